Source: an optimization exercise on an open RTL-to-GDS flow (aim: small area, a short achievable clock period and few clock cycles per item). Production flows keep margins and buffers that such runs may drop.
The RTL was checked by simulation tests, not by an equivalence proof against the original design.
Order is by start time. A run may have started before the one above it ended, and the first run may already hold edits.
Some runs may be left out. An edit can pass the tests and still lose a function that they never use.
Power and IR drop assume default switching activity.

### design/flow/run.sh
#!/bin/bash
# synth_recipe.tcl (not shown) runs the flow's synth.tcl, then flattens the netlist and writes it again
# the make line also repeats each setting of config.mk as NAME=value (left out here)
make -C /OpenROAD-flow-scripts/flow DESIGN_CONFIG=/design/flow/config.mk WORK_HOME=/design/flow/orfs CLKGATE_MAP_FILE= SYNTH_SCRIPT=/design/flow/synth_recipe.tcl finish
### design/flow/config.mk
export PLATFORM = sky130hd
export DESIGN_NAME = sigpcm_geneval
export DESIGN_NICKNAME = sigpcm_geneval
export VERILOG_FILES = /design/flow/design.v
export SDC_FILE = /design/flow/constraint.sdc
export NUM_CORES = 4
export LEC_CHECK = 0
export CAP_MARGIN = 35
export CELL_PAD_IN_SITES_DETAIL_PLACEMENT = 1
export CELL_PAD_IN_SITES_GLOBAL_PLACEMENT = 2
export CORE_MARGIN = 2
export CORE_UTILIZATION = 25
export PLACE_DENSITY = 0.4
export SLEW_MARGIN = 35
export SYNTH_MEMORY_MAX_BITS = 32768
### design/flow/constraint.sdc
create_clock -name core_clock -period 14.0 [get_ports {clk}]
set_input_delay 2.8000 -clock core_clock [delete_from_list [all_inputs] [get_ports {clk}]]
set_output_delay 2.8000 -clock core_clock [all_outputs]
set_load 0.01 [all_outputs]
### design/flow/design.v
module sigpcm_sine_lut (
    input  wire [7:0]  idx,
    output reg  [63:0] level
);
    always @(*) begin
        case (idx)
            8'd0: level = 64'h0000000000000000;
            8'd1: level = 64'h03242abef46ccfbf;
            8'd2: level = 64'h0647d97c437604fa;
            8'd3: level = 64'h096a9049670cfae6;
            8'd4: level = 64'h0c8bd35e14da15f1;
            8'd5: level = 64'h0fab272b54b9871a;
            8'd6: level = 64'h12c8106e8e613a22;
            8'd7: level = 64'h15e214448b3fc655;
            8'd8: level = 64'h18f8b83c69a60ab6;
            8'd9: level = 64'h1c0b826a7e4f62fc;
            8'd10: level = 64'h1f19f97b215f1aaf;
            8'd11: level = 64'h2223a4c563eceec1;
            8'd12: level = 64'h25280c5dab3e0b51;
            8'd13: level = 64'h2826b9282ecc0286;
            8'd14: level = 64'h2b1f34eb563fb9fc;
            8'd15: level = 64'h2e110a61f48b3d5d;
            8'd16: level = 64'h30fbc54d5d52c5a3;
            8'd17: level = 64'h33def28751db145b;
            8'd18: level = 64'h36ba2013c2b98056;
            8'd19: level = 64'h398cdd326388bc2d;
            8'd20: level = 64'h3c56ba700dec763c;
            8'd21: level = 64'h3f1749b7f13573f6;
            8'd22: level = 64'h41ce1e648bffb65a;
            8'd23: level = 64'h447acd506d2c8a10;
            8'd24: level = 64'h471cece6b9a321b2;
            8'd25: level = 64'h49b41533744b7aa2;
            8'd26: level = 64'h4c3fdff385c0d383;
            8'd27: level = 64'h4ebfe8a48142e4f1;
            8'd28: level = 64'h5133cc942477585f;
            8'd29: level = 64'h539b2aef8f97a44e;
            8'd30: level = 64'h55f5a4d233b27e8a;
            8'd31: level = 64'h5842dd5474b37b6d;
            8'd32: level = 64'h5a827999fcef3241;
            8'd33: level = 64'h5cb420dfbffe590d;
            8'd34: level = 64'h5ed77c89aabebb78;
            8'd35: level = 64'h60ec382ffe5db748;
            8'd36: level = 64'h62f201ac545d02d3;
            8'd37: level = 64'h64e88926498fed3c;
            8'd38: level = 64'h66cf811fce1d02ce;
            8'd39: level = 64'h68a69e81189e0776;
            8'd40: level = 64'h6a6d98a43a868c0c;
            8'd41: level = 64'h6c2429605407fe6d;
            8'd42: level = 64'h6dca0d1465b8f643;
            8'd43: level = 64'h6f5f02b1be54a67d;
            8'd44: level = 64'h70e2cbc602f6c348;
            8'd45: level = 64'h72552c84d047d3d9;
            8'd46: level = 64'h73b5ebd0f31dcbc2;
            8'd47: level = 64'h7504d3453724e6b0;
            8'd48: level = 64'h7641af3cca3518a2;
            8'd49: level = 64'h776c4edb3308f183;
            8'd50: level = 64'h78848413da1b92fe;
            8'd51: level = 64'h798a23b1238447b9;
            8'd52: level = 64'h7a7d055b18b76975;
            8'd53: level = 64'h7b5d039da1258cf3;
            8'd54: level = 64'h7c29fbee48c35ca8;
            8'd55: level = 64'h7ce3ceb193962313;
            8'd56: level = 64'h7d8a5f3fdd72c0aa;
            8'd57: level = 64'h7e1d93e9c52ea4d5;
            8'd58: level = 64'h7e9d55fc22945a85;
            8'd59: level = 64'h7f0991c3867f4d1e;
            8'd60: level = 64'h7f62368f44949677;
            8'd61: level = 64'h7fa736b40620e854;
            8'd62: level = 64'h7fd8878de5b5f78e;
            8'd63: level = 64'h7ff62182133432ec;
            8'd64: level = 64'h7fffffffffffffff;
            8'd65: level = 64'h7ff62182133432ec;
            8'd66: level = 64'h7fd8878de5b5f78e;
            8'd67: level = 64'h7fa736b40620e854;
            8'd68: level = 64'h7f62368f44949677;
            8'd69: level = 64'h7f0991c3867f4d1e;
            8'd70: level = 64'h7e9d55fc22945a85;
            8'd71: level = 64'h7e1d93e9c52ea4d5;
            8'd72: level = 64'h7d8a5f3fdd72c0aa;
            8'd73: level = 64'h7ce3ceb193962313;
            8'd74: level = 64'h7c29fbee48c35ca8;
            8'd75: level = 64'h7b5d039da1258cf3;
            8'd76: level = 64'h7a7d055b18b76975;
            8'd77: level = 64'h798a23b1238447b9;
            8'd78: level = 64'h78848413da1b92fe;
            8'd79: level = 64'h776c4edb3308f183;
            8'd80: level = 64'h7641af3cca3518a2;
            8'd81: level = 64'h7504d3453724e6b0;
            8'd82: level = 64'h73b5ebd0f31dcbc2;
            8'd83: level = 64'h72552c84d047d3d9;
            8'd84: level = 64'h70e2cbc602f6c348;
            8'd85: level = 64'h6f5f02b1be54a67d;
            8'd86: level = 64'h6dca0d1465b8f643;
            8'd87: level = 64'h6c2429605407fe6d;
            8'd88: level = 64'h6a6d98a43a868c0c;
            8'd89: level = 64'h68a69e81189e0776;
            8'd90: level = 64'h66cf811fce1d02ce;
            8'd91: level = 64'h64e88926498fed3c;
            8'd92: level = 64'h62f201ac545d02d3;
            8'd93: level = 64'h60ec382ffe5db748;
            8'd94: level = 64'h5ed77c89aabebb78;
            8'd95: level = 64'h5cb420dfbffe590d;
            8'd96: level = 64'h5a827999fcef3241;
            8'd97: level = 64'h5842dd5474b37b6d;
            8'd98: level = 64'h55f5a4d233b27e8a;
            8'd99: level = 64'h539b2aef8f97a44e;
            8'd100: level = 64'h5133cc942477585f;
            8'd101: level = 64'h4ebfe8a48142e4f1;
            8'd102: level = 64'h4c3fdff385c0d383;
            8'd103: level = 64'h49b41533744b7aa2;
            8'd104: level = 64'h471cece6b9a321b2;
            8'd105: level = 64'h447acd506d2c8a10;
            8'd106: level = 64'h41ce1e648bffb65a;
            8'd107: level = 64'h3f1749b7f13573f6;
            8'd108: level = 64'h3c56ba700dec763c;
            8'd109: level = 64'h398cdd326388bc2d;
            8'd110: level = 64'h36ba2013c2b98056;
            8'd111: level = 64'h33def28751db145b;
            8'd112: level = 64'h30fbc54d5d52c5a3;
            8'd113: level = 64'h2e110a61f48b3d5d;
            8'd114: level = 64'h2b1f34eb563fb9fc;
            8'd115: level = 64'h2826b9282ecc0286;
            8'd116: level = 64'h25280c5dab3e0b51;
            8'd117: level = 64'h2223a4c563eceec1;
            8'd118: level = 64'h1f19f97b215f1aaf;
            8'd119: level = 64'h1c0b826a7e4f62fc;
            8'd120: level = 64'h18f8b83c69a60ab6;
            8'd121: level = 64'h15e214448b3fc655;
            8'd122: level = 64'h12c8106e8e613a22;
            8'd123: level = 64'h0fab272b54b9871a;
            8'd124: level = 64'h0c8bd35e14da15f1;
            8'd125: level = 64'h096a9049670cfae6;
            8'd126: level = 64'h0647d97c437604fa;
            8'd127: level = 64'h03242abef46ccfbf;
            8'd128: level = 64'h0000000000000000;
            8'd129: level = 64'hfcdbd5410b933041;
            8'd130: level = 64'hf9b82683bc89fb06;
            8'd131: level = 64'hf6956fb698f3051a;
            8'd132: level = 64'hf3742ca1eb25ea0f;
            8'd133: level = 64'hf054d8d4ab4678e6;
            8'd134: level = 64'hed37ef91719ec5de;
            8'd135: level = 64'hea1debbb74c039ab;
            8'd136: level = 64'he70747c39659f54a;
            8'd137: level = 64'he3f47d9581b09d04;
            8'd138: level = 64'he0e60684dea0e551;
            8'd139: level = 64'hdddc5b3a9c13113f;
            8'd140: level = 64'hdad7f3a254c1f4af;
            8'd141: level = 64'hd7d946d7d133fd7a;
            8'd142: level = 64'hd4e0cb14a9c04604;
            8'd143: level = 64'hd1eef59e0b74c2a3;
            8'd144: level = 64'hcf043ab2a2ad3a5d;
            8'd145: level = 64'hcc210d78ae24eba5;
            8'd146: level = 64'hc945dfec3d467faa;
            8'd147: level = 64'hc67322cd9c7743d3;
            8'd148: level = 64'hc3a9458ff21389c4;
            8'd149: level = 64'hc0e8b6480eca8c0a;
            8'd150: level = 64'hbe31e19b740049a6;
            8'd151: level = 64'hbb8532af92d375f0;
            8'd152: level = 64'hb8e31319465cde4e;
            8'd153: level = 64'hb64beacc8bb4855e;
            8'd154: level = 64'hb3c0200c7a3f2c7d;
            8'd155: level = 64'hb140175b7ebd1b0f;
            8'd156: level = 64'haecc336bdb88a7a1;
            8'd157: level = 64'hac64d51070685bb2;
            8'd158: level = 64'haa0a5b2dcc4d8176;
            8'd159: level = 64'ha7bd22ab8b4c8493;
            8'd160: level = 64'ha57d86660310cdbf;
            8'd161: level = 64'ha34bdf204001a6f3;
            8'd162: level = 64'ha128837655414488;
            8'd163: level = 64'h9f13c7d001a248b8;
            8'd164: level = 64'h9d0dfe53aba2fd2d;
            8'd165: level = 64'h9b1776d9b67012c4;
            8'd166: level = 64'h99307ee031e2fd32;
            8'd167: level = 64'h9759617ee761f88a;
            8'd168: level = 64'h9592675bc57973f4;
            8'd169: level = 64'h93dbd69fabf80193;
            8'd170: level = 64'h9235f2eb9a4709bd;
            8'd171: level = 64'h90a0fd4e41ab5983;
            8'd172: level = 64'h8f1d3439fd093cb8;
            8'd173: level = 64'h8daad37b2fb82c27;
            8'd174: level = 64'h8c4a142f0ce2343e;
            8'd175: level = 64'h8afb2cbac8db1950;
            8'd176: level = 64'h89be50c335cae75e;
            8'd177: level = 64'h8893b124ccf70e7d;
            8'd178: level = 64'h877b7bec25e46d02;
            8'd179: level = 64'h8675dc4edc7bb847;
            8'd180: level = 64'h8582faa4e748968b;
            8'd181: level = 64'h84a2fc625eda730d;
            8'd182: level = 64'h83d60411b73ca358;
            8'd183: level = 64'h831c314e6c69dced;
            8'd184: level = 64'h8275a0c0228d3f56;
            8'd185: level = 64'h81e26c163ad15b2b;
            8'd186: level = 64'h8162aa03dd6ba57b;
            8'd187: level = 64'h80f66e3c7980b2e2;
            8'd188: level = 64'h809dc970bb6b6989;
            8'd189: level = 64'h8058c94bf9df17ac;
            8'd190: level = 64'h802778721a4a0872;
            8'd191: level = 64'h8009de7deccbcd14;
            8'd192: level = 64'h8000000000000001;
            8'd193: level = 64'h8009de7deccbcd14;
            8'd194: level = 64'h802778721a4a0872;
            8'd195: level = 64'h8058c94bf9df17ac;
            8'd196: level = 64'h809dc970bb6b6989;
            8'd197: level = 64'h80f66e3c7980b2e2;
            8'd198: level = 64'h8162aa03dd6ba57b;
            8'd199: level = 64'h81e26c163ad15b2b;
            8'd200: level = 64'h8275a0c0228d3f56;
            8'd201: level = 64'h831c314e6c69dced;
            8'd202: level = 64'h83d60411b73ca358;
            8'd203: level = 64'h84a2fc625eda730d;
            8'd204: level = 64'h8582faa4e748968b;
            8'd205: level = 64'h8675dc4edc7bb847;
            8'd206: level = 64'h877b7bec25e46d02;
            8'd207: level = 64'h8893b124ccf70e7d;
            8'd208: level = 64'h89be50c335cae75e;
            8'd209: level = 64'h8afb2cbac8db1950;
            8'd210: level = 64'h8c4a142f0ce2343e;
            8'd211: level = 64'h8daad37b2fb82c27;
            8'd212: level = 64'h8f1d3439fd093cb8;
            8'd213: level = 64'h90a0fd4e41ab5983;
            8'd214: level = 64'h9235f2eb9a4709bd;
            8'd215: level = 64'h93dbd69fabf80193;
            8'd216: level = 64'h9592675bc57973f4;
            8'd217: level = 64'h9759617ee761f88a;
            8'd218: level = 64'h99307ee031e2fd32;
            8'd219: level = 64'h9b1776d9b67012c4;
            8'd220: level = 64'h9d0dfe53aba2fd2d;
            8'd221: level = 64'h9f13c7d001a248b8;
            8'd222: level = 64'ha128837655414488;
            8'd223: level = 64'ha34bdf204001a6f3;
            8'd224: level = 64'ha57d86660310cdbf;
            8'd225: level = 64'ha7bd22ab8b4c8493;
            8'd226: level = 64'haa0a5b2dcc4d8176;
            8'd227: level = 64'hac64d51070685bb2;
            8'd228: level = 64'haecc336bdb88a7a1;
            8'd229: level = 64'hb140175b7ebd1b0f;
            8'd230: level = 64'hb3c0200c7a3f2c7d;
            8'd231: level = 64'hb64beacc8bb4855e;
            8'd232: level = 64'hb8e31319465cde4e;
            8'd233: level = 64'hbb8532af92d375f0;
            8'd234: level = 64'hbe31e19b740049a6;
            8'd235: level = 64'hc0e8b6480eca8c0a;
            8'd236: level = 64'hc3a9458ff21389c4;
            8'd237: level = 64'hc67322cd9c7743d3;
            8'd238: level = 64'hc945dfec3d467faa;
            8'd239: level = 64'hcc210d78ae24eba5;
            8'd240: level = 64'hcf043ab2a2ad3a5d;
            8'd241: level = 64'hd1eef59e0b74c2a3;
            8'd242: level = 64'hd4e0cb14a9c04604;
            8'd243: level = 64'hd7d946d7d133fd7a;
            8'd244: level = 64'hdad7f3a254c1f4af;
            8'd245: level = 64'hdddc5b3a9c13113f;
            8'd246: level = 64'he0e60684dea0e551;
            8'd247: level = 64'he3f47d9581b09d04;
            8'd248: level = 64'he70747c39659f54a;
            8'd249: level = 64'hea1debbb74c039ab;
            8'd250: level = 64'hed37ef91719ec5de;
            8'd251: level = 64'hf054d8d4ab4678e6;
            8'd252: level = 64'hf3742ca1eb25ea0f;
            8'd253: level = 64'hf6956fb698f3051a;
            8'd254: level = 64'hf9b82683bc89fb06;
            8'd255: level = 64'hfcdbd5410b933041;
            default: level = 64'h0;
        endcase
    end
endmodule
module sigpcm_geneval (
    input  wire        clk,
    input  wire        rst,           
    input  wire        req_valid,
    output wire        req_ready,
    input  wire [63:0] req_kind,      
    input  wire [63:0] req_param,     
    input  wire [63:0] req_delay,     
    input  wire [63:0] req_time,      
    input  wire [3:0]  req_width,     
    output reg         resp_valid,
    output reg  [2:0]  resp_err,
    output reg  [63:0] resp_info,
    output reg  [63:0] resp_level,
    output reg  [63:0] resp_quant
);
    localparam [63:0] UNIT_LEVEL = 64'h7FFF_FFFF_FFFF_FFFF;
    localparam [63:0] NEG_UNIT   = 64'h8000_0000_0000_0001;
    localparam [2:0] K_NONE   = 3'd0,
                     K_SINE   = 3'd1,
                     K_PULSE  = 3'd2,
                     K_SQUARE = 3'd3,
                     K_RUP    = 3'd4,
                     K_RDOWN  = 3'd5;
    localparam [2:0] E_OK      = 3'd0,
                     E_WIDTH   = 3'd1,
                     E_KIND    = 3'd2,
                     E_PARAM   = 3'd3,
                     E_BUFFER  = 3'd4;
    localparam [2:0] S_IDLE  = 3'd0,
                     S_START = 3'd1,
                     S_MOD   = 3'd2,    
                     S_IDX   = 3'd3,    
                     S_RAMP  = 3'd4;    
    reg [2:0]  state;
    reg [2:0]  kind;
    reg [63:0] p;
    reg [63:0] tau;
    reg [3:0]  width;
    reg [2:0]  err;
    reg [63:0] info;
    reg [63:0] rem;
    reg [63:0] dq;        
    reg [6:0]  cnt;
    assign req_ready = (state == S_IDLE);
    reg [2:0]  chk_err;
    reg [63:0] chk_info;
    wire width_ok = (req_width == 4'd1) || (req_width == 4'd2) || (req_width == 4'd3) ||
                    (req_width == 4'd4) || (req_width == 4'd6) || (req_width == 4'd8);
    wire param_neg    = req_param[63];
    wire param_zero   = (req_param == 64'd0);
    always @(*) begin
        chk_err  = E_OK;
        chk_info = 64'd0;
        if (!width_ok) begin
            chk_err  = E_WIDTH;
            chk_info = {60'd0, req_width};
        end else if (req_kind >= 64'd7) begin
            chk_err  = E_KIND;
            chk_info = req_kind;
        end else if ((req_kind == 64'd1 || req_kind == 64'd3 || req_kind == 64'd4 ||
                      req_kind == 64'd5) && (param_neg || param_zero)) begin
            chk_err  = E_PARAM;
            chk_info = req_param;
        end else if (req_kind == 64'd2 && param_neg) begin
            chk_err  = E_PARAM;
            chk_info = req_param;
        end else if (req_kind == 64'd6) begin
            chk_err  = E_BUFFER;
            chk_info = req_kind;
        end
    end
    wire [64:0] div_shift = {rem, dq[63]};
    wire [64:0] div_trial = div_shift - {1'b0, p};
    wire        div_qbit  = ~div_trial[64];
    wire [63:0] div_rem_n = div_qbit ? div_trial[63:0] : div_shift[63:0];
    wire [63:0] div_dq_n  = {dq[62:0], div_qbit};
    wire [63:0] tau_abs  = tau[63] ? (64'd0 - tau) : tau;
    wire [63:0] ph       = (tau[63] && (div_rem_n != 64'd0)) ? (p - div_rem_n) : div_rem_n;
    wire [64:0] ph2      = {ph, 1'b0};
    wire [62:0] ramp_lo  = 63'd0 - tau[62:0];           
    wire [63:0] lut_level;
    sigpcm_sine_lut u_lut (
        .idx   (div_dq_n[7:0]),
        .level (lut_level)
    );
    reg        fin;
    reg [63:0] fin_level;
    reg [63:0] fin_quant;
    always @(*) begin
        case (width)
            4'd1:    fin_quant = {56'd0, fin_level[63:56] ^ 8'h80};
            4'd2:    fin_quant = {48'd0, fin_level[63:48]};
            4'd3:    fin_quant = {40'd0, fin_level[63:40]};
            4'd4:    fin_quant = {32'd0, fin_level[63:32]};
            4'd6:    fin_quant = {16'd0, fin_level[63:16]};
            default: fin_quant = fin_level;
        endcase
    end
    always @(*) begin
        fin       = 1'b0;
        fin_level = 64'd0;
        case (state)
            S_START: begin
                if (err != E_OK) begin
                    fin = 1'b1;
                end else begin
                    case (kind)
                        K_NONE: fin = 1'b1;
                        K_PULSE: begin
                            fin = 1'b1;
                            if (!tau[63] && ($signed(tau) < $signed(p)))
                                fin_level = UNIT_LEVEL;
                        end
                        K_RUP, K_RDOWN: begin
                            if (tau[63] || tau == 64'd0) begin
                                fin       = 1'b1;
                                fin_level = (kind == K_RUP) ? 64'd0 : UNIT_LEVEL;
                            end else if ($signed(tau) >= $signed(p)) begin
                                fin       = 1'b1;
                                fin_level = (kind == K_RUP) ? UNIT_LEVEL : 64'd0;
                            end
                        end
                        default: ;
                    endcase
                end
            end
            S_MOD: begin
                if (cnt == 7'd1 && kind == K_SQUARE) begin
                    fin       = 1'b1;
                    fin_level = (ph2 < {1'b0, p}) ? UNIT_LEVEL : NEG_UNIT;
                end
            end
            S_IDX: begin
                if (cnt == 7'd1) begin
                    fin       = 1'b1;
                    fin_level = lut_level;
                end
            end
            S_RAMP: begin
                if (cnt == 7'd1) begin
                    fin       = 1'b1;
                    fin_level = (kind == K_RUP) ? {1'b0, div_dq_n[62:0]}
                                                : (UNIT_LEVEL - {1'b0, div_dq_n[62:0]});
                end
            end
            default: ;
        endcase
    end
    always @(posedge clk) begin
        if (rst) begin
            state      <= S_IDLE;
            resp_valid <= 1'b0;
            resp_err   <= 3'd0;
            resp_info  <= 64'd0;
            resp_level <= 64'd0;
            resp_quant <= 64'd0;
            kind       <= 3'd0;
            p          <= 64'd0;
            tau        <= 64'd0;
            width      <= 4'd0;
            err        <= 3'd0;
            info       <= 64'd0;
            rem        <= 64'd0;
            dq         <= 64'd0;
            cnt        <= 7'd0;
        end else begin
            resp_valid <= 1'b0;
            case (state)
                S_IDLE: begin
                    if (req_valid) begin
                        kind  <= req_kind[2:0];
                        p     <= req_param;
                        tau   <= req_time - req_delay;
                        width <= req_width;
                        err   <= chk_err;
                        info  <= chk_info;
                        state <= S_START;
                    end
                end
                S_START: begin
                    if (!fin) begin
                        if (kind == K_SINE || kind == K_SQUARE) begin
                            rem   <= 64'd0;
                            dq    <= tau_abs;
                            cnt   <= 7'd64;
                            state <= S_MOD;
                        end else begin
                            rem   <= tau - 64'd1;
                            dq    <= {ramp_lo[62:0], 1'b0};
                            cnt   <= 7'd63;
                            state <= S_RAMP;
                        end
                    end
                end
                S_MOD: begin
                    rem <= div_rem_n;
                    dq  <= div_dq_n;
                    cnt <= cnt - 7'd1;
                    if (cnt == 7'd1 && kind == K_SINE) begin
                        rem   <= ph;
                        dq    <= 64'd0;
                        cnt   <= 7'd8;
                        state <= S_IDX;
                    end
                end
                S_IDX, S_RAMP: begin
                    rem <= div_rem_n;
                    dq  <= div_dq_n;
                    cnt <= cnt - 7'd1;
                end
                default: state <= S_IDLE;
            endcase
            if (fin) begin
                resp_valid <= 1'b1;
                resp_err   <= err;
                resp_info  <= info;
                resp_level <= (err == E_OK) ? fin_level : 64'd0;
                resp_quant <= (err == E_OK) ? fin_quant : 64'd0;
                state      <= S_IDLE;
            end
        end
    end
endmodule
==> results of run 1 <==
[area by class of cell]
type                       count  area, µm²
inverter                     215      807.0
multi-input combinational   6675      42000
antenna                      111      277.8
clock buffer                  99       2097
fill                       26595     149200
sequential                   536      10760
clock inverter                37      536.8
timing repair buffer         882       8162
tap                         2854       3571
[registers in the layout, indices dropped and copies added, names as in the netlist]
register and count:
resp_level 64, resp_info 64, kind 3, rem 64, p 64, resp_valid 1, info 64, cnt 7
resp_err 3, dq 64, width 4, state 3, tau 64, err 3, resp_quant 64
[stage by stage]
stage	hold WS [ns]	cells	instance area, µm²
6_report	0.4372	11409	68210
3_3_place_gp	0.4320	11137	64020
5_1_grt	0.4612	11317	67980
3_5_place_dp	0.4314	11144	64510
2_1_floorplan	0.4316	8079	54770
4_1_cts	0.4392	11280	67140
[layout by cell type, fill, tap and decap left out, types with 128 or more instances in the layout]
master / Yosys / final
a21o_1: 197 / 197
inv_1: 211 / 210
mux2i_1: 138 / 138
nor3_1: 165 / 158
o21ai_0: 595 / 551
clkdlybuf4s50_1: 0 / 458
ha_1: 334 / 327
nand2_1: 954 / 926
a211oi_1: 193 / 187
a21oi_1: 1015 / 997
xnor2_1: 231 / 224
nor2_1: 992 / 918
buf_4: 2 / 390
dfxtp_1: 536 / 526
nand3_1: 129 / 128
[power breakdown]
part           internal, µW  leakage, µW  switching [µW]
Sequential             1660      0.00437             246
Combinational          3410       0.0208           10000
Clock                  1220      0.00128             865
Total                  6280       0.0264           11100
[cells by family (layout without fill, tap and decap cells)]
family,after synthesis,after routing,share of synthesized area
adders and majority gates,342,342,0.07831
xor gates and xnor gates,358,358,0.05724
AOI/OAI and AO/OA,3080,3080,0.3588
other,0,111,0
and+or+nand+nor,2745,2745,0.2198
DFF,536,536,0.1959
buffers and inverters,868,1233,0.06058
muxes,150,150,0.02933
[worst reg2reg max path: cells and delay by family (launching register included)]
kind	cells	cell delay, ns
buffers and inverters	3	0.63
flip-flops	1	0.42
multiplexers	2	0.56
adder cells (fa/ha/maj)	3	1.00
AO/OA/AOI/OAI	22	6.70
XOR/XNOR	1	0.28
AND/OR/NAND/NOR	14	2.83
[per-layer routing]
layer | wire [µm] | vias to the layer above | GRT usage
li1 | - | 30523 | -
met1 | 193700 | 38365 | 0.5069
met2 | 220900 | 5699 | 0.6669
met3 | 61820 | 2239 | 0.2405
met4 | 60940 | 80 | 0.4395
met5 | 800 | - | 0.01904
[worst paths after layout]
path / startpoint / depth (start not counted) / end / slack (ns)
max reg2reg: p[5]$_SDFFE_PP0P_ / 45 / resp_quant[12]$_SDFFE_PP0P_ / 1.46
min reg2reg: resp_quant[37]$_SDFFE_PP0P_ / 2 / resp_quant[37]$_SDFFE_PP0P_ / 0.44
min: resp_quant[37]$_SDFFE_PP0P_ / 2 / resp_quant[37]$_SDFFE_PP0P_ / 0.44
max: p[5]$_SDFFE_PP0P_ / 45 / resp_quant[12]$_SDFFE_PP0P_ / 1.46
==> impl_metrics.csv, run 1 <==
group,metric,value,unit
status,outcome,"no timing/DRC/antenna violations",
power_and_ir_drop,total_power,17410,µW
job,cap_violations,0,
clock_network,htreeDepth,3,
logic_synthesis,syn_nets,8679,
route,wire_per_inst,47.17,µm
logic_synthesis,synth_top_area_frac,0.1959,
min_path,hp-class,"flop to flop",
logic_synthesis,seq_area_frac_synth,0.1959,
die,io_pins,460,
route,drt-total-wl,538.1,mm
logic_synthesis,ys_ff_latch,536,
clock_network,ctsResizeCount,0,
setup_path,cp_num_buf_inv,3,
route,routed_via_density,6.741,
finish,layout-drive-gt1-share,0.1021,
timing,max_freq,79.73,MHz
finish,final_core_utilization,0.3138,
timing,worst_slew_pin_slew,1.193,ns
die,num_rows,171,
setup_path,crit_fanout,31,
grt,grtUsageTotal,0.4724,
logic_synthesis,yosys_warnings,2,
power_and_ir_drop,vdd_drop_max,0.1189,mV
grt,grt_pass1_vias,72646,
clock_network,cts.clk_slew.worst_paths,0.06,ns
logic_synthesis,synth_area,54770,µm²
setup_path,critPathLaunchType,"flop",
setup_path,arrival,13.20,ns
route,dr.pass1.iters,6,
finish,area_growth,24.53,%
grt,grt-ovfl-total,0,
grt,grt_pass1_wl,710.3,mm
logic_synthesis,synthFlopType,"dfxtp_1",
finish,nets,8985,
setup_path,path_common_cell,"a21oi_1",
timing,setup_viol,0,
clock_network,cts_setup_buffers,0,
setup_path,cp.required,14.66,ns
place,dp_hpwl,400.0,mm
timing,period_share,0.8959,
route,drtIter0Drc,10157,
clock_network,postCtsHoldBufs,0,
die,die_area,222900,µm²
die,start_util,0.2520,
logic_synthesis,avgSynthCellArea,6.780,µm²
place,gp_congestion,1.125,
clock_network,cts-root-buf,"clkbuf_16",
place,port_buffers,459,
logic_synthesis,yosys.cell_count.top_type,"a21oi_1",
die,die_x,472.1,µm
clock_network,cts.sinks,536,
setup_path,slowest_delay,0.69,ns
power_and_ir_drop,powerDensity,255.2,nW/µm²
timing,relSlewSlack,0.1985,
route,vias,76906,
setup_path,endpoint_kind,"flop",
place,place_ws,1.734,ns
setup_path,path_class,"flop to flop",
grt,grt_start_max_net_pins,195,
timing,min_period,12.54,ns
timing,rsz0062_at_grt,"no",
clock_network,clk_latency,0.75,ns
logic_synthesis,synthTopCellsByArea,"dfxtp_1 20%, a21oi_1 9.3%, ha_1 7.6%, nor2_1 6.8%, nand2_1 6.5%",
clock_network,numCtsBuffers,75,
clock_network,cts_tree,"built",
timing,maxSlewViolCount,0,
timing,hold_viol,0,
setup_path,crit_family,"compound AO/OA/AOI/OAI gates",
logic_synthesis,syn_inst,8079,
route,final_antenna_net_count,0,
logic_synthesis,synthTopCellsByCount,"1015 x a21oi_1, 992 x nor2_1, 954 x nand2_1, 595 x o21ai_0, 538 x clkbuf_1",
die,core,217400,µm²
logic_synthesis,ys_types,96,
grt,grt_antenna_before_repair,119,
logic_synthesis,postSynth.asyncResetShare,0,
timing,clock-skew-final,0.06888,ns
die,die_h,472.1,µm
power_and_ir_drop,p_leak,0.02642,µW
route,drc_errors,0,
timing,fin_tns_setup,0,ns
setup_path,cp_slowest_cell,"a32o_1",
clock_network,clk_path_buf_depth,3,
logic_synthesis,synth-edff-count,0,
timing,setup_ws,1.458,ns
logic_synthesis,yosysTopAreaCell,"dfxtp_1",
Testbench counts, summed over its fixed seeds: cycles 259,758, items 4,800.
==> run 2, diff against run 1 <==
==> design/flow/design.v (replaced) <==
module sigpcm_sine_lut (
    input  wire [6:0]  j,
    output reg  [62:0] level
);
    always @(*) begin
        case (j)
            7'd0: level = 63'h0000000000000000;
            7'd1: level = 63'h03242abef46ccfbf;
            7'd2: level = 63'h0647d97c437604fa;
            7'd3: level = 63'h096a9049670cfae6;
            7'd4: level = 63'h0c8bd35e14da15f1;
            7'd5: level = 63'h0fab272b54b9871a;
            7'd6: level = 63'h12c8106e8e613a22;
            7'd7: level = 63'h15e214448b3fc655;
            7'd8: level = 63'h18f8b83c69a60ab6;
            7'd9: level = 63'h1c0b826a7e4f62fc;
            7'd10: level = 63'h1f19f97b215f1aaf;
            7'd11: level = 63'h2223a4c563eceec1;
            7'd12: level = 63'h25280c5dab3e0b51;
            7'd13: level = 63'h2826b9282ecc0286;
            7'd14: level = 63'h2b1f34eb563fb9fc;
            7'd15: level = 63'h2e110a61f48b3d5d;
            7'd16: level = 63'h30fbc54d5d52c5a3;
            7'd17: level = 63'h33def28751db145b;
            7'd18: level = 63'h36ba2013c2b98056;
            7'd19: level = 63'h398cdd326388bc2d;
            7'd20: level = 63'h3c56ba700dec763c;
            7'd21: level = 63'h3f1749b7f13573f6;
            7'd22: level = 63'h41ce1e648bffb65a;
            7'd23: level = 63'h447acd506d2c8a10;
            7'd24: level = 63'h471cece6b9a321b2;
            7'd25: level = 63'h49b41533744b7aa2;
            7'd26: level = 63'h4c3fdff385c0d383;
            7'd27: level = 63'h4ebfe8a48142e4f1;
            7'd28: level = 63'h5133cc942477585f;
            7'd29: level = 63'h539b2aef8f97a44e;
            7'd30: level = 63'h55f5a4d233b27e8a;
            7'd31: level = 63'h5842dd5474b37b6d;
            7'd32: level = 63'h5a827999fcef3241;
            7'd33: level = 63'h5cb420dfbffe590d;
            7'd34: level = 63'h5ed77c89aabebb78;
            7'd35: level = 63'h60ec382ffe5db748;
            7'd36: level = 63'h62f201ac545d02d3;
            7'd37: level = 63'h64e88926498fed3c;
            7'd38: level = 63'h66cf811fce1d02ce;
            7'd39: level = 63'h68a69e81189e0776;
            7'd40: level = 63'h6a6d98a43a868c0c;
            7'd41: level = 63'h6c2429605407fe6d;
            7'd42: level = 63'h6dca0d1465b8f643;
            7'd43: level = 63'h6f5f02b1be54a67d;
            7'd44: level = 63'h70e2cbc602f6c348;
            7'd45: level = 63'h72552c84d047d3d9;
            7'd46: level = 63'h73b5ebd0f31dcbc2;
            7'd47: level = 63'h7504d3453724e6b0;
            7'd48: level = 63'h7641af3cca3518a2;
            7'd49: level = 63'h776c4edb3308f183;
            7'd50: level = 63'h78848413da1b92fe;
            7'd51: level = 63'h798a23b1238447b9;
            7'd52: level = 63'h7a7d055b18b76975;
            7'd53: level = 63'h7b5d039da1258cf3;
            7'd54: level = 63'h7c29fbee48c35ca8;
            7'd55: level = 63'h7ce3ceb193962313;
            7'd56: level = 63'h7d8a5f3fdd72c0aa;
            7'd57: level = 63'h7e1d93e9c52ea4d5;
            7'd58: level = 63'h7e9d55fc22945a85;
            7'd59: level = 63'h7f0991c3867f4d1e;
            7'd60: level = 63'h7f62368f44949677;
            7'd61: level = 63'h7fa736b40620e854;
            7'd62: level = 63'h7fd8878de5b5f78e;
            7'd63: level = 63'h7ff62182133432ec;
            7'd64: level = 63'h7fffffffffffffff;
            default: level = 63'd0;
        endcase
    end
endmodule
module sigpcm_geneval (
    input  wire        clk,
    input  wire        rst,           
    input  wire        req_valid,
    output wire        req_ready,
    input  wire [63:0] req_kind,      
    input  wire [63:0] req_param,     
    input  wire [63:0] req_delay,     
    input  wire [63:0] req_time,      
    input  wire [3:0]  req_width,     
    output wire        resp_valid,
    output wire [2:0]  resp_err,
    output wire [63:0] resp_info,
    output wire [63:0] resp_level,
    output wire [63:0] resp_quant
);
    localparam [63:0] UNIT_LEVEL = 64'h7FFF_FFFF_FFFF_FFFF;
    localparam [63:0] NEG_UNIT   = 64'h8000_0000_0000_0001;
    localparam [2:0] K_NONE   = 3'd0,
                     K_SINE   = 3'd1,
                     K_PULSE  = 3'd2,
                     K_SQUARE = 3'd3,
                     K_RUP    = 3'd4,
                     K_RDOWN  = 3'd5;
    localparam [2:0] E_OK      = 3'd0,
                     E_WIDTH   = 3'd1,
                     E_KIND    = 3'd2,
                     E_PARAM   = 3'd3,
                     E_BUFFER  = 3'd4;
    localparam [3:0] S_IDLE   = 4'd0,
                     S_C1     = 4'd1,    
                     S_C2     = 4'd2,    
                     S_C3     = 4'd3,    
                     S_MOD    = 4'd4,    
                     S_NEGFIX = 4'd5,    
                     S_IDX    = 4'd6,    
                     S_SQ     = 4'd7,    
                     S_LUT    = 4'd8,    
                     S_NEGL   = 4'd9,    
                     S_DIV    = 4'd10,   
                     S_FO     = 4'd11;   
    localparam ARCH = 0;
    localparam [1:0] C_ZERO = 2'd0, C_UNIT = 2'd1, C_NEGU = 2'd2;
    reg [3:0]  state;
    reg        rdy;
    reg        vld;
    reg [2:0]  err_r;
    reg [2:0]  kind;
    reg [3:0]  width;
    reg        neg;       
    reg        lneg;      
    reg [4:0]  cnt;
    reg [4:0]  sh;        
    reg [63:0] R;         
    reg [63:0] D;         
    reg [63:0] Q;         
    reg [63:0] QN;        
    assign req_ready  = rdy;
    assign resp_valid = vld;
    assign resp_err   = err_r;
    assign resp_info  = Q;
    assign resp_level = R;
    assign resp_quant = QN;
    wire width_ok = (width == 4'd1) || (width == 4'd2) || (width == 4'd3) ||
                    (width == 4'd4) || (width == 4'd6) || (width == 4'd8);
    wire kind_big  = (|QN[63:3]) || (QN[2:0] == 3'd7);
    wire p_neg     = Q[63];
    wire p_zero    = (Q == 64'd0);
    wire kind_pos  = (kind == K_SINE) || (kind == K_SQUARE) || (kind == K_RUP) || (kind == K_RDOWN);
    wire is_ramp   = (kind == K_RUP) || (kind == K_RDOWN);
    reg [2:0] chk_err;
    always @(*) begin
        if (!width_ok)                              chk_err = E_WIDTH;
        else if (kind_big)                          chk_err = E_KIND;
        else if (kind_pos && (p_neg || p_zero))     chk_err = E_PARAM;
        else if (kind == K_PULSE && p_neg)          chk_err = E_PARAM;
        else if (kind == 3'd6)                      chk_err = E_BUFFER;
        else                                        chk_err = E_OK;
    end
    wire        divmode = (state == S_IDX) || (state == S_DIV) || (state == S_SQ);
    wire [65:0] A  = divmode ? {R, Q[63:62]} : {2'b00, R};
    wire [65:0] d1 = {2'b00, D};
    wire [65:0] d2 = {1'b0, D, 1'b0};
    wire        cin1 = !((state == S_C1 && is_ramp) || state == S_NEGL);
    wire [65:0] Y1, Y2, Y3;
    wire [65:0] cs_s = A ^ ~d1 ^ ~d2;
    wire [65:0] cs_c = {(A[64:0] & ~d1[64:0]) | (A[64:0] & ~d2[64:0]) | (~d1[64:0] & ~d2[64:0]), 1'b1};
    pfx_add #(.W(66), .ARCH(ARCH)) u_add1 (.a(A),    .b(~d1),  .cin(cin1), .s(Y1));
    pfx_add #(.W(66), .ARCH(ARCH)) u_add2 (.a(A),    .b(~d2),  .cin(1'b1), .s(Y2));
    pfx_add #(.W(66), .ARCH(ARCH)) u_add3 (.a(cs_s), .b(cs_c), .cin(1'b1), .s(Y3));
    wire        ge1 = !Y1[65];
    wire        ge2 = !Y2[65];
    wire        ge3 = !Y3[65];
    wire [1:0]  dig = {ge2, ge3 | (ge1 & !ge2)};
    wire [63:0] rstep = ge3 ? Y3[63:0] : ge2 ? Y2[63:0] : ge1 ? Y1[63:0] : A[63:0];
    function [6:0] bitlen;
        input [63:0] x;
        integer i;
        begin
            bitlen = 7'd0;
            for (i = 0; i < 64; i = i + 1)
                if (x[i]) bitlen = i + 1;
        end
    endfunction
    wire [7:0] e_len = {1'b0, bitlen(R)} - {1'b0, bitlen(Q)};
    wire [4:0] m_len = e_len[7] ? 5'd0 : e_len[5:1];
    wire [63:0] p_shl = Q << {sh, 1'b0};
    wire [7:0]  idx  = Q[7:0];
    wire [6:0]  lj   = idx[6] ? (7'd64 - {1'b0, idx[5:0]}) : {1'b0, idx[5:0]};
    wire [62:0] lval;
    sigpcm_sine_lut u_lut (
        .j     (lj),
        .level (lval)
    );
    wire ramp_le0 = R[63] || (R[62:0] == {63{1'b1}});    
    reg        fin;
    reg [1:0]  fsrc;      
    reg [1:0]  fconst;
    always @(*) begin
        fin    = 1'b0;
        fsrc   = 2'd0;
        fconst = C_ZERO;
        case (state)
            S_C1: if (chk_err != E_OK || kind == K_NONE) fin = 1'b1;
            S_C2: begin
                if (is_ramp) begin
                    if (ramp_le0) begin
                        fin = 1'b1;
                        fconst = (kind == K_RUP) ? C_ZERO : C_UNIT;
                    end else if (ge1) begin
                        fin = 1'b1;
                        fconst = (kind == K_RUP) ? C_UNIT : C_ZERO;
                    end
                end else if (kind == K_PULSE) begin
                    fin = 1'b1;
                    fconst = (!R[63] && !ge1) ? C_UNIT : C_ZERO;
                end
            end
            S_SQ: begin
                fin = 1'b1;
                fconst = ge2 ? C_NEGU : C_UNIT;
            end
            S_FO: begin
                fin = 1'b1;
                fsrc = (kind == K_SINE) ? 2'd1 : 2'd2;
            end
            default: ;
        endcase
    end
    reg [63:0] flevel;
    always @(*) begin
        case (fsrc)
            2'd1:    flevel = R;
            2'd2:    flevel = {1'b0, Q[63:1] ^ {63{kind == K_RDOWN}}};
            default: flevel = (fconst == C_UNIT) ? UNIT_LEVEL :
                              (fconst == C_NEGU) ? NEG_UNIT : 64'd0;
        endcase
    end
    reg [63:0] fquant;
    always @(*) begin
        case (width)
            4'd1:    fquant = {56'd0, flevel[63:56] ^ 8'h80};
            4'd2:    fquant = {48'd0, flevel[63:48]};
            4'd3:    fquant = {40'd0, flevel[63:40]};
            4'd4:    fquant = {32'd0, flevel[63:32]};
            4'd6:    fquant = {16'd0, flevel[63:16]};
            default: fquant = flevel;
        endcase
    end
    wire [63:0] err_info = (chk_err == E_WIDTH) ? {60'd0, width} :
                           (chk_err == E_PARAM) ? Q : QN;
    reg [3:0] nstate;
    always @(*) begin
        nstate = state;
        case (state)
            S_IDLE:   if (req_valid) nstate = S_C1;
            S_C1:     nstate = S_C2;
            S_C2:     nstate = is_ramp ? S_DIV : S_C3;
            S_C3:     nstate = S_MOD;
            S_MOD:    if (cnt == 5'd0) nstate = neg ? S_NEGFIX : (kind == K_SINE) ? S_IDX : S_SQ;
            S_NEGFIX: nstate = (kind == K_SINE) ? S_IDX : S_SQ;
            S_IDX:    if (cnt == 5'd0) nstate = S_LUT;
            S_LUT:    nstate = idx[7] ? S_NEGL : S_FO;
            S_NEGL:   nstate = S_FO;
            S_DIV:    if (cnt == 5'd0) nstate = S_FO;
            default:  nstate = S_IDLE;
        endcase
        if (fin) nstate = S_IDLE;
    end
    always @(posedge clk) begin
        if (rst) begin
            state <= S_IDLE;
            rdy   <= 1'b1;
            vld   <= 1'b0;
            sh    <= 5'd0;
        end else begin
            state <= nstate;
            rdy   <= (nstate == S_IDLE);
            vld   <= fin;
            case (state)
                S_IDLE: if (req_valid) begin
                    R     <= req_time;
                    D     <= req_delay;
                    Q     <= req_param;
                    QN    <= req_kind;
                    kind  <= req_kind[2:0];
                    width <= req_width;
                end
                S_C1: begin
                    neg <= Y1[63];
                    if ((kind == K_SINE || kind == K_SQUARE) && Y1[63])
                        R <= ~Y1[63:0];
                    else
                        R <= Y1[63:0];
                    D <= p_shl;                             
                    if (is_ramp) Q <= {~Y1[62:0], 1'b0};    
                end
                S_C2: begin
                    if (nstate == S_C3) sh <= m_len;
                    cnt <= is_ramp ? 5'd31 : m_len;
                end
                S_C3: begin
                    D  <= p_shl;                            
                    sh <= 5'd0;
                end
                S_MOD: begin
                    R   <= rstep;
                    cnt <= cnt - 5'd1;
                    if (cnt == 5'd0) begin
                        D   <= p_shl;                       
                        Q   <= 64'd0;
                        cnt <= 5'd3;
                    end else begin
                        D <= {2'b00, D[63:2]};
                    end
                end
                S_NEGFIX: R <= ~Y1[63:0];                   
                S_IDX, S_DIV: begin
                    R   <= rstep;
                    Q   <= {Q[61:0], dig};
                    cnt <= cnt - 5'd1;
                end
                S_LUT: begin
                    R    <= {1'b0, lval};
                    lneg <= idx[7];
                    D    <= 64'd0;
                end
                S_NEGL: R <= ~Y1[63:0];                     
                default: ;
            endcase
            if (fin) begin
                err_r <= (state == S_C1) ? chk_err : E_OK;
                R     <= (state == S_C1) ? 64'd0 : flevel;
                QN    <= (state == S_C1 && chk_err != E_OK) ? 64'd0 : fquant;
                Q     <= (state == S_C1 && chk_err != E_OK) ? err_info : 64'd0;
            end
        end
    end
endmodule
module pfx_add #(parameter W = 66, parameter ARCH = 1) (
    input  wire [W-1:0] a,
    input  wire [W-1:0] b,
    input  wire         cin,
    output wire [W-1:0] s
);
    localparam N = W + 1;
    localparam L = 7;            
    wire [N-1:0] g0 = {a & b, cin};
    wire [N-1:0] p0 = {a ^ b, 1'b0};
    wire [N-1:0] c;    
    genvar l, i;
    generate
    if (ARCH == 0) begin : skl
        wire [N-1:0] G [0:L];
        wire [N-1:0] P [0:L];
        assign G[0] = g0; assign P[0] = p0;
        for (l = 0; l < L; l = l + 1) begin : lv
            for (i = 0; i < N; i = i + 1) begin : b
                if (((i >> l) & 1) == 1) begin : m
                    localparam integer j = ((i >> l) << l) - 1;
                    assign G[l+1][i] = G[l][i] | (P[l][i] & G[l][j]);
                    assign P[l+1][i] = P[l][i] & P[l][j];
                end else begin : t
                    assign G[l+1][i] = G[l][i];
                    assign P[l+1][i] = P[l][i];
                end
            end
        end
        assign c = G[L];
    end else if (ARCH == 1) begin : bk
        wire [N-1:0] G [0:2*L];
        wire [N-1:0] P [0:2*L];
        assign G[0] = g0; assign P[0] = p0;
        for (l = 0; l < L; l = l + 1) begin : up
            for (i = 0; i < N; i = i + 1) begin : b
                if ((i % (2 << l)) == ((2 << l) - 1)) begin : m
                    assign G[l+1][i] = G[l][i] | (P[l][i] & G[l][i - (1 << l)]);
                    assign P[l+1][i] = P[l][i] & P[l][i - (1 << l)];
                end else begin : t
                    assign G[l+1][i] = G[l][i];
                    assign P[l+1][i] = P[l][i];
                end
            end
        end
        for (l = L - 2; l >= 0; l = l - 1) begin : dn
            for (i = 0; i < N; i = i + 1) begin : b
                if ((i % (2 << l)) == ((1 << l) - 1) && i >= (2 << l)) begin : m
                    assign G[2*L-1-l][i] = G[2*L-2-l][i] | (P[2*L-2-l][i] & G[2*L-2-l][i - (1 << l)]);
                    assign P[2*L-1-l][i] = P[2*L-2-l][i] & P[2*L-2-l][i - (1 << l)];
                end else begin : t
                    assign G[2*L-1-l][i] = G[2*L-2-l][i];
                    assign P[2*L-1-l][i] = P[2*L-2-l][i];
                end
            end
        end
        assign c = G[2*L-1];
    end else begin : rc
        assign c[0] = cin;
        for (i = 1; i < N; i = i + 1) begin : b
            assign c[i] = g0[i] | (p0[i] & c[i-1]);
        end
    end
    endgenerate
    assign s = p0[N-1:1] ^ c[N-2:0];
endmodule
==> impl_metrics.csv, run 2 <==
group,metric,value,unit
route,wire_per_inst,44.13,µm
finish,final_cell_mix,"575 x nor2_1, 539 x nand2_1, 484 x o21ai_0, 471 x a21oi_1, 459 x clkdlybuf4s50_1",
timing,period_share,0.6679,
setup_path,cp.required,14.34,ns
clock_network,cts.clk_slew.worst_paths,0.06,ns
clock_network,postCtsHoldBufs,0,
setup_path,path_common_cell,"buf_4",
finish,multi_input_area,30760,µm²
logic_synthesis,syn_nets,6117,
finish,nets,6419,
timing,fin_tns_setup,0,ns
finish,final_core_utilization,0.3128,
setup_path,endpoint_kind,"flop",
die,start_util,0.2514,
grt,grt_start_max_net_pins,130,
grt,grtUsageTotal,0.4073,
setup_path,reg2reg_from,"state[3]$_SDFF_PP0_",
route,drt-total-wl,357.0,mm
place,placed_cells,7992,
setup_path,reg2reg_depth,26,
logic_synthesis,postSynth.asyncResetShare,0,
job,cap_violations,0,
finish,area_growth,24.44,%
timing,rsz0062_at_grt,"no",
logic_synthesis,synth_area,41420,µm²
grt,grt-ovfl-total,0,
logic_synthesis,syn_inst,5552,
finish,ff_latch_area,8398,µm²
route,dr.pass1.iters,8,
timing,worst_slew_pin_slew,1.105,ns
logic_synthesis,ys_types,102,
timing,clock-skew-final,0.02658,ns
route,vias,51676,
setup_path,worstSetupEndpoint,"QN[17]$_DFFE_PP_",
route,drtIter0Drc,7732,
finish,finalInstanceArea,51550,µm²
setup_path,crit_cells,26,
timing,min_period,9.351,ns
setup_path,crit_family,"compound AO/OA/AOI/OAI gates",
logic_synthesis,synth_top_area_frac,0.1972,
die,die_area,169000,µm²
logic_synthesis,yosys.cell_count.top_type,"nor2_1",
route,final_antenna_net_count,0,
timing,setup_viol,0,
setup_path,slowest_delay,0.76,ns
die,die_h,411.1,µm
finish,final_cells,8089,
logic_synthesis,yosys_warnings,3,
setup_path,critPathLaunchType,"flop",
finish,layout_commonest_cell,"nor2_1",
clock_network,cts-root-buf,"clkbuf_16",
clock_network,htreeDepth,2,
clock_network,cts_tree,"built",
setup_path,cp-startpoint,"state[3]$_SDFF_PP0_",
logic_synthesis,synthTopCellsByCount,"584 x nor2_1, 543 x nand2_1, 501 x o21ai_0, 488 x a21oi_1, 340 x inv_1",
setup_path,cp_num_buf_inv,4,
setup_path,cp_slowest_cell,"dfxtp_1",
clock_network,clk_path_buf_depth,3,
die,core,164800,µm²
setup_path,crit_fanout,47,
logic_synthesis,avgSynthCellArea,7.461,µm²
route,routed_via_density,6.388,
finish,layout-drive-gt1-share,0.09868,
status,outcome,"no timing/DRC/antenna violations",
min_path,hp-class,"flop to flop",
logic_synthesis,synth-edff-count,272,
die,die_x,411.1,µm
finish,fillers,19723,
clock_network,cts.sinks,283,
setup_path,arrival,9.69,ns
clock_network,ctsResizeCount,0,
die,num_rows,149,
place,gp_congestion,0.9918,
timing,max_freq,106.9,MHz
grt,grt_pass1_vias,49859,
setup_path,path_class,"flop to flop",
logic_synthesis,synthFlopType,"edfxtp_1",
timing,hold_viol,0,
route,drc_errors,0,
timing,maxSlewViolCount,0,
grt,grt_antenna_before_repair,35,
logic_synthesis,synthTopCellsByArea,"edfxtp_1 20%, ha_1 6.8%, o21ai_0 6.1%, a21oi_1 5.9%, nor2_1 5.3%",
place,port_buffers,459,
logic_synthesis,yosysTopAreaCell,"edfxtp_1",
timing,relSlewSlack,0.2600,
logic_synthesis,ys_ff_latch,283,
place,postPlaceCellArea,49700,µm²
setup_path,crit-reg2reg-capture,"QN[17]$_DFFE_PP_",
clock_network,clk_latency,0.65,ns
setup_path,ff2ff_setup_slack,4.65,ns
clock_network,cts_setup_buffers,0,
die,io_pins,460,
grt,grt_pass1_wl,471.2,mm
clock_network,numCtsBuffers,44,
logic_synthesis,seq_area_frac_synth,0.2025,
place,dp_hpwl,282.1,mm
==> run 2: cell count changes in the layout (fill, tap and decap cells not counted), sizes merged, moves of 146 or more <==
| cell | change |
|---|---|
| a21o | -146 |
| buf | -163 |
| nor2 | -407 |
| nand2 | -411 |
| dfxtp | -525 |
| a21oi | -529 |
| edfxtp | +272 |
==> run 2: cells by family (layout without fill, tap and decap cells) <==
group	after synthesis	in the layout	share of synthesized area
XOR/XNOR	269	269	0.05724
buffers and inverters	807	1143	0.07720
multiplexers	152	152	0.04981
flip-flops	283	283	0.2025
AO/OA/AOI/OAI	2074	2074	0.3298
adder cells (fa/ha/maj)	302	302	0.1054
AND/OR/NAND/NOR	1665	1665	0.1781
other	0	12	0
==> run 2: per-layer routing <==
metal	GRT usage	routed length, µm
met1	0.5673	155900
met2	0.5733	143100
met3	0.1014	35190
met4	0.2138	22620
met5	0	196
==> run 2: worst min-delay path by stage <==
stage | depth (start not counted) | startpoint | endpoint | slack, ns
final | 1 | cnt[0]$_DFFE_PP_ | cnt[0]$_DFFE_PP_ | 0.65
after global routing | 2 | QN[20]$_DFFE_PP_ | Q[20]$_DFFE_PP_ | 0.66
after CTS | 2 | QN[52]$_DFFE_PP_ | Q[52]$_DFFE_PP_ | 0.64
after detailed placement | 2 | QN[35]$_DFFE_PP_ | Q[35]$_DFFE_PP_ | 0.62
after global placement | 2 | QN[52]$_DFFE_PP_ | Q[52]$_DFFE_PP_ | 0.61
after floorplan | 1 | cnt[0]$_DFFE_PP_ | cnt[0]$_DFFE_PP_ | 0.59
==> run 2: metrics by stage <==
step	hold slack, ns	setup slack, ns
after global routing	0.6617	4.238
after detailed placement	0.6213	4.673
after CTS	0.6424	4.633
final	0.6469	4.649
after global placement	0.6109	4.130
after floorplan	0.5941	4.545
==> run 2: worst reg2reg max path, delay by kind of cell, from the launching register on <==
family / cells / cell delay [ns]
AO/OA/AOI/OAI: 13 / 4.09
multiplexers: 1 / 0.38
flip-flops: 1 / 0.76
buffers and inverters: 4 / 1.39
adder cells (fa/ha/maj): 2 / 0.67
AND/OR/NAND/NOR: 6 / 1.74
==> run 2: layout make-up <==
type                            instances  share of cell area
Antenna cell                           12           0.0005825
Clock buffer                           47             0.02199
Clock inverter                         33             0.01068
Inverter                              345             0.02512
Multi-Input combinational cell       4462              0.5966
Sequential cell                       283              0.1629
Tap cell                             2189             0.05313
Timing Repair Buffer                  718              0.1289
Testbench counts for the RTL of run 2, summed over its fixed seeds: cycles 108,838, items 4,800.
Power of run 2 is not shown: default switching activity piles up to over one toggle a cycle in this logic, so the estimate is an artifact.
==> run 3, diff against run 2 <==
--- a/design/flow/design.v
+++ b/design/flow/design.v
@@ -90,4 +90,5 @@
     output wire [63:0] resp_quant
 );
+    localparam ARCH = 0;    
     localparam [63:0] UNIT_LEVEL = 64'h7FFF_FFFF_FFFF_FFFF;
     localparam [63:0] NEG_UNIT   = 64'h8000_0000_0000_0001;
@@ -106,5 +107,4 @@
                      S_C1     = 4'd1,    
                      S_C2     = 4'd2,    
-                     S_C3     = 4'd3,    
                      S_MOD    = 4'd4,    
                      S_NEGFIX = 4'd5,    
@@ -113,7 +113,5 @@
                      S_LUT    = 4'd8,    
                      S_NEGL   = 4'd9,    
-                     S_DIV    = 4'd10,   
-                     S_FO     = 4'd11;   
-    localparam ARCH = 0;
+                     S_DIV    = 4'd10;   
     localparam [1:0] C_ZERO = 2'd0, C_UNIT = 2'd1, C_NEGU = 2'd2;
     reg [3:0]  state;
@@ -122,13 +120,13 @@
     reg [2:0]  err_r;
     reg [2:0]  kind;
+    reg        kind_big;   
+    reg        kind_buf;   
     reg [3:0]  width;
-    reg        neg;       
-    reg        lneg;      
+    reg [5:0]  qsel;       
+    reg        neg;        
     reg [4:0]  cnt;
-    reg [4:0]  sh;        
-    reg [63:0] R;         
-    reg [63:0] D;         
-    reg [63:0] Q;         
-    reg [63:0] QN;        
+    reg [63:0] R;          
+    reg [63:0] D;          
+    reg [63:0] Q;          
     assign req_ready  = rdy;
     assign resp_valid = vld;
@@ -136,8 +134,13 @@
     assign resp_info  = Q;
     assign resp_level = R;
-    assign resp_quant = QN;
-    wire width_ok = (width == 4'd1) || (width == 4'd2) || (width == 4'd3) ||
-                    (width == 4'd4) || (width == 4'd6) || (width == 4'd8);
-    wire kind_big  = (|QN[63:3]) || (QN[2:0] == 3'd7);
+    assign resp_quant = ({64{qsel[0]}} & {56'd0, R[63:56] ^ 8'h80}) |
+                        ({64{qsel[1]}} & {48'd0, R[63:48]}) |
+                        ({64{qsel[2]}} & {40'd0, R[63:40]}) |
+                        ({64{qsel[3]}} & {32'd0, R[63:32]}) |
+                        ({64{qsel[4]}} & {16'd0, R[63:16]}) |
+                        ({64{qsel[5]}} & R);
+    wire [5:0] wdec = {width == 4'd8, width == 4'd6, width == 4'd4,
+                       width == 4'd3, width == 4'd2, width == 4'd1};
+    wire width_ok  = |wdec;
     wire p_neg     = Q[63];
     wire p_zero    = (Q == 64'd0);
@@ -150,5 +153,5 @@
         else if (kind_pos && (p_neg || p_zero))     chk_err = E_PARAM;
         else if (kind == K_PULSE && p_neg)          chk_err = E_PARAM;
-        else if (kind == 3'd6)                      chk_err = E_BUFFER;
+        else if (kind_buf)                          chk_err = E_BUFFER;
         else                                        chk_err = E_OK;
     end
@@ -169,16 +172,12 @@
     wire [1:0]  dig = {ge2, ge3 | (ge1 & !ge2)};
     wire [63:0] rstep = ge3 ? Y3[63:0] : ge2 ? Y2[63:0] : ge1 ? Y1[63:0] : A[63:0];
-    function [6:0] bitlen;
-        input [63:0] x;
-        integer i;
-        begin
-            bitlen = 7'd0;
-            for (i = 0; i < 64; i = i + 1)
-                if (x[i]) bitlen = i + 1;
-        end
-    endfunction
-    wire [7:0] e_len = {1'b0, bitlen(R)} - {1'b0, bitlen(Q)};
-    wire [4:0] m_len = e_len[7] ? 5'd0 : e_len[5:1];
-    wire [63:0] p_shl = Q << {sh, 1'b0};
+    wire        r_nz, p_nz;
+    wire [5:0]  r_lz, p_lz;
+    sigpcm_lzc u_lzr (.x(R), .nz(r_nz), .lz(r_lz));
+    sigpcm_lzc u_lzp (.x(Q), .nz(p_nz), .lz(p_lz));
+    wire [6:0]  e_len = {1'b0, p_lz} - {1'b0, r_lz};
+    wire [4:0]  m_len = (r_nz && !e_len[6]) ? e_len[5:1] : 5'd0;
+    wire [5:0]  shamt = (state == S_C2 && !is_ramp) ? {m_len, 1'b0} : 6'd0;
+    wire [63:0] p_shl = Q << shamt;
     wire [7:0]  idx  = Q[7:0];
     wire [6:0]  lj   = idx[6] ? (7'd64 - {1'b0, idx[5:0]}) : {1'b0, idx[5:0]};
@@ -189,4 +188,5 @@
     );
     wire ramp_le0 = R[63] || (R[62:0] == {63{1'b1}});    
+    wire [63:0] q_next = {Q[61:0], dig};
     reg        fin;
     reg [1:0]  fsrc;      
@@ -216,7 +216,15 @@
                 fconst = ge2 ? C_NEGU : C_UNIT;
             end
-            S_FO: begin
-                fin = 1'b1;
-                fsrc = (kind == K_SINE) ? 2'd1 : 2'd2;
+            S_LUT: if (!idx[7]) begin
+                fin  = 1'b1;
+                fsrc = 2'd1;
+            end
+            S_NEGL: begin
+                fin  = 1'b1;
+                fsrc = 2'd2;
+            end
+            S_DIV: if (cnt == 5'd0) begin
+                fin  = 1'b1;
+                fsrc = 2'd3;
             end
             default: ;
@@ -226,23 +234,11 @@
     always @(*) begin
         case (fsrc)
-            2'd1:    flevel = R;
-            2'd2:    flevel = {1'b0, Q[63:1] ^ {63{kind == K_RDOWN}}};
+            2'd1:    flevel = {1'b0, lval};
+            2'd2:    flevel = ~Y1[63:0];
+            2'd3:    flevel = {1'b0, q_next[63:1] ^ {63{kind == K_RDOWN}}};
             default: flevel = (fconst == C_UNIT) ? UNIT_LEVEL :
                               (fconst == C_NEGU) ? NEG_UNIT : 64'd0;
         endcase
     end
-    reg [63:0] fquant;
-    always @(*) begin
-        case (width)
-            4'd1:    fquant = {56'd0, flevel[63:56] ^ 8'h80};
-            4'd2:    fquant = {48'd0, flevel[63:48]};
-            4'd3:    fquant = {40'd0, flevel[63:40]};
-            4'd4:    fquant = {32'd0, flevel[63:32]};
-            4'd6:    fquant = {16'd0, flevel[63:16]};
-            default: fquant = flevel;
-        endcase
-    end
-    wire [63:0] err_info = (chk_err == E_WIDTH) ? {60'd0, width} :
-                           (chk_err == E_PARAM) ? Q : QN;
     reg [3:0] nstate;
     always @(*) begin
@@ -251,16 +247,16 @@
             S_IDLE:   if (req_valid) nstate = S_C1;
             S_C1:     nstate = S_C2;
-            S_C2:     nstate = is_ramp ? S_DIV : S_C3;
-            S_C3:     nstate = S_MOD;
+            S_C2:     nstate = is_ramp ? S_DIV : S_MOD;
             S_MOD:    if (cnt == 5'd0) nstate = neg ? S_NEGFIX : (kind == K_SINE) ? S_IDX : S_SQ;
             S_NEGFIX: nstate = (kind == K_SINE) ? S_IDX : S_SQ;
             S_IDX:    if (cnt == 5'd0) nstate = S_LUT;
-            S_LUT:    nstate = idx[7] ? S_NEGL : S_FO;
-            S_NEGL:   nstate = S_FO;
-            S_DIV:    if (cnt == 5'd0) nstate = S_FO;
+            S_LUT:    nstate = S_NEGL;
+            S_DIV:    nstate = S_DIV;            
             default:  nstate = S_IDLE;
         endcase
         if (fin) nstate = S_IDLE;
     end
+    wire acc_kbig = (|req_kind[63:3]) || (req_kind[2:0] == 3'd7);
+    wire acc_kbuf = !(|req_kind[63:3]) && (req_kind[2:0] == 3'd6);
     always @(posedge clk) begin
         if (rst) begin
@@ -268,5 +264,4 @@
             rdy   <= 1'b1;
             vld   <= 1'b0;
-            sh    <= 5'd0;
         end else begin
             state <= nstate;
@@ -275,10 +270,11 @@
             case (state)
                 S_IDLE: if (req_valid) begin
-                    R     <= req_time;
-                    D     <= req_delay;
-                    Q     <= req_param;
-                    QN    <= req_kind;
-                    kind  <= req_kind[2:0];
-                    width <= req_width;
+                    R        <= req_time;
+                    D        <= req_delay;
+                    Q        <= (acc_kbig || acc_kbuf) ? req_kind : req_param;
+                    kind     <= req_kind[2:0];
+                    kind_big <= acc_kbig;
+                    kind_buf <= acc_kbuf;
+                    width    <= req_width;
                 end
                 S_C1: begin
@@ -292,11 +288,7 @@
                 end
                 S_C2: begin
-                    if (nstate == S_C3) sh <= m_len;
+                    if (!is_ramp) D <= p_shl;               
                     cnt <= is_ramp ? 5'd31 : m_len;
                 end
-                S_C3: begin
-                    D  <= p_shl;                            
-                    sh <= 5'd0;
-                end
                 S_MOD: begin
                     R   <= rstep;
@@ -313,24 +305,65 @@
                 S_IDX, S_DIV: begin
                     R   <= rstep;
-                    Q   <= {Q[61:0], dig};
+                    Q   <= q_next;
                     cnt <= cnt - 5'd1;
                 end
                 S_LUT: begin
-                    R    <= {1'b0, lval};
-                    lneg <= idx[7];
-                    D    <= 64'd0;
+                    R <= {1'b0, lval};
+                    D <= 64'd0;
                 end
-                S_NEGL: R <= ~Y1[63:0];                     
                 default: ;
             endcase
             if (fin) begin
                 err_r <= (state == S_C1) ? chk_err : E_OK;
-                R     <= (state == S_C1) ? 64'd0 : flevel;
-                QN    <= (state == S_C1 && chk_err != E_OK) ? 64'd0 : fquant;
-                Q     <= (state == S_C1 && chk_err != E_OK) ? err_info : 64'd0;
+                if (state == S_C1 && chk_err != E_OK) begin
+                    R    <= 64'd0;
+                    Q    <= (chk_err == E_WIDTH) ? {60'd0, width} : Q;
+                    qsel <= 6'd0;
+                end else begin
+                    R    <= flevel;
+                    Q    <= 64'd0;
+                    qsel <= wdec;
+                end
             end
         end
     end
 endmodule
+module sigpcm_lzc (
+    input  wire [63:0] x,
+    output wire        nz,
+    output wire [5:0]  lz
+);
+    wire [63:0]  v0 = x;
+    wire [31:0]  v1;  wire [31:0]  c1;
+    wire [15:0]  v2;  wire [31:0]  c2;
+    wire [7:0]   v3;  wire [23:0]  c3;
+    wire [3:0]   v4;  wire [15:0]  c4;
+    wire [1:0]   v5;  wire [9:0]   c5;
+    genvar i;
+    generate
+        for (i = 0; i < 32; i = i + 1) begin : l1
+            assign v1[i] = v0[2*i+1] | v0[2*i];
+            assign c1[i] = !v0[2*i+1];
+        end
+        for (i = 0; i < 16; i = i + 1) begin : l2
+            assign v2[i] = v1[2*i+1] | v1[2*i];
+            assign c2[2*i+1 -: 2] = v1[2*i+1] ? {1'b0, c1[2*i+1]} : {1'b1, c1[2*i]};
+        end
+        for (i = 0; i < 8; i = i + 1) begin : l3
+            assign v3[i] = v2[2*i+1] | v2[2*i];
+            assign c3[3*i+2 -: 3] = v2[2*i+1] ? {1'b0, c2[4*i+3 -: 2]} : {1'b1, c2[4*i+1 -: 2]};
+        end
+        for (i = 0; i < 4; i = i + 1) begin : l4
+            assign v4[i] = v3[2*i+1] | v3[2*i];
+            assign c4[4*i+3 -: 4] = v3[2*i+1] ? {1'b0, c3[6*i+5 -: 3]} : {1'b1, c3[6*i+2 -: 3]};
+        end
+        for (i = 0; i < 2; i = i + 1) begin : l5
+            assign v5[i] = v4[2*i+1] | v4[2*i];
+            assign c5[5*i+4 -: 5] = v4[2*i+1] ? {1'b0, c4[8*i+7 -: 4]} : {1'b1, c4[8*i+3 -: 4]};
+        end
+    endgenerate
+    assign nz = v5[1] | v5[0];
+    assign lz = v5[1] ? {1'b0, c5[9:5]} : {1'b1, c5[4:0]};
+endmodule
 module pfx_add #(parameter W = 66, parameter ARCH = 1) (
     input  wire [W-1:0] a,
==> impl_metrics.csv, run 3 <==
group,metric,value,unit
grt,grtUsageTotal,0.3899,
setup_path,crit_fanout,41,
logic_synthesis,yosysTopAreaCell,"edfxtp_1",
finish,final_cell_mix,"482 x nand2_1, 466 x a21oi_1, 459 x clkdlybuf4s50_1, 415 x o21ai_0, 393 x nor2_1",
place,port_buffers,459,
job,cap_violations,0,
route,wire_per_inst,41.99,µm
clock_network,cts.clk_slew.worst_paths,0.07,ns
setup_path,critPathLaunchType,"flop",
setup_path,path_class,"flop to flop",
clock_network,postCtsHoldBufs,0,
logic_synthesis,synth_top_area_frac,0.1693,
logic_synthesis,synthTopCellsByArea,"edfxtp_1 17%, ha_1 7.1%, mux2i_1 6.5%, a21oi_1 6.2%, o21ai_0 5.5%",
grt,grt_start_max_net_pins,112,
clock_network,clk_path_buf_depth,3,
timing,maxSlewViolCount,0,
route,drtIter0Drc,6160,
die,die_x,395.4,µm
die,die_h,395.4,µm
clock_network,cts_setup_buffers,0,
grt,grt_pass1_wl,424.2,mm
finish,area_growth,24.64,%
die,die_area,156400,µm²
setup_path,slowest_delay,0.71,ns
finish,final_core_utilization,0.3139,
clock_network,clk_latency,0.64,ns
setup_path,cp_slowest_cell,"buf_4",
finish,fillers,18290,
finish,ff_latch_area,6606,µm²
logic_synthesis,postSynth.asyncResetShare,0,
setup_path,arrival,8.86,ns
setup_path,crit_family,"compound AO/OA/AOI/OAI gates",
clock_network,cts_tree,"built",
finish,layout-drive-gt1-share,0.08802,
timing,worst_slew_pin_slew,1.053,ns
logic_synthesis,avgSynthCellArea,7.406,µm²
finish,reg_top3,"D: 64 flops, Q: 64 flops, R: 64 flops",
logic_synthesis,yosys_warnings,3,
setup_path,ff2ff_setup_slack,5.49,ns
timing,relSlewSlack,0.2926,
grt,grt-ovfl-total,0,
place,dp_hpwl,248.6,mm
setup_path,cp.required,14.35,ns
die,num_rows,143,
finish,multi_input_area,29210,µm²
timing,rsz0062_at_grt,"no",
clock_network,cts.sinks,222,
setup_path,path_cells,"nor2b_1 -> o21a_4 -> buf_4 -> mux2i_1 -> inv_1 -> ha_1 -> a21oi_1 -> o21ai_0 -> a221o_1 -> a221o_1 -> nand2_1 -> a41o_1 -> a221o_1 -> and4_2 -> buf_4 -> or3_1 -> buf_4 -> o22ai_1 -> o21bai_1",
clock_network,htreeDepth,2,
setup_path,cp_num_buf_inv,4,
finish,nets,6038,
place,gp_congestion,0.9865,
timing,min_period,8.512,ns
status,outcome,"no timing/DRC/antenna violations",
timing,fin_tns_setup,0,ns
logic_synthesis,synthFlopType,"edfxtp_1",
die,start_util,0.2519,
setup_path,endpoint_kind,"flop",
timing,setup_viol,0,
logic_synthesis,synth_area,38300,µm²
finish,layout_commonest_cell,"nand2_1",
route,drt-total-wl,317.1,mm
route,drc_errors,0,
logic_synthesis,seq_area_frac_synth,0.1725,
timing,period_share,0.6080,
logic_synthesis,syn_inst,5172,
route,vias,47865,
min_path,hp-class,"flop to flop",
route,final_antenna_net_count,0,
logic_synthesis,synthTopCellsByCount,"487 x nand2_1, 472 x a21oi_1, 419 x o21ai_0, 412 x nor2_1, 351 x inv_1",
timing,clock-skew-final,0.02976,ns
clock_network,cts-root-buf,"clkbuf_16",
logic_synthesis,ys_ff_latch,222,
die,core,152100,µm²
logic_synthesis,synth-edff-count,216,
logic_synthesis,syn_nets,5730,
grt,grt_antenna_before_repair,27,
logic_synthesis,ys_types,94,
route,routed_via_density,6.337,
grt,grt_pass1_vias,46184,
clock_network,ctsResizeCount,0,
clock_network,numCtsBuffers,38,
logic_synthesis,yosys.cell_count.top_type,"nand2_1",
timing,max_freq,117.5,MHz
die,io_pins,460,
route,dr.pass1.iters,10,
timing,hold_viol,0,
==> run 3: cell count changes after synthesis, sizes merged, moves of 33 or more <==
| cell | change |
|---|---|
| nor2 | -175 |
| nand2 | -56 |
| edfxtp | -56 |
| nor3 | -33 |
| a31oi | -55 |
| o221ai | +57 |
| a22oi | +43 |
| mux4 | -40 |
| o221a | +40 |
| o21ai | -81 |
| mux2i | +161 |
==> run 3: cell families after synthesis <==
kind of cell / synth area share
XOR/XNOR: 0.06494
adder cells (fa/ha/maj): 0.1117
buffers and inverters: 0.08023
multiplexers: 0.06860
flip-flops: 0.1725
AO/OA/AOI/OAI: 0.3348
AND/OR/NAND/NOR: 0.1673
==> run 3: layout make-up <==
type | instances | area share
clock buffers | 44 | 0.02105
repair buffers | 710 | 0.1389
inverters | 355 | 0.02791
well taps | 2030 | 0.05320
multi-input cells | 4153 | 0.6119
diodes | 13 | 0.0006814
clock inverters | 26 | 0.008020
flip-flops and latches | 222 | 0.1384
==> run 3: worst paths after layout <==
path	startpoint	to	cells after the start
worst min-delay path	cnt[0]$_DFFE_PP_	cnt[0]$_DFFE_PP_	1
worst max-delay path	state[2]$_SDFF_PP0_	R[30]$_DFFE_PP_	19
worst max register to register	state[2]$_SDFF_PP0_	R[30]$_DFFE_PP_	19
worst min register to register	cnt[0]$_DFFE_PP_	cnt[0]$_DFFE_PP_	1
==> run 3: per-layer routing <==
metal	up-vias	track usage	share of wire
met4	26	0.1619	0.049
met2	2806	0.5843	0.42
li1	20026	-	-
met3	466	0.09499	0.098
met5	-	0	0.00057
met1	24541	0.5308	0.43
==> run 3: per-stage QoR <==
step / instance area (µm²) / cells / hold slack (ns) / setup WS, ns
after floorplan: 38300 / 5172 / 0.5673 / 5.489
after global placement: 45890 / 7458 / 0.5982 / 5.232
after detailed placement: 46230 / 7468 / 0.5979 / 5.666
after CTS: 47620 / 7538 / 0.6077 / 5.649
after global routing: 47710 / 7540 / 0.6332 / 5.232
final: 47740 / 7553 / 0.6256 / 5.488
==> run 3: worst register-to-register path, delay by kind of cell (launching register included) <==
kind,cells,cell delay [ns]
compound gates,9,3.29
mux,1,0.56
flops,1,0.58
buf+inv,4,1.89
fa+ha+maj,1,0.24
simple gates,4,1.67
Testbench counts for the RTL of run 3, summed over its fixed seeds: cycles 103,556, items 4,800.
Power of run 3 is not shown: the default activity estimate is doubtful for this run.
==> run 4, diff against run 3 <==
--- a/design/flow/design.v
+++ b/design/flow/design.v
@@ -126,4 +126,6 @@
     reg        neg;        
     reg [4:0]  cnt;
+    reg        f_div;      
+    reg        f_cin0;     
     reg [63:0] R;          
     reg [63:0] D;          
@@ -156,9 +158,8 @@
         else                                        chk_err = E_OK;
     end
-    wire        divmode = (state == S_IDX) || (state == S_DIV) || (state == S_SQ);
-    wire [65:0] A  = divmode ? {R, Q[63:62]} : {2'b00, R};
+    wire [65:0] A  = f_div ? {R, Q[63:62]} : {2'b00, R};
     wire [65:0] d1 = {2'b00, D};
     wire [65:0] d2 = {1'b0, D, 1'b0};
-    wire        cin1 = !((state == S_C1 && is_ramp) || state == S_NEGL);
+    wire        cin1 = !f_cin0;
     wire [65:0] Y1, Y2, Y3;
     wire [65:0] cs_s = A ^ ~d1 ^ ~d2;
@@ -268,4 +269,7 @@
             rdy   <= (nstate == S_IDLE);
             vld   <= fin;
+            f_div  <= (nstate == S_IDX) || (nstate == S_DIV) || (nstate == S_SQ);
+            f_cin0 <= (state == S_IDLE && ((req_kind[2:0] == K_RUP) || (req_kind[2:0] == K_RDOWN))) ||
+                      (nstate == S_NEGL);
             case (state)
                 S_IDLE: if (req_valid) begin
==> design/flow/flow/run.sh (new file) <==
#!/bin/bash
set -euo pipefail
SETUP_MARGIN=${SETUP_MARGIN:-8.5}
bash standard.sh synth > synth.log 2>&1
bash standard.sh "SETUP_SLACK_MARGIN=$SETUP_MARGIN" finish > layout.log 2>&1
==> design/flow/standard.sh (new file) <==
#!/bin/bash
# synth_recipe.tcl (not shown) runs the flow's synth.tcl, then flattens the netlist and writes it again
# the make line also repeats each setting of config.mk as NAME=value (left out here)
make -C /OpenROAD-flow-scripts/flow DESIGN_CONFIG=/design/flow/config.mk WORK_HOME=/design/flow/orfs CLKGATE_MAP_FILE= SYNTH_SCRIPT=/design/flow/synth_recipe.tcl "${@:-finish}"
removed: design/flow/run.sh
==> impl_metrics.csv, run 4 <==
group,metric,value,unit
clock_network,cts-root-buf,"clkbuf_16",
grt,grt_pass1_vias,50215,
logic_synthesis,yosys.cell_count.top_type,"a21oi_1",
grt,grt-ovfl-total,0,
timing,fin_tns_setup,0,ns
setup_path,cp_slowest_cell,"edfxtp_1",
setup_path,slowest_delay,0.56,ns
route,vias,53157,
die,die_x,401.7,µm
logic_synthesis,ys_ff_latch,224,
die,io_pins,460,
grt,grt_antenna_before_repair,20,
die,die_h,401.7,µm
logic_synthesis,syn_inst,5201,
timing,rsz0062_at_grt,"yes",
setup_path,cp.required,14.34,ns
timing,maxSlewViolCount,0,
grt,grt_pass1_wl,476.1,mm
logic_synthesis,synthTopCellsByCount,"537 x a21oi_1, 478 x nor2_1, 422 x nand2_1, 405 x o21ai_0, 312 x clkbuf_1",
finish,area_growth,46.37,%
die,core,156600,µm²
finish,fillers,18211,
logic_synthesis,yosysTopAreaCell,"edfxtp_1",
setup_path,ff2ff_setup_slack,8.24,ns
setup_path,critPathLaunchType,"flop",
finish,layout_commonest_cell,"buf_4",
setup_path,endpoint_kind,"flop",
timing,max_freq,173.6,MHz
route,drc_errors,0,
logic_synthesis,syn_nets,5759,
timing,period_share,0.4115,
timing,hold_viol,0,
setup_path,arrival,6.10,ns
clock_network,cts_tree,"built",
logic_synthesis,synthTopCellsByArea,"edfxtp_1 17%, ha_1 6.9%, a21oi_1 6.8%, o21ai_0 5.1%, nor2_1 4.5%",
logic_synthesis,synthFlopType,"edfxtp_1",
finish,layout-drive-gt1-share,0.2616,
timing,worst_slew_pin_slew,1.062,ns
timing,setup_viol,0,
route,drt-total-wl,365.4,mm
route,dr.pass1.iters,9,
setup_path,path_class,"flop to flop",
timing,clock-skew-final,0.03849,ns
place,port_buffers,459,
clock_network,cts.clk_slew.worst_paths,0.06,ns
status,outcome,"no timing/DRC/antenna violations",
route,final_antenna_net_count,0,
finish,ff_latch_area,6666,µm²
logic_synthesis,synth_top_area_frac,0.1656,
clock_network,clk_latency,0.62,ns
die,start_util,0.2525,
logic_synthesis,synth-edff-count,218,
logic_synthesis,synth_area,39540,µm²
setup_path,path_cells,"buf_8 -> nor4_1 -> nand4_1 -> a31oi_2 -> a221oi_4 -> nand4_4 -> inv_4 -> fa_2 -> nor2b_2 -> o31a_1 -> o21ai_4 -> a2111oi_4 -> buf_4 -> buf_12 -> buf_12 -> mux4_2 -> mux4_2 -> nand2_2 -> o211ai_1",
finish,reg_top3,"D: 64 flops, Q: 64 flops, R: 64 flops",
clock_network,htreeDepth,2,
logic_synthesis,yosys_warnings,3,
timing,min_period,5.762,ns
die,die_area,161300,µm²
logic_synthesis,postSynth.asyncResetShare,0,
route,routed_via_density,6.589,
clock_network,numCtsBuffers,35,
grt,grt_start_max_net_pins,67,
clock_network,clk_path_buf_depth,3,
finish,nets,6539,
grt,grtUsageTotal,0.4277,
min_path,hp-class,"flop to flop",
logic_synthesis,seq_area_frac_synth,0.1686,
clock_network,cts.sinks,224,
setup_path,crit_fanout,8,
job,cap_violations,0,
logic_synthesis,avgSynthCellArea,7.602,µm²
place,dp_hpwl,267.7,mm
place,gp_congestion,0.9973,
die,num_rows,145,
route,drtIter0Drc,7228,
finish,multi_input_area,34840,µm²
timing,relSlewSlack,0.2847,
finish,final_cell_mix,"565 x buf_4, 477 x a21oi_1, 459 x clkdlybuf4s50_1, 431 x nor2_1, 378 x nand2_1",
route,wire_per_inst,45.29,µm
logic_synthesis,ys_types,109,
[run 4: per-layer routing]
metal / share of wire / vias up / track usage
met5: 0.00038 / - / 0
met2: 0.41 / 3587 / 0.6230
li1: - / 21542 / -
met1: 0.41 / 27228 / 0.5716
met4: 0.071 / 22 / 0.2336
met3: 0.11 / 778 / 0.1115
[run 4: final cells by class]
class | instances | area share
antenna | 5 | 0.0002162
inverter | 182 | 0.01204
timing repair buffer | 1200 | 0.2064
sequential | 224 | 0.1152
tap | 2058 | 0.04450
clock buffer | 48 | 0.01652
multi-input combinational | 4338 | 0.6020
clock inverter | 13 | 0.003113
[run 4: worst max-delay path, delay by kind of cell, from the launching register on]
kind | cells | cell delay (ns)
mux | 2 | 1.03
flops | 1 | 0.56
fa+ha+maj | 1 | 0.39
compound gates | 6 | 1.49
buf+inv | 5 | 0.79
simple gates | 5 | 1.17
[run 4: path summary, 6_finish.rpt]
path / from / end / cells after the start
setup / recovery: R[52]$_DFFE_PP_ / D[40]$_DFFE_PP_ / 19
hold / removal: D[28]$_DFFE_PP_ / D[26]$_DFFE_PP_ / 2
setup reg to reg: R[52]$_DFFE_PP_ / D[40]$_DFFE_PP_ / 19
hold reg to reg: D[28]$_DFFE_PP_ / D[26]$_DFFE_PP_ / 2
[run 4: logic make-up after synthesis]
logic type | Yosys count | share of synthesized area
buffers and inverters | 646 | 0.06665
AOI/OAI and AO/OA | 2062 | 0.3523
adders and majority gates | 295 | 0.1082
DFF | 224 | 0.1686
xor gates and xnor gates | 259 | 0.05738
and+or+nand+nor | 1503 | 0.1814
muxes | 212 | 0.06554
[run 4: metrics by stage]
step	cells	hold slack, ns	setup slack, ns	area [µm²]	utilization
6_report	8068	0.6070	8.238	57870	0.3696
5_1_grt	8063	0.6276	8.047	57860	0.3695
4_1_cts	7893	0.6001	8.234	54320	0.3469
3_5_place_dp	7527	0.5867	5.742	47490	0.3033
3_3_place_gp	7514	0.5889	5.586	47180	0.3013
2_1_floorplan	5201	0.5405	8.501	39590	-
[run 4: timing repair]
item                                   in CTS  in global routing
cloned                                     31                 13
setup endpoints to repair                 334                176
hold buffers                                0                  0
pin swaps                                 139                152
endpoints found under the hold margin       0                  0
resized for setup                         587                407
setup buffers                             274                157
Testbench counts for the RTL of run 4, summed over its fixed seeds: cycles 103,556, items 4,800.
Power of run 4 is not shown: default switching activity piles up to over one toggle a cycle in this logic, so the estimate is an artifact.
==> run 5, diff against run 4 <==
--- a/design/flow/design.v
+++ b/design/flow/design.v
@@ -126,7 +126,6 @@
     reg        neg;        
     reg [4:0]  cnt;
-    reg        f_div;      
+    reg [65:0] R;          
     reg        f_cin0;     
-    reg [63:0] R;          
     reg [63:0] D;          
     reg [63:0] Q;          
@@ -135,5 +134,5 @@
     assign resp_err   = err_r;
     assign resp_info  = Q;
-    assign resp_level = R;
+    assign resp_level = R[63:0];
     assign resp_quant = ({64{qsel[0]}} & {56'd0, R[63:56] ^ 8'h80}) |
                         ({64{qsel[1]}} & {48'd0, R[63:48]}) |
@@ -141,5 +140,5 @@
                         ({64{qsel[3]}} & {32'd0, R[63:32]}) |
                         ({64{qsel[4]}} & {16'd0, R[63:16]}) |
-                        ({64{qsel[5]}} & R);
+                        ({64{qsel[5]}} & R[63:0]);
     wire [5:0] wdec = {width == 4'd8, width == 4'd6, width == 4'd4,
                        width == 4'd3, width == 4'd2, width == 4'd1};
@@ -158,5 +157,5 @@
         else                                        chk_err = E_OK;
     end
-    wire [65:0] A  = f_div ? {R, Q[63:62]} : {2'b00, R};
+    wire [65:0] A  = R;
     wire [65:0] d1 = {2'b00, D};
     wire [65:0] d2 = {1'b0, D, 1'b0};
@@ -175,5 +174,5 @@
     wire        r_nz, p_nz;
     wire [5:0]  r_lz, p_lz;
-    sigpcm_lzc u_lzr (.x(R), .nz(r_nz), .lz(r_lz));
+    sigpcm_lzc u_lzr (.x(R[63:0]), .nz(r_nz), .lz(r_lz));
     sigpcm_lzc u_lzp (.x(Q), .nz(p_nz), .lz(p_lz));
     wire [6:0]  e_len = {1'b0, p_lz} - {1'b0, r_lz};
@@ -269,10 +268,7 @@
             rdy   <= (nstate == S_IDLE);
             vld   <= fin;
-            f_div  <= (nstate == S_IDX) || (nstate == S_DIV) || (nstate == S_SQ);
-            f_cin0 <= (state == S_IDLE && ((req_kind[2:0] == K_RUP) || (req_kind[2:0] == K_RDOWN))) ||
-                      (nstate == S_NEGL);
             case (state)
                 S_IDLE: if (req_valid) begin
-                    R        <= req_time;
+                    R        <= {2'b00, req_time};
                     D        <= req_delay;
                     Q        <= (acc_kbig || acc_kbuf) ? req_kind : req_param;
@@ -281,22 +277,31 @@
                     kind_buf <= acc_kbuf;
                     width    <= req_width;
+                    f_cin0   <= (req_kind[2:0] == K_RUP) || (req_kind[2:0] == K_RDOWN);
                 end
                 S_C1: begin
                     neg <= Y1[63];
                     if ((kind == K_SINE || kind == K_SQUARE) && Y1[63])
-                        R <= ~Y1[63:0];
+                        R <= {2'b00, ~Y1[63:0]};
                     else
-                        R <= Y1[63:0];
+                        R <= {2'b00, Y1[63:0]};
                     D <= p_shl;                             
                     if (is_ramp) Q <= {~Y1[62:0], 1'b0};    
+                    f_cin0 <= 1'b0;
                 end
                 S_C2: begin
-                    if (!is_ramp) D <= p_shl;               
+                    if (is_ramp) begin
+                        R     <= {R[63:0], Q[63:62]};       
+                    end else begin
+                        D <= p_shl;                         
+                    end
                     cnt <= is_ramp ? 5'd31 : m_len;
                 end
                 S_MOD: begin
-                    R   <= rstep;
+                    R   <= {2'b00, rstep};
                     cnt <= cnt - 5'd1;
                     if (cnt == 5'd0) begin
+                        if (!neg) begin
+                            R     <= {rstep, 2'b00};        
+                        end
                         D   <= p_shl;                       
                         Q   <= 64'd0;
@@ -306,24 +311,28 @@
                     end
                 end
-                S_NEGFIX: R <= ~Y1[63:0];                   
+                S_NEGFIX: begin
+                    R     <= {~Y1[63:0], 2'b00};            
+                end
                 S_IDX, S_DIV: begin
-                    R   <= rstep;
+                    R   <= {rstep, Q[61:60]};
                     Q   <= q_next;
                     cnt <= cnt - 5'd1;
                 end
                 S_LUT: begin
-                    R <= {1'b0, lval};
-                    D <= 64'd0;
+                    R      <= {3'b000, lval};
+                    D      <= 64'd0;
+                    f_cin0 <= 1'b1;                         
                 end
                 default: ;
             endcase
             if (fin) begin
-                err_r <= (state == S_C1) ? chk_err : E_OK;
+                err_r  <= (state == S_C1) ? chk_err : E_OK;
+                f_cin0 <= 1'b0;
                 if (state == S_C1 && chk_err != E_OK) begin
-                    R    <= 64'd0;
+                    R    <= 66'd0;
                     Q    <= (chk_err == E_WIDTH) ? {60'd0, width} : Q;
                     qsel <= 6'd0;
                 end else begin
-                    R    <= flevel;
+                    R    <= {2'b00, flevel};
                     Q    <= 64'd0;
                     qsel <= wdec;
==> impl_metrics.csv, run 5 <==
group,metric,value,unit
setup_path,crit-reg2reg-capture,"D[51]$_DFFE_PP_",
grt,grtUsageTotal,0.4267,
status,outcome,"no timing/DRC/antenna violations",
logic_synthesis,synthTopCellsByCount,"571 x a21oi_1, 468 x nand2_1, 451 x nor2_1, 430 x o21ai_0, 340 x clkbuf_1",
die,die_area,164000,µm²
logic_synthesis,yosysTopAreaCell,"edfxtp_1",
route,wire_per_inst,45.24,µm
clock_network,numCtsBuffers,36,
grt,grt_start_max_net_pins,95,
setup_path,crit_fanout,9,
clock_network,cts_tree,"built",
timing,maxSlewViolCount,0,
timing,relSlewSlack,0.2133,
clock_network,htreeDepth,2,
finish,reg_top3,"R: 66 flops, D: 64 flops, Q: 64 flops",
route,routed_via_density,6.625,
route,drtIter0Drc,7253,
logic_synthesis,synthFlopType,"edfxtp_1",
setup_path,arrival,6.61,ns
clock_network,clk_path_buf_depth,3,
logic_synthesis,postSynth.asyncResetShare,0,
logic_synthesis,yosys-mux-area-fraction,0.05134,
logic_synthesis,yosys_warnings,3,
finish,layout-drive-gt1-share,0.2166,
clock_network,cts-root-buf,"clkbuf_16",
die,die_x,404.9,µm
grt,grt_pass1_vias,51800,
clock_network,postCtsHoldBufs,0,
timing,setup_viol,0,
timing,worst_slew_pin_slew,1.168,ns
grt,grt-ovfl-total,0,
die,die_h,404.9,µm
timing,clock-skew-final,0.04464,ns
die,core,160000,µm²
finish,layout_commonest_cell,"a21oi_1",
setup_path,reg2reg_depth,23,
logic_synthesis,seq_area_frac_synth,0.1666,
logic_synthesis,avgSynthCellArea,7.473,µm²
setup_path,ff2ff_setup_slack,7.79,ns
grt,grt_pass1_wl,480.1,mm
timing,rsz0062_at_grt,"yes",
logic_synthesis,synth-edff-count,219,
setup_path,worstSetupEndpoint,"D[51]$_DFFE_PP_",
finish,largest-register,"R",
finish,finalInstanceArea,56240,µm²
logic_synthesis,synth_top_area_frac,0.1636,
setup_path,path_class,"flop to flop",
finish,largest_reg_flops,66,
logic_synthesis,ys_types,114,
timing,fin_tns_setup,0,ns
clock_network,cts.sinks,225,
timing,max_freq,161.0,MHz
finish,nets,6548,
place,postPlaceCellArea,47720,µm²
die,num_rows,147,
grt,grt_antenna_before_repair,50,
setup_path,critPathLaunchType,"flop",
clock_network,clk_latency,0.65,ns
finish,area_growth,39.95,%
place,gp_congestion,1.005,
setup_path,reg2reg_from,"Q[30]$_SDFFCE_PN0P_",
logic_synthesis,synth_area,40190,µm²
route,drc_errors,0,
setup_path,endpoint_kind,"flop",
place,dp_hpwl,269.7,mm
logic_synthesis,synthTopCellsByArea,"edfxtp_1 16%, a21oi_1 7.1%, ha_1 6.8%, o21ai_0 5.4%, nand2_1 4.4%",
logic_synthesis,synth_compound_area_frac,0.3575,
clock_network,cts.clk_slew.worst_paths,0.06,ns
setup_path,cp-startpoint,"Q[30]$_SDFFCE_PN0P_",
timing,min_period,6.210,ns
logic_synthesis,synth_comb_area_leader,"compound AO/OA/AOI/OAI gates",
logic_synthesis,synth-xor-area-share,0.06451,
die,start_util,0.2511,
logic_synthesis,synthAdderAreaFrac,0.1064,
finish,final_cell_mix,"529 x a21oi_1, 473 x buf_4, 459 x clkdlybuf4s50_1, 439 x nand2_1, 413 x nor2_1",
route,drt-total-wl,367.1,mm
timing,period_share,0.4435,
route,vias,53760,
logic_synthesis,yosys.cell_count.top_type,"a21oi_1",
logic_synthesis,syn_inst,5378,
min_path,hp-class,"flop to flop",
job,cap_violations,0,
place,port_buffers,459,
logic_synthesis,ys_ff_latch,225,
logic_synthesis,synth-simple-area-share,0.1755,
route,final_antenna_net_count,0,
timing,hold_viol,0,
die,io_pins,460,
route,dr.pass1.iters,7,
logic_synthesis,syn_nets,5936,
setup_path,cp.required,14.40,ns
run 5: cell count changes in the layout (fill, tap and decap cells not counted), sizes merged, moves of 18 or more:
cell    previous run  this run
a211oi            96        78
o21ai            417       452
nor2             485       460
o221a             19        38
mux2i            101       151
xor2             103       141
mux2              82        26
nand2            422       469
mux4              29        11
a222oi            19        38
buf              719       633
a21oi            538       572
run 5: cells by family (layout without fill, tap and decap cells):
group,after synthesis,in the layout
compound gates,2137,2137
xor+xnor,296,296
fa+ha+maj,295,295
buf+inv,721,1348
flops,225,225
mux,188,188
other cells,0,14
simple gates,1516,1526
run 5: layout make-up:
cell class                      count  area, µm²
Antenna cell                       14      35.03
Clock buffer                       47      962.2
Clock inverter                     16      186.4
Fill cell                       18665     103800
Inverter                          179      739.5
Multi-Input combinational cell   4442      33840
Sequential cell                   225       6696
Tap cell                         2086       2610
Timing Repair Buffer             1106      11180
run 5: stage by stage:
stage          hold WS [ns]    util  instances  worst slack, ns
2_1_floorplan        0.5219       -       5378            8.505
3_3_place_gp         0.5890  0.2962       7640            5.867
3_5_place_dp         0.5901  0.2982       7651            6.484
4_1_cts              0.6056  0.3378       7994            7.660
5_1_grt              0.6199  0.3513       8103            7.654
6_report             0.6007  0.3515       8115            7.790
run 5: worst min path at each step:
stage / slack (ns) / cells past startpoint / endpoint / startpoint
final: 0.60 / 2 / D[38]$_DFFE_PP_ / D[40]$_DFFE_PP_
after global routing: 0.62 / 1 / D[43]$_DFFE_PP_ / D[45]$_DFFE_PP_
after CTS: 0.61 / 2 / D[38]$_DFFE_PP_ / D[40]$_DFFE_PP_
after detailed placement: 0.59 / 2 / D[38]$_DFFE_PP_ / D[40]$_DFFE_PP_
after global placement: 0.59 / 2 / D[38]$_DFFE_PP_ / D[40]$_DFFE_PP_
after floorplan: 0.52 / 2 / D[39]$_DFFE_PP_ / D[41]$_DFFE_PP_
run 5: critical path, cell delays in order, from the launching register on:
cell and delay, ns:
edfxtp_1 0.80, nor4_1 0.82, nand4_1 0.32, nor2_1 0.17, o221ai_1 0.14, a31o_2 0.31
and2_1 0.19, fa_2 0.41, nor2b_2 0.13, o21ai_2 0.08, a21boi_2 0.17, o21ai_2 0.11
buf_4 0.18, a211oi_4 0.31, buf_4 0.18, buf_4 0.12, buf_12 0.12, and2_4 0.23
buf_4 0.14, mux2i_1 0.06, mux2i_1 0.29, mux2i_2 0.20, a222oi_1 0.24, a21bo_2 0.26
run 5: per-layer routing:
| layer | vias up | track usage | share of wire |
|---|---|---|---|
| li1 | 21767 | - | - |
| met1 | 27490 | 0.5526 | 0.40 |
| met2 | 3596 | 0.6340 | 0.42 |
| met3 | 861 | 0.1246 | 0.11 |
| met4 | 46 | 0.2309 | 0.069 |
| met5 | - | 0 | 0.00089 |
run 5: timing repair:
item | in CTS | in global routing
setup buffers | 253 | 96
resized for setup | 497 | 259
setup endpoints to repair | 321 | 193
pin swaps | 75 | 102
gates cloned | 27 | 8
Testbench counts for the RTL of run 5, summed over its fixed seeds: cycles 103,556, items 4,800.
Power of run 5 is not shown: the default activity estimate is doubtful for this run.
==> run 6, diff against run 5 <==
==> design/flow/design.v: back to that of run 4 <==
==> design/flow/flow/run.sh (replaced) <==
#!/bin/bash
set -euo pipefail
SETUP_MARGIN=${SETUP_MARGIN:-8.5}
bash standard.sh synth > synth.log 2>&1
bash standard.sh "SETUP_SLACK_MARGIN=$SETUP_MARGIN" \
    "BUFFER_PORTS_ARGS=-buffer_cell sky130_fd_sc_hd__buf_1" finish > layout.log 2>&1
==> impl_metrics.csv, run 6 <==
group,metric,value,unit
timing,min_period,5.824,ns
finish,final_cell_mix,"483 x buf_4, 480 x a21oi_1, 459 x buf_1, 435 x nor2_1, 380 x nand2_1",
timing,hold_viol,0,
timing,relSlewSlack,0.1307,
die,start_util,0.2525,
clock_network,numCtsBuffers,36,
setup_path,crit_fanout,8,
setup_path,critPathLaunchType,"flop",
grt,grt_pass1_wl,472.0,mm
setup_path,cp_num_buf_inv,10,
grt,grtUsageTotal,0.4244,
job,cap_violations,0,
finish,area_growth,37.65,%
route,final_antenna_net_count,0,
finish,nets,6450,
logic_synthesis,synthTopCellsByArea,"edfxtp_1 17%, ha_1 6.9%, a21oi_1 6.8%, o21ai_0 5.1%, nor2_1 4.5%",
finish,final_cells,7989,
finish,ff_latch_area,6666,µm²
setup_path,cp.required,14.41,ns
route,wire_per_inst,44.94,µm
die,die_x,401.7,µm
logic_synthesis,avgSynthCellArea,7.602,µm²
timing,maxSlewViolCount,0,
place,dp_hpwl,265.5,mm
logic_synthesis,ys_types,109,
setup_path,crit_family,"compound AO/OA/AOI/OAI gates",
timing,worst_slew_pin_slew,1.290,ns
route,drc_errors,0,
place,placed_cells,7520,
clock_network,cts.clk_slew.worst_paths,0.06,ns
route,vias,52472,
setup_path,cp_slowest_cell,"or4_4",
place,port_buffers,459,
route,dr.pass1.iters,7,
logic_synthesis,seq_area_frac_synth,0.1686,
logic_synthesis,synth-edff-count,218,
min_path,hp-class,"flop to flop",
status,outcome,"no timing/DRC/antenna violations",
timing,period_share,0.4160,
die,io_pins,460,
place,gp_congestion,0.9838,
finish,layout_commonest_cell,"buf_4",
logic_synthesis,yosys.cell_count.top_type,"a21oi_1",
die,num_rows,145,
logic_synthesis,postSynth.asyncResetShare,0,
grt,grt_antenna_before_repair,30,
clock_network,cts-root-buf,"clkbuf_16",
clock_network,clk_path_buf_depth,3,
setup_path,arrival,6.24,ns
logic_synthesis,synth_area,39540,µm²
clock_network,cts_tree,"built",
finish,multi_input_area,34980,µm²
route,drtIter0Drc,7017,
die,die_h,401.7,µm
grt,grt_pass1_vias,50497,
logic_synthesis,syn_inst,5201,
clock_network,htreeDepth,2,
timing,setup_viol,0,
die,core,156600,µm²
grt,grt_start_max_net_pins,103,
finish,fillers,18424,
setup_path,slowest_delay,0.51,ns
setup_path,path_class,"flop to flop",
timing,max_freq,171.7,MHz
logic_synthesis,yosys_warnings,3,
finish,reg_top3,"D: 64 flops, Q: 64 flops, R: 64 flops",
clock_network,clk_latency,0.64,ns
logic_synthesis,syn_nets,5759,
logic_synthesis,synth_top_area_frac,0.1656,
route,drt-total-wl,359.1,mm
logic_synthesis,synthFlopType,"edfxtp_1",
timing,fin_tns_setup,0,ns
timing,rsz0062_at_grt,"yes",
clock_network,cts.sinks,224,
finish,layout-drive-gt1-share,0.2470,
grt,grt-ovfl-total,0,
timing,clock-skew-final,0.03569,ns
logic_synthesis,synthTopCellsByCount,"537 x a21oi_1, 478 x nor2_1, 422 x nand2_1, 405 x o21ai_0, 312 x clkbuf_1",
clock_network,postCtsHoldBufs,0,
logic_synthesis,ys_ff_latch,224,
die,die_area,161300,µm²
setup_path,endpoint_kind,"flop",
setup_path,ff2ff_setup_slack,8.18,ns
route,routed_via_density,6.568,
logic_synthesis,yosysTopAreaCell,"edfxtp_1",
## run 6: cell count changes in the layout (fill, tap and decap cells not counted), sizes merged, moves of 24 or more
cell / change
buf: +469
clkdlybuf4s50: -459
mux2: +56
mux2i: -50
nand2: -47
xor2: -38
o21ai: -35
a21oi: -34
nor2: +24
## run 6: cell families after synthesis
group	after synthesis	share of synthesized area
mux	212	0.06554
compound gates	2062	0.3523
xor+xnor	259	0.05738
simple gates	1503	0.1814
flops	224	0.1686
fa+ha+maj	295	0.1082
buf+inv	646	0.06665
## run 6: cell type report
cell class | instances | share of cell area
Inverter | 182 | 0.01264
Clock buffer | 48 | 0.01775
Tap cell | 2058 | 0.04731
Antenna cell | 12 | 0.0005518
Multi-Input combinational cell | 4332 | 0.6428
Clock inverter | 17 | 0.001839
Sequential cell | 224 | 0.1225
Timing Repair Buffer | 1116 | 0.1546
## run 6: worst paths after layout
check              startpoint                to  cells past startpoint
min          cnt[0]$_DFFE_PP_  cnt[0]$_DFFE_PP_                      1
max           f_div$_DFFE_PN_    R[8]$_DFFE_PP_                     29
max reg2reg   f_div$_DFFE_PN_    R[8]$_DFFE_PP_                     29
min reg2reg  cnt[0]$_DFFE_PP_  cnt[0]$_DFFE_PP_                      1
## run 6: worst register-to-register path: cells and delay by family (launching register included)
family / cells / cell delay, ns
AO/OA/AOI/OAI: 11 / 1.97
AND/OR/NAND/NOR: 5 / 1.00
adder cells (fa/ha/maj): 2 / 0.41
multiplexers: 1 / 0.34
flip-flops: 1 / 0.43
buffers and inverters: 10 / 1.49
## run 6: per-layer routing
layer,up-vias,part of all wire,track usage
met1,27018,0.41,0.5642
met4,18,0.065,0.2258
met2,3391,0.42,0.6238
met5,-,0.00034,0
li1,21341,-,-
met3,704,0.10,0.1118
## run 6: stage by stage
stage	util	hold WS [ns]	setup slack, ns	area [µm²]
3_3_place_gp	0.2833	0.5965	5.955	44350
2_1_floorplan	-	0.5405	8.501	39590
6_report	0.3476	0.6244	8.176	54420
4_1_cts	0.3329	0.6228	8.260	52130
5_1_grt	0.3474	0.6594	8.062	54390
3_5_place_dp	0.2850	0.6115	5.952	44630
## run 6: timing repair
item,in CTS,in global routing
resized for setup,648,324
endpoints found under the setup margin,338,263
endpoints found under the hold margin,0,0
gates cloned,32,6
pin swaps,119,117
setup buffers,285,68
Testbench counts for the RTL of run 6, summed over its fixed seeds: cycles 103,556, items 4,800.
Power of run 6 is left out: the tool's default activity adds up to more than one toggle a clock period on the data nets, which glitch-free logic cannot reach.
==> run 7, diff against run 6 <==
--- a/design/flow/design.v
+++ b/design/flow/design.v
@@ -90,5 +90,5 @@
     output wire [63:0] resp_quant
 );
-    localparam ARCH = 0;    
+    localparam ARCH = 3;    
     localparam [63:0] UNIT_LEVEL = 64'h7FFF_FFFF_FFFF_FFFF;
     localparam [63:0] NEG_UNIT   = 64'h8000_0000_0000_0001;
@@ -427,4 +427,20 @@
         end
         assign c = G[2*L-1];
+    end else if (ARCH == 3) begin : ks
+        wire [N-1:0] G [0:L];
+        wire [N-1:0] P [0:L];
+        assign G[0] = g0; assign P[0] = p0;
+        for (l = 0; l < L; l = l + 1) begin : lv
+            for (i = 0; i < N; i = i + 1) begin : b
+                if (i >= (1 << l)) begin : m
+                    assign G[l+1][i] = G[l][i] | (P[l][i] & G[l][i - (1 << l)]);
+                    assign P[l+1][i] = P[l][i] & P[l][i - (1 << l)];
+                end else begin : t
+                    assign G[l+1][i] = G[l][i];
+                    assign P[l+1][i] = P[l][i];
+                end
+            end
+        end
+        assign c = G[L];
     end else begin : rc
         assign c[0] = cin;
==> design/flow/flow/run.sh (replaced) <==
#!/bin/bash
set -euo pipefail
SETUP_MARGIN=${SETUP_MARGIN:-8.5}
bash standard.sh synth > synth.log 2>&1
bash standard.sh "SETUP_SLACK_MARGIN=$SETUP_MARGIN" finish > layout.log 2>&1
==> impl_metrics.csv, run 7 <==
group,metric,value,unit
status,outcome,"no timing/DRC/antenna violations",
logic_synthesis,synthTopCellsByCount,"662 x nand2_1, 591 x a21oi_1, 518 x nor2_1, 512 x o21ai_0, 396 x clkbuf_1",
route,routed_via_density,6.512,
setup_path,cp.required,14.39,ns
timing,min_period,6.258,ns
logic_synthesis,yosys_warnings,3,
route,vias,55897,
grt,grt_pass1_vias,53320,
place,gp_congestion,1.006,
route,dr.pass1.iters,30,
die,die_x,411.5,µm
route,drtIter0Drc,7573,
logic_synthesis,synth_top_area_frac,0.1577,
finish,nets,6907,
clock_network,htreeDepth,1,
grt,grt_antenna_before_repair,26,
logic_synthesis,yosys.cell_count.top_type,"nand2_1",
timing,hold_viol,0,
route,final_antenna_net_count,0,
logic_synthesis,avgSynthCellArea,7.196,µm²
setup_path,path_common_cell,"buf_4",
finish,layout_commonest_cell,"nand2_1",
setup_path,cp-startpoint,"Q[2]$_DFFE_PP_",
timing,clock-skew-final,0.03944,ns
grt,grt-ovfl-total,0,
die,num_rows,149,
grt,grt-busiest-layer,"met2",
logic_synthesis,yosysTopAreaCell,"edfxtp_1",
grt,met2_usage,0.6179,
grt,grt_pass1_wl,485.7,mm
setup_path,path_cells,"buf_4 -> o31ai_1 -> xnor2_2 -> buf_4 -> buf_4 -> nor2_1 -> a21oi_1 -> o221ai_1 -> nand3_1 -> nand3_1 -> a221oi_1 -> o21ai_0 -> nand2_1 -> nand4_1",
setup_path,path_class,"flop to flop",
finish,final_cell_mix,"625 x nand2_1, 541 x a21oi_1, 483 x nor2_1, 476 x buf_4, 459 x clkdlybuf4s50_1",
logic_synthesis,ys_types,103,
clock_network,cts_tree,"built",
setup_path,slowest_delay,0.87,ns
timing,setup_viol,0,
setup_path,crit_fanout,45,
clock_network,numCtsBuffers,31,
route,drt-total-wl,370.8,mm
logic_synthesis,ys_ff_latch,224,
clock_network,cts.clk_slew.worst_paths,0.07,ns
setup_path,endpoint_kind,"flop",
clock_network,cts-root-buf,"clkbuf_16",
timing,max_freq,159.8,MHz
job,cap_violations,0,
place,postPlaceCellArea,49410,µm²
timing,rsz0062_at_grt,"yes",
clock_network,cts.sinks,224,
logic_synthesis,postSynth.asyncResetShare,0,
grt,grt_use_met1,0.5671,
logic_synthesis,synth_area,41520,µm²
grt,grtUsageTotal,0.4138,
timing,fin_tns_setup,0,ns
die,core,165000,µm²
timing,worst_slew_pin_slew,1.098,ns
clock_network,clk_latency,0.69,ns
route,wire_per_inst,43.19,µm
finish,layout-drive-gt1-share,0.2196,
finish,reg_top3,"D: 64 flops, Q: 64 flops, R: 64 flops",
finish,finalInstanceArea,58110,µm²
logic_synthesis,syn_inst,5769,
setup_path,cp_num_buf_inv,3,
die,io_pins,460,
setup_path,cp_slowest_cell,"a221oi_1",
place,port_buffers,459,
timing,maxSlewViolCount,0,
place,dp_hpwl,283.8,mm
min_path,hp-class,"flop to flop",
finish,fillers,19508,
timing,period_share,0.4470,
logic_synthesis,seq_area_frac_synth,0.1606,
logic_synthesis,synthTopCellsByArea,"edfxtp_1 16%, a21oi_1 7.1%, ha_1 6.5%, o21ai_0 6.2%, nand2_1 6.0%",
logic_synthesis,synthFlopType,"edfxtp_1",
grt,grt_start_max_net_pins,69,
route,drc_errors,0,
die,start_util,0.2516,
clock_network,clk_path_buf_depth,3,
die,die_h,411.5,µm
setup_path,critPathLaunchType,"flop",
die,die_area,169300,µm²
setup_path,reg2reg_from,"Q[2]$_DFFE_PP_",
logic_synthesis,syn_nets,6313,
setup_path,crit_family,"compound AO/OA/AOI/OAI gates",
finish,area_growth,39.98,%
grt,use_met3,0.06664,
min_path,hold_path_startpoint,"D[25]$_DFFE_PP_",
setup_path,arrival,6.65,ns
logic_synthesis,synth-edff-count,218,
timing,relSlewSlack,0.2600,
## run 7: cell count changes in the layout (fill, tap and decap cells not counted), sizes merged, moves of 37 or more
cell           delta
mux2i            +39
nand2           +241
nor2             +37
buf             -509
o21ai           +121
clkdlybuf4s50   +459
o211ai           +38
a21oi            +53
## run 7: repair_timing
item / in CTS / in global routing
gates resized for setup: 436 / 482
cloned: 24 / 10
hold buffers: 0 / 0
pin swaps: 68 / 111
setup buffers: 144 / 175
setup endpoints to repair: 335 / 251
hold endpoints to repair: 0 / 0
## run 7: final timing paths
kind,to,slack (ns),cells after the start
max reg2reg,R[46]$_DFFE_PP_,7.74,14
max,R[46]$_DFFE_PP_,7.74,14
min,D[23]$_DFFE_PP_,0.57,2
min reg2reg,D[23]$_DFFE_PP_,0.57,2
## run 7: per-stage QoR
stage                       util  hold WS (ns)  worst slack (ns)  std cells
after floorplan                -        0.5303             8.474       5769
after global placement    0.2980        0.5892             5.998       8162
after detailed placement  0.2995        0.5662             6.273       8165
after CTS                 0.3285        0.5737             8.058       8391
after global routing      0.3521        0.5999             7.899       8578
final                     0.3522        0.5714             7.742       8584
## run 7: worst reg2reg max path, stage by stage (launching register included)
cell and delay (ns):
edfxtp_1 0.38, buf_4 0.33, o31ai_1 0.85, xnor2_2 0.17
buf_4 0.49, buf_4 0.62, nor2_1 0.22, a21oi_1 0.19
o221ai_1 0.32, nand3_1 0.27, nand3_1 0.47, a221oi_1 0.87
o21ai_0 0.54, nand2_1 0.18, nand4_1 0.09
## run 7: final cells by class
cell class,instances,area (µm²),share of cell area
antenna,7,17.52,0.0003014
clock buffer,37,808.3,0.01391
clock inverter,21,252.7,0.004349
inverter,190,725.7,0.01249
multi-input combinational,4846,36310,0.6249
sequential,224,6666,0.1147
tap,2189,2739,0.04713
timing repair buffer,1070,10590,0.1823
## run 7: layer usage
| metal | vias up | routed length [µm] |
|---|---|---|
| met1 | 28668 | 156200 |
| met2 | 3426 | 156700 |
| met5 | - | 90 |
| met3 | 707 | 32660 |
| met4 | 12 | 25100 |
| li1 | 23084 | - |
## run 7: cells by family (layout without fill, tap and decap cells)
group                    Yosys count  in the layout  synth area share
flip-flops                       224            224            0.1606
AND/OR/NAND/NOR                 1818           1822            0.1981
other                              0              7                 0
adder cells (fa/ha/maj)          281            281           0.09644
multiplexers                     240            240           0.06820
buffers and inverters            703           1318           0.06754
XOR/XNOR                         259            259           0.05464
AO/OA/AOI/OAI                   2244           2244            0.3545
Testbench counts for the RTL of run 7, summed over its fixed seeds: cycles 103,556, items 4,800.
Power of run 7 is left out for the same reason.
==> run 8, diff against run 7 <==
--- a/design/flow/design.v
+++ b/design/flow/design.v
@@ -90,5 +90,5 @@
     output wire [63:0] resp_quant
 );
-    localparam ARCH = 3;    
+    localparam ARCH = 0;    
     localparam [63:0] UNIT_LEVEL = 64'h7FFF_FFFF_FFFF_FFFF;
     localparam [63:0] NEG_UNIT   = 64'h8000_0000_0000_0001;
@@ -172,5 +172,7 @@
     wire        ge3 = !Y3[65];
     wire [1:0]  dig = {ge2, ge3 | (ge1 & !ge2)};
-    wire [63:0] rstep = ge3 ? Y3[63:0] : ge2 ? Y2[63:0] : ge1 ? Y1[63:0] : A[63:0];
+    wire        t3 = ge3, t2 = ge2 & !ge3, t1 = ge1 & !ge2, t0 = !ge1;
+    wire [63:0] rstep = ({64{t3}} & Y3[63:0]) | ({64{t2}} & Y2[63:0]) |
+                        ({64{t1}} & Y1[63:0]) | ({64{t0}} & A[63:0]);
     wire        r_nz, p_nz;
     wire [5:0]  r_lz, p_lz;
@@ -260,4 +262,22 @@
     wire acc_kbig = (|req_kind[63:3]) || (req_kind[2:0] == 3'd7);
     wire acc_kbuf = !(|req_kind[63:3]) && (req_kind[2:0] == 3'd6);
+    wire        r_step = (state == S_MOD) || (state == S_IDX) || (state == S_DIV && cnt != 5'd0);
+    wire        r_inv  = (state == S_NEGFIX) ||
+                         (state == S_C1 && (kind == K_SINE || kind == K_SQUARE) && Y1[63]);
+    reg  [63:0] r_other;
+    always @(*) begin
+        if (fin)
+            r_other = (state == S_C1 && chk_err != E_OK) ? 64'd0 : flevel;
+        else case (state)
+            S_IDLE:           r_other = req_valid ? req_time : R;
+            S_C1, S_NEGFIX:   r_other = Y1[63:0] ^ {64{r_inv}};
+            S_LUT:            r_other = {1'b0, lval};
+            default:          r_other = R;
+        endcase
+    end
+    wire [63:0] r_next = r_step ? rstep : r_other;
+    always @(posedge clk) begin
+        R <= r_next;
+    end
     always @(posedge clk) begin
         if (rst) begin
@@ -274,5 +294,4 @@
             case (state)
                 S_IDLE: if (req_valid) begin
-                    R        <= req_time;
                     D        <= req_delay;
                     Q        <= (acc_kbig || acc_kbuf) ? req_kind : req_param;
@@ -284,8 +303,4 @@
                 S_C1: begin
                     neg <= Y1[63];
-                    if ((kind == K_SINE || kind == K_SQUARE) && Y1[63])
-                        R <= ~Y1[63:0];
-                    else
-                        R <= Y1[63:0];
                     D <= p_shl;                             
                     if (is_ramp) Q <= {~Y1[62:0], 1'b0};    
@@ -296,5 +311,4 @@
                 end
                 S_MOD: begin
-                    R   <= rstep;
                     cnt <= cnt - 5'd1;
                     if (cnt == 5'd0) begin
@@ -306,12 +320,9 @@
                     end
                 end
-                S_NEGFIX: R <= ~Y1[63:0];                   
                 S_IDX, S_DIV: begin
-                    R   <= rstep;
                     Q   <= q_next;
                     cnt <= cnt - 5'd1;
                 end
                 S_LUT: begin
-                    R <= {1'b0, lval};
                     D <= 64'd0;
                 end
@@ -320,10 +331,8 @@
             if (fin) begin
                 err_r <= (state == S_C1) ? chk_err : E_OK;
-                if (state == S_C1 && chk_err != E_OK) begin
-                    R    <= 64'd0;
+ if (state == S_C1 && chk_err != E_OK) begin
                     Q    <= (chk_err == E_WIDTH) ? {60'd0, width} : Q;
                     qsel <= 6'd0;
                 end else begin
-                    R    <= flevel;
                     Q    <= 64'd0;
                     qsel <= wdec;
@@ -427,20 +436,4 @@
         end
         assign c = G[2*L-1];
-    end else if (ARCH == 3) begin : ks
-        wire [N-1:0] G [0:L];
-        wire [N-1:0] P [0:L];
-        assign G[0] = g0; assign P[0] = p0;
-        for (l = 0; l < L; l = l + 1) begin : lv
-            for (i = 0; i < N; i = i + 1) begin : b
-                if (i >= (1 << l)) begin : m
-                    assign G[l+1][i] = G[l][i] | (P[l][i] & G[l][i - (1 << l)]);
-                    assign P[l+1][i] = P[l][i] & P[l][i - (1 << l)];
-                end else begin : t
-                    assign G[l+1][i] = G[l][i];
-                    assign P[l+1][i] = P[l][i];
-                end
-            end
-        end
-        assign c = G[L];
     end else begin : rc
         assign c[0] = cin;
==> design/flow/flow/run.sh (replaced) <==
#!/bin/bash
set -euo pipefail
SETUP_MARGIN=${SETUP_MARGIN:-8.5}
bash standard.sh synth > synth.log 2>&1
bash standard.sh "SETUP_SLACK_MARGIN=$SETUP_MARGIN" \
    "BUFFER_PORTS_ARGS=-buffer_cell sky130_fd_sc_hd__buf_1" finish > layout.log 2>&1
==> impl_metrics.csv, run 8 <==
group,metric,value,unit
logic_synthesis,synthFlopType,"edfxtp_1",
setup_path,cp_slowest_cell,"edfxtp_1",
grt,grtUsageTotal,0.4193,
logic_synthesis,synth_area,37870,µm²
die,die_x,393.2,µm
finish,area_growth,36.13,%
logic_synthesis,syn_nets,5576,
die,core,150100,µm²
timing,relSlewSlack,0.3193,
setup_path,cp.required,14.33,ns
logic_synthesis,yosys-mux-area-fraction,0.05574,
timing,period_share,0.4364,
grt,grt_pass1_wl,442.1,mm
grt,grt_start_max_net_pins,98,
setup_path,reg2reg_depth,20,
logic_synthesis,seq_area_frac_synth,0.1761,
logic_synthesis,syn_inst,5018,
logic_synthesis,ys_ff_latch,224,
finish,layout_commonest_cell,"a21oi_1",
grt,grt_pass1_vias,48116,
setup_path,critPathLaunchType,"flop",
logic_synthesis,synth-simple-area-share,0.1692,
route,routed_via_density,6.587,
finish,reg_top3,"D: 64 flops, Q: 64 flops, R: 64 flops",
timing,worst_slew_pin_slew,1.018,ns
logic_synthesis,synth_compound_area_frac,0.3518,
timing,hold_viol,0,
setup_path,crit_cells,20,
setup_path,cp_num_buf_inv,4,
place,postPlaceCellArea,43010,µm²
route,final_antenna_net_count,0,
clock_network,clk_path_buf_depth,3,
die,start_util,0.2522,
job,cap_violations,0,
timing,min_period,6.110,ns
place,port_buffers,459,
route,route.top_layer_used,"met5",
route,wl_met3,34.21,mm
setup_path,slowest_delay,0.73,ns
route,drc_errors,0,
finish,finalInstanceArea,51550,µm²
grt,grt-ovfl-total,0,
timing,max_freq,163.7,MHz
setup_path,path_class,"flop to flop",
timing,fin_tns_setup,0,ns
place,dp_hpwl,253.9,mm
route,dr.pass1.iters,9,
timing,timing.hold.ws,0.5711,ns
logic_synthesis,synthTopCellsByCount,"515 x a21oi_1, 433 x nand2_1, 417 x nor2_1, 399 x o21ai_0, 357 x clkbuf_1",
status,outcome,"no timing/DRC/antenna violations",
finish,layout-drive-gt1-share,0.2287,
clock_network,cts.clk_slew.worst_paths,0.07,ns
die,die_area,154600,µm²
die,num_rows,142,
min_path,min_path_cells,2,
finish,final_core_utilization,0.3433,
route,wl_met2,145.9,mm
min_path,hp-class,"flop to flop",
route,drt-total-wl,341.1,mm
logic_synthesis,yosys_warnings,3,
finish,multi_input_area,32430,µm²
finish,final_cell_mix,"475 x a21oi_1, 459 x buf_1, 443 x buf_4, 405 x nand2_1, 385 x nor2_1",
setup_path,crit_family,"compound AO/OA/AOI/OAI gates",
route,wire_per_inst,44.09,µm
die,die_h,393.2,µm
timing,setup_viol,0,
timing,maxSlewViolCount,0,
logic_synthesis,ys_types,107,
place,gp_congestion,1.027,
logic_synthesis,synthTopCellsByArea,"edfxtp_1 17%, ha_1 7.2%, a21oi_1 6.8%, o21ai_0 5.3%, nand2_1 4.3%",
die,io_pins,460,
logic_synthesis,yosysTopAreaCell,"edfxtp_1",
logic_synthesis,synth-xor-area-share,0.06642,
finish,fillers,17827,
route,m1WireLength,137.9,mm
logic_synthesis,postSynth.asyncResetShare,0,
clock_network,cts-root-buf,"clkbuf_16",
clock_network,numCtsBuffers,35,
route,vias,50967,
clock_network,cts.sinks,224,
route,drtIter0Drc,6799,
setup_path,endpoint_kind,"flop",
logic_synthesis,yosys.cell_count.top_type,"a21oi_1",
finish,nets,6237,
clock_network,clk_latency,0.62,ns
timing,clock-skew-final,0.03347,ns
setup_path,path_cells,"or4_1 -> or4b_4 -> o32a_1 -> o221ai_2 -> o211ai_4 -> inv_2 -> fa_2 -> nor2b_4 -> o311ai_4 -> buf_4 -> a21oi_4 -> nand3_4 -> buf_12 -> mux2i_1 -> mux2i_4 -> mux2i_1 -> buf_4 -> mux2i_4 -> a222oi_1 -> o31ai_1",
timing,rsz0062_at_grt,"yes",
clock_network,cts_tree,"built",
finish,ff_latch_area,6666,µm²
setup_path,crit_fanout,13,
logic_synthesis,avgSynthCellArea,7.546,µm²
logic_synthesis,synth_comb_area_leader,"compound AO/OA/AOI/OAI gates",
grt,grt_antenna_before_repair,52,
logic_synthesis,synthAdderAreaFrac,0.1129,
logic_synthesis,synth_top_area_frac,0.1729,
setup_path,arrival,6.44,ns
clock_network,postCtsHoldBufs,0,
logic_synthesis,synth-edff-count,218,
clock_network,htreeDepth,2,
run 8: cell types whose count changed in the layout (fill, tap and decap cells not counted), sizes merged, moves of 40 or more:
cell,delta
a21oi,-74
a221oi,+83
buf,+467
clkdlybuf4s50,-459
nand2,-227
nand4,-40
nor2,-102
o211ai,-58
o21ai,-92
run 8: layout make-up:
type	count	share of cell area
Inverter	191	0.01398
Timing Repair Buffer	1077	0.1568
Clock buffer	44	0.01765
Clock inverter	19	0.003301
Antenna cell	16	0.0007768
Tap cell	2016	0.04894
Multi-Input combinational cell	4150	0.6292
Sequential cell	224	0.1293
run 8: path summary, 6_finish.rpt:
kind                      to                 from  slack (ns)
max          D[61]$_DFFE_PP_  Q[21]$_SDFFCE_PN0P_        7.89
max reg2reg  D[61]$_DFFE_PP_  Q[21]$_SDFFCE_PN0P_        7.89
min reg2reg  D[19]$_DFFE_PP_      D[21]$_DFFE_PP_        0.57
min          D[19]$_DFFE_PP_      D[21]$_DFFE_PP_        0.57
run 8: cells by family (layout without fill, tap and decap cells):
group / Yosys count / after routing
buffers and inverters: 649 / 1331
and+or+nand+nor: 1386 / 1388
muxes: 196 / 196
DFF: 224 / 224
other: 0 / 16
AOI/OAI and AO/OA: 1984 / 1986
xor gates and xnor gates: 284 / 285
adders and majority gates: 295 / 295
run 8: worst reg2reg max path, delay by kind of cell (launching register included):
family | cells | cell delay (ns)
DFF | 1 | 0.73
and+or+nand+nor | 4 | 1.45
buffers and inverters | 4 | 0.64
muxes | 4 | 0.85
AOI/OAI and AO/OA | 7 | 1.92
adders and majority gates | 1 | 0.26
run 8: per-stage QoR:
step,setup slack (ns),instances
after global routing,7.742,7722
after global placement,4.840,7246
after detailed placement,5.069,7272
after floorplan,8.536,5018
after CTS,8.030,7541
final,7.890,7737
run 8: metal layers:
layer / vias up / global-route usage
met5: - / 0
met1: 26259 / 0.5421
li1: 20547 / -
met4: 32 / 0.2281
met3: 837 / 0.1031
met2: 3292 / 0.6383
run 8: repair_timing:
action,in CTS,in global routing
setup endpoints to repair,336,253
pin swaps,72,116
cloned,22,15
resized for setup,517,269
setup buffers,184,161
Testbench counts for the RTL of run 8, summed over its fixed seeds: cycles 103,556, items 4,800.
Power of run 8 is left out for the same reason.
==> run 9, diff against run 8 <==
--- a/design/flow/design.v
+++ b/design/flow/design.v
@@ -331,5 +331,5 @@
             if (fin) begin
                 err_r <= (state == S_C1) ? chk_err : E_OK;
- if (state == S_C1 && chk_err != E_OK) begin
+                if (state == S_C1 && chk_err != E_OK) begin
                     Q    <= (chk_err == E_WIDTH) ? {60'd0, width} : Q;
                     qsel <= 6'd0;
--- a/design/flow/config.mk
+++ b/design/flow/config.mk
@@ -6,5 +6,5 @@
 export NUM_CORES = 4
 export LEC_CHECK = 0
-export CAP_MARGIN = 35
+export CAP_MARGIN = 20
 export CELL_PAD_IN_SITES_DETAIL_PLACEMENT = 1
 export CELL_PAD_IN_SITES_GLOBAL_PLACEMENT = 2
@@ -12,4 +12,4 @@
 export CORE_UTILIZATION = 25
 export PLACE_DENSITY = 0.4
-export SLEW_MARGIN = 35
+export SLEW_MARGIN = 20
 export SYNTH_MEMORY_MAX_BITS = 32768
==> impl_metrics.csv, run 9 <==
group,metric,value,unit
setup_path,cp-startpoint,"R[6]$_DFFE_PP_",
grt,grt-ovfl-total,0,
clock_network,cts_tree,"built",
route,drtIter0Drc,6804,
logic_synthesis,yosys_warnings,3,
finish,ff_latch_area,6666,µm²
logic_synthesis,synthFlopType,"edfxtp_1",
finish,final_cell_mix,"478 x a21oi_1, 459 x buf_1, 437 x buf_4, 411 x nand2_1, 385 x nor2_1",
die,num_rows,142,
min_path,hp-class,"flop to flop",
setup_path,slowest_delay,0.66,ns
finish,layout_commonest_cell,"a21oi_1",
grt,grtUsageTotal,0.4201,
setup_path,cp_num_buf_inv,8,
route,final_antenna_net_count,0,
timing,fin_tns_setup,0,ns
logic_synthesis,yosys.cell_count.top_type,"a21oi_1",
route,drc_errors,0,
route,vias,50573,
die,start_util,0.2522,
timing,clock-skew-final,0.06764,ns
grt,grt_antenna_before_repair,52,
grt,grt_pass1_vias,48051,
status,outcome,"no timing/DRC/antenna violations",
setup_path,arrival,6.27,ns
finish,nets,6195,
logic_synthesis,synth_top_area_frac,0.1729,
route,routed_via_density,6.563,
logic_synthesis,syn_nets,5576,
timing,relSlewSlack,0.1339,
clock_network,cts.clk_slew.worst_paths,0.06,ns
route,drt-total-wl,340.3,mm
logic_synthesis,synthTopCellsByCount,"515 x a21oi_1, 433 x nand2_1, 417 x nor2_1, 399 x o21ai_0, 357 x clkbuf_1",
clock_network,htreeDepth,2,
timing,period_share,0.4234,
setup_path,worstSetupEndpoint,"D[25]$_DFFE_PP_",
logic_synthesis,synthTopCellsByArea,"edfxtp_1 17%, ha_1 7.2%, a21oi_1 6.8%, o21ai_0 5.3%, nand2_1 4.3%",
timing,maxSlewViolCount,0,
place,dp_hpwl,251.4,mm
die,io_pins,460,
logic_synthesis,seq_area_frac_synth,0.1761,
setup_path,crit_cells,26,
logic_synthesis,ys_types,107,
finish,area_growth,34.54,%
setup_path,path_class,"flop to flop",
setup_path,crit_fanout,11,
die,core,150100,µm²
logic_synthesis,ys_ff_latch,224,
setup_path,reg2reg_from,"R[6]$_DFFE_PP_",
grt,grt_pass1_wl,442.5,mm
setup_path,endpoint_kind,"flop",
finish,multi_input_area,32420,µm²
timing,min_period,5.928,ns
finish,reg_top3,"D: 64 flops, Q: 64 flops, R: 64 flops",
setup_path,critPathLaunchType,"flop",
setup_path,crit-reg2reg-capture,"D[25]$_DFFE_PP_",
place,port_buffers,459,
timing,hold_viol,0,
die,die_x,393.2,µm
setup_path,cp_slowest_cell,"edfxtp_1",
setup_path,ff2ff_setup_slack,8.07,ns
clock_network,clk_latency,0.65,ns
logic_synthesis,syn_inst,5018,
setup_path,cp.required,14.34,ns
timing,setup_viol,0,
setup_path,crit_family,"compound AO/OA/AOI/OAI gates",
clock_network,clk_path_buf_depth,3,
logic_synthesis,yosysTopAreaCell,"edfxtp_1",
logic_synthesis,postSynth.asyncResetShare,0,
route,wire_per_inst,44.16,µm
die,die_area,154600,µm²
timing,worst_slew_pin_slew,1.283,ns
logic_synthesis,avgSynthCellArea,7.546,µm²
place,gp_congestion,1.027,
die,die_h,393.2,µm
route,dr.pass1.iters,6,
clock_network,cts.sinks,224,
logic_synthesis,synth-edff-count,218,
grt,grt_start_max_net_pins,98,
clock_network,cts-root-buf,"clkbuf_16",
job,cap_violations,0,
logic_synthesis,synth_area,37870,µm²
timing,rsz0062_at_grt,"yes",
setup_path,path_common_cell,"buf_4",
finish,fillers,17722,
finish,layout-drive-gt1-share,0.2195,
clock_network,numCtsBuffers,34,
timing,max_freq,168.7,MHz
setup_path,reg2reg_depth,26,
clock_network,postCtsHoldBufs,0,
run 9: cell types whose count changed in the layout (fill, tap and decap cells not counted), sizes merged:
cell,delta
buf,-39
bufbuf,-1
clkbuf,-8
clkinv,+3
diode,+12
inv,+2
run 9: final cells by class:
type                            count  area share
Sequential cell                   224      0.1309
Multi-Input combinational cell   4150      0.6363
Timing Repair Buffer             1036      0.1468
Clock buffer                       37     0.01692
Clock inverter                     24    0.004028
Inverter                          191     0.01415
Tap cell                         2016     0.04951
Antenna cell                       28    0.001375
run 9: worst min path at each step:
| stage | startpoint | end | slack [ns] | depth (start not counted) |
|---|---|---|---|---|
| floorplan | D[18]$_DFFE_PP_ | D[16]$_DFFE_PP_ | 0.53 | 2 |
| global placement | D[18]$_DFFE_PP_ | D[16]$_DFFE_PP_ | 0.55 | 2 |
| detailed placement | D[21]$_DFFE_PP_ | D[19]$_DFFE_PP_ | 0.55 | 2 |
| CTS | D[21]$_DFFE_PP_ | D[19]$_DFFE_PP_ | 0.57 | 2 |
| global route | D[18]$_DFFE_PP_ | D[16]$_DFFE_PP_ | 0.59 | 2 |
| finish | D[21]$_DFFE_PP_ | D[19]$_DFFE_PP_ | 0.56 | 2 |
run 9: cells by family (layout without fill, tap and decap cells):
logic type                 count (synthesis)  in the layout  share of synthesized area
adders and majority gates                295            295                     0.1129
muxes                                    196            196                    0.05574
buffers and inverters                    649           1288                    0.06774
xor gates and xnor gates                 284            285                    0.06642
and+or+nand+nor                         1386           1388                     0.1692
AOI/OAI and AO/OA                       1984           1986                     0.3518
DFF                                      224            224                     0.1761
other                                      0             28                          0
run 9: through the flow:
stage / hold WS (ns) / std cells / utilization / worst slack, ns / cell area, µm²
2_1_floorplan: 0.5303 / 5018 / - / 8.536 / 37910
3_3_place_gp: 0.5510 / 7246 / 0.2823 / 4.840 / 42390
3_5_place_dp: 0.5549 / 7257 / 0.2836 / 4.995 / 42570
4_1_cts: 0.5673 / 7555 / 0.3211 / 8.079 / 48210
5_1_grt: 0.5930 / 7680 / 0.3389 / 7.855 / 50880
6_report: 0.5638 / 7706 / 0.3393 / 8.072 / 50940
run 9: worst reg2reg max path: stages, from the launching register on:
cell	delay [ns]
edfxtp_1	0.66
or4_1	0.57
a21o_1	0.21
nand2_1	0.06
nand2_1	0.06
a21boi_0	0.28
o221ai_1	0.17
a21boi_0	0.21
o21ai_0	0.11
buf_4	0.23
ha_1	0.42
nor2b_4	0.18
o311ai_4	0.31
nand2_2	0.11
nand4bb_4	0.18
nor2_4	0.07
buf_12	0.14
buf_6	0.11
buf_6	0.12
buf_16	0.15
buf_4	0.16
mux2i_2	0.18
mux2i_1	0.22
buf_4	0.18
mux2i_4	0.11
a222oi_1	0.39
inv_1	0.08
run 9: timing repair:
item / CTS / global route
resized for setup: 506 / 288
setup buffers: 217 / 112
gates cloned: 20 / 11
setup endpoints to repair: 341 / 227
pin swaps: 92 / 113
run 9: layer usage:
| layer | global-route usage | vias to the layer above | routed length (µm) |
|---|---|---|---|
| li1 | - | 20481 | - |
| met1 | 0.5425 | 25886 | 138400 |
| met2 | 0.6344 | 3371 | 144700 |
| met3 | 0.1135 | 813 | 35080 |
| met4 | 0.2246 | 22 | 21960 |
| met5 | 0 | - | 168 |
Testbench counts for the RTL of run 9, summed over its fixed seeds: cycles 103,556, items 4,800.
Power of run 9 is left out for the same reason.
==> run 10, diff against run 9 <==
--- a/design/flow/design.v
+++ b/design/flow/design.v
@@ -107,4 +107,5 @@
                      S_C1     = 4'd1,    
                      S_C2     = 4'd2,    
+                     S_C3     = 4'd3,    
                      S_MOD    = 4'd4,    
                      S_NEGFIX = 4'd5,    
@@ -126,4 +127,5 @@
     reg        neg;        
     reg [4:0]  cnt;
+    reg [4:0]  sh;         
     reg        f_div;      
     reg        f_cin0;     
@@ -181,5 +183,5 @@
     wire [6:0]  e_len = {1'b0, p_lz} - {1'b0, r_lz};
     wire [4:0]  m_len = (r_nz && !e_len[6]) ? e_len[5:1] : 5'd0;
-    wire [5:0]  shamt = (state == S_C2 && !is_ramp) ? {m_len, 1'b0} : 6'd0;
+    wire [5:0]  shamt = (state == S_C3) ? {sh, 1'b0} : 6'd0;
     wire [63:0] p_shl = Q << shamt;
     wire [7:0]  idx  = Q[7:0];
@@ -250,5 +252,6 @@
             S_IDLE:   if (req_valid) nstate = S_C1;
             S_C1:     nstate = S_C2;
-            S_C2:     nstate = is_ramp ? S_DIV : S_MOD;
+            S_C2:     nstate = is_ramp ? S_DIV : S_C3;
+            S_C3:     nstate = S_MOD;
             S_MOD:    if (cnt == 5'd0) nstate = neg ? S_NEGFIX : (kind == K_SINE) ? S_IDX : S_SQ;
             S_NEGFIX: nstate = (kind == K_SINE) ? S_IDX : S_SQ;
@@ -307,7 +310,10 @@
                 end
                 S_C2: begin
-                    if (!is_ramp) D <= p_shl;               
+                    sh  <= m_len;
                     cnt <= is_ramp ? 5'd31 : m_len;
                 end
+                S_C3: begin
+                    D <= p_shl;                             
+                end
                 S_MOD: begin
                     cnt <= cnt - 5'd1;
--- a/design/flow/config.mk
+++ b/design/flow/config.mk
@@ -6,5 +6,5 @@
 export NUM_CORES = 4
 export LEC_CHECK = 0
-export CAP_MARGIN = 20
+export CAP_MARGIN = 35
 export CELL_PAD_IN_SITES_DETAIL_PLACEMENT = 1
 export CELL_PAD_IN_SITES_GLOBAL_PLACEMENT = 2
@@ -12,4 +12,4 @@
 export CORE_UTILIZATION = 25
 export PLACE_DENSITY = 0.4
-export SLEW_MARGIN = 20
+export SLEW_MARGIN = 35
 export SYNTH_MEMORY_MAX_BITS = 32768
==> impl_metrics.csv, run 10 <==
group,metric,value,unit
setup_path,arrival,6.06,ns
logic_synthesis,synth-edff-count,223,
logic_synthesis,seq_area_frac_synth,0.1817,
min_path,hp-class,"flop to flop",
finish,nets,6014,
min_path,hold_path_startpoint,"D[4]$_DFFE_PP_",
grt,grt-ovfl-total,0,
setup_path,crit-reg2reg-capture,"R[8]$_DFFE_PP_",
die,die_x,391.4,µm
setup_path,path_cells,"inv_1 -> ha_1 -> buf_6 -> nand2b_1 -> xnor2_2 -> inv_6 -> buf_4 -> buf_4 -> nor2_2 -> buf_4 -> nand2_1 -> a31oi_1 -> a311oi_1 -> a21oi_2 -> a21oi_1 -> a2111oi_0 -> buf_4 -> o22ai_4 -> and2_1",
timing,worst_slew_pin_slew,1.108,ns
job,cap_violations,0,
logic_synthesis,synth_compound_area_frac,0.3356,
clock_network,htreeDepth,2,
route,wire_per_inst,42.59,µm
finish,layout_commonest_cell,"a21oi_1",
grt,grt_antenna_before_repair,40,
route,dr.pass1.iters,6,
logic_synthesis,syn_nets,5491,
logic_synthesis,syn_inst,4933,
setup_path,cp_slowest_cell,"xnor2_2",
die,io_pins,460,
setup_path,crit_fanout,29,
logic_synthesis,synth-xor-area-share,0.06601,
setup_path,cp.required,14.39,ns
grt,grt_start_max_net_pins,65,
clock_network,cts.sinks,229,
setup_path,slowest_delay,0.54,ns
logic_synthesis,ys_ff_latch,229,
setup_path,path_common_cell,"buf_4",
route,final_antenna_net_count,0,
clock_network,clk_latency,0.68,ns
logic_synthesis,synth_comb_area_leader,"compound AO/OA/AOI/OAI gates",
logic_synthesis,postSynth.asyncResetShare,0,
timing,maxSlewViolCount,0,
min_path,min_path_cells,1,
logic_synthesis,synth-simple-area-share,0.1788,
grt,grt_pass1_vias,45733,
place,gp_congestion,1.010,
die,core,149400,µm²
timing,setup_viol,0,
logic_synthesis,synthAdderAreaFrac,0.1140,
logic_synthesis,synthFlopType,"edfxtp_1",
logic_synthesis,synthTopCellsByArea,"edfxtp_1 18%, ha_1 7.2%, a21oi_1 6.7%, nand2_1 4.5%, nor2_1 4.5%",
logic_synthesis,yosys.cell_count.top_type,"a21oi_1",
setup_path,reg2reg_depth,19,
timing,period_share,0.4050,
timing,clock-skew-final,0.08111,ns
logic_synthesis,ys_types,118,
setup_path,crit_family,"buffers and inverters",
setup_path,path_class,"flop to flop",
route,vias,47557,
finish,layout-drive-gt1-share,0.1639,
place,port_buffers,459,
logic_synthesis,synth_area,37510,µm²
grt,grt_pass1_wl,422.8,mm
logic_synthesis,yosys-mux-area-fraction,0.06114,
clock_network,cts.clk_slew.worst_paths,0.06,ns
logic_synthesis,avgSynthCellArea,7.604,µm²
timing,max_freq,176.4,MHz
clock_network,clk_path_buf_depth,3,
timing,fin_tns_setup,0,ns
setup_path,ff2ff_setup_slack,8.33,ns
place,dp_hpwl,246.3,mm
die,start_util,0.2511,
finish,reg_top3,"D: 64 flops, Q: 64 flops, R: 64 flops",
die,num_rows,142,
status,outcome,"no timing/DRC/antenna violations",
die,die_h,391.4,µm
die,die_area,153200,µm²
setup_path,cp_num_buf_inv,7,
timing,min_period,5.670,ns
timing,hold_viol,0,
setup_path,endpoint_kind,"flop",
route,drt-total-wl,319.8,mm
logic_synthesis,yosysTopAreaCell,"edfxtp_1",
finish,area_growth,26.84,%
route,routed_via_density,6.332,
timing,rsz0062_at_grt,"yes",
grt,grtUsageTotal,0.4017,
logic_synthesis,yosys_warnings,3,
logic_synthesis,synthTopCellsByCount,"504 x a21oi_1, 453 x nand2_1, 451 x nor2_1, 338 x o21ai_0, 304 x clkbuf_1",
route,drtIter0Drc,5895,
clock_network,cts-root-buf,"clkbuf_16",
min_path,holdPathEnd,"D[2]$_DFFE_PP_",
finish,final_cell_mix,"483 x a21oi_1, 459 x buf_1, 441 x nand2_1, 425 x nor2_1, 364 x buf_4",
setup_path,reg2reg_from,"Q[1]$_DFFE_PP_",
route,drc_errors,0,
clock_network,cts_tree,"built",
logic_synthesis,synth_top_area_frac,0.1785,
timing,relSlewSlack,0.2571,
setup_path,critPathLaunchType,"flop",
clock_network,numCtsBuffers,37,
[run 10: cell count changes after synthesis, moves of 13 or more]
cell,delta
a221oi_1,-25
a311oi_1,-13
a31oi_1,+38
clkbuf_1,-53
mux2i_1,+48
nand2_1,+20
nor2_1,+34
nor3_1,+14
o211ai_1,-15
o21ai_0,-61
o221ai_1,+24
o22ai_1,-21
[run 10: cell families after synthesis]
family,Yosys count
flip-flops,229
multiplexers,220
AND/OR/NAND/NOR,1448
XOR/XNOR,281
adder cells (fa/ha/maj),295
buffers and inverters,598
AO/OA/AOI/OAI,1862
[run 10: through the flow]
stage	setup slack [ns]	area, µm²	util	std cells	hold slack [ns]
after floorplan	8.512	37520	-	4933	0.5303
after global placement	6.622	42110	0.2818	7210	0.5875
after detailed placement	7.012	42390	0.2837	7218	0.5783
after CTS	8.457	46050	0.3082	7390	0.5923
after global routing	8.339	47560	0.3183	7501	0.6045
final	8.330	47580	0.3184	7510	0.5942
[run 10: timing repair]
action / in CTS / in global routing
endpoints found under the setup margin: 278 / 193
hold buffers: 0 / 0
cloned: 10 / 1
setup buffers: 95 / 107
pin swaps: 42 / 49
resized for setup: 234 / 117
[run 10: worst max path at each step]
stage / startpoint / to / slack [ns] / cells past startpoint
2_1_floorplan: f_div$_DFFE_PN_ / R[19]$_DFFE_PP_ / 8.51 / 23
4_1_cts: f_div$_DFFE_PN_ / R[53]$_DFFE_PP_ / 8.46 / 17
6_report: Q[1]$_DFFE_PP_ / R[8]$_DFFE_PP_ / 8.33 / 19
3_3_place_gp: f_div$_DFFE_PN_ / R[54]$_DFFE_PP_ / 6.62 / 21
5_1_grt: f_div$_DFFE_PN_ / R[41]$_DFFE_PP_ / 8.34 / 17
3_5_place_dp: f_div$_DFFE_PN_ / R[48]$_DFFE_PP_ / 7.01 / 21
[run 10: final cells by class]
type	count	area, µm²
Sequential cell	229	6817
Multi-Input combinational cell	4108	30590
Tap cell	2016	2522
Antenna cell	10	25.02
Clock inverter	24	321.6
Clock buffer	43	948.4
Fill cell	17822	101800
Timing Repair Buffer	892	5645
Inverter	188	710.7
[run 10: per-layer routing]
metal / vias up / track usage / part of all wire / wire [µm]
met4: 34 / 0.1657 / 0.050 / 16130
met1: 24425 / 0.5441 / 0.43 / 138200
met3: 515 / 0.1258 / 0.10 / 33360
li1: 19877 / - / - / -
met5: - / 0 / 0.00093 / 299
met2: 2706 / 0.5840 / 0.41 / 131900
Testbench counts for the RTL of run 10, summed over its fixed seeds: cycles 105,715, items 4,800.
Power of run 10 is left out for the same reason.
==> run 11, diff against run 10 <==
--- a/design/flow/config.mk
+++ b/design/flow/config.mk
@@ -6,5 +6,5 @@
 export NUM_CORES = 4
 export LEC_CHECK = 0
-export CAP_MARGIN = 35
+export CAP_MARGIN = 20
 export CELL_PAD_IN_SITES_DETAIL_PLACEMENT = 1
 export CELL_PAD_IN_SITES_GLOBAL_PLACEMENT = 2
@@ -12,4 +12,4 @@
 export CORE_UTILIZATION = 25
 export PLACE_DENSITY = 0.4
-export SLEW_MARGIN = 35
+export SLEW_MARGIN = 20
 export SYNTH_MEMORY_MAX_BITS = 32768
==> impl_metrics.csv, run 11 <==
group,metric,value,unit
status,outcome,"no timing/DRC/antenna violations",
die,die_h,391.4,µm
logic_synthesis,seq_area_frac_synth,0.1817,
finish,layout_commonest_cell,"a21oi_1",
die,start_util,0.2511,
clock_network,cts.clk_slew.worst_paths,0.06,ns
finish,reg_top3,"D: 64 flops, Q: 64 flops, R: 64 flops",
setup_path,arrival,6.02,ns
setup_path,endpoint_kind,"flop",
route,drt-total-wl,318.5,mm
route,dr.pass1.iters,6,
grt,grt-ovfl-total,0,
place,gp_congestion,1.010,
timing,period_share,0.4016,
grt,grt_antenna_before_repair,46,
logic_synthesis,yosys_warnings,3,
clock_network,htreeDepth,2,
finish,area_growth,24.42,%
logic_synthesis,synth_area,37510,µm²
setup_path,critPathLaunchType,"flop",
logic_synthesis,avgSynthCellArea,7.604,µm²
setup_path,crit_fanout,25,
setup_path,path_class,"flop to flop",
clock_network,cts-root-buf,"clkbuf_16",
clock_network,clk_path_buf_depth,3,
job,cap_violations,0,
timing,fin_tns_setup,0,ns
timing,rsz0062_at_grt,"yes",
finish,layout-drive-gt1-share,0.1497,
clock_network,cts_tree,"built",
clock_network,postCtsHoldBufs,0,
logic_synthesis,postSynth.asyncResetShare,0,
logic_synthesis,ys_types,118,
logic_synthesis,synthTopCellsByArea,"edfxtp_1 18%, ha_1 7.2%, a21oi_1 6.7%, nand2_1 4.5%, nor2_1 4.5%",
logic_synthesis,yosysTopAreaCell,"edfxtp_1",
logic_synthesis,syn_inst,4933,
route,routed_via_density,6.384,
timing,max_freq,177.8,MHz
min_path,hp-class,"flop to flop",
timing,setup_viol,0,
route,wire_per_inst,42.61,µm
grt,grt_pass1_vias,45318,
clock_network,cts.sinks,229,
timing,clock-skew-final,0.03833,ns
grt,grtUsageTotal,0.3982,
die,num_rows,142,
logic_synthesis,ys_ff_latch,229,
timing,worst_slew_pin_slew,1.297,ns
route,drtIter0Drc,6028,
route,final_antenna_net_count,0,
logic_synthesis,synthTopCellsByCount,"504 x a21oi_1, 453 x nand2_1, 451 x nor2_1, 338 x o21ai_0, 304 x clkbuf_1",
grt,grt_pass1_wl,419.7,mm
logic_synthesis,synth-edff-count,223,
timing,maxSlewViolCount,0,
timing,min_period,5.623,ns
route,drc_errors,0,
logic_synthesis,synthFlopType,"edfxtp_1",
clock_network,numCtsBuffers,38,
die,core,149400,µm²
finish,final_cell_mix,"488 x a21oi_1, 459 x buf_1, 441 x nand2_1, 427 x nor2_1, 332 x buf_4",
die,die_x,391.4,µm
route,vias,47712,
setup_path,cp.required,14.40,ns
finish,nets,5967,
die,io_pins,460,
clock_network,clk_latency,0.64,ns
setup_path,reg2reg_from,"f_div$_DFFE_PN_",
place,port_buffers,459,
logic_synthesis,yosys.cell_count.top_type,"a21oi_1",
timing,relSlewSlack,0.1287,
logic_synthesis,syn_nets,5491,
logic_synthesis,synth_top_area_frac,0.1785,
min_path,hold_path_startpoint,"D[4]$_DFFE_PP_",
timing,hold_viol,0,
place,dp_hpwl,245.7,mm
finish,fillers,17926,
die,die_area,153200,µm²
setup_path,cp-startpoint,"f_div$_DFFE_PN_",
grt,grt_start_max_net_pins,65,
-- run 11: worst max-delay path, stage by stage, from the launching register on --
cell and delay, ns:
edfxtp_1 0.43, buf_6 0.14, buf_12 0.15, clkbuf_16 0.22, mux2_2 0.40, fa_1 0.46, ha_1 0.38, nand4_1 0.15
or2_1 0.27, nor4_2 0.31, o21ai_2 0.12, nand3_4 0.22, a31oi_4 0.12, a311oi_2 0.24, buf_4 0.18, xnor2_4 0.14
nor2_2 0.12, buf_12 0.22, a222oi_1 0.58, o211ai_1 0.26, and2_1 0.21
-- run 11: timing repair --
| action | CTS | global route |
|---|---|---|
| cloned | 6 | 6 |
| resized for setup | 179 | 161 |
| setup buffers | 63 | 100 |
| pin swaps | 19 | 48 |
| setup endpoints to repair | 282 | 195 |
-- run 11: cell families after synthesis --
| logic type | after synthesis | share of synthesized area |
|---|---|---|
| AO/OA/AOI/OAI | 1862 | 0.3356 |
| XOR/XNOR | 281 | 0.06601 |
| adder cells (fa/ha/maj) | 295 | 0.1140 |
| buffers and inverters | 598 | 0.06274 |
| flip-flops | 229 | 0.1817 |
| multiplexers | 220 | 0.06114 |
| AND/OR/NAND/NOR | 1448 | 0.1788 |
-- run 11: metrics by stage --
| step | instance area [µm²] | setup WS, ns | util | hold WS (ns) | std cells |
|---|---|---|---|---|---|
| 2_1_floorplan | 37520 | 8.512 | - | 0.5303 | 4933 |
| 3_3_place_gp | 42110 | 6.622 | 0.2818 | 0.5875 | 7210 |
| 3_5_place_dp | 42120 | 6.614 | 0.2819 | 0.5759 | 7210 |
| 4_1_cts | 44860 | 8.310 | 0.3002 | 0.5888 | 7349 |
| 5_1_grt | 46620 | 8.321 | 0.3120 | 0.6111 | 7455 |
| 6_report | 46670 | 8.377 | 0.3123 | 0.5861 | 7474 |
-- run 11: routing by layer --
layer  share of wire  GRT usage
met3            0.10     0.1083
met1            0.43     0.5486
met2            0.42     0.5892
met5         0.00046          0
met4           0.046     0.1444
-- run 11: area by class of cell --
cell class	count	area (µm²)	area share
multi-input combinational	4108	30220	0.6475
sequential	229	6817	0.1461
timing repair buffer	844	5147	0.1103
tap	2016	2522	0.05405
clock buffer	47	1005	0.02153
inverter	188	710.7	0.01523
clock inverter	23	202.7	0.004343
antenna	19	47.55	0.001019
-- run 11: path summary, 6_finish.rpt --
| kind | to | slack [ns] | depth (start not counted) |
|---|---|---|---|
| max | R[4]$_DFFE_PP_ | 8.38 | 20 |
| min reg2reg | D[2]$_DFFE_PP_ | 0.59 | 1 |
| min | D[2]$_DFFE_PP_ | 0.59 | 1 |
| max reg2reg | R[4]$_DFFE_PP_ | 8.38 | 20 |
Power of run 11 is left out for the same reason.
==> run 12, diff against run 11 <==
==> design/flow/flow/run.sh (replaced) <==
#!/bin/bash
set -euo pipefail
SETUP_MARGIN=${SETUP_MARGIN:-9.0}
bash standard.sh synth > synth.log 2>&1
bash standard.sh "SETUP_SLACK_MARGIN=$SETUP_MARGIN" \
    "BUFFER_PORTS_ARGS=-buffer_cell sky130_fd_sc_hd__buf_1" finish > layout.log 2>&1
==> impl_metrics.csv, run 12 <==
group,metric,value,unit
die,io_pins,460,
logic_synthesis,postSynth.asyncResetShare,0,
setup_path,cp.required,14.41,ns
logic_synthesis,syn_inst,4933,
die,die_x,391.4,µm
grt,grt_pass1_vias,46496,
setup_path,endpoint_kind,"flop",
route,dr.pass1.iters,6,
min_path,hp-class,"flop to flop",
logic_synthesis,synth_top_area_frac,0.1785,
setup_path,critPathLaunchType,"flop",
die,core,149400,µm²
place,dp_hpwl,244.8,mm
die,die_h,391.4,µm
route,final_antenna_net_count,0,
grt,grt_start_max_net_pins,99,
timing,setup_viol,0,
finish,fillers,17609,
route,drtIter0Drc,6003,
logic_synthesis,ys_types,118,
timing,clock-skew-final,0.05331,ns
timing,timing.hold.ws,0.7225,ns
logic_synthesis,synthTopCellsByArea,"edfxtp_1 18%, ha_1 7.2%, a21oi_1 6.7%, nand2_1 4.5%, nor2_1 4.5%",
finish,reg_top3,"D: 64 flops, Q: 64 flops, R: 64 flops",
grt,grt-ovfl-total,0,
grt,grt_antenna_before_repair,37,
die,die_area,153200,µm²
route,wire_per_inst,42.60,µm
logic_synthesis,ys_ff_latch,229,
clock_network,numCtsBuffers,36,
die,num_rows,142,
setup_path,path_class,"flop to flop",
finish,layout_commonest_cell,"buf_4",
clock_network,htreeDepth,2,
clock_network,cts_tree,"built",
logic_synthesis,yosysTopAreaCell,"edfxtp_1",
setup_path,crit_fanout,7,
job,cap_violations,0,
setup_path,arrival,5.81,ns
clock_network,cts.sinks,229,
logic_synthesis,synthTopCellsByCount,"504 x a21oi_1, 453 x nand2_1, 451 x nor2_1, 338 x o21ai_0, 304 x clkbuf_1",
route,vias,48901,
place,gp_congestion,1.010,
logic_synthesis,seq_area_frac_synth,0.1817,
timing,relSlewSlack,0.1147,
route,routed_via_density,6.343,
logic_synthesis,synthFlopType,"edfxtp_1",
logic_synthesis,synth_area,37510,µm²
grt,grt_pass1_wl,432.0,mm
finish,finalInstanceArea,52410,µm²
place,postPlaceCellArea,42260,µm²
timing,min_period,5.401,ns
timing,period_share,0.3858,
clock_network,cts.clk_slew.worst_paths,0.06,ns
logic_synthesis,avgSynthCellArea,7.604,µm²
place,port_buffers,459,
logic_synthesis,syn_nets,5491,
timing,fin_tns_setup,0,ns
clock_network,clk_path_buf_depth,3,
finish,area_growth,39.73,%
finish,layout-drive-gt1-share,0.2434,
logic_synthesis,yosys.cell_count.top_type,"a21oi_1",
timing,rsz0062_at_grt,"yes",
grt,grtUsageTotal,0.4095,
die,start_util,0.2511,
finish,final_cell_mix,"471 x buf_4, 457 x buf_1, 440 x a21oi_1, 429 x nand2_1, 406 x nor2_1",
logic_synthesis,synth-edff-count,223,
timing,worst_slew_pin_slew,1.318,ns
status,outcome,"no timing/DRC/antenna violations",
timing,max_freq,185.1,MHz
clock_network,cts-root-buf,"clkbuf_16",
route,drt-total-wl,328.5,mm
route,drc_errors,0,
finish,nets,6214,
timing,hold_viol,0,
logic_synthesis,yosys_warnings,3,
clock_network,clk_latency,0.66,ns
timing,maxSlewViolCount,0,
[run 12: path summary, 6_finish.rpt]
check                   startpoint               end  slack (ns)  depth (start not counted)
setup / recovery   f_div$_DFFE_PN_   R[36]$_DFFE_PP_        8.60                         23
hold / removal    cnt[0]$_DFFE_PP_  cnt[0]$_DFFE_PP_        0.72                          2
setup reg to reg   f_div$_DFFE_PN_   R[36]$_DFFE_PP_        8.60                         23
hold reg to reg   cnt[0]$_DFFE_PP_  cnt[0]$_DFFE_PP_        0.72                          2
[run 12: metal layers]
metal	global-route usage	vias to the layer above	part of all wire
li1	-	20314	-
met1	0.5697	25181	0.43
met2	0.5963	2881	0.42
met3	0.1051	497	0.10
met4	0.1649	28	0.048
met5	0	-	0.00056
[run 12: logic make-up after synthesis]
kind of cell | share of synthesized area
simple gates | 0.1788
fa+ha+maj | 0.1140
xor+xnor | 0.06601
flops | 0.1817
mux | 0.06114
buf+inv | 0.06274
compound gates | 0.3356
[run 12: final cells by class]
cell class | instances | area [µm²] | share of cell area
clock buffers | 47 | 952.2 | 0.01817
clock inverters | 13 | 197.7 | 0.003772
repair buffers | 1094 | 8193 | 0.1563
inverters | 188 | 718.2 | 0.01370
multi-input cells | 4107 | 32970 | 0.6291
well taps | 2016 | 2522 | 0.04812
flip-flops and latches | 229 | 6817 | 0.1301
diodes | 16 | 40.04 | 0.0007639
[run 12: repair_timing]
item,CTS,global route
setup buffers,235,157
hold buffers,0,0
gates cloned,21,6
gates resized for setup,639,281
setup endpoints to repair,316,229
pin swaps,144,140
[run 12: worst max-delay path: stages, from the launching register on]
cell and delay, ns:
edfxtp_1 0.38, buf_6 0.16, buf_12 0.15, buf_16 0.16, mux2_4 0.34, fa_1 0.53, ha_4 0.21, a211o_1 0.34
a2111oi_4 0.35, nor3_4 0.08, a221oi_4 0.38, o21ai_2 0.10, nand3_2 0.09, a311oi_2 0.09, buf_4 0.18, xnor2_4 0.19
buf_12 0.18, nor2_4 0.08, buf_12 0.16, buf_4 0.14, buf_6 0.11, a222oi_1 0.31, o21ai_1 0.12, a211o_1 0.29
[run 12: through the flow]
step                      utilization  std cells  worst slack (ns)
after floorplan                     -       4933             9.022
after CTS                      0.3306       7530             8.588
after detailed placement       0.2828       7214             6.575
after global routing           0.3506       7697             8.491
final                          0.3508       7710             8.599
after global placement         0.2826       7214             6.109
Power of run 12 is left out for the same reason.
==> run 13, diff against run 12 <==
==> design/flow/flow/run.sh (replaced) <==
#!/bin/bash
set -euo pipefail
SETUP_MARGIN=${SETUP_MARGIN:-8.0}
bash standard.sh synth > synth.log 2>&1
bash standard.sh "SETUP_SLACK_MARGIN=$SETUP_MARGIN" \
    "BUFFER_PORTS_ARGS=-buffer_cell sky130_fd_sc_hd__buf_1" finish > layout.log 2>&1
==> impl_metrics.csv, run 13 <==
group,metric,value,unit
status,outcome,"no timing/DRC/antenna violations",
logic_synthesis,synth-edff-count,223,
finish,multi_input_area,29230,µm²
place,placed_cells,7209,
setup_path,cp.required,14.36,ns
clock_network,cts.clk_slew.worst_paths,0.06,ns
clock_network,cts_tree,"built",
timing,setup_viol,0,
route,drtIter0Drc,6320,
logic_synthesis,synthFlopType,"edfxtp_1",
die,io_pins,460,
finish,area_growth,18.99,%
route,drt-total-wl,314.1,mm
timing,worst_slew_pin_slew,1.275,ns
clock_network,htreeDepth,2,
route,drc_errors,0,
timing,period_share,0.4366,
timing,max_freq,163.6,MHz
clock_network,cts.sinks,229,
finish,ff_latch_area,6817,µm²
grt,grt_start_max_net_pins,88,
die,die_area,153200,µm²
route,final_antenna_net_count,0,
route,wire_per_inst,42.67,µm
route,wl_met3,32.79,mm
logic_synthesis,yosys_warnings,3,
clock_network,postCtsHoldBufs,0,
die,die_h,391.4,µm
clock_network,clk_latency,0.66,ns
grt,grt-ovfl-total,0,
setup_path,critPathLaunchType,"flop",
clock_network,clk_path_buf_depth,3,
timing,relSlewSlack,0.1441,
finish,layout_commonest_cell,"a21oi_1",
die,num_rows,142,
route,route.top_layer_used,"met5",
route,wl_met2,131.0,mm
grt,grt_antenna_before_repair,27,
finish,nets,5854,
logic_synthesis,synth_top_area_frac,0.1785,
logic_synthesis,ys_ff_latch,229,
timing,maxSlewViolCount,0,
place,dp_hpwl,246.6,mm
timing,hold_viol,0,
timing,clock-skew-final,0.04098,ns
timing,min_period,6.112,ns
place,place_ws,6.607,ns
grt,grt_pass1_vias,44815,
min_path,hp-class,"flop to flop",
finish,reg_top3,"D: 64 flops, Q: 64 flops, R: 64 flops",
die,core,149400,µm²
logic_synthesis,synth_area,37510,µm²
logic_synthesis,avgSynthCellArea,7.604,µm²
die,die_x,391.4,µm
timing,fin_tns_setup,0,ns
finish,final_cells,7360,
route,routed_via_density,6.399,
grt,grt_pass1_wl,415.9,mm
setup_path,path_class,"flop to flop",
finish,final_cell_mix,"493 x a21oi_1, 460 x buf_1, 446 x nand2_1, 436 x nor2_1, 323 x o21ai_0",
setup_path,endpoint_kind,"flop",
place,port_buffers,459,
logic_synthesis,seq_area_frac_synth,0.1817,
finish,fillers,18022,
setup_path,crit_fanout,36,
logic_synthesis,syn_nets,5491,
logic_synthesis,synthTopCellsByArea,"edfxtp_1 18%, ha_1 7.2%, a21oi_1 6.7%, nand2_1 4.5%, nor2_1 4.5%",
logic_synthesis,ys_types,118,
setup_path,arrival,6.47,ns
logic_synthesis,yosys.cell_count.top_type,"a21oi_1",
logic_synthesis,yosysTopAreaCell,"edfxtp_1",
clock_network,numCtsBuffers,38,
route,vias,47096,
timing,rsz0062_at_grt,"yes",
logic_synthesis,synthTopCellsByCount,"504 x a21oi_1, 453 x nand2_1, 451 x nor2_1, 338 x o21ai_0, 304 x clkbuf_1",
place,gp_congestion,1.022,
logic_synthesis,syn_inst,4933,
grt,grtUsageTotal,0.3955,
clock_network,cts-root-buf,"clkbuf_16",
route,dr.pass1.iters,7,
die,start_util,0.2511,
timing,timing.hold.ws,0.5743,ns
timing,setup_ws,7.888,ns
job,cap_violations,0,
finish,layout-drive-gt1-share,0.1113,
logic_synthesis,postSynth.asyncResetShare,0,
route,m1WireLength,137.7,mm
run 13: cell types whose count changed in the layout (fill, tap and decap cells not counted), sizes merged, moves of 2 or more:
| cell | delta |
|---|---|
| bufinv | -2 |
| clkinv | +11 |
| diode | +2 |
| clkbuf | -10 |
| clkinvlp | +2 |
| buf | -352 |
| inv | +2 |
| bufbuf | -5 |
run 13: layout make-up:
cell class	instances	area share
diodes	18	0.001009
clock buffers	44	0.02181
clock inverters	26	0.005382
inverters	188	0.01581
multi-input cells	4108	0.6548
flip-flops and latches	229	0.1527
well taps	2016	0.05651
repair buffers	731	0.09197
run 13: worst paths after layout:
check	endpoint	start	slack (ns)	cells past startpoint
worst max-delay path	R[40]$_DFFE_PP_	Q[0]$_DFFE_PP_	7.89	18
worst min-delay path	D[31]$_DFFE_PP_	D[33]$_DFFE_PP_	0.57	2
worst max register to register	R[40]$_DFFE_PP_	Q[0]$_DFFE_PP_	7.89	18
worst min register to register	D[31]$_DFFE_PP_	D[33]$_DFFE_PP_	0.57	2
run 13: cell families (layout without fill, tap and decap cells):
| kind of cell | after synthesis | after routing | synth area share |
|---|---|---|---|
| adder cells (fa/ha/maj) | 295 | 295 | 0.1140 |
| AO/OA/AOI/OAI | 1862 | 1863 | 0.3356 |
| multiplexers | 220 | 220 | 0.06114 |
| other | 0 | 18 | 0 |
| flip-flops | 229 | 229 | 0.1817 |
| AND/OR/NAND/NOR | 1448 | 1449 | 0.1788 |
| buffers and inverters | 598 | 989 | 0.06274 |
| XOR/XNOR | 281 | 281 | 0.06601 |
run 13: metrics by stage:
step / area [µm²] / utilization
6_report: 44630 / 0.2987
5_1_grt: 44590 / 0.2984
4_1_cts: 44040 / 0.2947
3_5_place_dp: 42120 / 0.2819
3_3_place_gp: 42010 / 0.2811
2_1_floorplan: 37520 / -
run 13: worst max-delay path: stages (launching register included):
cell and delay, ns:
edfxtp_1 0.44, inv_1 0.09, buf_4 0.25, ha_1 0.18
buf_4 0.41, nand2b_1 0.21, xnor2_2 0.07, buf_4 0.17
inv_2 0.43, buf_6 0.44, nand2_1 0.46, nand3_1 0.51
a31oi_1 0.18, a221oi_1 0.40, o21ai_1 0.35, a221oi_1 0.43
o21ai_0 0.19, a211oi_2 0.46, a31oi_1 0.08
run 13: metal layers:
metal / GRT usage / vias to the layer above
met4: 0.1318 / 14
met1: 0.5507 / 24304
met5: 0 / -
met2: 0.5810 / 2801
met3: 0.1102 / 393
li1: - / 19584
run 13: what timing repair did:
| action | CTS | global route |
|---|---|---|
| pin swaps | 5 | 14 |
| gates resized for setup | 66 | 51 |
| setup endpoints to repair | 269 | 67 |
| setup buffers | 25 | 33 |
| cloned | 3 | 2 |
Power of run 13 is left out for the same reason.
==> run 14, diff against run 13 <==
--- a/design/flow/design.v
+++ b/design/flow/design.v
@@ -128,5 +128,5 @@
     reg [4:0]  cnt;
     reg [4:0]  sh;         
-    reg        f_div;      
+    reg        f_div_lo, f_div_hi;
     reg        f_cin0;     
     reg [63:0] R;          
@@ -160,5 +160,6 @@
         else                                        chk_err = E_OK;
     end
-    wire [65:0] A  = f_div ? {R, Q[63:62]} : {2'b00, R};
+    wire [65:0] A  = {f_div_hi ? R[63:31] : {2'b00, R[63:33]},
+                      f_div_lo ? {R[30:0], Q[63:62]} : R[32:0]};
     wire [65:0] d1 = {2'b00, D};
     wire [65:0] d2 = {1'b0, D, 1'b0};
@@ -292,5 +293,6 @@
             rdy   <= (nstate == S_IDLE);
             vld   <= fin;
-            f_div  <= (nstate == S_IDX) || (nstate == S_DIV) || (nstate == S_SQ);
+            f_div_lo <= (nstate == S_IDX) || (nstate == S_DIV) || (nstate == S_SQ);
+            f_div_hi <= (nstate == S_IDX) || (nstate == S_DIV) || (nstate == S_SQ) || (nstate == S_LUT);
             f_cin0 <= (state == S_IDLE && ((req_kind[2:0] == K_RUP) || (req_kind[2:0] == K_RDOWN))) ||
                       (nstate == S_NEGL);
==> design/flow/flow/run.sh (replaced) <==
#!/bin/bash
set -euo pipefail
SETUP_MARGIN=${SETUP_MARGIN:-8.5}
bash standard.sh synth > synth.log 2>&1
bash standard.sh "SETUP_SLACK_MARGIN=$SETUP_MARGIN" \
    "BUFFER_PORTS_ARGS=-buffer_cell sky130_fd_sc_hd__buf_1" finish > layout.log 2>&1
==> impl_metrics.csv, run 14 <==
group,metric,value,unit
clock_network,postCtsHoldBufs,0,
place,gp_congestion,0.9935,
job,cap_violations,0,
route,drtIter0Drc,6109,
grt,grt-ovfl-total,0,
timing,clock-skew-final,0.03562,ns
finish,layout_commonest_cell,"a21oi_1",
place,port_buffers,459,
logic_synthesis,ys_types,99,
logic_synthesis,yosysTopAreaCell,"edfxtp_1",
logic_synthesis,syn_nets,5489,
timing,relSlewSlack,0.1108,
logic_synthesis,synthTopCellsByCount,"511 x a21oi_1, 441 x nand2_1, 433 x nor2_1, 412 x o21ai_0, 316 x clkbuf_1",
logic_synthesis,seq_area_frac_synth,0.1835,
clock_network,clk_path_buf_depth,3,
clock_network,cts.sinks,230,
status,outcome,"no timing/DRC/antenna violations",
place,place_ws,6.544,ns
logic_synthesis,synth_area,37310,µm²
grt,grt_antenna_before_repair,30,
die,num_rows,141,
clock_network,htreeDepth,2,
finish,area_growth,27.52,%
timing,setup_viol,0,
logic_synthesis,synthTopCellsByArea,"edfxtp_1 18%, ha_1 7.3%, a21oi_1 6.9%, o21ai_0 5.5%, nand2_1 4.4%",
clock_network,cts_tree,"built",
clock_network,numCtsBuffers,37,
clock_network,cts.clk_slew.worst_paths,0.06,ns
grt,grt_pass1_vias,46207,
finish,nets,5943,
setup_path,endpoint_kind,"flop",
logic_synthesis,synth-edff-count,224,
clock_network,clk_latency,0.62,ns
logic_synthesis,synth_top_area_frac,0.1803,
grt,grtUsageTotal,0.3966,
clock_network,cts-root-buf,"clkbuf_16",
grt,grt_pass1_wl,416.9,mm
timing,maxSlewViolCount,0,
logic_synthesis,synthFlopType,"edfxtp_1",
setup_path,cp_slowest_cell,"o211ai_1",
timing,hold_viol,0,
min_path,hp-class,"flop to flop",
logic_synthesis,postSynth.asyncResetShare,0,
route,dr.pass1.iters,7,
logic_synthesis,ys_ff_latch,230,
route,vias,47297,
grt,grt_start_max_net_pins,99,
timing,period_share,0.4187,
finish,final_cell_mix,"481 x a21oi_1, 459 x buf_1, 416 x nand2_1, 407 x nor2_1, 344 x o21ai_0",
setup_path,critPathLaunchType,"flop",
timing,setup_ws,8.138,ns
logic_synthesis,syn_inst,4931,
finish,reg_top3,"D: 64 flops, Q: 64 flops, R: 64 flops",
setup_path,crit_fanout,5,
die,die_h,390.3,µm
die,io_pins,460,
route,wire_per_inst,42.89,µm
timing,rsz0062_at_grt,"yes",
logic_synthesis,yosys.cell_count.top_type,"a21oi_1",
logic_synthesis,yosys_warnings,3,
die,die_area,152300,µm²
place,dp_hpwl,238.7,mm
setup_path,slowest_delay,0.44,ns
finish,layout-drive-gt1-share,0.1639,
route,final_antenna_net_count,0,
logic_synthesis,avgSynthCellArea,7.566,µm²
timing,min_period,5.862,ns
die,die_x,390.3,µm
setup_path,cp.required,14.44,ns
setup_path,arrival,6.31,ns
timing,fin_tns_setup,0,ns
setup_path,path_class,"flop to flop",
timing,max_freq,170.6,MHz
timing,worst_slew_pin_slew,1.327,ns
die,start_util,0.2520,
route,drt-total-wl,315.5,mm
route,drc_errors,0,
route,routed_via_density,6.430,
die,core,148000,µm²
run 14: logic make-up (layout without fill, tap and decap cells):
family / Yosys count / in the layout / synth area share
fa+ha+maj: 295 / 295 / 0.1146
simple gates: 1343 / 1344 / 0.1633
other cells: 0 / 13 / 0
xor+xnor: 300 / 300 / 0.07094
flops: 230 / 230 / 0.1835
buf+inv: 631 / 1111 / 0.06641
mux: 207 / 207 / 0.05749
compound gates: 1925 / 1926 / 0.3437
run 14: per-stage QoR:
step	instances	util	hold slack [ns]	cell area, µm²
after detailed placement	7104	0.2828	0.5501	41860
after CTS	7287	0.3103	0.5694	45930
after global routing	7344	0.3212	0.5963	47540
after global placement	7104	0.2828	0.5466	41860
after floorplan	4931	-	0.5303	37330
final	7356	0.3214	0.5671	47570
run 14: final timing paths:
kind	cells after the start	slack, ns	end	start
max	26	8.14	R[28]$_DFFE_PP_	f_div_lo$_DFFE_PN_
min reg2reg	2	0.57	D[27]$_DFFE_PP_	D[29]$_DFFE_PP_
max reg2reg	26	8.14	R[28]$_DFFE_PP_	f_div_lo$_DFFE_PN_
min	2	0.57	D[27]$_DFFE_PP_	D[29]$_DFFE_PP_
run 14: critical path, delay by kind of cell (launching register included):
family	cells	cell delay (ns)
and+or+nand+nor	6	1.19
DFF	1	0.41
xor gates and xnor gates	1	0.15
adders and majority gates	2	0.47
buffers and inverters	6	0.89
muxes	1	0.33
AOI/OAI and AO/OA	10	2.22
run 14: area by class of cell:
class | count | area, µm²
Sequential cell | 230 | 6847
Fill cell | 17554 | 100400
Clock buffer | 45 | 998.5
Multi-Input combinational cell | 4072 | 30670
Inverter | 193 | 728.2
Timing Repair Buffer | 851 | 5647
Tap cell | 1930 | 2415
Clock inverter | 22 | 235.2
Antenna cell | 13 | 32.53
run 14: per-layer routing:
metal	track usage	vias up	wire, µm
met4	0.1810	16	16870
met5	0	-	103
met1	0.5173	24365	132500
li1	-	19683	-
met3	0.09792	581	28210
met2	0.6143	2652	137800
run 14: timing repair:
item | in CTS | in global routing
setup endpoints to repair | 252 | 153
pin swaps | 75 | 91
hold endpoints to repair | 0 | 0
gates resized for setup | 347 | 213
setup buffers | 102 | 51
gates cloned | 14 | 5
Testbench counts for the RTL of run 14, summed over its fixed seeds: cycles 105,715, items 4,800.
Power of run 14 is not shown: the default activity estimate is doubtful for this run.
==> run 15, diff against run 14 <==
--- a/design/flow/design.v
+++ b/design/flow/design.v
@@ -128,5 +128,5 @@
     reg [4:0]  cnt;
     reg [4:0]  sh;         
-    reg        f_div_lo, f_div_hi;
+    reg        f_div;      
     reg        f_cin0;     
     reg [63:0] R;          
@@ -160,6 +160,5 @@
         else                                        chk_err = E_OK;
     end
-    wire [65:0] A  = {f_div_hi ? R[63:31] : {2'b00, R[63:33]},
-                      f_div_lo ? {R[30:0], Q[63:62]} : R[32:0]};
+    wire [65:0] A  = f_div ? {R, Q[63:62]} : {2'b00, R};
     wire [65:0] d1 = {2'b00, D};
     wire [65:0] d2 = {1'b0, D, 1'b0};
@@ -293,6 +292,5 @@
             rdy   <= (nstate == S_IDLE);
             vld   <= fin;
-            f_div_lo <= (nstate == S_IDX) || (nstate == S_DIV) || (nstate == S_SQ);
-            f_div_hi <= (nstate == S_IDX) || (nstate == S_DIV) || (nstate == S_SQ) || (nstate == S_LUT);
+            f_div  <= (nstate == S_IDX) || (nstate == S_DIV) || (nstate == S_SQ);
             f_cin0 <= (state == S_IDLE && ((req_kind[2:0] == K_RUP) || (req_kind[2:0] == K_RDOWN))) ||
                       (nstate == S_NEGL);
--- a/design/flow/config.mk
+++ b/design/flow/config.mk
@@ -10,6 +10,6 @@
 export CELL_PAD_IN_SITES_GLOBAL_PLACEMENT = 2
 export CORE_MARGIN = 2
-export CORE_UTILIZATION = 25
-export PLACE_DENSITY = 0.4
+export CORE_UTILIZATION = 30
+export PLACE_DENSITY = 0.45
 export SLEW_MARGIN = 20
 export SYNTH_MEMORY_MAX_BITS = 32768
==> impl_metrics.csv, run 15 <==
group,metric,value,unit
die,die_h,357.6,µm
logic_synthesis,ys_types,118,
timing,worst_slew_pin_slew,1.314,ns
place,postPlaceCellArea,41580,µm²
timing,fin_tns_setup,0,ns
setup_path,reg2reg_depth,15,
timing,hold_viol,0,
logic_synthesis,synth-edff-count,223,
place,gp_congestion,1.035,
logic_synthesis,avgSynthCellArea,7.604,µm²
setup_path,cp_slowest_cell,"a2111oi_0",
grt,grt-ovfl-total,0,
clock_network,clk_latency,0.61,ns
logic_synthesis,yosys_warnings,3,
logic_synthesis,synth_top_area_frac,0.1785,
route,routed_via_density,6.795,
logic_synthesis,yosysTopAreaCell,"edfxtp_1",
setup_path,reg2reg_from,"Q[0]$_DFFE_PP_",
clock_network,numCtsBuffers,37,
logic_synthesis,synthFlopType,"edfxtp_1",
setup_path,arrival,6.18,ns
finish,finalInstanceArea,45640,µm²
finish,final_core_utilization,0.3682,
grt,grtUsageTotal,0.4368,
clock_network,htreeDepth,2,
finish,area_growth,21.66,%
logic_synthesis,ys_ff_latch,229,
place,dp_hpwl,220.2,mm
min_path,hold_path_startpoint,"D[23]$_DFFE_PP_",
clock_network,clk_path_buf_depth,3,
clock_network,cts_tree,"built",
die,die_x,357.6,µm
status,outcome,"no timing/DRC/antenna violations",
grt,grt_pass1_wl,390.1,mm
min_path,min_path_cells,2,
finish,layout-drive-gt1-share,0.1406,
finish,nets,5910,
timing,setup_viol,0,
logic_synthesis,syn_nets,5491,
setup_path,slowest_delay,0.92,ns
logic_synthesis,seq_area_frac_synth,0.1817,
logic_synthesis,yosys.cell_count.top_type,"a21oi_1",
timing,relSlewSlack,0.1219,
logic_synthesis,postSynth.asyncResetShare,0,
die,core,124000,µm²
clock_network,cts-root-buf,"clkbuf_16",
timing,period_share,0.4100,
timing,min_period,5.740,ns
die,io_pins,460,
setup_path,endpoint_kind,"flop",
clock_network,cts.clk_slew.worst_paths,0.06,ns
route,final_antenna_net_count,0,
job,cap_violations,0,
logic_synthesis,synth_area,37510,µm²
setup_path,cp.required,14.44,ns
route,wire_per_inst,41.40,µm
timing,rsz0062_at_grt,"yes",
finish,layout_commonest_cell,"a21oi_1",
logic_synthesis,synthTopCellsByCount,"504 x a21oi_1, 453 x nand2_1, 451 x nor2_1, 338 x o21ai_0, 304 x clkbuf_1",
route,drtIter0Drc,7146,
timing,max_freq,174.2,MHz
grt,grt_start_max_net_pins,107,
logic_synthesis,synthTopCellsByArea,"edfxtp_1 18%, ha_1 7.2%, a21oi_1 6.7%, nand2_1 4.5%, nor2_1 4.5%",
setup_path,crit-reg2reg-capture,"R[55]$_DFFE_PP_",
setup_path,path_common_cell,"nand2_1",
clock_network,postCtsHoldBufs,0,
setup_path,cp_num_buf_inv,5,
route,dr.pass1.iters,9,
die,num_rows,129,
place,port_buffers,459,
grt,grt_pass1_vias,45664,
route,drc_errors,0,
grt,grt_antenna_before_repair,37,
setup_path,ff2ff_setup_slack,8.26,ns
setup_path,path_class,"flop to flop",
setup_path,critPathLaunchType,"flop",
die,die_area,127900,µm²
timing,clock-skew-final,0.02047,ns
logic_synthesis,syn_inst,4933,
setup_path,path_cells,"clkbuf_8 -> inv_1 -> buf_6 -> ha_1 -> buf_4 -> clkinv_1 -> nand2_1 -> nor2_1 -> a2111oi_0 -> nor3_1 -> a21oi_1 -> o21ai_0 -> o221ai_1 -> nand2_1 -> a211oi_1",
clock_network,cts.sinks,229,
timing,maxSlewViolCount,0,
finish,final_cell_mix,"489 x a21oi_1, 459 x buf_1, 438 x nand2_1, 431 x nor2_1, 310 x o21ai_0",
finish,reg_top3,"D: 64 flops, Q: 64 flops, R: 64 flops",
setup_path,crit_family,"compound AO/OA/AOI/OAI gates",
min_path,hp-class,"flop to flop",
route,vias,47759,
route,drt-total-wl,291.0,mm
setup_path,crit_fanout,43,
min_path,holdPathEnd,"D[21]$_DFFE_PP_",
die,start_util,0.3026,
-- run 15: kinds of logic (layout without fill, tap and decap cells) --
group                      Yosys count  in the layout  share of synthesized area
xor gates and xnor gates           281            282                    0.06601
DFF                                229            229                     0.1817
muxes                              220            220                    0.06114
AOI/OAI and AO/OA                 1862           1865                     0.3356
other                                0             14                          0
buffers and inverters              598           1038                    0.06274
and+or+nand+nor                   1448           1449                     0.1788
adders and majority gates          295            295                     0.1140
-- run 15: final cells by class --
| type | count | area, µm² |
|---|---|---|
| Multi-Input combinational cell | 4111 | 30200 |
| Inverter | 188 | 708.2 |
| Clock inverter | 18 | 185.2 |
| Fill cell | 15082 | 78320 |
| Timing Repair Buffer | 785 | 4642 |
| Tap cell | 1637 | 2048 |
| Antenna cell | 14 | 35.03 |
| Sequential cell | 229 | 6817 |
| Clock buffer | 47 | 1005 |
-- run 15: stage by stage --
| step | instances | hold slack [ns] | setup slack (ns) |
|---|---|---|---|
| after global placement | 6827 | 0.5502 | 6.355 |
| after global routing | 7015 | 0.6187 | 8.443 |
| after floorplan | 4933 | 0.5303 | 8.512 |
| after CTS | 6951 | 0.5719 | 8.480 |
| after detailed placement | 6829 | 0.5552 | 6.675 |
| final | 7029 | 0.5730 | 8.260 |
-- run 15: routing by layer --
layer  vias up  share of wire  GRT usage  routed length, µm
met5         -         0.0012   0.006667                336
li1      19697              -          -                  -
met4        32          0.069     0.2593              20130
met1     24186           0.41     0.5735             118800
met3       748           0.10     0.1122              29770
met2      3096           0.42     0.6420             122000
-- run 15: worst register-to-register path, stage by stage, from the launching register on --
cell and delay, ns:
edfxtp_1 0.38, clkbuf_8 0.31, inv_1 0.20, buf_6 0.36, ha_1 0.22, buf_4 0.41
clkinv_1 0.68, nand2_1 0.66, nor2_1 0.13, a2111oi_0 0.92, nor3_1 0.09, a21oi_1 0.37
o21ai_0 0.25, o221ai_1 0.27, nand2_1 0.09, a211oi_1 0.23
-- run 15: timing repair --
item,in CTS,in global routing
gates resized for setup,166,163
setup endpoints to repair,276,89
pin swaps,29,46
cloned,11,3
setup buffers,46,61
hold endpoints to repair,0,0
-- run 15: worst max-delay path by stage --
stage | startpoint | endpoint | slack (ns) | cells after the start
after floorplan | f_div$_DFFE_PN_ | R[19]$_DFFE_PP_ | 8.51 | 23
after global placement | f_div$_DFFE_PN_ | R[61]$_DFFE_PP_ | 6.36 | 18
after detailed placement | f_div$_DFFE_PN_ | R[33]$_DFFE_PP_ | 6.68 | 19
after CTS | f_div$_DFFE_PN_ | R[36]$_DFFE_PP_ | 8.48 | 21
after global routing | f_div$_DFFE_PN_ | R[58]$_DFFE_PP_ | 8.44 | 22
final | Q[0]$_DFFE_PP_ | R[55]$_DFFE_PP_ | 8.26 | 15
Testbench counts for the RTL of run 15, summed over its fixed seeds: cycles 105,715, items 4,800.
Power of run 15 is not shown: default switching activity piles up to over one toggle a cycle in this logic, so the estimate is an artifact.
==> run 16, diff against run 15 <==
--- a/design/flow/design.v
+++ b/design/flow/design.v
@@ -128,4 +128,5 @@
     reg [4:0]  cnt;
     reg [4:0]  sh;         
+    reg [5:0]  qm;         
     reg        f_div;      
     reg        f_cin0;     
@@ -186,5 +187,5 @@
     wire [63:0] p_shl = Q << shamt;
     wire [7:0]  idx  = Q[7:0];
-    wire [6:0]  lj   = idx[6] ? (7'd64 - {1'b0, idx[5:0]}) : {1'b0, idx[5:0]};
+    wire [6:0]  lj   = idx[6] ? {idx[5:0] == 6'd0, ~qm} : {1'b0, idx[5:0]};
     wire [62:0] lval;
     sigpcm_sine_lut u_lut (
@@ -321,4 +322,5 @@
                         D   <= p_shl;                       
                         Q   <= 64'd0;
+                        qm  <= 6'h3f;
                         cnt <= 5'd3;
                     end else begin
@@ -328,4 +330,5 @@
                 S_IDX, S_DIV: begin
                     Q   <= q_next;
+                    qm  <= (dig != 2'd0) ? {Q[3:0], dig - 2'd1} : {qm[3:0], 2'b11};
                     cnt <= cnt - 5'd1;
                 end
--- a/design/flow/config.mk
+++ b/design/flow/config.mk
@@ -10,6 +10,6 @@
 export CELL_PAD_IN_SITES_GLOBAL_PLACEMENT = 2
 export CORE_MARGIN = 2
-export CORE_UTILIZATION = 30
-export PLACE_DENSITY = 0.45
+export CORE_UTILIZATION = 25
+export PLACE_DENSITY = 0.4
 export SLEW_MARGIN = 20
 export SYNTH_MEMORY_MAX_BITS = 32768
==> impl_metrics.csv, run 16 <==
group,metric,value,unit
die,io_pins,460,
setup_path,worstSetupEndpoint,"R[62]$_DFFE_PP_",
clock_network,clk_latency,0.64,ns
grt,grt_pass1_wl,437.7,mm
clock_network,cts.sinks,235,
logic_synthesis,synth_area,38600,µm²
logic_synthesis,synthTopCellsByArea,"edfxtp_1 18%, ha_1 7.2%, a21oi_1 6.6%, o21ai_0 4.8%, nand2_1 4.1%",
logic_synthesis,synth_top_area_frac,0.1782,
setup_path,cp-startpoint,"D[6]$_DFFE_PP_",
route,drc_errors,0,
setup_path,critPathLaunchType,"flop",
logic_synthesis,yosys.cell_count.top_type,"a21oi_1",
die,die_x,396.9,µm
setup_path,endpoint_kind,"flop",
route,drtIter0Drc,6151,
finish,final_cell_mix,"468 x a21oi_1, 459 x buf_1, 381 x nand2_1, 378 x nor2_1, 343 x o21ai_0",
route,routed_via_density,6.454,
clock_network,cts-root-buf,"clkbuf_16",
finish,layout-drive-gt1-share,0.1658,
timing,maxSlewViolCount,0,
logic_synthesis,ys_types,114,
die,core,153700,µm²
timing,fin_tns_setup,0,ns
place,gp_congestion,0.9736,
min_path,hp-class,"flop to flop",
place,port_buffers,459,
finish,fillers,18360,
timing,hold_viol,0,
grt,grtUsageTotal,0.4015,
setup_path,cp.required,14.35,ns
finish,layout_commonest_cell,"a21oi_1",
job,cap_violations,0,
logic_synthesis,seq_area_frac_synth,0.1813,
finish,nets,6020,
timing,worst_slew_pin_slew,1.319,ns
clock_network,postCtsHoldBufs,0,
grt,grt_start_max_net_pins,74,
logic_synthesis,avgSynthCellArea,7.646,µm²
route,wire_per_inst,43.41,µm
route,drt-total-wl,327.8,mm
clock_network,cts_tree,"built",
clock_network,numCtsBuffers,37,
timing,period_share,0.4169,
die,num_rows,144,
logic_synthesis,postSynth.asyncResetShare,0,
grt,grt-ovfl-total,0,
setup_path,reg2reg_from,"D[6]$_DFFE_PP_",
logic_synthesis,synth-edff-count,229,
timing,clock-skew-final,0.03378,ns
die,die_area,157600,µm²
status,outcome,"no timing/DRC/antenna violations",
timing,relSlewSlack,0.1161,
place,dp_hpwl,249.2,mm
route,vias,48738,
finish,area_growth,26.07,%
logic_synthesis,syn_nets,5610,
clock_network,htreeDepth,2,
logic_synthesis,yosysTopAreaCell,"edfxtp_1",
setup_path,path_class,"flop to flop",
setup_path,reg2reg_depth,25,
setup_path,ff2ff_setup_slack,8.16,ns
die,start_util,0.2512,
timing,min_period,5.837,ns
route,final_antenna_net_count,0,
timing,setup_viol,0,
clock_network,clk_path_buf_depth,3,
setup_path,arrival,6.19,ns
logic_synthesis,synthTopCellsByCount,"506 x a21oi_1, 425 x nand2_1, 403 x nor2_1, 374 x o21ai_0, 369 x clkbuf_1",
logic_synthesis,ys_ff_latch,235,
finish,reg_top3,"D: 64 flops, Q: 64 flops, R: 64 flops",
grt,grt_antenna_before_repair,49,
timing,rsz0062_at_grt,"yes",
clock_network,cts.clk_slew.worst_paths,0.06,ns
logic_synthesis,synthFlopType,"edfxtp_1",
die,die_h,396.9,µm
timing,max_freq,171.3,MHz
grt,grt_pass1_vias,47870,
route,dr.pass1.iters,8,
setup_path,crit_fanout,4,
logic_synthesis,syn_inst,5048,
setup_path,crit-reg2reg-capture,"R[62]$_DFFE_PP_",
logic_synthesis,yosys_warnings,3,
==> run 16: changes by cell type after synthesis, moves of 28 or more <==
cell	previous run	this run
nor2_1	451	403
nand2_1	453	425
o21ai_1	57	13
a221o_1	25	54
nand3_1	102	130
clkbuf_1	304	369
o21ai_0	338	374
==> run 16: worst min-delay path by stage <==
stage | from | endpoint | slack [ns] | depth (start not counted)
2_1_floorplan | D[18]$_DFFE_PP_ | D[16]$_DFFE_PP_ | 0.53 | 2
3_3_place_gp | D[26]$_DFFE_PP_ | D[24]$_DFFE_PP_ | 0.55 | 2
6_report | D[24]$_DFFE_PP_ | D[22]$_DFFE_PP_ | 0.58 | 2
4_1_cts | D[33]$_DFFE_PP_ | D[31]$_DFFE_PP_ | 0.58 | 2
3_5_place_dp | D[33]$_DFFE_PP_ | D[31]$_DFFE_PP_ | 0.56 | 2
5_1_grt | D[26]$_DFFE_PP_ | D[24]$_DFFE_PP_ | 0.61 | 2
==> run 16: final cells by class <==
| type | instances | area, µm² | share of cell area |
|---|---|---|---|
| multi-input cells | 4174 | 32010 | 0.6578 |
| flip-flops and latches | 235 | 6997 | 0.1438 |
| repair buffers | 825 | 5141 | 0.1057 |
| well taps | 2044 | 2557 | 0.05256 |
| clock buffers | 44 | 962.2 | 0.01977 |
| inverters | 185 | 696.9 | 0.01432 |
| clock inverters | 24 | 246.5 | 0.005065 |
| diodes | 21 | 52.55 | 0.001080 |
==> run 16: layer usage <==
metal | global-route usage | wire (µm) | up-vias
met2 | 0.6174 | 142300 | 2660
met3 | 0.08916 | 28230 | 561
met4 | 0.1644 | 15940 | 30
met5 | 0 | 201 | -
met1 | 0.5403 | 141100 | 25298
li1 | - | - | 20189
==> run 16: cells by family (layout without fill, tap and decap cells) <==
kind of cell | count (synthesis) | after routing | synth area share
other | 0 | 21 | 0
xor gates and xnor gates | 273 | 273 | 0.06337
adders and majority gates | 299 | 299 | 0.1121
buffers and inverters | 645 | 1078 | 0.06532
muxes | 208 | 208 | 0.05728
and+or+nand+nor | 1445 | 1448 | 0.1767
AOI/OAI and AO/OA | 1943 | 1946 | 0.3440
DFF | 235 | 235 | 0.1813
==> run 16: metrics by stage <==
step           area [µm²]  hold WS, ns  worst slack [ns]    util  cells
6_report            48660       0.5778             8.163  0.3166   7552
5_1_grt             48610       0.6103             8.101  0.3163   7533
4_1_cts             47990       0.5806             8.307  0.3122   7518
3_5_place_dp        43340       0.5637             5.846  0.2820   7332
3_3_place_gp        43320       0.5491             5.943  0.2819   7332
2_1_floorplan       38710       0.5303             8.506       -   5048
==> run 16: what timing repair did <==
action                                  in CTS  in global routing
setup buffers                               99                 13
pin swaps                                   76                 42
gates cloned                                19                  0
endpoints found under the setup margin     273                138
resized for setup                          419                 93
==> run 16: worst max-delay path, stage by stage (launching register included) <==
cell and delay [ns]:
edfxtp_1 0.77, inv_1 0.35, ha_4 0.37, nand4_1 0.17, a2111oi_4 0.29, o41ai_4 0.14
buf_6 0.16, a211oi_4 0.42, o2111ai_4 0.25, a2111oi_4 0.33, buf_4 0.20, nor2_4 0.05
xor2_1 0.16, buf_4 0.17, inv_4 0.04, and3_4 0.18, a21oi_4 0.15, nor2_4 0.06
ha_4 0.16, nor2_4 0.12, buf_6 0.12, nor2_4 0.03, buf_12 0.17, buf_8 0.13
a311oi_2 0.41, a31oi_1 0.15
Testbench counts for the RTL of run 16, summed over its fixed seeds: cycles 105,715, items 4,800.
Power of run 16 is not shown: the default activity estimate is doubtful for this run.
==> run 17, diff against run 16 <==
--- a/design/flow/design.v
+++ b/design/flow/design.v
@@ -128,5 +128,4 @@
     reg [4:0]  cnt;
     reg [4:0]  sh;         
-    reg [5:0]  qm;         
     reg        f_div;      
     reg        f_cin0;     
@@ -187,5 +186,5 @@
     wire [63:0] p_shl = Q << shamt;
     wire [7:0]  idx  = Q[7:0];
-    wire [6:0]  lj   = idx[6] ? {idx[5:0] == 6'd0, ~qm} : {1'b0, idx[5:0]};
+    wire [6:0]  lj   = idx[6] ? (7'd64 - {1'b0, idx[5:0]}) : {1'b0, idx[5:0]};
     wire [62:0] lval;
     sigpcm_sine_lut u_lut (
@@ -322,5 +321,4 @@
                         D   <= p_shl;                       
                         Q   <= 64'd0;
-                        qm  <= 6'h3f;
                         cnt <= 5'd3;
                     end else begin
@@ -330,5 +328,4 @@
                 S_IDX, S_DIV: begin
                     Q   <= q_next;
-                    qm  <= (dig != 2'd0) ? {Q[3:0], dig - 2'd1} : {qm[3:0], 2'b11};
                     cnt <= cnt - 5'd1;
                 end
--- a/design/flow/config.mk
+++ b/design/flow/config.mk
@@ -7,6 +7,6 @@
 export LEC_CHECK = 0
 export CAP_MARGIN = 20
-export CELL_PAD_IN_SITES_DETAIL_PLACEMENT = 1
-export CELL_PAD_IN_SITES_GLOBAL_PLACEMENT = 2
+export CELL_PAD_IN_SITES_DETAIL_PLACEMENT = 0
+export CELL_PAD_IN_SITES_GLOBAL_PLACEMENT = 1
 export CORE_MARGIN = 2
 export CORE_UTILIZATION = 25
==> impl_metrics.csv, run 17 <==
group,metric,value,unit
finish,finalInstanceArea,46540,µm²
die,io_pins,460,
setup_path,critPathLaunchType,"flop",
timing,maxSlewViolCount,0,
logic_synthesis,synthTopCellsByArea,"edfxtp_1 18%, ha_1 7.2%, a21oi_1 6.7%, nand2_1 4.5%, nor2_1 4.5%",
timing,setup_ws,8.386,ns
place,place_ws,6.636,ns
setup_path,arrival,5.97,ns
min_path,hold_path_startpoint,"D[3]$_DFFE_PP_",
clock_network,cts.sinks,229,
logic_synthesis,ys_types,118,
logic_synthesis,synthFlopType,"edfxtp_1",
die,start_util,0.2511,
logic_synthesis,synth_area,37510,µm²
clock_network,clk_latency,0.65,ns
place,dp_hpwl,239.1,mm
job,cap_violations,0,
min_path,hp-class,"flop to flop",
setup_path,crit_fanout,48,
grt,grt-ovfl-total,0,
route,drt-total-wl,314.7,mm
finish,reg_top3,"D: 64 flops, Q: 64 flops, R: 64 flops",
clock_network,cts_tree,"built",
place,postPlaceCellArea,42390,µm²
timing,min_period,5.614,ns
logic_synthesis,seq_area_frac_synth,0.1817,
logic_synthesis,syn_nets,5491,
logic_synthesis,ys_ff_latch,229,
timing,relSlewSlack,0.1750,
logic_synthesis,yosys_warnings,3,
min_path,min_path_cells,2,
finish,area_growth,24.06,%
status,outcome,"no timing/DRC/antenna violations",
finish,final_core_utilization,0.3114,
place,port_buffers,459,
clock_network,postCtsHoldBufs,0,
setup_path,path_class,"flop to flop",
clock_network,cts-root-buf,"clkbuf_16",
min_path,holdPathEnd,"D[1]$_DFFE_PP_",
grt,grtUsageTotal,0.3924,
die,core,149400,µm²
route,wire_per_inst,42.32,µm
grt,grt_pass1_wl,411.2,mm
setup_path,crit-reg2reg-capture,"R[16]$_DFFE_PP_",
clock_network,clk_path_buf_depth,3,
route,final_antenna_net_count,0,
setup_path,endpoint_kind,"flop",
timing,hold_viol,0,
die,num_rows,142,
setup_path,cp.required,14.36,ns
timing,max_freq,178.1,MHz
setup_path,reg2reg_depth,16,
timing,setup_viol,0,
route,dr.pass1.iters,8,
setup_path,reg2reg_from,"Q[2]$_DFFE_PP_",
logic_synthesis,synthTopCellsByCount,"504 x a21oi_1, 453 x nand2_1, 451 x nor2_1, 338 x o21ai_0, 304 x clkbuf_1",
place,gp_congestion,1.009,
clock_network,numCtsBuffers,36,
grt,grt_antenna_before_repair,39,
logic_synthesis,synth-edff-count,223,
grt,grt_start_max_net_pins,87,
route,vias,47230,
logic_synthesis,yosys.cell_count.top_type,"a21oi_1",
setup_path,ff2ff_setup_slack,8.39,ns
logic_synthesis,synth_top_area_frac,0.1785,
route,drtIter0Drc,5654,
route,routed_via_density,6.351,
timing,period_share,0.4010,
clock_network,cts.clk_slew.worst_paths,0.06,ns
timing,worst_slew_pin_slew,1.233,ns
logic_synthesis,syn_inst,4933,
clock_network,htreeDepth,2,
timing,rsz0062_at_grt,"yes",
finish,final_cell_mix,"491 x a21oi_1, 459 x buf_1, 440 x nand2_1, 419 x nor2_1, 311 x o21ai_0",
finish,layout_commonest_cell,"a21oi_1",
die,die_x,391.4,µm
route,drc_errors,0,
die,die_area,153200,µm²
logic_synthesis,avgSynthCellArea,7.604,µm²
logic_synthesis,yosysTopAreaCell,"edfxtp_1",
timing,clock-skew-final,0.06201,ns
finish,layout-drive-gt1-share,0.1469,
logic_synthesis,postSynth.asyncResetShare,0,
timing,fin_tns_setup,0,ns
finish,nets,5935,
grt,grt_pass1_vias,44736,
die,die_h,391.4,µm
-- run 17: cell types whose count changed in the layout (fill, tap and decap cells not counted), sizes merged, moves of 16 or more --
cell    change
nand2      +29
a311oi     -18
mux2i      +19
a222oi     +17
a221o      -29
nor2       +49
o211ai     -16
buf        -20
nand3      -26
o221ai     +24
or4        +16
a21o       -23
-- run 17: area by class of cell --
cell class | instances | area, µm²
sequential | 229 | 6817
clock inverter | 15 | 220.2
multi-input combinational | 4107 | 30240
clock buffer | 50 | 983.4
tap | 2016 | 2522
inverter | 188 | 715.7
antenna | 17 | 42.54
timing repair buffer | 815 | 4994
fill | 16491 | 102900
-- run 17: kinds of logic (layout without fill, tap and decap cells) --
kind of cell	count (synthesis)	in the layout	share of synthesized area
XOR/XNOR	281	281	0.06601
multiplexers	220	220	0.06114
flip-flops	229	229	0.1817
AND/OR/NAND/NOR	1448	1449	0.1788
adder cells (fa/ha/maj)	295	295	0.1140
AO/OA/AOI/OAI	1862	1862	0.3356
buffers and inverters	598	1068	0.06274
other	0	17	0
-- run 17: worst max-delay path, stage by stage (launching register included) --
cell      delay (ns)
edfxtp_1        0.67
buf_4           0.37
o31ai_2         0.45
xnor2_2         0.16
buf_6           0.38
buf_6           0.46
nor2_2          0.05
buf_4           0.24
nand2_1         0.33
nand2_1         0.10
a211o_1         0.30
o31ai_1         0.15
a21oi_1         0.29
a222oi_1        0.59
o21ai_1         0.26
a21oi_1         0.36
a21oi_1         0.12
-- run 17: what timing repair did --
item                                    in CTS  in global routing
pin swaps                                   27                 49
resized for setup                          175                171
setup buffers                               48                 51
cloned                                       5                  8
endpoints found under the setup margin     279                184
-- run 17: routing by layer --
metal | wire length [µm] | track usage | share of wire | vias up
li1 | - | - | - | 19754
met1 | 134200 | 0.5235 | 0.43 | 24214
met2 | 134300 | 0.5946 | 0.43 | 2639
met3 | 27660 | 0.08557 | 0.088 | 601
met4 | 18340 | 0.1929 | 0.058 | 22
met5 | 148 | 0 | 0.00047 | -
-- run 17: worst max path at each step --
stage / startpoint / end / slack [ns] / depth (start not counted)
floorplan: f_div$_DFFE_PN_ / R[19]$_DFFE_PP_ / 8.51 / 23
global placement: f_div$_DFFE_PN_ / R[61]$_DFFE_PP_ / 5.83 / 19
detailed placement: f_div$_DFFE_PN_ / R[49]$_DFFE_PP_ / 6.64 / 15
CTS: f_div$_DFFE_PN_ / R[49]$_DFFE_PP_ / 8.43 / 16
global route: Q[43]$_SDFFCE_PN0P_ / cnt[4]$_DFFE_PP_ / 8.46 / 23
finish: Q[2]$_DFFE_PP_ / R[16]$_DFFE_PP_ / 8.39 / 16
-- run 17: through the flow --
stage / hold slack [ns] / std cells
after global placement: 0.5630 / 7242
after global routing: 0.5966 / 7423
after detailed placement: 0.5632 / 7243
after CTS: 0.5751 / 7361
after floorplan: 0.5303 / 4933
final: 0.5814 / 7437
Testbench counts for the RTL of run 17, summed over its fixed seeds: cycles 105,715, items 4,800.
Power of run 17 is left out: the tool's default activity adds up to more than one toggle a clock period on the data nets, which glitch-free logic cannot reach.
==> run 18, diff against run 17 <==
==> design/flow/run.sh (new file) <==
#!/bin/bash
# synth_recipe.tcl (not shown) runs the flow's synth.tcl, then flattens the netlist and writes it again
# the make line also repeats each setting of config.mk as NAME=value (left out here)
make -C /OpenROAD-flow-scripts/flow DESIGN_CONFIG=/design/flow/config.mk WORK_HOME=/design/flow/orfs CLKGATE_MAP_FILE= SYNTH_SCRIPT=/design/flow/synth_recipe.tcl finish
--- a/design/flow/config.mk
+++ b/design/flow/config.mk
@@ -7,9 +7,10 @@
 export LEC_CHECK = 0
 export CAP_MARGIN = 20
-export CELL_PAD_IN_SITES_DETAIL_PLACEMENT = 0
-export CELL_PAD_IN_SITES_GLOBAL_PLACEMENT = 1
+export CELL_PAD_IN_SITES_DETAIL_PLACEMENT = 1
+export CELL_PAD_IN_SITES_GLOBAL_PLACEMENT = 2
 export CORE_MARGIN = 2
 export CORE_UTILIZATION = 25
 export PLACE_DENSITY = 0.4
+export SETUP_SLACK_MARGIN = 5
 export SLEW_MARGIN = 20
 export SYNTH_MEMORY_MAX_BITS = 32768
removed: design/flow/flow/run.sh
removed: design/flow/standard.sh
==> impl_metrics.csv, run 18 <==
group,metric,value,unit
place,dp_hpwl,247.4,mm
setup_path,crit_fanout,54,
timing,relSlewSlack,0.1645,
finish,area_growth,24.13,%
clock_network,clk_latency,0.64,ns
logic_synthesis,synthTopCellsByArea,"edfxtp_1 18%, ha_1 7.2%, a21oi_1 6.7%, nand2_1 4.5%, nor2_1 4.5%",
clock_network,cts_setup_buffers,0,
route,vias,46818,
finish,nets,5810,
logic_synthesis,yosys.cell_count.top_type,"a21oi_1",
die,core,149400,µm²
setup_path,arrival,7.59,ns
clock_network,cts_tree,"built",
die,io_pins,460,
place,gp_congestion,1.016,
clock_network,cts.sinks,229,
route,wire_per_inst,42.92,µm
clock_network,cts.clk_slew.worst_paths,0.06,ns
clock_network,cts-root-buf,"clkbuf_16",
logic_synthesis,yosysTopAreaCell,"edfxtp_1",
finish,final_cell_mix,"501 x a21oi_1, 459 x clkdlybuf4s50_1, 446 x nand2_1, 437 x nor2_1, 336 x o21ai_0",
logic_synthesis,synth_top_area_frac,0.1785,
logic_synthesis,avgSynthCellArea,7.604,µm²
place,port_buffers,459,
clock_network,postCtsHoldBufs,0,
logic_synthesis,synthFlopType,"edfxtp_1",
finish,layout-drive-gt1-share,0.09544,
setup_path,cp.required,14.33,ns
logic_synthesis,ys_ff_latch,229,
route,drc_errors,0,
logic_synthesis,yosys_warnings,3,
finish,reg_top3,"D: 64 flops, Q: 64 flops, R: 64 flops",
route,drtIter0Drc,6493,
setup_path,endpoint_kind,"flop",
timing,period_share,0.5185,
timing,setup_viol,0,
die,die_x,391.4,µm
logic_synthesis,postSynth.asyncResetShare,0,
logic_synthesis,seq_area_frac_synth,0.1817,
die,start_util,0.2511,
route,final_antenna_net_count,0,
grt,grt-ovfl-total,0,
timing,maxSlewViolCount,0,
route,drt-total-wl,313.8,mm
timing,fin_tns_setup,0,ns
setup_path,crit_family,"compound AO/OA/AOI/OAI gates",
timing,rsz0062_at_grt,"no",
die,die_h,391.4,µm
setup_path,slowest_delay,0.77,ns
setup_path,path_class,"flop to flop",
setup_path,critPathLaunchType,"flop",
timing,min_period,7.259,ns
grt,grt_start_max_net_pins,89,
die,die_area,153200,µm²
clock_network,numCtsBuffers,38,
min_path,hp-class,"flop to flop",
setup_path,path_cells,"buf_4 -> buf_4 -> o21ai_0 -> fa_1 -> ha_1 -> a21oi_1 -> o21ai_0 -> a22oi_1 -> a32o_1 -> o21ai_1 -> nand3_1 -> a311oi_2 -> xor2_1 -> buf_4 -> nand2_2 -> nor2_1 -> a2111oi_0 -> o32ai_1",
job,cap_violations,0,
clock_network,ctsResizeCount,0,
setup_path,path_common_cell,"buf_4",
timing,max_freq,137.8,MHz
logic_synthesis,syn_nets,5491,
setup_path,cp_slowest_cell,"a2111oi_0",
grt,grtUsageTotal,0.3961,
clock_network,htreeDepth,2,
logic_synthesis,syn_inst,4933,
die,num_rows,142,
finish,layout_commonest_cell,"a21oi_1",
grt,grt_antenna_before_repair,40,
timing,worst_slew_pin_slew,1.247,ns
logic_synthesis,synth-edff-count,223,
route,routed_via_density,6.404,
status,outcome,"no timing/DRC/antenna violations",
route,dr.pass1.iters,7,
grt,grt_pass1_vias,45653,
logic_synthesis,ys_types,118,
clock_network,clk_path_buf_depth,3,
timing,hold_viol,0,
setup_path,cp_num_buf_inv,3,
timing,clock-skew-final,0.04138,ns
logic_synthesis,synth_area,37510,µm²
grt,grt_pass1_wl,417.4,mm
logic_synthesis,synthTopCellsByCount,"504 x a21oi_1, 453 x nand2_1, 451 x nor2_1, 338 x o21ai_0, 304 x clkbuf_1",
==> run 18: worst paths after layout <==
kind	from	to	slack [ns]	cells past startpoint
worst min-delay path	D[30]$_DFFE_PP_	D[28]$_DFFE_PP_	0.59	2
worst max-delay path	f_div$_DFFE_PN_	R[61]$_DFFE_PP_	6.74	18
worst min register to register	D[30]$_DFFE_PP_	D[28]$_DFFE_PP_	0.59	2
worst max register to register	f_div$_DFFE_PN_	R[61]$_DFFE_PP_	6.74	18
==> run 18: layout make-up <==
class                           count  area, µm²
Fill cell                       17759     102900
Clock buffer                       47      994.7
Timing Repair Buffer              689       6370
Antenna cell                       14      35.03
Multi-Input combinational cell   4106      28810
Sequential cell                   229       6817
Clock inverter                     22      305.3
Inverter                          188      705.7
Tap cell                         2016       2522
==> run 18: tightest hold or removal path, delay by kind of cell, from the launching register on <==
family | cells | cell delay (ns)
AO/OA/AOI/OAI | 1 | 0.07
flip-flops | 1 | 0.36
buffers and inverters | 1 | 0.06
==> run 18: metrics by stage <==
| step | worst slack (ns) | utilization | hold slack (ns) | instance area [µm²] | cells |
|---|---|---|---|---|---|
| after floorplan | 5.878 | - | 0.5303 | 37510 | 4933 |
| after global placement | 6.838 | 0.3021 | 0.5655 | 45130 | 7225 |
| after detailed placement | 6.806 | 0.3024 | 0.5587 | 45190 | 7227 |
| after CTS | 6.767 | 0.3111 | 0.5772 | 46490 | 7296 |
| after global routing | 6.480 | 0.3114 | 0.6079 | 46530 | 7298 |
| final | 6.741 | 0.3116 | 0.5880 | 46560 | 7311 |
==> run 18: routing by layer <==
layer  vias to the layer above  global-route usage  wire [µm]  part of all wire
met3                       453              0.1083      31710              0.10
met4                        22              0.1532      13840             0.044
met1                     24104              0.5418     136300              0.43
li1                      19479                   -          -                 -
met2                      2760              0.5860     131700              0.42
met5                         -                   0        174           0.00055
==> run 18: logic make-up after synthesis <==
| family | count (synthesis) | share of synthesized area |
|---|---|---|
| flip-flops | 229 | 0.1817 |
| AO/OA/AOI/OAI | 1862 | 0.3356 |
| XOR/XNOR | 281 | 0.06601 |
| adder cells (fa/ha/maj) | 295 | 0.1140 |
| AND/OR/NAND/NOR | 1448 | 0.1788 |
| buffers and inverters | 598 | 0.06274 |
| multiplexers | 220 | 0.06114 |
Power of run 18 is not shown: the default activity estimate is doubtful for this run.
==> run 19, diff against run 18 <==
==> design/flow/flow/run.sh (new file) <==
#!/bin/bash
set -euo pipefail
SETUP_MARGIN=${SETUP_MARGIN:-8.75}
bash standard.sh synth > synth.log 2>&1
bash standard.sh "SETUP_SLACK_MARGIN=$SETUP_MARGIN" \
    "BUFFER_PORTS_ARGS=-buffer_cell sky130_fd_sc_hd__buf_1" finish > layout.log 2>&1
==> design/flow/standard.sh (new file) <==
#!/bin/bash
# synth_recipe.tcl (not shown) runs the flow's synth.tcl, then flattens the netlist and writes it again
# the make line also repeats each setting of config.mk as NAME=value (left out here)
make -C /OpenROAD-flow-scripts/flow DESIGN_CONFIG=/design/flow/config.mk WORK_HOME=/design/flow/orfs CLKGATE_MAP_FILE= SYNTH_SCRIPT=/design/flow/synth_recipe.tcl "${@:-finish}"
--- a/design/flow/config.mk
+++ b/design/flow/config.mk
@@ -12,5 +12,4 @@
 export CORE_UTILIZATION = 25
 export PLACE_DENSITY = 0.4
-export SETUP_SLACK_MARGIN = 5
 export SLEW_MARGIN = 20
 export SYNTH_MEMORY_MAX_BITS = 32768
removed: design/flow/run.sh
==> impl_metrics.csv, run 19 <==
group,metric,value,unit
logic_synthesis,synthTopCellsByCount,"504 x a21oi_1, 453 x nand2_1, 451 x nor2_1, 338 x o21ai_0, 304 x clkbuf_1",
route,drtIter0Drc,6036,
status,outcome,"no timing/DRC/antenna violations",
min_path,min_path_cells,2,
logic_synthesis,synth-edff-count,223,
logic_synthesis,yosys.cell_count.top_type,"a21oi_1",
logic_synthesis,yosys_warnings,3,
logic_synthesis,synthTopCellsByArea,"edfxtp_1 18%, ha_1 7.2%, a21oi_1 6.7%, nand2_1 4.5%, nor2_1 4.5%",
setup_path,crit_family,"compound AO/OA/AOI/OAI gates",
clock_network,numCtsBuffers,36,
timing,min_period,5.411,ns
route,drt-total-wl,320.3,mm
finish,area_growth,31.98,%
finish,final_cells,7560,
setup_path,cp.required,14.37,ns
setup_path,reg2reg_depth,21,
logic_synthesis,syn_inst,4933,
timing,hold_viol,0,
timing,period_share,0.3865,
timing,maxSlewViolCount,0,
setup_path,endpoint_kind,"flop",
min_path,holdPathEnd,"D[30]$_DFFE_PP_",
logic_synthesis,syn_nets,5491,
timing,setup_viol,0,
min_path,hp-class,"flop to flop",
timing,worst_slew_pin_slew,1.203,ns
setup_path,slowest_delay,0.49,ns
place,gp_congestion,0.9937,
die,start_util,0.2511,
clock_network,cts.clk_slew.worst_paths,0.07,ns
job,cap_violations,0,
place,dp_hpwl,245.8,mm
timing,rsz0062_at_grt,"yes",
route,drc_errors,0,
die,die_x,391.4,µm
route,routed_via_density,6.304,
place,postPlaceCellArea,42240,µm²
clock_network,cts.sinks,229,
timing,clock-skew-final,0.05265,ns
clock_network,htreeDepth,2,
timing,max_freq,184.8,MHz
clock_network,clk_path_buf_depth,3,
clock_network,cts_tree,"built",
finish,layout-drive-gt1-share,0.1986,
finish,finalInstanceArea,49510,µm²
finish,fillers,17814,
logic_synthesis,seq_area_frac_synth,0.1817,
route,dr.pass1.iters,8,
setup_path,crit_fanout,16,
setup_path,critPathLaunchType,"flop",
finish,final_cell_mix,"463 x a21oi_1, 459 x buf_1, 431 x nand2_1, 410 x nor2_1, 379 x buf_4",
grt,grtUsageTotal,0.4019,
die,io_pins,460,
logic_synthesis,ys_types,118,
grt,grt_pass1_wl,423.1,mm
route,vias,47656,
setup_path,crit-reg2reg-capture,"R[33]$_DFFE_PP_",
place,placed_cells,7210,
grt,grt_pass1_vias,45486,
timing,relSlewSlack,0.1920,
finish,multi_input_area,31640,µm²
grt,grt-ovfl-total,0,
finish,final_core_utilization,0.3313,
setup_path,path_class,"flop to flop",
setup_path,cp_slowest_cell,"fa_1",
logic_synthesis,synth_top_area_frac,0.1785,
finish,reg_top3,"D: 64 flops, Q: 64 flops, R: 64 flops",
die,num_rows,142,
finish,ff_latch_area,6817,µm²
die,die_area,153200,µm²
place,port_buffers,459,
setup_path,path_cells,"buf_6 -> buf_12 -> bufbuf_16 -> mux2_4 -> fa_1 -> ha_4 -> nand4_1 -> or2_4 -> o32a_1 -> nand3_4 -> buf_12 -> a31oi_4 -> a311oi_2 -> buf_4 -> xnor2_4 -> buf_4 -> buf_6 -> buf_16 -> a222oi_1 -> o21ai_1 -> a221o_1",
route,wire_per_inst,42.37,µm
clock_network,cts-root-buf,"clkbuf_16",
grt,grt_start_max_net_pins,91,
setup_path,reg2reg_from,"f_div$_DFFE_PN_",
finish,nets,6065,
logic_synthesis,synthFlopType,"edfxtp_1",
logic_synthesis,avgSynthCellArea,7.604,µm²
clock_network,clk_latency,0.64,ns
min_path,hold_path_startpoint,"D[32]$_DFFE_PP_",
finish,layout_commonest_cell,"a21oi_1",
setup_path,ff2ff_setup_slack,8.59,ns
grt,grt_antenna_before_repair,30,
logic_synthesis,yosysTopAreaCell,"edfxtp_1",
route,final_antenna_net_count,0,
logic_synthesis,ys_ff_latch,229,
setup_path,cp_num_buf_inv,8,
logic_synthesis,synth_area,37510,µm²
logic_synthesis,postSynth.asyncResetShare,0,
timing,fin_tns_setup,0,ns
die,core,149400,µm²
die,die_h,391.4,µm
setup_path,arrival,5.78,ns
[run 19: what timing repair did]
action / CTS / global route
setup endpoints to repair: 280 / 115
hold buffers: 0 / 0
setup buffers: 141 / 117
cloned: 13 / 4
endpoints found under the hold margin: 0 / 0
pin swaps: 77 / 92
gates resized for setup: 391 / 267
[run 19: final cells by class]
class,instances,share of cell area
multi-input cells,4108,0.6392
flip-flops and latches,229,0.1377
repair buffers,944,0.1316
well taps,2016,0.05095
clock buffers,43,0.01913
inverters,188,0.01448
clock inverters,22,0.006520
diodes,10,0.0005054
[run 19: per-layer routing]
metal | global-route usage | vias up | share of wire
met4 | 0.1574 | 20 | 0.049
met5 | 0 | - | 0.00052
met2 | 0.5911 | 2735 | 0.42
li1 | - | 20007 | -
met1 | 0.5525 | 24399 | 0.43
met3 | 0.1090 | 495 | 0.10
[run 19: through the flow]
step                      setup slack [ns]  hold slack [ns]
after floorplan                      8.754           0.5303
after global placement               5.576           0.5724
after detailed placement             6.340           0.5624
after CTS                            8.662           0.5722
after global routing                 8.466           0.6148
final                                8.589           0.5736
[run 19: how the worst max path moves through the flow]
| stage | startpoint | slack [ns] | endpoint | cells after the start |
|---|---|---|---|---|
| 6_report | f_div$_DFFE_PN_ | 8.59 | R[33]$_DFFE_PP_ | 21 |
| 5_1_grt | f_div$_DFFE_PN_ | 8.47 | R[4]$_DFFE_PP_ | 21 |
| 4_1_cts | f_div$_DFFE_PN_ | 8.66 | R[47]$_DFFE_PP_ | 21 |
| 3_5_place_dp | f_div$_DFFE_PN_ | 6.34 | R[14]$_DFFE_PP_ | 21 |
| 3_3_place_gp | f_div$_DFFE_PN_ | 5.58 | R[61]$_DFFE_PP_ | 19 |
| 2_1_floorplan | f_div$_DFFE_PN_ | 8.75 | R[49]$_DFFE_PP_ | 25 |
[run 19: cell families after synthesis]
family,Yosys count,synth area share
compound gates,1862,0.3356
xor+xnor,281,0.06601
fa+ha+maj,295,0.1140
buf+inv,598,0.06274
flops,229,0.1817
mux,220,0.06114
simple gates,1448,0.1788
[run 19: worst register-to-register path: cells and delay by family, from the launching register on]
family / cells / cell delay (ns)
compound gates: 6 / 1.58
xor+xnor: 1 / 0.10
fa+ha+maj: 2 / 0.79
buf+inv: 8 / 1.45
flops: 1 / 0.39
mux: 1 / 0.34
simple gates: 3 / 0.51
Power of run 19 is not shown: default switching activity piles up to over one toggle a cycle in this logic, so the estimate is an artifact.

-- separate check: timing with driven ports --
The flow's constraints put no driver on any port. The routed layouts listed below were extracted and timed again, unchanged, in two steps.
Step 1: set_driving_cell puts a clkbuf_16 on clk and a buf_2 on each other input, an assumption about the parent block.
Step 2 times the ports against the registers' clock, not the clock port: input delays grow and output delays shrink by t, the midpoint of the rising clock arrivals with the driver on.
Three values: ideal, step 1, step 2; two values: the first two.
run	t, ns	setup WS [ns]	worst setup path after step 2	pins driven straight from the clock port
run 1	0.804	1.458 / 1.458 / 1.458	register to register	1
run 2	0.731	4.649 / 4.649 / 4.649	register to register	1
run 3	0.712	5.488 / 5.488 / 5.488	register to register	1
run 4	0.689	8.238 / 8.238 / 7.977	input to register	1
run 5	0.722	7.790 / 7.790 / 7.790	register to register	1
run 6	0.708	8.176 / 8.176 / 7.938	input to register	1
run 7	0.768	7.742 / 7.742 / 7.742	register to register	1
run 8	0.691	7.890 / 7.890 / 7.890	register to register	1
run 9	0.697	8.072 / 8.072 / 7.964	input to register	1
run 10	0.728	8.330 / 8.330 / 7.951	input to register	1
run 11	0.707	8.377 / 8.377 / 7.913	input to register	1
run 12	0.714	8.599 / 8.599 / 8.343	input to register	1
run 13	0.722	7.888 / 7.888 / 7.554	input to register	1
run 14	0.680	8.138 / 8.138 / 8.098	input to register	1
run 15	0.683	8.260 / 8.260 / 8.095	input to register	1
run 16	0.698	8.163 / 8.163 / 8.021	input to register	1
run 17	0.710	8.386 / 8.386 / 8.023	input to register	1
run 18	0.705	6.741 / 6.741 / 6.741	register to register	1
run 19	0.703	8.589 / 8.589 / 8.236	input to register	1
After both steps every run listed still meets setup and hold. For run 11, which loses most, drivers alone change the setup slack by 0.000 ns; drivers and shift together by -0.464 ns.
